What follows belongs to an exercise in optimizing a design on an open flow for small area, a short achievable clock period and few clock cycles; a production flow would make more cautious choices. Where RTL was checked, it was by simulation tests only, not by an equivalence proof against the original. The runs stand in the order in which they began. Some may have run side by side, so a run need not build on the results above it, and the first need not be the original design. The series may have gaps, and a smaller design here may also do less where the tests do not look. For runs 1, 9, 14 and 16 to 20, only the layout was checked, not whether the RTL still works.

--- flow/design.v ---
module lkg (
    input  wire        clk,
    input  wire        rst,           
    input  wire        cmd_valid,
    output wire        cmd_ready,
    input  wire [47:0] cmd_data,
    output wire        rsp_valid,
    input  wire        rsp_ready,
    output wire [1:0]  rsp_status,
    output wire [31:0] rsp_data
);
    localparam [16:0] TAPS_A_REF = 17'h04001;
    localparam [24:0] TAPS_B_REF = 25'h0001019;
    localparam [1:0] ST_OK      = 2'd0;
    localparam [1:0] ST_ILLEGAL = 2'd1;
    localparam [1:0] ST_UNINIT  = 2'd2;
    localparam [7:0] OP_INIT  = 8'h01, OP_NEXT  = 8'h02, OP_SETC  = 8'h03, OP_RDC   = 8'h04,
                     OP_SEEDA = 8'h10, OP_LDA   = 8'h11, OP_RDA   = 8'h12, OP_EMITA = 8'h13,
                     OP_WTAPA = 8'h14, OP_RTAPA = 8'h15,
                     OP_SEEDB = 8'h20, OP_LDB   = 8'h21, OP_RDB   = 8'h22, OP_EMITB = 8'h23,
                     OP_WTAPB = 8'h24, OP_RTAPB = 8'h25, OP_RDST  = 8'h3F;
    localparam [2:0] S_IDLE = 3'd0,    
                     S_EXEC = 3'd1,    
                     S_STEP = 3'd2,    
                     S_DONE = 3'd3,    
                     S_RESP = 3'd4;    
    localparam [1:0] K_INIT = 2'd0, K_NEXT = 2'd1, K_EMITA = 2'd2, K_EMITB = 2'd3;
    reg  [2:0]  state;
    reg  [47:0] cmd_q;          
    reg  [1:0]  kind;           
    reg  [16:0] reg_a;          
    reg  [24:0] reg_b;          
    reg         cy;             
    reg  [16:0] taps_a;
    reg  [24:0] taps_b;
    reg         av, bv, cv;     
    reg  [4:0]  steps_a;        
    reg  [4:0]  steps_b;        
    reg  [7:0]  byte_a;         
    reg  [7:0]  byte_b;         
    reg  [1:0]  rsp_status_q;
    reg  [31:0] rsp_data_q;
    wire [7:0]  opcode  = cmd_q[47:40];
    wire [39:0] operand = cmd_q[39:0];
    wire opd_zero   = (operand == 40'd0);
    wire opd_c1     = (operand[39:1]  == 39'd0);
    wire opd_k2     = (operand[39:16] == 24'd0);
    wire opd_k3     = (operand[39:24] == 16'd0);
    wire opd_w17    = (operand[39:17] == 23'd0);
    wire opd_w25    = (operand[39:25] == 15'd0);
    wire [7:0] k0 = operand[39:32];
    wire [7:0] k1 = operand[31:24];
    wire [7:0] k2 = operand[23:16];
    wire [7:0] k3 = operand[15:8];
    wire [7:0] k4 = operand[7:0];
    wire [7:0] k0_rev = {k0[0], k0[1], k0[2], k0[3], k0[4], k0[5], k0[6], k0[7]};
    wire [7:0] k1_rev = {k1[0], k1[1], k1[2], k1[3], k1[4], k1[5], k1[6], k1[7]};
    wire [7:0] k2_rev = {k2[0], k2[1], k2[2], k2[3], k2[4], k2[5], k2[6], k2[7]};
    wire [7:0] k3_rev = {k3[0], k3[1], k3[2], k3[3], k3[4], k3[5], k3[6], k3[7]};
    wire [7:0] k4_rev = {k4[0], k4[1], k4[2], k4[3], k4[4], k4[5], k4[6], k4[7]};
    wire [16:0] seed_a_init = {k0_rev, 1'b1, k1_rev};
    wire [16:0] seed_a_cmd  = {k3_rev, 1'b1, k4_rev};
    wire [23:0] seed_b_bits = {k2_rev, k3_rev, k4_rev};
    wire [24:0] seed_b      = {seed_b_bits[23:21], 1'b1, seed_b_bits[20:0]};
    wire        fb_a     = ^(reg_a & taps_a);
    wire        fb_b     = ^(reg_b & taps_b);
    wire [16:0] reg_a_sh = {fb_a, reg_a[16:1]};
    wire [24:0] reg_b_sh = {fb_b, reg_b[24:1]};
    wire [8:0]  sum_xy   = {1'b0, byte_a} + {1'b0, byte_b};
    wire [7:0]  sum_out  = byte_a + byte_b + {7'd0, cy};
    assign cmd_ready  = (state == S_IDLE) && !rst;
    assign rsp_valid  = (state == S_RESP) && !rst;
    assign rsp_status = rsp_status_q;
    assign rsp_data   = rsp_data_q;
    always @(posedge clk) begin
        if (rst) begin
            state  <= S_IDLE;
            taps_a <= TAPS_A_REF;
            taps_b <= TAPS_B_REF;
            av     <= 1'b0;
            bv     <= 1'b0;
            cv     <= 1'b0;
        end else begin
            case (state)
                S_IDLE: begin
                    if (cmd_valid) begin
                        cmd_q <= cmd_data;
                        state <= S_EXEC;
                    end
                end
                S_EXEC: begin
                    rsp_status_q <= ST_OK;
                    rsp_data_q   <= 32'd0;
                    state        <= S_RESP;
                    case (opcode)
                        OP_INIT: begin
                            reg_a   <= seed_a_init;
                            reg_b   <= seed_b;
                            cy      <= 1'b0;
                            av      <= 1'b1;
                            bv      <= 1'b1;
                            cv      <= 1'b1;
                            steps_a <= 5'd8;
                            steps_b <= 5'd16;
                            kind    <= K_INIT;
                            state   <= S_STEP;
                        end
                        OP_NEXT: begin
                            if (!opd_zero)
                                rsp_status_q <= ST_ILLEGAL;
                            else if (!(av && bv && cv))
                                rsp_status_q <= ST_UNINIT;
                            else begin
                                steps_a <= 5'd8;
                                steps_b <= 5'd8;
                                kind    <= K_NEXT;
                                state   <= S_STEP;
                            end
                        end
                        OP_SETC: begin
                            if (!opd_c1)
                                rsp_status_q <= ST_ILLEGAL;
                            else begin
                                cy <= operand[0];
                                cv <= 1'b1;
                            end
                        end
                        OP_RDC: begin
                            if (!opd_zero)
                                rsp_status_q <= ST_ILLEGAL;
                            else if (!cv)
                                rsp_status_q <= ST_UNINIT;
                            else
                                rsp_data_q <= {31'd0, cy};
                        end
                        OP_SEEDA: begin
                            if (!opd_k2)
                                rsp_status_q <= ST_ILLEGAL;
                            else begin
                                reg_a <= seed_a_cmd;
                                av    <= 1'b1;
                            end
                        end
                        OP_LDA: begin
                            if (!opd_w17)
                                rsp_status_q <= ST_ILLEGAL;
                            else begin
                                reg_a <= operand[16:0];
                                av    <= 1'b1;
                            end
                        end
                        OP_RDA: begin
                            if (!opd_zero)
                                rsp_status_q <= ST_ILLEGAL;
                            else if (!av)
                                rsp_status_q <= ST_UNINIT;
                            else
                                rsp_data_q <= {15'd0, reg_a};
                        end
                        OP_EMITA: begin
                            if (!opd_zero)
                                rsp_status_q <= ST_ILLEGAL;
                            else if (!av)
                                rsp_status_q <= ST_UNINIT;
                            else begin
                                steps_a <= 5'd8;
                                steps_b <= 5'd0;
                                kind    <= K_EMITA;
                                state   <= S_STEP;
                            end
                        end
                        OP_WTAPA: begin
                            if (!opd_w17)
                                rsp_status_q <= ST_ILLEGAL;
                            else
                                taps_a <= operand[16:0];
                        end
                        OP_RTAPA: begin
                            if (!opd_zero)
                                rsp_status_q <= ST_ILLEGAL;
                            else
                                rsp_data_q <= {15'd0, taps_a};
                        end
                        OP_SEEDB: begin
                            if (!opd_k3)
                                rsp_status_q <= ST_ILLEGAL;
                            else begin
                                reg_b <= seed_b;
                                bv    <= 1'b1;
                            end
                        end
                        OP_LDB: begin
                            if (!opd_w25)
                                rsp_status_q <= ST_ILLEGAL;
                            else begin
                                reg_b <= operand[24:0];
                                bv    <= 1'b1;
                            end
                        end
                        OP_RDB: begin
                            if (!opd_zero)
                                rsp_status_q <= ST_ILLEGAL;
                            else if (!bv)
                                rsp_status_q <= ST_UNINIT;
                            else
                                rsp_data_q <= {7'd0, reg_b};
                        end
                        OP_EMITB: begin
                            if (!opd_zero)
                                rsp_status_q <= ST_ILLEGAL;
                            else if (!bv)
                                rsp_status_q <= ST_UNINIT;
                            else begin
                                steps_a <= 5'd0;
                                steps_b <= 5'd8;
                                kind    <= K_EMITB;
                                state   <= S_STEP;
                            end
                        end
                        OP_WTAPB: begin
                            if (!opd_w25)
                                rsp_status_q <= ST_ILLEGAL;
                            else
                                taps_b <= operand[24:0];
                        end
                        OP_RTAPB: begin
                            if (!opd_zero)
                                rsp_status_q <= ST_ILLEGAL;
                            else
                                rsp_data_q <= {7'd0, taps_b};
                        end
                        OP_RDST: begin
                            if (!opd_zero)
                                rsp_status_q <= ST_ILLEGAL;
                            else
                                rsp_data_q <= {28'd0, 1'b0, cv, bv, av};   
                        end
                        default: rsp_status_q <= ST_ILLEGAL;
                    endcase
                end
                S_STEP: begin
                    if (steps_a != 5'd0) begin
                        reg_a   <= reg_a_sh;
                        byte_a  <= {byte_a[6:0], reg_a[0]};
                        steps_a <= steps_a - 5'd1;
                    end
                    if (steps_b != 5'd0) begin
                        reg_b   <= reg_b_sh;
                        byte_b  <= {byte_b[6:0], reg_b[0]};
                        steps_b <= steps_b - 5'd1;
                    end
                    if (steps_a <= 5'd1 && steps_b <= 5'd1)
                        state <= S_DONE;
                end
                S_DONE: begin
                    case (kind)
                        K_NEXT: begin
                            rsp_data_q <= {24'd0, sum_out};
                            cy         <= sum_xy[8];
                        end
                        K_EMITA: rsp_data_q <= {24'd0, byte_a};
                        K_EMITB: rsp_data_q <= {24'd0, byte_b};
                        default: rsp_data_q <= 32'd0;    
                    endcase
                    state <= S_RESP;
                end
                S_RESP: begin
                    if (rsp_ready)
                        state <= S_IDLE;
                end
                default: state <= S_IDLE;
            endcase
        end
    end
endmodule
--- flow/run.sh ---
#!/bin/bash
# synth_recipe.tcl (not shown) runs the flow's synth.tcl, then flattens the netlist and writes it again
# the make line also repeats each setting of config.mk as NAME=value (left out here)
make -C /OpenROAD-flow-scripts/flow DESIGN_CONFIG=/design/flow/config.mk WORK_HOME=/design/flow/orfs CLKGATE_MAP_FILE= SYNTH_SCRIPT=/design/flow/synth_recipe.tcl finish
--- flow/config.mk ---
export PLATFORM = sky130hd
export DESIGN_NAME = lkg
export DESIGN_NICKNAME = lkg
export VERILOG_FILES = /design/flow/design.v
export SDC_FILE = /design/flow/constraint.sdc
export NUM_CORES = 4
export LEC_CHECK = 0
export CAP_MARGIN = 20
export CORE_MARGIN = 2
export CORE_UTILIZATION = 40
export SLEW_MARGIN = 20
--- flow/constraint.sdc ---
create_clock -name core_clock -period 10.0 [get_ports {clk}]
set_input_delay 2.0000 -clock core_clock [delete_from_list [all_inputs] [get_ports {clk}]]
set_output_delay 2.0000 -clock core_clock [all_outputs]
set_load 0.01 [all_outputs]
==> results of run 1 <==
==> cell type report <==
cell class | instances | area share (%)
clock buffers | 22 | 4.095
clock inverters | 10 | 0.8831
inverters | 20 | 0.6623
multi-input cells | 687 | 35.80
flip-flops and latches | 194 | 47.16
well taps | 319 | 3.521
repair buffers | 93 | 7.882
==> cell usage in the layout, fill, tap and decap left out, types with 14 or more instances in the layout <==
cell               n
nand2_1          159
ha_1              14
nor3_1            16
a21oi_1           54
edfxtp_1         146
dfxtp_1           48
a31oi_1           20
nor4_1            14
o21ai_0           50
clkbuf_16         17
mux2i_1           39
xnor2_1           42
a22oi_1           49
clkdlybuf4s50_1   79
nor2_1           106
inv_1             20
==> logic make-up after synthesis <==
family	Yosys count
other	1
and+or+nand+nor	354
buffers and inverters	80
AOI/OAI and AO/OA	217
muxes	39
xor gates and xnor gates	54
DFF	194
adders and majority gates	16
==> per-stage QoR <==
stage | instance area (um2) | hold slack, ns
floorplan | 9708 | 0.4493
global placement | 10760 | 0.4582
detailed placement | 10760 | 0.4607
CTS | 11320 | 0.4707
global route | 11330 | 0.4952
finish | 11330 | 0.4708
==> worst max-delay path: cells and delay by family <==
family        cells  cell delay (ns)
buf+inv           3             1.00
simple gates      1             0.34
==> routing by layer <==
layer | GRT usage, % | vias up | wire, um
met1 | 29.21 | 3581 | 11660
li1 | - | 3564 | -
met4 | 5.992 | 0 | 454
met3 | 3.543 | 36 | 1937
met2 | 31.48 | 338 | 11780
met5 | 0 | - | 0
==> registers in the layout (all words and copies together), names as in the netlist <==
register and cells:
av 1, bv 1, byte_a 8, byte_b 8
cmd_q 48, cv 1, cy 1, kind 2
reg_a 17, reg_b 25, rsp_data_q 25, rsp_status_q 2
state 3, steps_a 5, steps_b 5, taps_a 17
taps_b 25
==> how the worst max path moves through the flow <==
stage / startpoint / slack, ns / endpoint
after CTS: rst / 4.64 / rsp_valid
after floorplan: rst / 5.19 / rsp_valid
after detailed placement: rst / 4.67 / rsp_valid
after global routing: rst / 4.57 / rsp_valid
after global placement: rst / 4.65 / cmd_ready
final: rst / 4.66 / rsp_valid
==> metrics.md, run 1 <==
| Metric | Value |
|---|---|
| Synth top area share | `45.27%` |
| GP Congestion | `0.8800` |
| #FFs+latches synth | `194` |
| Number of global-route vias before repair | `7000` |
| CTS tree | `done` |
| Worst Reg-to-Reg Cells | `8` |
| Worst hold path type | `reg2reg` |
| Unique cell type count in the Yosys netlist | `54` |
| Adder-Cell Fraction of Synth Area | `2.222%` |
| Worst endpoint data arrival time | `3.34 ns` |
| Final hold violation count | `0` |
| Nature of the critical path startpoint | `primary input` |
| Max stage delay on crit path | `0.59 ns` |
| Share of flip-flops with an asynchronous set or reset | `0%` |
| Final Cycle Share | `53.38%` |
| Clk latency of the worst-skew pair | `0.44 ns` |
| Net count, final | `1081` |
| Critical path type | `in2out` |
| Share of layout cells above drive strength 1 | `5.750%` |
| Sequential-to-total area share from yosys stat | `55.19%` |
| CP endpoint kind | `primary output` |
| Postcts setup bufs | `0` |
| Hold_sp | `taps_b[14]$_SDFFE_PP0P_` |
| Most common library cells after synthesis | `nand2_1, edfxtp_1, nor2_1` |
| CTS H-tree lvls | `4` |
| Worst Hold Depth | `2` |
| Worst path slowest cell | `clkdlybuf4s50_1` |
| First-pass GRT wire length | `40230 um` |
| TritonCTS buffer count | `17` |
| Die Wd | `159.6 um` |
| # resized after CTS | `0` |
| Congestion Overflow GR | `0` |
| Largest net degree at the start of global routing | `60` |
| Clock root buffer | `clkbuf_16` |
| Final setup fails | `0` |
| Die Ht | `159.6 um` |
| Main synth FF type | `edfxtp_1` |
| Area growth from synthesis to layout | `17.03%` |
| Pins Over Slew Limit | `0` |
| DR vias | `7519` |
| Worst Setup Slack, final | `4.662 ns` |
| Reg area | `0.005345 mm2` |
| CTS Hold Bufs | `0` |
| Multi-input gate area | `0.004058 mm2` |
| Synth area leaders | `edfxtp_1, dfxtp_1, nand2_1` |
| CP required | `8.00 ns` |
| Drt wl/cell | `19.21 um` |
| N_diodes | `0` |
| Clk pin slew, worst setup/hold paths | `0.07 ns` |
| Synth area leader | `edfxtp_1` |
| Worst reg2reg setup slack | `6.42 ns` |
| # IOs | `88` |
| Drt pass-1 iters | `7` |
| Gr usage total | `20.33%` |
| Routed WL | `25830 um` |
| Post-Place Cells | `1313` |
| Mux share of post-synthesis cell area | `4.030%` |
| EDFF count, synth | `146` |
| Worst Skew | `0.01539 ns` |
| Fillers | `2246` |
| Max capacitance violation total | `0` |
| Largest family of logic cells by synthesized area | `simple AND/OR/NAND/NOR gates` |
| Critical R2R Launch | `cmd_q[20]$_DFFE_PP_` |
| Non-Filler Instances | `1345` |
| Pre-CTS WS | `4.665 ns` |
| Initial drt markers | `580` |
| Hold worst-path end | `taps_b[14]$_SDFFE_PP0P_` |
| Core ar. | `0.02361 mm2` |
| Worst R2R End | `steps_b[4]$_DFFE_PP_` |
| Average cell area after synthesis | `10.14 um2` |
| Rows | `56` |
| Post-DP HPWL | `17690 um` |
| Status | `complete, no violations` |
| Mapped cell area | `0.009686 mm2` |
| Via-to-Cell Ratio | `5.590` |
| IO Port Bufs | `80` |
| Critical Path Fanout Max | `56` |
| Antenna violations before repair | `0` |
| Compound-gate portion of the synthesized area | `14.09%` |
| DRT antenna net count | `0` |
| TritonCTS Sinks | `194` |
| Max Freq | `0.1873 GHz` |
| YS warnings | `1` |
| Worst-path cell chain | `buf_2, buf_4, nor4b_1, clkdlybuf4s50_1` |
| Clk buf depth | `2` |
| Initial core utilization | `41.02%` |
| Post-synthesis simple-gate area fraction | `15.97%` |
| Worst slew pin tran | `1.104 ns` |
| Tmin final | `5.338 ns` |
| RSZ-0062 raised after global routing | `no` |
| Xor and xnor area share after synthesis | `4.883%` |
| Setup tns final | `0 ns` |
| Mapped Cells | `955` |
| Worst slew margin | `26.40%` |
| Top-count cell post-synth | `nand2_1` |
| DIE AREA | `0.02547 mm2` |
| Final Util | `48.00%` |
| Number of remaining DRC errors | `0` |
Power of run 1 is not shown: the default activity estimate is doubtful for this run.
==> run 2: changes to the inputs <==
==> flow/design.v (replaced) <==
module lkg (
    input  wire        clk,
    input  wire        rst,           
    input  wire        cmd_valid,
    output wire        cmd_ready,
    input  wire [47:0] cmd_data,
    output wire        rsp_valid,
    input  wire        rsp_ready,
    output wire [1:0]  rsp_status,
    output wire [31:0] rsp_data
);
    localparam [16:0] TAPS_A_REF = 17'h04001;
    localparam [24:0] TAPS_B_REF = 25'h0001019;
    localparam [3:0] R_ZERO = 4'd0, R_NEXT = 4'd1, R_EMITA = 4'd2, R_EMITB = 4'd3,
                     R_RDA  = 4'd4, R_RDB  = 4'd5, R_RTAPA = 4'd6, R_RTAPB = 4'd7,
                     R_RDST = 4'd8, R_RDC  = 4'd9;
    reg         rv;             
    reg         iw;             
    reg  [3:0]  rsel;           
    reg  [1:0]  rst_q;          
    reg  [16:0] reg_a;
    reg  [24:0] reg_b;
    reg         cy;
    reg  [16:0] taps_a;
    reg  [24:0] taps_b;
    reg         av, bv, cv;
    reg  [1:0]  na;             
    reg  [2:0]  nb;             
    wire [7:0]  op = cmd_data[47:40];
    wire [39:0] o  = cmd_data[39:0];
    wire z25 = (o[39:25] == 15'd0);
    wire z24 = z25 & ~o[24];
    wire z17 = z24 & (o[23:17] == 7'd0);
    wire z16 = z17 & ~o[16];
    wire z1  = z16 & (o[15:1] == 15'd0);
    wire z40 = z1 & ~o[0];
    wire is_init  = (op == 8'h01);
    wire is_next  = (op == 8'h02);
    wire is_setc  = (op == 8'h03);
    wire is_rdc   = (op == 8'h04);
    wire is_seeda = (op == 8'h10);
    wire is_lda   = (op == 8'h11);
    wire is_rda   = (op == 8'h12);
    wire is_emita = (op == 8'h13);
    wire is_wtapa = (op == 8'h14);
    wire is_rtapa = (op == 8'h15);
    wire is_seedb = (op == 8'h20);
    wire is_ldb   = (op == 8'h21);
    wire is_rdb   = (op == 8'h22);
    wire is_emitb = (op == 8'h23);
    wire is_wtapb = (op == 8'h24);
    wire is_rtapb = (op == 8'h25);
    wire is_rdst  = (op == 8'h3F);
    wire legal = is_init
               | ((is_next | is_rdc | is_rda | is_emita | is_rtapa | is_rdb | is_emitb
                   | is_rtapb | is_rdst) & z40)
               | (is_setc & z1)
               | (is_seeda & z16)
               | ((is_lda | is_wtapa) & z17)
               | (is_seedb & z24)
               | ((is_ldb | is_wtapb) & z25);
    wire need_ok = ~((is_next & ~(av & bv & cv))
                   | (is_rdc & ~cv)
                   | ((is_rda | is_emita) & ~av)
                   | ((is_rdb | is_emitb) & ~bv));
    wire accept = cmd_valid & ~rv & ~iw;
    wire ok     = accept & legal & need_ok;
    function [7:0] rev8(input [7:0] v);
        integer i;
        for (i = 0; i < 8; i = i + 1) rev8[i] = v[7-i];
    endfunction
    wire [16:0] seed_a_init = {rev8(o[39:32]), 1'b1, rev8(o[31:24])};
    wire [16:0] seed_a_cmd  = {rev8(o[15:8]),  1'b1, rev8(o[7:0])};
    wire [23:0] seed_b_bits = {rev8(o[23:16]), rev8(o[15:8]), rev8(o[7:0])};
    wire [24:0] seed_b      = {seed_b_bits[23:21], 1'b1, seed_b_bits[20:0]};
    function [16:0] step4a(input [16:0] s, input [16:0] t);
        integer i;
        reg [16:0] x;
        begin
            x = s;
            for (i = 0; i < 4; i = i + 1) x = {^(x & t), x[16:1]};
            step4a = x;
        end
    endfunction
    function [24:0] step4b(input [24:0] s, input [24:0] t);
        integer i;
        reg [24:0] x;
        begin
            x = s;
            for (i = 0; i < 4; i = i + 1) x = {^(x & t), x[24:1]};
            step4b = x;
        end
    endfunction
    wire run    = ~(rv & ~rsp_ready);
    wire step_a = run & (na != 2'd0);
    wire step_b = run & (nb != 3'd0);
    wire taken  = rv & rsp_ready;
    wire [7:0] xa     = rev8(reg_a[7:0]);
    wire [7:0] yb     = rev8(reg_b[7:0]);
    wire [8:0] sum_xy = {1'b0, xa} + {1'b0, yb};
    wire [7:0] sum_o  = xa + yb + {7'd0, cy};
    assign cmd_ready  = ~rv & ~iw & ~rst;
    assign rsp_valid  = rv & ~rst;
    assign rsp_status = rst_q;
    reg [24:0] rd;
    always @(*) begin
        case (rsel)
            R_NEXT:  rd = {17'd0, sum_o};
            R_EMITA: rd = {17'd0, xa};
            R_EMITB: rd = {17'd0, yb};
            R_RDA:   rd = {8'd0, reg_a};
            R_RDB:   rd = reg_b;
            R_RTAPA: rd = {8'd0, taps_a};
            R_RTAPB: rd = taps_b;
            R_RDST:  rd = {22'd0, cv, bv, av};
            R_RDC:   rd = {24'd0, cy};
            default: rd = 25'd0;
        endcase
    end
    assign rsp_data = {7'd0, rd};
    always @(posedge clk) begin
        if (rst) begin
            rv     <= 1'b0;
            iw     <= 1'b0;
            taps_a <= TAPS_A_REF;
            taps_b <= TAPS_B_REF;
            av     <= 1'b0;
            bv     <= 1'b0;
            cv     <= 1'b0;
            na     <= 2'd0;
            nb     <= 3'd0;
        end else begin
            if (accept) begin
                rst_q <= ~legal ? 2'd1 : ~need_ok ? 2'd2 : 2'd0;
                if (ok & is_init)
                    iw <= 1'b1;
                else
                    rv <= 1'b1;
            end
            if (iw & ~nb[2]) begin
                iw <= 1'b0;
                rv <= 1'b1;
            end
            if (taken)
                rv <= 1'b0;
            if (accept) begin
                if (!ok)          rsel <= R_ZERO;
                else if (is_next)  rsel <= R_NEXT;
                else if (is_emita) rsel <= R_EMITA;
                else if (is_emitb) rsel <= R_EMITB;
                else if (is_rda)   rsel <= R_RDA;
                else if (is_rdb)   rsel <= R_RDB;
                else if (is_rtapa) rsel <= R_RTAPA;
                else if (is_rtapb) rsel <= R_RTAPB;
                else if (is_rdst)  rsel <= R_RDST;
                else if (is_rdc)   rsel <= R_RDC;
                else               rsel <= R_ZERO;
            end
            if (ok & is_init) begin
                reg_a <= seed_a_init;
                na    <= 2'd2;
            end else if (ok & is_seeda) begin
                reg_a <= seed_a_cmd;
                na    <= 2'd0;
            end else if (ok & is_lda) begin
                reg_a <= o[16:0];
                na    <= 2'd0;
            end else begin
                if (step_a) reg_a <= step4a(reg_a, taps_a);
                if (ok & (is_next | is_emita))
                    na <= 2'd2;
                else if (step_a)
                    na <= na - 2'd1;
            end
            if (ok & (is_init | is_seedb)) begin
                reg_b <= seed_b;
                nb    <= is_init ? 3'd4 : 3'd0;
            end else if (ok & is_ldb) begin
                reg_b <= o[24:0];
                nb    <= 3'd0;
            end else begin
                if (step_b) reg_b <= step4b(reg_b, taps_b);
                if (ok & (is_next | is_emitb))
                    nb <= 3'd2;
                else if (step_b)
                    nb <= nb - 3'd1;
            end
            if (ok & is_init)
                cy <= 1'b0;
            else if (ok & is_setc)
                cy <= o[0];
            else if (taken & (rsel == R_NEXT))
                cy <= sum_xy[8];
            if (ok & (is_init | is_seeda | is_lda)) av <= 1'b1;
            if (ok & (is_init | is_seedb | is_ldb)) bv <= 1'b1;
            if (ok & (is_init | is_setc))            cv <= 1'b1;
            if (ok & is_wtapa) taps_a <= o[16:0];
            if (ok & is_wtapb) taps_b <= o[24:0];
        end
    end
endmodule
==> run 2 against run 1 <==
Against the previous run: still clean; die area fell by 14%; non-clock buffer count fell by 2; hold slack improved by 0.041 ns; cell area fell by 15%; synthesized area fell by 14%; core utilization fell by 0.73 points; clock skew fell by 0.0037 ns; synthesized cell count rose by 10%; first-iteration DRC count rose by 31%; final cell count rose by 2.8%; critical path type is now in2reg.
==> metrics.md, run 2 <==
| Metric | Value |
|---|---|
| Hold_sp | `iw$_SDFFE_PP0P_` |
| DIE AREA | `0.02190 mm2 (-14%)` |
| Die Wd | `148 um (-7.3%)` |
| Worst slew pin tran | `1.081 ns (-0.02289 ns)` |
| Rows | `52 (-7.1%)` |
| CTS Hold Bufs | `0 (unchanged)` |
| Core ar. | `0.02030 mm2 (-14%)` |
| Clock root buffer | `clkbuf_16` |
| Worst Hold Depth | `2 (unchanged)` |
| Dpl cell area | `0.009270 mm2 (-14%)` |
| Clk latency of the worst-skew pair | `0.36 ns (-0.08 ns)` |
| CTS H-tree lvls | `3 (-1)` |
| Worst hold path type | `reg2reg` |
| Initial core utilization | `40.86% (-0.16 points)` |
| Unique cell type count in the Yosys netlist | `68 (+26%)` |
| Antenna violations before repair | `0 (unchanged)` |
| Via-to-Cell Ratio | `5.678 (+1.6%)` |
| GP Congestion | `0.9397 (+6.8%)` |
| DRT antenna net count | `0 (unchanged)` |
| Main synth FF type | `dfxtp_1` |
| # resized after CTS | `0 (unchanged)` |
| Worst endpoint data arrival time | `5.73 ns (+2.39 ns)` |
| Mapped cell area | `0.008294 mm2 (-14%)` |
| Most common library cells after synthesis | `nand2_1, xnor2_1, a21oi_1` |
| Drt pass-1 iters | `6 (-1)` |
| Worst Setup SP | `cmd_data[40]` |
| RSZ-0062 raised after global routing | `no` |
| Sequential-to-total area share from yosys stat | `30.29% (-25 points)` |
| Final setup fails | `0 (unchanged)` |
| Die Ht | `148 um (-7.3%)` |
| CP required | `10.00 ns (+2.00 ns)` |
| Final Cycle Share | `57.35% (+4.0 points)` |
| TritonCTS Sinks | `101 (-48%)` |
| Registers with the most flip-flops | `reg_b x25, taps_b x25` |
| Number of remaining DRC errors | `0 (unchanged)` |
| Largest net degree at the start of global routing | `59 (-1.7%)` |
| Tmin final | `5.735 ns (+0.3963 ns)` |
| Worst path slowest cell | `clkdlybuf4s50_1` |
| Worst-path cell chain | `clkdlybuf4s50_1, inv_1, nor2_1, nor3_1, o21ai_0, nor3b_2, o31ai_1, or3_1, nand2b_1, o21ba_2` |
| Pins Over Slew Limit | `0 (unchanged)` |
| IO Port Bufs | `80 (unchanged)` |
| Status | `complete, no violations` |
| Clk buf depth | `2 (unchanged)` |
| Synth top area share | `17.74% (-28 points)` |
| Critical R2R Launch | `cv$_SDFFE_PP0P_` |
| Net count, final | `1173 (+8.5%)` |
| Worst Reg-to-Reg Cells | `9 (+1)` |
| #FFs+latches synth | `101 (-48%)` |
| Most frequent cells in the layout | `nand2_1, xnor2_1, a21oi_1, clkdlybuf4s50_1, nor2_1` |
| Max capacitance violation total | `0 (unchanged)` |
| Worst slew margin | `27.75% (+1.4 points)` |
| Synth area leaders | `edfxtp_1, nand2_1, xnor2_1` |
| Setup tns final | `0 ns (unchanged)` |
| DR vias | `7853 (+4.4%)` |
| N_diodes | `0 (unchanged)` |
| Area growth from synthesis to layout | `15.70%` |
| Initial drt markers | `758 (+31%)` |
| # IOs | `88 (unchanged)` |
| Routed WL | `28900 um (+12%)` |
| Share of flip-flops with an asynchronous set or reset | `0% (unchanged)` |
| Max stage delay on crit path | `0.85 ns (+0.26 ns)` |
| TritonCTS buffer count | `9 (-8)` |
| Fillers | `2060 (-8.3%)` |
| EDFF count, synth | `49 (-66%)` |
| Worst Skew | `0.01172 ns (-0.003676 ns)` |
| Critical Path Fanout Max | `25 (-55%)` |
| Worst reg2reg setup slack | `6.71 ns (+0.29 ns)` |
| Mapped Cells | `1055 (+10%)` |
| Gr usage total | `26.60% (+6.3 points)` |
| WP depth | `10 (+6)` |
| Post-DP HPWL | `21140 um (+19%)` |
| Share of layout cells above drive strength 1 | `4.223% (-1.5 points)` |
| Number of global-route vias before repair | `7200 (+2.9%)` |
| Postcts setup bufs | `0 (unchanged)` |
| Hold Worst Slack | `0.5120 ns (+0.04113 ns)` |
| Top-count cell post-synth | `nand2_1` |
| Worst path top cell family by delay | `simple AND/OR/NAND/NOR gates` |
| Drt wl/cell | `20.90 um (+8.8%)` |
| Clk pin slew, worst setup/hold paths | `0.08 ns (about the same)` |
| Critical path type | `in2reg` |
| First-pass GRT wire length | `44640 um (+11%)` |
| Synth area leader | `edfxtp_1` |
| CP endpoint kind | `register` |
| Most common cell after layout, fill and taps aside | `nand2_1` |
| Design Area, Final | `0.009597 mm2 (-15%)` |
| Worst path bufs/invs | `2 (-1)` |
| Final hold violation count | `0 (unchanged)` |
| Congestion Overflow GR | `0 (unchanged)` |
| Average cell area after synthesis | `7.862 um2 (-22%)` |
| Max Freq | `0.1744 GHz (-6.9%)` |
| Nature of the critical path startpoint | `primary input` |
| CTS tree | `done` |
| YS warnings | `1 (unchanged)` |
run 2: changes by cell type after synthesis, sizes merged, moves of 8 or more:
cell | before | now
nand2 | 161 | 292
edfxtp | 146 | 49
xnor2 | 42 | 125
a21oi | 56 | 88
nor2 | 107 | 75
o21ai | 50 | 18
xor2 | 12 | 33
clkbuf | 47 | 28
a31oi | 20 | 3
buf | 13 | 27
a22oi | 49 | 37
a221oi | 12 | 4
run 2: tightest hold or removal path: cells and delay by family, from the launching register on:
kind	cells	cell delay (ns)
flops	1	0.35
simple gates	1	0.07
compound gates	1	0.05
run 2: through the flow:
step,instances,utilization [%],setup slack [ns]
3_3_place_gp,1366,45.64,4.006
4_1_cts,1382,47.18,4.336
6_report,1383,47.28,4.265
5_1_grt,1383,47.28,3.882
2_1_floorplan,1061,-,4.940
3_5_place_dp,1366,45.67,3.967
run 2: kinds of logic (layout without fill, tap and decap cells):
| group | count (synthesis) | in the layout | share of synthesized area (%) |
|---|---|---|---|
| AO/OA/AOI/OAI | 204 | 204 | 16.01 |
| XOR/XNOR | 163 | 163 | 18.34 |
| adder cells (fa/ha/maj) | 13 | 13 | 2.142 |
| buffers and inverters | 75 | 127 | 4.133 |
| flip-flops | 101 | 101 | 30.29 |
| multiplexers | 41 | 41 | 5.008 |
| other | 1 | 7 | 0.04521 |
| AND/OR/NAND/NOR | 457 | 457 | 24.03 |
run 2: worst paths after layout:
kind,endpoint
setup / recovery,reg_b[2]$_DFFE_PP_
hold reg to reg,iw$_SDFFE_PP0P_
hold / removal,iw$_SDFFE_PP0P_
setup reg to reg,reg_b[2]$_DFFE_PP_
run 2: cell type report:
| class | count | area (um2) | share of cell area, % |
|---|---|---|---|
| clock buffer | 10 | 229.0 | 2.386 |
| clock inverter | 6 | 77.57 | 0.8083 |
| inverter | 20 | 75.07 | 0.7823 |
| multi-input combinational | 885 | 5483 | 57.13 |
| sequential | 101 | 2512 | 26.18 |
| tap | 270 | 337.8 | 3.520 |
| timing repair buffer | 91 | 882.1 | 9.192 |
run 2: metal layers:
| metal | vias to the layer above | GRT usage [%] | wire [um] |
|---|---|---|---|
| li1 | 3729 | - | - |
| met4 | 0 | 7.857 | 694 |
| met5 | - | 0 | 0 |
| met1 | 3737 | 37.51 | 12890 |
| met2 | 342 | 41.57 | 13110 |
| met3 | 45 | 4.877 | 2206 |
Testbench counts for the RTL of run 2, summed over its fixed seeds: cycles 22,836.
Power of run 2 is not shown: the default activity estimate is doubtful for this run.
==> run 3: changes to the inputs <==
--- a/flow/config.mk
+++ b/flow/config.mk
@@ -8,4 +8,5 @@
 export CAP_MARGIN = 20
 export CORE_MARGIN = 2
 export CORE_UTILIZATION = 40
+export SETUP_SLACK_MARGIN = 5
 export SLEW_MARGIN = 20
==> run 3 against run 2 <==
Against the previous run: final cell count up 0.43%; die area unchanged; critical path depth is 2 higher; hold slack worse by 0.0091 ns; still clean on timing, DRC and antenna; synthesized area unchanged; worst setup slack gained 0.82 ns; sequential cell count unchanged; highest routed layer unchanged; via count grew 0.42%.
==> metrics.md, run 3 <==
| Metric | Value |
|---|---|
| Status | `complete, no violations` |
| Sequential-to-total area share from yosys stat | `30.29% (unchanged)` |
| DRT antenna net count | `0 (unchanged)` |
| Routed WL | `29140 um (+0.84%)` |
| Max capacitance violation total | `0 (unchanged)` |
| Average cell area after synthesis | `7.862 um2 (unchanged)` |
| Clk latency of the worst-skew pair | `0.36 ns (about the same)` |
| Clk buf depth | `2 (unchanged)` |
| CTS tree | `done` |
| Share of layout cells above drive strength 1 | `6.077% (+1.9 points)` |
| Drt wl/cell | `20.98 um (+0.41%)` |
| # IOs | `88 (unchanged)` |
| DR vias | `7886 (+0.42%)` |
| Hold_sp | `iw$_SDFFE_PP0P_` |
| Largest net degree at the start of global routing | `60 (+1.7%)` |
| Mapped cell area | `0.008294 mm2 (unchanged)` |
| Worst Hold Depth | `2 (unchanged)` |
| Setup tns final | `0 ns (unchanged)` |
| N_diodes | `0 (unchanged)` |
| Mapped Cells | `1055 (unchanged)` |
| Synth top area share | `17.74% (unchanged)` |
| Post-DP HPWL | `20940 um (-0.95%)` |
| Clk pin slew, worst setup/hold paths | `0.08 ns (about the same)` |
| Area growth from synthesis to layout | `17.45%` |
| Unique cell type count in the Yosys netlist | `68 (unchanged)` |
| Number of global-route vias before repair | `7356 (+2.2%)` |
| EDFF count, synth | `49 (unchanged)` |
| Critical path type | `in2reg` |
| Critical Path Fanout Max | `15 (-40%)` |
| Initial core utilization | `40.86% (unchanged)` |
| Final hold violation count | `0 (unchanged)` |
| Rows | `52 (unchanged)` |
| Final setup fails | `0 (unchanged)` |
| Gr usage total | `26.41% (-0.19 points)` |
| Via-to-Cell Ratio | `5.677 (about the same)` |
| Die Wd | `148 um (unchanged)` |
| Worst slew pin tran | `0.9308 ns (-0.1504 ns)` |
| Registers with the most flip-flops | `reg_b x25, taps_b x25` |
| Synth area leader | `edfxtp_1` |
| Top-count cell post-synth | `nand2_1` |
| Congestion Overflow GR | `0 (unchanged)` |
| Tmin final | `4.911 ns (-0.8236 ns)` |
| First-pass GRT wire length | `44280 um (-0.82%)` |
| Final Cycle Share | `49.11% (-8.2 points)` |
| Synth area leaders | `edfxtp_1, nand2_1, xnor2_1` |
| Worst hold path type | `reg2reg` |
| DIE AREA | `0.02190 mm2 (unchanged)` |
| Die Ht | `148 um (unchanged)` |
| Core ar. | `0.02030 mm2 (unchanged)` |
| Nature of the critical path startpoint | `primary input` |
| RSZ-0062 raised after global routing | `no` |
| Most frequent cells in the layout | `nand2_1, xnor2_1, a21oi_1, nor2_1, clkdlybuf4s50_1` |
| IO Port Bufs | `80 (unchanged)` |
| Multi-input gate area | `0.005602 mm2 (+2.2%)` |
| YS warnings | `1 (unchanged)` |
| Worst Setup SP | `cmd_data[41]` |
| CTS H-tree lvls | `3 (unchanged)` |
| Main synth FF type | `dfxtp_1` |
| Initial drt markers | `692 (-8.7%)` |
| Max Freq | `0.2036 GHz (+17%)` |
| Worst Reg-to-Reg Cells | `12 (+3)` |
| Net count, final | `1179 (+0.51%)` |
| Fillers | `2063 (+0.15%)` |
| Number of remaining DRC errors | `0 (unchanged)` |
| Worst Skew | `0.01605 ns (+0.004338 ns)` |
| Reg area | `0.002512 mm2 (unchanged)` |
| TritonCTS buffer count | `9 (unchanged)` |
| Most common cell after layout, fill and taps aside | `nand2_1` |
| Critical R2R Launch | `reg_a[7]$_DFFE_PP_` |
| CTS Hold Bufs | `0 (unchanged)` |
| Pins Over Slew Limit | `0 (unchanged)` |
| Most common library cells after synthesis | `nand2_1, xnor2_1, a21oi_1` |
| Share of flip-flops with an asynchronous set or reset | `0% (unchanged)` |
| #FFs+latches synth | `101 (unchanged)` |
| Worst endpoint data arrival time | `5.03 ns (-0.70 ns)` |
| GP Congestion | `0.8880 (-5.5%)` |
| Worst slew margin | `37.47% (+9.7 points)` |
| CP required | `10.12 ns (+0.12 ns)` |
| Drt pass-1 iters | `5 (-1)` |
| Clock root buffer | `clkbuf_16` |
| TritonCTS Sinks | `101 (unchanged)` |
| Antenna violations before repair | `0 (unchanged)` |
| CP endpoint kind | `register` |
-- run 3: cell counts after synthesis --
No cell type changed its count.
-- run 3: final timing paths --
path | end | slack [ns]
setup / recovery | reg_a[5]$_DFFE_PP_ | 5.09
hold / removal | iw$_SDFFE_PP0P_ | 0.50
setup reg to reg | reg_a[16]$_DFFE_PP_ | 6.71
hold reg to reg | iw$_SDFFE_PP0P_ | 0.50
-- run 3: layout make-up --
cell class | instances | area share, %
repair buffers | 94 | 9.324
well taps | 270 | 3.468
clock inverters | 6 | 0.5780
multi-input cells | 888 | 57.50
clock buffers | 10 | 2.569
inverters | 20 | 0.7706
flip-flops and latches | 101 | 25.79
-- run 3: layer usage --
metal | part of all wire, % | track usage (%) | vias to the layer above
li1 | - | - | 3749
met1 | 43 | 36.94 | 3758
met2 | 46 | 42.22 | 326
met3 | 7.5 | 4.321 | 53
met4 | 2.6 | 7.429 | 0
met5 | 0 | 0 | -
-- run 3: what timing repair did --
action	in CTS	in global routing
gates cloned	1	2
pin swaps	1	4
resized for setup	29	10
hold endpoints to repair	0	0
setup endpoints to repair	147	74
setup buffers	4	2
-- run 3: worst max-delay path, stage by stage --
cell,delay [ns]
dlygate4sd2_1,0.54
nor2b_1,0.37
o21ai_0,0.15
a21o_1,0.17
a21o_1,0.16
a21oi_1,0.22
o31ai_1,0.17
buf_4,0.22
or4_4,0.52
nand2_4,0.16
nor2_1,0.07
a221o_1,0.26
-- run 3: cells by family (layout without fill, tap and decap cells) --
family,after synthesis,count (layout),share of synthesized area [%]
and+or+nand+nor,457,458,24.03
buffers and inverters,75,130,4.133
xor gates and xnor gates,163,163,18.34
DFF,101,101,30.29
other,1,7,0.04521
muxes,41,41,5.008
adders and majority gates,13,13,2.142
AOI/OAI and AO/OA,204,206,16.01
-- run 3: metrics by stage --
stage	util (%)	cell area (um2)	setup WS [ns]	std cells	hold WS [ns]
after global routing	47.99	9742	5.000	1389	0.5438
after CTS	47.63	9668	5.002	1385	0.4976
after floorplan	-	8323	5.330	1061	0.4447
after detailed placement	45.61	9258	3.668	1364	0.4851
final	47.99	9742	5.089	1389	0.5028
after global placement	45.56	9249	3.613	1364	0.4858
Power of run 3 is not shown: the default activity estimate is doubtful for this run.
==> run 4: changes to the inputs <==
--- a/flow/config.mk
+++ b/flow/config.mk
@@ -5,6 +5,7 @@
 export SDC_FILE = /design/flow/constraint.sdc
 export NUM_CORES = 4
 export LEC_CHECK = 0
+export ABC_AREA = 1
 export CAP_MARGIN = 20
 export CORE_MARGIN = 2
 export CORE_UTILIZATION = 40
==> run 4 against run 3 <==
Against the previous run: hold slack gained 0.017 ns; sequential cell count is the same; critical path type is now reg2out; non-clock buffer count shrank 5; fmax grew 0.99%; cell area grew 16%; final cell count grew 40%; worst setup slack gained 0.048 ns; synthesized cell count grew 46%.
==> metrics.md, run 4 <==
| Metric | Value |
|---|---|
| Die Wd | `160.8 um (+8.6%)` |
| Worst slew margin | `26.50% (-11 points)` |
| Hold worst-path end | `nb[1]$_SDFFE_PP0P_` |
| Die Ht | `160.8 um (+8.6%)` |
| CP dominant cell by count | `nor2_1` |
| EDFF count, synth | `49 (unchanged)` |
| RSZ-0062 raised after global routing | `yes` |
| TritonCTS buffer count | `9 (unchanged)` |
| Worst path top cell family by delay | `buffers and inverters` |
| CTS Hold Bufs | `0 (unchanged)` |
| CP endpoint kind | `primary output` |
| Most common library cells after synthesis | `nand2_1, inv_1, nor2_1` |
| Final Cycle Share | `48.63% (-0.48 points)` |
| Initial drt markers | `956 (+38%)` |
| Max Freq | `0.2056 GHz (+0.99%)` |
| Worst endpoint data arrival time | `2.86 ns (-2.17 ns)` |
| Number of remaining DRC errors | `0 (unchanged)` |
| Most frequent cells in the layout | `nand2_1, inv_1, nor2_1, clkdlybuf4s50_1, xnor2_1` |
| Antenna violations before repair | `0 (unchanged)` |
| Clk pin slew, worst setup/hold paths | `0.07 ns (about the same)` |
| Synth top area share | `22.71% (+5.0 points)` |
| Worst Reg-to-Reg Cells | `19 (+7)` |
| Max capacitance violation total | `0 (unchanged)` |
| Mapped Cells | `1543 (+46%)` |
| Share of flip-flops with an asynchronous set or reset | `0% (unchanged)` |
| Drt wl/cell | `17.59 um (-16%)` |
| Worst R2R End | `reg_a[16]$_DFFE_PP_` |
| Worst path slowest cell | `clkdlybuf4s50_1` |
| Clk latency of the worst-skew pair | `0.36 ns (about the same)` |
| CP required | `8.00 ns (-2.12 ns)` |
| Initial core utilization | `40.56% (-0.30 points)` |
| Main synth FF type | `dfxtp_1` |
| Critical path type | `reg2out` |
| TritonCTS Sinks | `101 (unchanged)` |
| DR vias | `10340 (+31%)` |
| IO Port Bufs | `80 (unchanged)` |
| Area growth from synthesis to layout | `14.80%` |
| Drt pass-1 iters | `5 (unchanged)` |
| Max stage delay on crit path | `0.56 ns (+0.02 ns)` |
| Worst-path cell chain | `nor2_1, inv_1, nor2_1, buf_4, clkinvlp_4, o22ai_1, a2111oi_2, o21ai_1, clkdlybuf4s50_1` |
| Worst slew pin tran | `1.098 ns (+0.1668 ns)` |
| #FFs+latches synth | `101 (unchanged)` |
| Worst Skew | `0.009554 ns (-0.006500 ns)` |
| Tmin final | `4.863 ns (-0.04828 ns)` |
| Registers with the most flip-flops | `reg_b x25, taps_b x25` |
| Hold_sp | `nb[1]$_SDFFE_PP0P_` |
| First-pass GRT wire length | `52730 um (+19%)` |
| Most common cell after layout, fill and taps aside | `nand2_1` |
| Congestion Overflow GR | `0 (unchanged)` |
| Final setup fails | `0 (unchanged)` |
| Worst hold path type | `reg2reg` |
| DRT antenna net count | `0 (unchanged)` |
| Critical R2R Launch | `reg_a[7]$_DFFE_PP_` |
| Routed WL | `34090 um (+17%)` |
| Rows | `57 (+9.6%)` |
| Pre-CTS WS | `4.617 ns (+0.9498 ns)` |
| Sequential-to-total area share from yosys stat | `25.55% (-4.7 points)` |
| Final hold violation count | `0 (unchanged)` |
| CTS H-tree lvls | `3 (unchanged)` |
| CTS tree | `done` |
| DIE AREA | `0.02586 mm2 (+18%)` |
| Via-to-Cell Ratio | `5.335 (-6.0%)` |
| Average cell area after synthesis | `6.374 um2 (-19%)` |
| Number of global-route vias before repair | `9540 (+30%)` |
| Worst reg2reg setup slack | `7.22 ns (+0.51 ns)` |
| Worst Hold Depth | `2 (unchanged)` |
| Setup tns final | `0 ns (unchanged)` |
| Worst Setup Slack, final | `5.137 ns (+0.04828 ns)` |
| Nature of the critical path startpoint | `register` |
| Clk buf depth | `2 (unchanged)` |
| Largest net degree at the start of global routing | `51 (-15%)` |
| Pins Over Slew Limit | `0 (unchanged)` |
| Worst path bufs/invs | `4 (+2)` |
| YS warnings | `1 (unchanged)` |
| Top-count cell post-synth | `nand2_1` |
| Unique cell type count in the Yosys netlist | `51 (-25%)` |
| Gr usage total | `26.16% (-0.25 points)` |
| Net count, final | `1674 (+42%)` |
| Share of layout cells above drive strength 1 | `6.691% (+0.61 points)` |
| # IOs | `88 (unchanged)` |
| Synth area leader | `nand2_1` |
| Clock root buffer | `clkbuf_16` |
| Status | `complete, no violations` |
| Critical Path Fanout Max | `13 (-2)` |
| N_diodes | `0 (unchanged)` |
| Core ar. | `0.02425 mm2 (+19%)` |
| Post-DP HPWL | `25500 um (+22%)` |
| GP Congestion | `0.9684 (+9.1%)` |
| Synth area leaders | `nand2_1, edfxtp_1, dfxtp_1` |
| Mapped cell area | `0.009834 mm2 (+19%)` |
run 4: changes by cell type after synthesis, sizes merged, moves of 16 or more:
cell,change
a211oi,+37
a21oi,-61
a22oi,-26
clkbuf,-16
inv,+170
mux2i,-40
nand2,+312
nand3,+56
nor2,+76
o211ai,+16
o21ai,+46
o22ai,+31
xnor2,-54
run 4: cells by family (layout without fill, tap and decap cells):
| group | count (synthesis) | count (layout) | share of synthesized area (%) |
|---|---|---|---|
| and+or+nand+nor | 862 | 863 | 36.16 |
| buffers and inverters | 232 | 296 | 10.14 |
| DFF | 101 | 101 | 25.55 |
| adders and majority gates | 13 | 13 | 1.807 |
| AOI/OAI and AO/OA | 218 | 218 | 15.98 |
| xor gates and xnor gates | 116 | 116 | 10.33 |
| other | 1 | 7 | 0.03813 |
run 4: how the worst max path moves through the flow:
stage                     cells after the start                   from  slack (ns)                  to
final                                         9  rsel[3]$_SDFFCE_PP0P_        5.14         rsp_data[2]
after detailed placement                      4                    rst        4.62           rsp_valid
after floorplan                              17           cmd_data[47]        5.05  reg_b[0]$_DFFE_PP_
after global placement                        4                    rst        4.66           rsp_valid
after global routing                         16           cmd_data[44]        4.97  reg_b[0]$_DFFE_PP_
after CTS                                     4                    rst        4.97           rsp_valid
run 4: area by class of cell:
type / instances / area, um2
inverter: 191 / 730.7
tap: 324 / 405.4
multi-input combinational: 1217 / 6402
sequential: 101 / 2512
clock buffer: 13 / 314.1
fill: 2521 / 12960
timing repair buffer: 89 / 898.4
clock inverter: 3 / 26.28
run 4: through the flow:
step / std cells / utilization (%) / instance area, um2 / hold slack, ns
floorplan: 1549 / - / 9857 / 0.4511
global placement: 1916 / 44.63 / 10820 / 0.4956
detailed placement: 1916 / 44.63 / 10820 / 0.5100
CTS: 1934 / 46.18 / 11200 / 0.5304
global route: 1938 / 46.56 / 11290 / 0.5805
finish: 1938 / 46.56 / 11290 / 0.5201
run 4: timing repair:
action	in CTS	in global routing
cloned	0	2
setup endpoints to repair	6	52
resized for setup	10	18
pin swaps	0	3
setup buffers	2	2
run 4: routing by layer:
metal  track usage, %  vias to the layer above  wire (um)
met1            34.39                     4701      14330
met5            1.515                        -         54
met2            42.85                      460      15200
met3            4.778                       69       3215
li1                 -                     5107          -
met4            9.537                        2       1292
run 4: tightest hold or removal path: stages, from the launching register on:
cell     delay [ns]
dfxtp_1        0.32
o21ai_0        0.09
nor2_1         0.08
Power of run 4 is not shown: the default activity estimate is doubtful for this run.
==> run 5: changes to the inputs <==
==> flow/design.v (replaced) <==
module lkg (
    input  wire        clk,
    input  wire        rst,           
    input  wire        cmd_valid,
    output wire        cmd_ready,
    input  wire [47:0] cmd_data,
    output wire        rsp_valid,
    input  wire        rsp_ready,
    output wire [1:0]  rsp_status,
    output wire [31:0] rsp_data
);
    localparam [16:0] TAPS_A_REF = 17'h04001;
    localparam [24:0] TAPS_B_REF = 25'h0001019;
    reg         busy;           
    reg         rv;             
    reg         iw;             
    reg         r_next, r_emita, r_emitb, r_rdc;
    reg         r_rda, r_rdb, r_rtapa, r_rtapb, r_rdst;
    reg  [1:0]  st_q;           
    reg  [16:0] reg_a;
    reg  [24:0] reg_b;
    reg         cy;
    reg  [16:0] taps_a;
    reg  [24:0] taps_b;
    reg         av, bv, cv;
    reg  [1:0]  na;             
    reg  [2:0]  nb;             
    wire [7:0]  op = cmd_data[47:40];
    wire [39:0] o  = cmd_data[39:0];
    wire g_hi  = ~|o[39:25];
    wire g_24  = ~o[24];
    wire g_mid = ~|o[23:17];
    wire g_16  = ~o[16];
    wire g_lo  = ~|o[15:1];
    wire g_0   = ~o[0];
    wire z25 = g_hi;
    wire z24 = g_hi & g_24;
    wire z17 = g_hi & g_24 & g_mid;
    wire z16 = g_hi & g_24 & g_mid & g_16;
    wire z1  = g_hi & g_24 & g_mid & g_16 & g_lo;
    wire z40 = g_hi & g_24 & g_mid & g_16 & g_lo & g_0;
    wire h0 = (op[7:4] == 4'h0);
    wire h1 = (op[7:4] == 4'h1);
    wire h2 = (op[7:4] == 4'h2);
    wire h3 = (op[7:4] == 4'h3);
    wire l0 = (op[3:0] == 4'h0);
    wire l1 = (op[3:0] == 4'h1);
    wire l2 = (op[3:0] == 4'h2);
    wire l3 = (op[3:0] == 4'h3);
    wire l4 = (op[3:0] == 4'h4);
    wire l5 = (op[3:0] == 4'h5);
    wire lf = (op[3:0] == 4'hF);
    wire is_init  = h0 & l1;
    wire is_next  = h0 & l2;
    wire is_setc  = h0 & l3;
    wire is_rdc   = h0 & l4;
    wire is_seeda = h1 & l0;
    wire is_lda   = h1 & l1;
    wire is_rda   = h1 & l2;
    wire is_emita = h1 & l3;
    wire is_wtapa = h1 & l4;
    wire is_rtapa = h1 & l5;
    wire is_seedb = h2 & l0;
    wire is_ldb   = h2 & l1;
    wire is_rdb   = h2 & l2;
    wire is_emitb = h2 & l3;
    wire is_wtapb = h2 & l4;
    wire is_rtapb = h2 & l5;
    wire is_rdst  = h3 & lf;
    wire accept = cmd_valid & ~busy;
    wire ok_init  = is_init;
    wire ok_next  = is_next  & z40 & av & bv & cv;
    wire ok_setc  = is_setc  & z1;
    wire ok_rdc   = is_rdc   & z40 & cv;
    wire ok_seeda = is_seeda & z16;
    wire ok_lda   = is_lda   & z17;
    wire ok_rda   = is_rda   & z40 & av;
    wire ok_emita = is_emita & z40 & av;
    wire ok_wtapa = is_wtapa & z17;
    wire ok_rtapa = is_rtapa & z40;
    wire ok_seedb = is_seedb & z24;
    wire ok_ldb   = is_ldb   & z25;
    wire ok_rdb   = is_rdb   & z40 & bv;
    wire ok_emitb = is_emitb & z40 & bv;
    wire ok_wtapb = is_wtapb & z25;
    wire ok_rtapb = is_rtapb & z40;
    wire ok_rdst  = is_rdst  & z40;
    wire legal = is_init
               | ((is_next | is_rdc | is_rda | is_emita | is_rtapa | is_rdb | is_emitb
                   | is_rtapb | is_rdst) & z40)
               | (is_setc & z1)
               | (is_seeda & z16)
               | ((is_lda | is_wtapa) & z17)
               | (is_seedb & z24)
               | ((is_ldb | is_wtapb) & z25);
    wire uninit = ((is_next & ~(av & bv & cv)) | (is_rdc & ~cv)
                   | ((is_rda | is_emita) & ~av) | ((is_rdb | is_emitb) & ~bv)) & z40;
    function [7:0] rev8(input [7:0] v);
        integer i;
        for (i = 0; i < 8; i = i + 1) rev8[i] = v[7-i];
    endfunction
    wire [16:0] seed_a_init = {rev8(o[39:32]), 1'b1, rev8(o[31:24])};
    wire [16:0] seed_a_cmd  = {rev8(o[15:8]),  1'b1, rev8(o[7:0])};
    wire [23:0] seed_b_bits = {rev8(o[23:16]), rev8(o[15:8]), rev8(o[7:0])};
    wire [24:0] seed_b      = {seed_b_bits[23:21], 1'b1, seed_b_bits[20:0]};
    function [16:0] step4a(input [16:0] s, input [16:0] t);
        integer i;
        reg [16:0] x;
        begin
            x = s;
            for (i = 0; i < 4; i = i + 1) x = {^(x & t), x[16:1]};
            step4a = x;
        end
    endfunction
    function [24:0] step4b(input [24:0] s, input [24:0] t);
        integer i;
        reg [24:0] x;
        begin
            x = s;
            for (i = 0; i < 4; i = i + 1) x = {^(x & t), x[24:1]};
            step4b = x;
        end
    endfunction
    wire run    = ~(rv & ~rsp_ready);
    wire taken  = rv & rsp_ready;
    wire blk_a  = accept & (is_init | is_seeda | is_lda);
    wire blk_b  = accept & (is_init | is_seedb | is_ldb);
    wire step_a = run & (na != 2'd0) & ~blk_a;
    wire step_b = run & (nb != 3'd0) & ~blk_b;
    wire ld_a_init = accept & ok_init;
    wire ld_a_seed = accept & ok_seeda;
    wire ld_a_lda  = accept & ok_lda;
    wire ld_a      = ld_a_init | ld_a_seed | ld_a_lda;
    wire ld_b_seed = accept & (ok_init | ok_seedb);
    wire ld_b_ldb  = accept & ok_ldb;
    wire ld_b      = ld_b_seed | ld_b_ldb;
    wire [16:0] a_d = ({17{ld_a_init}} & seed_a_init)
                    | ({17{ld_a_seed}} & seed_a_cmd)
                    | ({17{ld_a_lda}}  & o[16:0])
                    | ({17{step_a}}    & step4a(reg_a, taps_a));
    wire [24:0] b_d = ({25{ld_b_seed}} & seed_b)
                    | ({25{ld_b_ldb}}  & o[24:0])
                    | ({25{step_b}}    & step4b(reg_b, taps_b));
    wire [7:0] xa     = rev8(reg_a[7:0]);
    wire [7:0] yb     = rev8(reg_b[7:0]);
    wire [8:0] sum_xy = {1'b0, xa} + {1'b0, yb};
    wire [7:0] sum_o  = xa + yb + {7'd0, cy};
    assign cmd_ready  = ~busy & ~rst;
    assign rsp_valid  = rv & ~rst;
    assign rsp_status = st_q;
    wire [24:0] rd = ({25{r_next}}  & {17'd0, sum_o})
                   | ({25{r_emita}} & {17'd0, xa})
                   | ({25{r_emitb}} & {17'd0, yb})
                   | ({25{r_rdc}}   & {24'd0, cy})
                   | ({25{r_rda}}   & {8'd0, reg_a})
                   | ({25{r_rdb}}   & reg_b)
                   | ({25{r_rtapa}} & {8'd0, taps_a})
                   | ({25{r_rtapb}} & taps_b)
                   | ({25{r_rdst}}  & {22'd0, cv, bv, av});
    assign rsp_data = {7'd0, rd};
    always @(posedge clk) begin
        if (rst) begin
            busy   <= 1'b0;
            rv     <= 1'b0;
            iw     <= 1'b0;
            taps_a <= TAPS_A_REF;
            taps_b <= TAPS_B_REF;
            av     <= 1'b0;
            bv     <= 1'b0;
            cv     <= 1'b0;
            na     <= 2'd0;
            nb     <= 3'd0;
        end else begin
            if (accept) begin
                busy <= 1'b1;
                st_q <= ~legal ? 2'd1 : uninit ? 2'd2 : 2'd0;
                if (is_init)
                    iw <= 1'b1;
                else
                    rv <= 1'b1;
                r_next  <= ok_next;
                r_emita <= ok_emita;
                r_emitb <= ok_emitb;
                r_rdc   <= ok_rdc;
                r_rda   <= ok_rda;
                r_rdb   <= ok_rdb;
                r_rtapa <= ok_rtapa;
                r_rtapb <= ok_rtapb;
                r_rdst  <= ok_rdst;
            end
            if (iw & ~nb[2]) begin
                iw <= 1'b0;
                rv <= 1'b1;
            end
            if (taken) begin
                rv   <= 1'b0;
                busy <= 1'b0;
            end
            if (ld_a | step_a)
                reg_a <= a_d;
            if (ld_a_init | (accept & (ok_next | ok_emita)))
                na <= 2'd2;
            else if (ld_a)
                na <= 2'd0;
            else if (step_a)
                na <= na - 2'd1;
            if (ld_b | step_b)
                reg_b <= b_d;
            if (accept & ok_init)
                nb <= 3'd4;
            else if (accept & (ok_next | ok_emitb))
                nb <= 3'd2;
            else if (ld_b)
                nb <= 3'd0;
            else if (step_b)
                nb <= nb - 3'd1;
            if (accept & (ok_init | ok_setc))
                cy <= ok_setc & o[0];
            else if (taken & r_next)
                cy <= sum_xy[8];
            if (ld_a) av <= 1'b1;
            if (ld_b) bv <= 1'b1;
            if (accept & (ok_init | ok_setc)) cv <= 1'b1;
            if (accept & ok_wtapa) taps_a <= o[16:0];
            if (accept & ok_wtapb) taps_b <= o[24:0];
        end
    end
endmodule
--- a/flow/config.mk
+++ b/flow/config.mk
@@ -5,7 +5,6 @@
 export SDC_FILE = /design/flow/constraint.sdc
 export NUM_CORES = 4
 export LEC_CHECK = 0
-export ABC_AREA = 1
 export CAP_MARGIN = 20
 export CORE_MARGIN = 2
 export CORE_UTILIZATION = 40
==> run 5 against run 4 <==
Against the previous run: global-route usage up 0.35 points; critical path depth up 1; sequential share of layout area up 6.2 points; count of clock-buffer cells in the layout down 3; cell area down 17%; synthesized area down 19%; largest cell class unchanged.
==> metrics.md, run 5 <==
| Metric | Value |
|---|---|
| Setup tns final | `0 ns (unchanged)` |
| Final Cycle Share | `48.46% (-0.17 points)` |
| Max Freq | `0.2064 GHz (+0.34%)` |
| Antenna violations before repair | `1 (+1)` |
| Reg area | `0.002683 mm2 (+6.8%)` |
| First-pass GRT wire length | `43410 um (-18%)` |
| GP Congestion | `0.9143 (-5.6%)` |
| DR vias | `7695 (-26%)` |
| Synth area leaders | `edfxtp_1, nand2_1, dfxtp_1` |
| Multi-input gate area | `0.004990 mm2 (-22%)` |
| Net count, final | `1115 (-33%)` |
| Clock root buffer | `clkbuf_16` |
| Fillers | `1923 (-24%)` |
| Top-count cell post-synth | `nand2_1` |
| Number of remaining DRC errors | `0 (unchanged)` |
| Average cell area after synthesis | `8.039 um2 (+26%)` |
| Critical Path Fanout Max | `16 (+3)` |
| TritonCTS Sinks | `107 (+5.9%)` |
| Max capacitance violation total | `0 (unchanged)` |
| CP required | `10.06 ns (+2.06 ns)` |
| Clk pin slew, worst setup/hold paths | `0.08 ns (about the same)` |
| CTS tree | `done` |
| Synth top area share | `20.25% (-2.5 points)` |
| Largest net degree at the start of global routing | `58 (+14%)` |
| Main synth FF type | `edfxtp_1` |
| Pins Over Slew Limit | `0 (unchanged)` |
| Critical path type | `in2reg` |
| CTS Hold Bufs | `0 (unchanged)` |
| Area growth from synthesis to layout | `17.63%` |
| TritonCTS buffer count | `9 (unchanged)` |
| Worst slew pin tran | `1.108 ns (+0.01049 ns)` |
| CP endpoint kind | `register` |
| CTS H-tree lvls | `3 (unchanged)` |
| DRT antenna net count | `0 (unchanged)` |
| Final setup fails | `0 (unchanged)` |
| Synth area leader | `edfxtp_1` |
| N_diodes | `0 (unchanged)` |
| Most frequent cells in the layout | `nand2_1, xnor2_1, clkdlybuf4s50_1, edfxtp_1` |
| Nature of the critical path startpoint | `primary input` |
| Mapped Cells | `996 (-35%)` |
| RSZ-0062 raised after global routing | `yes` |
| Congestion Overflow GR | `0 (unchanged)` |
| Share of flip-flops with an asynchronous set or reset | `0% (unchanged)` |
| Die Ht | `145.5 um (-9.5%)` |
| YS warnings | `1 (unchanged)` |
| Die Wd | `145.5 um (-9.5%)` |
| IO Port Bufs | `80 (unchanged)` |
| Core ar. | `0.01953 mm2 (-19%)` |
| Worst path slowest cell | `clkdlybuf4s50_1` |
| Rows | `51 (-11%)` |
| Sequential-to-total area share from yosys stat | `33.51% (+8.0 points)` |
| Drt wl/cell | `21.69 um (+23%)` |
| Worst hold path type | `reg2reg` |
| Gr usage total | `26.51% (+0.35 points)` |
| Most common library cells after synthesis | `nand2_1, xnor2_1, a21oi_1` |
| Number of global-route vias before repair | `7238 (-24%)` |
| Worst Skew | `0.01222 ns (+0.002661 ns)` |
| DIE AREA | `0.02116 mm2 (-18%)` |
| Worst endpoint data arrival time | `4.91 ns (+2.05 ns)` |
| Clk latency of the worst-skew pair | `0.37 ns (about the same)` |
| Final hold violation count | `0 (unchanged)` |
| Via-to-Cell Ratio | `5.830 (+9.3%)` |
| Tmin final | `4.846 ns (-0.01666 ns)` |
| Most common cell after layout, fill and taps aside | `nand2_1` |
| Registers with the most flip-flops | `reg_b x25, taps_b x25` |
| Unique cell type count in the Yosys netlist | `58 (+14%)` |
| #FFs+latches synth | `107 (+5.9%)` |
| EDFF count, synth | `54 (+10%)` |
| Share of layout cells above drive strength 1 | `5.118% (-1.6 points)` |
| Max stage delay on crit path | `0.46 ns (-0.10 ns)` |
| Post-DP HPWL | `20280 um (-20%)` |
| Clk buf depth | `2 (unchanged)` |
| Drt pass-1 iters | `9 (+4)` |
| Mapped cell area | `0.008006 mm2 (-19%)` |
| Initial core utilization | `41.00% (+0.45 points)` |
| Status | `complete, no violations` |
| # IOs | `88 (unchanged)` |
| Worst-path cell chain | `clkdlybuf4s50_1, nor4_1, nand4_1, nor3_2, nand2_1, nor2_4, or2_2, nor3_1, nor2_1, buf_4` |
| Initial drt markers | `1322 (+38%)` |
| Routed WL | `28640 um (-16%)` |
| Worst slew margin | `26.12% (-0.38 points)` |
run 5: cell types whose count changed after synthesis, sizes merged, moves of 19 or more:
cell,previous run,this run
o22ai,33,2
nand2,604,300
inv,190,37
o211ai,20,1
a211oi,40,2
xnor2,71,122
clkbuf,12,50
nand3,66,10
nor2,151,26
a22oi,11,43
a21oi,27,56
a222oi,0,36
o21ai,64,14
run 5: logic make-up (layout without fill, tap and decap cells):
kind of cell    Yosys count  count (layout)  synth area share [%]
mux                       6               6                0.8594
flops                   107             107                 33.51
other cells               1               7               0.04684
compound gates          197             197                 17.86
fa+ha+maj                13              13                 2.219
buf+inv                  98             151                 5.016
simple gates            414             414                 21.93
xor+xnor                160             160                 18.57
run 5: area by class of cell:
cell class	count	share of cell area, %
Multi-Input combinational cell	797	52.98
Sequential cell	107	28.48
Timing Repair Buffer	98	10.00
Tap cell	265	3.521
Clock buffer	10	2.538
Inverter	37	1.475
Clock inverter	6	0.9964
run 5: repair_timing:
| item | CTS | global route |
|---|---|---|
| pin swaps | 1 | 1 |
| endpoints found under the setup margin | 39 | 33 |
| hold endpoints to repair | 0 | 0 |
| gates resized for setup | 12 | 3 |
| setup buffers | 6 | 4 |
run 5: per-layer routing:
layer	global-route usage [%]	wire, um	vias up
met1	36.92	12070	3602
li1	-	-	3577
met5	0	14	-
met3	5.799	2833	70
met2	40.33	12680	444
met4	10.00	1036	2
run 5: final timing paths:
check                                           end  slack (ns)  cells after the start               start
worst max register to register  reg_b[23]$_DFFE_PP_        6.88                     11  reg_b[6]$_DFFE_PP_
worst min-delay path                iw$_SDFFE_PP0P_        0.49                      2     iw$_SDFFE_PP0P_
worst min register to register      iw$_SDFFE_PP0P_        0.49                      2     iw$_SDFFE_PP0P_
worst max-delay path             reg_a[6]$_DFFE_PP_        5.15                     10        cmd_data[31]
run 5: metrics by stage:
| stage | cell area, um2 | std cells | worst slack, ns | utilization, % | hold slack (ns) |
|---|---|---|---|---|---|
| 2_1_floorplan | 8033 | 1002 | 5.251 | - | 0.4640 |
| 3_3_place_gp | 8962 | 1294 | 4.396 | 45.90 | 0.4738 |
| 3_5_place_dp | 8962 | 1294 | 4.208 | 45.90 | 0.4846 |
| 4_1_cts | 9376 | 1316 | 4.915 | 48.02 | 0.4952 |
| 5_1_grt | 9418 | 1320 | 4.944 | 48.23 | 0.5142 |
| 6_report | 9418 | 1320 | 5.154 | 48.23 | 0.4895 |
run 5: worst max-delay path, delay by kind of cell:
family	cells	cell delay, ns
and+or+nand+nor	8	2.15
buffers and inverters	2	0.74
Testbench counts for the RTL of run 5, summed over its fixed seeds: cycles 22,836.
Power of run 5 is not shown: the default activity estimate is doubtful for this run.
==> run 6: changes to the inputs <==
==> flow/flow/run.sh (new file) <==
#!/bin/bash
set -euo pipefail
bash standard.sh \
    "BUFFER_PORTS_ARGS=-buffer_cell sky130_fd_sc_hd__buf_1" \
    SETUP_SLACK_MARGIN=5.5 \
    finish > standard.log 2>&1
==> flow/standard.sh (new file) <==
#!/bin/bash
# synth_recipe.tcl (not shown) runs the flow's synth.tcl, then flattens the netlist and writes it again
# the make line also repeats each setting of config.mk as NAME=value (left out here)
make -C /OpenROAD-flow-scripts/flow DESIGN_CONFIG=/design/flow/config.mk WORK_HOME=/design/flow/orfs CLKGATE_MAP_FILE= SYNTH_SCRIPT=/design/flow/synth_recipe.tcl "${@:-finish}"
removed: flow/run.sh
==> run 6 against run 5 <==
Against the previous run: largest cell class unchanged; final cell count increased by 0.61%; register-to-register slack got worse by 0.02 ns; count of clock-buffer cells in the layout increased by 1; critical endpoint is now rsp_data[6].
==> metrics.md, run 6 <==
| Metric | Value |
|---|---|
| Max Freq | `0.2189 GHz (+6.1%)` |
| Unique cell type count in the Yosys netlist | `58 (unchanged)` |
| Core ar. | `0.01953 mm2 (unchanged)` |
| Number of remaining DRC errors | `0 (unchanged)` |
| WP depth | `13 (+3)` |
| Max capacitance violation total | `0 (unchanged)` |
| # IOs | `88 (unchanged)` |
| CP endpoint kind | `primary output` |
| Worst slew margin | `27.74% (+1.6 points)` |
| Drt wl/cell | `21.67 um (-0.13%)` |
| Sequential-to-total area share from yosys stat | `33.51% (unchanged)` |
| Synth area leader | `edfxtp_1` |
| Tmin final | `4.569 ns (-0.2771 ns)` |
| Die Wd | `145.5 um (unchanged)` |
| Drt pass-1 iters | `9 (unchanged)` |
| Crit path to | `rsp_data[6]` |
| Worst hold path type | `reg2reg` |
| Most common library cells after synthesis | `nand2_1, xnor2_1, a21oi_1` |
| Worst reg2reg setup slack | `6.86 ns (-0.02 ns)` |
| Setup tns final | `0 ns (unchanged)` |
| Pins Over Slew Limit | `0 (unchanged)` |
| RSZ-0062 raised after global routing | `yes` |
| Worst path top cell family by delay | `adder cells` |
| GP Congestion | `0.8930 (-2.3%)` |
| Max stage delay on crit path | `0.48 ns (+0.02 ns)` |
| Nature of the critical path startpoint | `register` |
| Post-Place Cells | `1293 (-0.077%)` |
| Worst R2R End | `reg_a[16]$_DFFE_PP_` |
| Largest net degree at the start of global routing | `29 (-50%)` |
| N_diodes | `0 (unchanged)` |
| Average cell area after synthesis | `8.039 um2 (unchanged)` |
| Die Ht | `145.5 um (unchanged)` |
| Antenna violations before repair | `1 (unchanged)` |
| Worst-path cell chain | `fa_2, inv_2, fa_2, inv_1, a21oi_1, o21bai_1, a21oi_1, nor2_1, nor2_1, xnor2_1, nand2_1, nand3_2, buf_6` |
| Area growth from synthesis to layout | `13.77%` |
| Hold Worst Slack | `0.4979 ns (+0.008447 ns)` |
| Worst path bufs/invs | `3 (+1)` |
| Worst Setup SP | `reg_b[7]$_DFFE_PP_` |
| DIE AREA | `0.02116 mm2 (unchanged)` |
| Most frequent cells in the layout | `nand2_1, xnor2_1, buf_1, edfxtp_1, dfxtp_1` |
| Initial drt markers | `1199 (-9.3%)` |
| Worst Skew | `0.009268 ns (-0.002948 ns)` |
| TritonCTS buffer count | `9 (unchanged)` |
| Non-Filler Instances | `1328 (+0.61%)` |
| DR vias | `7793 (+1.3%)` |
| Share of flip-flops with an asynchronous set or reset | `0% (unchanged)` |
| Net count, final | `1123 (+0.72%)` |
| Worst endpoint data arrival time | `2.57 ns (-2.34 ns)` |
| Clk pin slew, worst setup/hold paths | `0.08 ns (about the same)` |
| CP required | `8.00 ns (-2.06 ns)` |
| Congestion Overflow GR | `0 (unchanged)` |
| Final setup fails | `0 (unchanged)` |
| Gr usage total | `26.54% (+0.035 points)` |
| Worst path slowest cell | `fa_2` |
| Synth top area share | `20.25% (unchanged)` |
| YS warnings | `1 (unchanged)` |
| EDFF count, synth | `54 (unchanged)` |
| Critical R2R Launch | `reg_a[6]$_DFFE_PP_` |
| Number of global-route vias before repair | `7224 (-0.19%)` |
| TritonCTS Sinks | `107 (unchanged)` |
| First-pass GRT wire length | `43540 um (+0.30%)` |
| Post-DP HPWL | `19880 um (-2.0%)` |
| Clock root buffer | `clkbuf_16` |
| IO Port Bufs | `80 (unchanged)` |
| #FFs+latches synth | `107 (unchanged)` |
| Initial core utilization | `41.00% (unchanged)` |
| Via-to-Cell Ratio | `5.868 (+0.66%)` |
| Mapped cell area | `0.008006 mm2 (unchanged)` |
| Clk buf depth | `2 (unchanged)` |
| Share of layout cells above drive strength 1 | `6.773% (+1.7 points)` |
| Final hold violation count | `0 (unchanged)` |
| Clk latency of the worst-skew pair | `0.36 ns (about the same)` |
| CTS tree | `done` |
| CTS H-tree lvls | `3 (unchanged)` |
| Registers with the most flip-flops | `reg_b x25, taps_b x25` |
| Critical Path Fanout Max | `2 (-14)` |
| Mapped Cells | `996 (unchanged)` |
| Most common cell after layout, fill and taps aside | `nand2_1` |
| Top-count cell post-synth | `nand2_1` |
| Synth area leaders | `edfxtp_1, nand2_1, dfxtp_1` |
| Status | `complete, no violations` |
| Main synth FF type | `edfxtp_1` |
| Worst slew pin tran | `1.084 ns (-0.02428 ns)` |
| Critical path type | `reg2out` |
| Final Cycle Share | `45.69% (-2.8 points)` |
| Worst Reg-to-Reg Cells | `11 (unchanged)` |
| Routed WL | `28770 um (+0.47%)` |
| DRT antenna net count | `0 (unchanged)` |
| Rows | `51 (unchanged)` |
[run 6: cell types whose count changed in the layout (fill, tap and decap cells not counted), moves of 3 or more]
cell and change:
buf_6 +3, buf_12 +3, buf_1 +74, dlygate4sd2_1 -3, clkdlybuf4s50_1 -75, clkinv_8 -3
[run 6: repair_timing]
| item | in CTS | in global routing |
|---|---|---|
| hold endpoints to repair | 0 | 0 |
| resized for setup | 22 | 9 |
| cloned | 3 | 0 |
| hold buffers | 0 | 0 |
| setup endpoints to repair | 50 | 47 |
| setup buffers | 10 | 6 |
| pin swaps | 11 | 9 |
[run 6: worst min path at each step]
| stage | startpoint | cells after the start | to |
|---|---|---|---|
| after floorplan | iw$_SDFFE_PP0P_ | 2 | iw$_SDFFE_PP0P_ |
| after global placement | iw$_SDFFE_PP0P_ | 2 | iw$_SDFFE_PP0P_ |
| after detailed placement | iw$_SDFFE_PP0P_ | 2 | iw$_SDFFE_PP0P_ |
| after CTS | iw$_SDFFE_PP0P_ | 2 | iw$_SDFFE_PP0P_ |
| after global routing | iw$_SDFFE_PP0P_ | 2 | iw$_SDFFE_PP0P_ |
| final | iw$_SDFFE_PP0P_ | 2 | iw$_SDFFE_PP0P_ |
[run 6: logic make-up (layout without fill, tap and decap cells)]
kind of cell | count (synthesis) | count (layout) | synth area share, %
compound gates | 197 | 198 | 17.86
xor+xnor | 160 | 160 | 18.57
fa+ha+maj | 13 | 13 | 2.219
buf+inv | 98 | 158 | 5.016
flops | 107 | 107 | 33.51
mux | 6 | 6 | 0.8594
other cells | 1 | 7 | 0.04684
simple gates | 414 | 414 | 21.93
[run 6: area by class of cell]
type,count,area [um2]
repair buffers,105,623.1
clock inverters,5,61.31
multi-input cells,798,5039
inverters,37,138.9
flip-flops and latches,107,2683
fillers,2003,10420
well taps,265,331.6
clock buffers,11,232.7
[run 6: metal layers]
metal / part of all wire [%] / vias up / global-route usage (%)
met5: 0 / - / 0
met4: 2.8 / 0 / 10.20
met3: 10 / 51 / 4.138
met2: 45 / 466 / 40.73
met1: 42 / 3681 / 37.65
li1: - / 3595 / -
[run 6: metrics by stage]
stage	setup WS (ns)	cell area [um2]	utilization [%]
global placement	4.471	8471	43.38
global route	5.281	9109	46.65
finish	5.431	9109	46.65
detailed placement	4.410	8471	43.38
CTS	5.440	8991	46.05
floorplan	5.523	8043	-
[run 6: tightest hold or removal path: stages (launching register included)]
cell and delay [ns]:
dfxtp_1 0.31, nor2_1 0.10, nor3_1 0.05
Power of run 6 is not shown: the default activity estimate is doubtful for this run.
==> run 7: changes to the inputs <==
==> flow/flow/run.sh (replaced) <==
#!/bin/bash
set -euo pipefail
here=$(pwd)
rm -rf "$here/scripts"
cp -r "$FLOW_HOME/scripts" "$here/scripts"
cp "$here/flow/abc_area.script" "$here/scripts/abc_speed.script"
bash standard.sh \
    "SCRIPTS_DIR=$here/scripts" \
    "BUFFER_PORTS_ARGS=-buffer_cell sky130_fd_sc_hd__buf_1" \
    SETUP_SLACK_MARGIN=5.5 \
    finish > standard.log 2>&1
==> flow/flow/abc_area.script (new file) <==
strash
balance; rewrite; refactor; balance; rewrite; rewrite -z; balance; refactor -z; rewrite -z; balance
balance -l; resub -K 6 -l; rewrite -l; resub -K 6 -N 2 -l; refactor -l; resub -K 8 -l; balance -l; resub -K 8 -N 2 -l; rewrite -l; resub -K 10 -l; rewrite -z -l; resub -K 10 -N 2 -l; balance -l; resub -K 12 -l; refactor -z -l; resub -K 12 -N 2 -l; rewrite -z -l; balance -l
&get -n
&st
&dch -f
&nf -a -R 1000
&put
topo
stime -c
==> run 7 against run 6 <==
Against the previous run: non-clock buffer count up 10; wire length down 7.3%; critical path depth down 1; global-route usage down 0.22 points; critical path type unchanged; final cell count down 2.7%.
==> metrics.md, run 7 <==
| Metric | Value |
|---|---|
| N_diodes | `0 (unchanged)` |
| Number of global-route vias before repair | `7100 (-1.7%)` |
| Critical Path Fanout Max | `2 (unchanged)` |
| Max capacitance violation total | `0 (unchanged)` |
| Pins Over Slew Limit | `0 (unchanged)` |
| RSZ-0062 raised after global routing | `yes` |
| Worst hold path type | `reg2reg` |
| Worst reg2reg setup slack | `6.28 ns (-0.58 ns)` |
| Dpl cell area | `0.008237 mm2 (-2.8%)` |
| CP required | `8.00 ns (about the same)` |
| Antenna violations before repair | `1 (unchanged)` |
| CTS tree | `done` |
| TritonCTS Sinks | `107 (unchanged)` |
| Net count, final | `1118 (-0.45%)` |
| Fillers | `1858 (-7.2%)` |
| # IOs | `88 (unchanged)` |
| IO Port Bufs | `80 (unchanged)` |
| Top-count cell post-synth | `nand2_1` |
| CP endpoint kind | `primary output` |
| Core ar. | `0.01858 mm2 (-4.8%)` |
| Design Area, Final | `0.008964 mm2 (-1.6%)` |
| Clk latency of the worst-skew pair | `0.37 ns (about the same)` |
| Average cell area after synthesis | `8.121 um2 (+1.0%)` |
| Critical path type | `reg2out` |
| Initial drt markers | `1129 (-5.8%)` |
| Share of flip-flops with an asynchronous set or reset | `0% (unchanged)` |
| Status | `complete, no violations` |
| GP Congestion | `0.8912 (-0.20%)` |
| Drt wl/cell | `20.64 um (-4.8%)` |
| Initial core utilization | `40.52% (-0.48 points)` |
| Worst slew pin tran | `1.072 ns (-0.01170 ns)` |
| YS warnings | `1 (unchanged)` |
| Congestion Overflow GR | `0 (unchanged)` |
| Unique cell type count in the Yosys netlist | `39 (-33%)` |
| Nature of the critical path startpoint | `register` |
| Main synth FF type | `edfxtp_1` |
| Die Wd | `141.2 um (-2.9%)` |
| Worst endpoint data arrival time | `2.64 ns (+0.07 ns)` |
| Tmin final | `4.638 ns (+0.06869 ns)` |
| EDFF count, synth | `54 (unchanged)` |
| DRT antenna net count | `0 (unchanged)` |
| Clock root buffer | `clkbuf_16` |
| Via-to-Cell Ratio | `5.842 (-0.45%)` |
| Drt pass-1 iters | `7 (-2)` |
| Setup tns final | `0 ns (unchanged)` |
| Routed WL | `26660 um (-7.3%)` |
| Most common cell after layout, fill and taps aside | `nand2_1` |
| TritonCTS buffer count | `9 (unchanged)` |
| Worst Skew | `0.01475 ns (+0.005477 ns)` |
| DR vias | `7548 (-3.1%)` |
| Clk pin slew, worst setup/hold paths | `0.08 ns (about the same)` |
| Final Cycle Share | `46.38% (+0.69 points)` |
| Synth top area share | `21.54% (+1.3 points)` |
| Post-DP HPWL | `18160 um (-8.7%)` |
| Area growth from synthesis to layout | `19.06%` |
| First-pass GRT wire length | `40650 um (-6.6%)` |
| Gr usage total | `26.32% (-0.22 points)` |
| Synth area leaders | `edfxtp_1, nand2_1, xnor2_1` |
| Final hold violation count | `0 (unchanged)` |
| Most frequent cells in the layout | `nand2_1, xnor2_1, buf_1, a222oi_1, a21oi_1` |
| Sequential-to-total area share from yosys stat | `35.63% (+2.1 points)` |
| Rows | `50 (-2.0%)` |
| Largest net degree at the start of global routing | `32 (+10%)` |
| Pre-CTS WS | `4.517 ns (+0.1078 ns)` |
| Mapped cell area | `0.007528 mm2 (-6.0%)` |
| Worst slew margin | `28.52% (+0.78 points)` |
| Registers with the most flip-flops | `reg_b x25, taps_b x25` |
| Worst Setup Slack, final | `5.362 ns (-0.06869 ns)` |
| Most common library cells after synthesis | `nand2_1, xnor2_1, a21oi_1, a222oi_1, edfxtp_1` |
| Max Freq | `0.2156 GHz (-1.5%)` |
| Share of layout cells above drive strength 1 | `8.034% (+1.3 points)` |
| Clk buf depth | `2 (unchanged)` |
| Synth area leader | `edfxtp_1` |
| Number of remaining DRC errors | `0 (unchanged)` |
| Mapped Cells | `927 (-6.9%)` |
| CTS H-tree lvls | `3 (unchanged)` |
| Final setup fails | `0 (unchanged)` |
| Die Ht | `141.2 um (-2.9%)` |
| #FFs+latches synth | `107 (unchanged)` |
| DIE AREA | `0.01993 mm2 (-5.8%)` |
-- run 7: changes by cell type after synthesis, moves of 7 or more --
cell	previous run	this run
a222oi_1	36	63
a22oi_1	42	5
a21oi_1	56	63
nand3b_1	7	0
nand2_1	300	325
clkinv_1	0	35
inv_1	37	0
xnor2_1	120	129
clkbuf_1	50	0
-- run 7: layout make-up --
class | instances | area (um2) | share of cell area (%)
clock inverters | 6 | 83.83 | 0.9352
well taps | 234 | 292.8 | 3.266
multi-input cells | 785 | 4857 | 54.19
flip-flops and latches | 107 | 2683 | 29.93
repair buffers | 115 | 686.9 | 7.663
clock buffers | 10 | 229.0 | 2.554
inverters | 35 | 131.4 | 1.466
-- run 7: cells by family (layout without fill, tap and decap cells) --
family	after synthesis	in the layout	share of synthesized area (%)
simple gates	431	432	23.72
xor+xnor	167	167	19.43
compound gates	166	166	16.37
flops	107	107	35.63
buf+inv	42	166	2.443
fa+ha+maj	13	13	2.360
other cells	1	7	0.04981
-- run 7: metal layers --
metal,up-vias,track usage (%),routed length [um]
met5,-,0,7
met4,2,9.316,669
met3,48,5.707,2437
met2,394,42.28,12560
met1,3570,35.06,10990
li1,3534,-,-
-- run 7: worst max-delay path, cell delays in order (launching register included) --
cell	delay, ns
edfxtp_1	0.49
fa_2	0.41
a21o_1	0.18
a21oi_2	0.17
nor2b_1	0.07
o21a_1	0.20
o21ai_2	0.13
nand2b_1	0.09
a21oi_2	0.13
xnor2_1	0.12
nand2_1	0.06
nand3_1	0.09
buf_2	0.14
-- run 7: final timing paths --
path / start / end / cells after the start
hold reg to reg: iw$_SDFFE_PP0P_ / iw$_SDFFE_PP0P_ / 2
hold / removal: iw$_SDFFE_PP0P_ / iw$_SDFFE_PP0P_ / 2
setup / recovery: reg_b[7]$_DFFE_PP_ / rsp_data[7] / 12
setup reg to reg: reg_b[7]$_DFFE_PP_ / reg_b[24]$_DFFE_PP_ / 17
-- run 7: repair_timing --
item / CTS / global route
setup endpoints to repair: 56 / 69
setup buffers: 13 / 8
pin swaps: 6 / 7
cloned: 2 / 0
resized for setup: 22 / 29
hold buffers: 0 / 0
-- run 7: through the flow --
stage	instances	hold WS (ns)	utilization [%]
floorplan	933	0.4448	-
global placement	1253	0.4741	44.33
detailed placement	1253	0.4932	44.33
CTS	1284	0.5044	47.20
global route	1292	0.5168	48.24
finish	1292	0.5094	48.24
Power of run 7 is not shown: the default activity estimate is doubtful for this run.
==> run 8: changes to the inputs <==
==> flow/flow/run.sh (replaced) <==
#!/bin/bash
set -euo pipefail
bash standard.sh \
    "BUFFER_PORTS_ARGS=-buffer_cell sky130_fd_sc_hd__buf_1" \
    SETUP_SLACK_MARGIN=5.5 \
    finish > standard.log 2>&1
--- a/flow/config.mk
+++ b/flow/config.mk
@@ -8,5 +8,6 @@
 export CAP_MARGIN = 20
 export CORE_MARGIN = 2
 export CORE_UTILIZATION = 40
+export CTS_BUF_LIST = sky130_fd_sc_hd__clkbuf_8
 export SETUP_SLACK_MARGIN = 5
 export SLEW_MARGIN = 20
removed: flow/flow/abc_area.script
==> run 8 against run 7 <==
Against the previous run: synthesized cell count increased by 7.4%; non-clock buffer count decreased by 3; global-route usage rose by 0.36 points; sequential share of layout area shrank 0.46 points; synthesized area up 6.3%; first-iteration DRC count shrank 1.5%; cell area rose by 1.5%; worst setup slack got worse by 0.022 ns; hold slack lost 0.0072 ns; fmax down 0.47%; largest cell class unchanged; highest routed layer is now met4.
==> metrics.md, run 8 <==
| Metric | Value |
|---|---|
| Status | `complete, no violations` |
| Net count, final | `1130 (+1.1%)` |
| Final hold violation count | `0 (unchanged)` |
| Worst Reg-to-Reg Cells | `11 (-6)` |
| Pins Over Slew Limit | `0 (unchanged)` |
| Worst reg2reg setup slack | `6.79 ns (+0.51 ns)` |
| Worst Hold Depth | `2 (unchanged)` |
| TritonCTS buffer count | `9 (unchanged)` |
| Share of flip-flops with an asynchronous set or reset | `0% (unchanged)` |
| # IOs | `88 (unchanged)` |
| Mapped cell area | `0.008006 mm2 (+6.3%)` |
| Congestion Overflow GR | `0 (unchanged)` |
| Setup tns final | `0 ns (unchanged)` |
| Hold Worst Slack | `0.5022 ns (-0.007198 ns)` |
| RSZ-0062 raised after global routing | `yes` |
| DR vias | `7932 (+5.1%)` |
| First-pass GRT wire length | `43620 um (+7.3%)` |
| Core ar. | `0.01953 mm2 (+5.1%)` |
| Most common library cells after synthesis | `nand2_1, xnor2_1, a21oi_1` |
| Number of global-route vias before repair | `7207 (+1.5%)` |
| Final Cycle Share | `46.60% (+0.22 points)` |
| Final setup fails | `0 (unchanged)` |
| Worst slew pin tran | `1.076 ns (+0.003507 ns)` |
| CP endpoint kind | `primary output` |
| CTS H-tree lvls | `3 (unchanged)` |
| Die Wd | `145.5 um (+3.0%)` |
| Synth top area share | `20.25% (-1.3 points)` |
| IO Port Bufs | `80 (unchanged)` |
| Clk buf depth | `2 (unchanged)` |
| DIE AREA | `0.02116 mm2 (+6.2%)` |
| TritonCTS Sinks | `107 (unchanged)` |
| DRT antenna net count | `0 (unchanged)` |
| Unique cell type count in the Yosys netlist | `58 (+49%)` |
| CTS tree | `done` |
| Worst slew margin | `28.12% (-0.41 points)` |
| Rows | `51 (+2.0%)` |
| YS warnings | `1 (unchanged)` |
| Most frequent cells in the layout | `nand2_1, xnor2_1, buf_1, edfxtp_1` |
| EDFF count, synth | `54 (unchanged)` |
| Worst hold path type | `reg2reg` |
| Main synth FF type | `edfxtp_1` |
| Clk pin slew, worst setup/hold paths | `0.11 ns (+0.03 ns)` |
| Initial drt markers | `1112 (-1.5%)` |
| Synth area leaders | `edfxtp_1, nand2_1, dfxtp_1` |
| Critical path type | `reg2out` |
| Max Freq | `0.2146 GHz (-0.47%)` |
| Critical R2R Launch | `reg_a[6]$_DFFE_PP_` |
| Worst R2R End | `reg_a[16]$_DFFE_PP_` |
| Worst Skew | `0.01401 ns (-0.0007357 ns)` |
| Share of layout cells above drive strength 1 | `7.757% (-0.28 points)` |
| GP Congestion | `0.8930 (+0.20%)` |
| Max capacitance violation total | `0 (unchanged)` |
| Via-to-Cell Ratio | `5.937 (+1.6%)` |
| Most common cell after layout, fill and taps aside | `nand2_1` |
| Antenna violations before repair | `1 (unchanged)` |
| Hold worst-path end | `iw$_SDFFE_PP0P_` |
| Mapped Cells | `996 (+7.4%)` |
| Largest net degree at the start of global routing | `29 (-9.4%)` |
| Initial core utilization | `41.00% (+0.48 points)` |
| Nature of the critical path startpoint | `register` |
| Clk latency of the worst-skew pair | `0.39 ns (+0.02 ns)` |
| Tmin final | `4.660 ns (+0.02202 ns)` |
| Top-count cell post-synth | `nand2_1` |
| Area growth from synthesis to layout | `13.69%` |
| Registers with the most flip-flops | `reg_b x25, taps_b x25` |
| Number of remaining DRC errors | `0 (unchanged)` |
| Critical Path Fanout Max | `2 (unchanged)` |
| Clock root buffer | `clkbuf_8` |
| Drt wl/cell | `21.78 um (+5.6%)` |
| Hold_sp | `iw$_SDFFE_PP0P_` |
| Synth area leader | `edfxtp_1` |
| Die Ht | `145.5 um (+3.0%)` |
| Average cell area after synthesis | `8.039 um2 (-1.0%)` |
| Worst endpoint data arrival time | `2.66 ns (+0.02 ns)` |
| Post-DP HPWL | `19880 um (+9.5%)` |
| Sequential-to-total area share from yosys stat | `33.51% (-2.1 points)` |
| CP required | `8.00 ns (about the same)` |
| #FFs+latches synth | `107 (unchanged)` |
| Drt pass-1 iters | `7 (unchanged)` |
| Routed WL | `29100 um (+9.2%)` |
| Gr usage total | `26.69% (+0.36 points)` |
-- run 8: cell types whose count changed after synthesis, sizes merged, moves of 7 or more --
cell    delta
clkbuf    +50
a22oi     +38
inv       +37
clkinv    -35
a222oi    -27
nand2     -25
a21oi      -7
nand3b     +7
xnor2      -7
-- run 8: final cells by class --
cell class,instances,area (um2)
multi-input cells,798,5055
fillers,2007,10420
repair buffers,112,699.4
diodes,1,2.502
flip-flops and latches,107,2683
inverters,37,138.9
clock inverters,7,68.82
clock buffers,9,123.9
well taps,265,331.6
-- run 8: timing repair --
action,4_1_cts,5_1_grt
resized for setup,24,18
pin swaps,13,10
setup buffers,15,8
gates cloned,3,0
setup endpoints to repair,51,49
hold buffers,0,0
-- run 8: routing by layer --
metal	share of wire, %	vias to the layer above	GRT usage (%)
met5	0	-	0
met4	2.9	0	9.804
met3	11	56	5.768
met2	44	489	40.50
met1	41	3783	37.40
li1	-	3604	-
-- run 8: kinds of logic after synthesis --
family,after synthesis,synth area share [%]
multiplexers,6,0.8594
adder cells (fa/ha/maj),13,2.219
buffers and inverters,98,5.016
flip-flops,107,33.51
other,1,0.04684
XOR/XNOR,160,18.57
AND/OR/NAND/NOR,414,21.93
AO/OA/AOI/OAI,197,17.86
-- run 8: metrics by stage --
step / setup WS (ns) / std cells / util, % / cell area [um2]
final: 5.340 / 1336 / 46.62 / 9102
after floorplan: 5.523 / 1002 / - / 8043
after detailed placement: 4.410 / 1293 / 43.38 / 8471
after global placement: 4.471 / 1293 / 43.38 / 8471
after CTS: 5.401 / 1327 / 45.78 / 8939
after global routing: 5.183 / 1335 / 46.60 / 9100
-- run 8: critical path, cell delays in order (launching register included) --
cell,delay [ns]
edfxtp_1,0.44
fa_2,0.48
a21o_1,0.22
a21oi_2,0.15
o21bai_1,0.10
a21oi_2,0.19
o21bai_1,0.08
a21oi_1,0.17
xnor2_1,0.13
nand2_1,0.08
nand3_2,0.12
buf_6,0.11
-- run 8: worst max-delay path by stage --
stage | from | cells past startpoint | slack [ns] | to
6_report | reg_b[7]$_DFFE_PP_ | 11 | 5.34 | rsp_data[7]
5_1_grt | reg_b[7]$_DFFE_PP_ | 11 | 5.18 | rsp_data[7]
4_1_cts | cy$_DFFE_PP_ | 13 | 5.40 | rsp_data[6]
3_5_place_dp | cmd_data[31] | 9 | 4.41 | reg_a[13]$_DFFE_PP_
3_3_place_gp | cmd_data[26] | 9 | 4.47 | reg_a[13]$_DFFE_PP_
2_1_floorplan | cmd_data[31] | 8 | 5.52 | reg_a[0]$_DFFE_PP_
Power of run 8 is not shown: the default activity estimate is doubtful for this run.
==> run 9: changes to the inputs <==
--- a/flow/design.v
+++ b/flow/design.v
@@ -22,6 +22,7 @@
     reg         cy;
     reg  [16:0] taps_a;
     reg  [24:0] taps_b;
+    reg         rst_t;          
     reg         av, bv, cv;
     reg  [1:0]  na;             
     reg  [2:0]  nb;             
@@ -144,7 +145,10 @@
     wire [7:0] xa     = rev8(reg_a[7:0]);
     wire [7:0] yb     = rev8(reg_b[7:0]);
     wire [8:0] sum_xy = {1'b0, xa} + {1'b0, yb};
-    wire [7:0] sum_o  = xa + yb + {7'd0, cy};
+    wire [4:0] sum_lo  = {1'b0, xa[3:0]} + {1'b0, yb[3:0]} + {4'd0, cy};
+    wire [3:0] sum_hi0 = xa[7:4] + yb[7:4];
+    wire [3:0] sum_hi1 = xa[7:4] + yb[7:4] + 4'd1;
+    wire [7:0] sum_o   = {sum_lo[4] ? sum_hi1 : sum_hi0, sum_lo[3:0]};
     assign cmd_ready  = ~busy & ~rst;
     assign rsp_valid  = rv & ~rst;
     assign rsp_status = st_q;
@@ -163,8 +167,6 @@
             busy   <= 1'b0;
             rv     <= 1'b0;
             iw     <= 1'b0;
-            taps_a <= TAPS_A_REF;
-            taps_b <= TAPS_B_REF;
             av     <= 1'b0;
             bv     <= 1'b0;
             cv     <= 1'b0;
@@ -221,8 +223,19 @@
             if (ld_a) av <= 1'b1;
             if (ld_b) bv <= 1'b1;
             if (accept & (ok_init | ok_setc)) cv <= 1'b1;
-            if (accept & ok_wtapa) taps_a <= o[16:0];
-            if (accept & ok_wtapb) taps_b <= o[24:0];
         end
     end
+    wire wr_a = ~rst & accept & ok_wtapa;
+    wire wr_b = ~rst & accept & ok_wtapb;
+    always @(posedge clk) begin
+        rst_t <= rst;
+        if (rst_t & ~wr_a)
+            taps_a <= TAPS_A_REF;
+        else if (wr_a)
+            taps_a <= o[16:0];
+        if (rst_t & ~wr_b)
+            taps_b <= TAPS_B_REF;
+        else if (wr_b)
+            taps_b <= o[24:0];
+    end
 endmodule
==> flow/flow/run.sh (replaced) <==
#!/bin/bash
set -euo pipefail
here=$(pwd)
rm -rf "$here/scripts"
cp -r "$FLOW_HOME/scripts" "$here/scripts"
cp "$here/flow/abc_area.script" "$here/scripts/abc_speed.script"
bash standard.sh \
    "SCRIPTS_DIR=$here/scripts" \
    "BUFFER_PORTS_ARGS=-buffer_cell sky130_fd_sc_hd__buf_1" \
    SETUP_SLACK_MARGIN=5.5 \
    finish > standard.log 2>&1
==> flow/flow/abc_area.script (new file) <==
strash
balance; rewrite; refactor; balance; rewrite; rewrite -z; balance; refactor -z; rewrite -z; balance
balance -l; resub -K 6 -l; rewrite -l; resub -K 6 -N 2 -l; refactor -l; resub -K 8 -l; balance -l; resub -K 8 -N 2 -l; rewrite -l; resub -K 10 -l; rewrite -z -l; resub -K 10 -N 2 -l; balance -l; resub -K 12 -l; refactor -z -l; resub -K 12 -N 2 -l; rewrite -z -l; balance -l
&get -n
&st
&dch -f
&nf -a -R 1000
&put
topo
stime -c
==> flow/config.mk (replaced) <==
export PLATFORM = sky130hd
export DESIGN_NAME = lkg
export DESIGN_NICKNAME = lkg
export VERILOG_FILES = /design/flow/design.v
export SDC_FILE = /design/flow/constraint.sdc
export NUM_CORES = 4
export LEC_CHECK = 0
export CAP_MARGIN = 0
export CORE_MARGIN = 2
export CORE_UTILIZATION = 40
export SETUP_SLACK_MARGIN = 5
export SLEW_MARGIN = 0
==> run 9 against run 8 <==
Against the previous run: still clean; via count decreased by 4.9%; hold slack lost 0.015 ns; cell area is 3.0% lower; worst setup slack better by 0.19 ns; sequential share of layout area grew 1.1 points; final cell count shrank 8.9%; clock skew is essentially flat; first-iteration DRC count is 18% higher; critical endpoint is now cmd_ready; largest cell class unchanged; highest routed layer unchanged.
==> metrics.md, run 9 <==
| Metric | Value |
|---|---|
| Number of global-route vias before repair | `6670 (-7.5%)` |
| First-pass GRT wire length | `40700 um (-6.7%)` |
| Max Freq | `0.2239 GHz (+4.3%)` |
| Worst hold path type | `reg2reg` |
| Die Ht | `140.5 um (-3.4%)` |
| Synth area leaders | `edfxtp_1, xnor2_1, dfxtp_1` |
| Average cell area after synthesis | `8.680 um2 (+8.0%)` |
| Worst Skew | `0.01398 ns (-0.00003430 ns)` |
| Most frequent cells in the layout | `nand2_1, xnor2_1, buf_1, a222oi_1` |
| Mapped cell area | `0.007456 mm2 (-6.9%)` |
| Worst-path cell chain | `buf_2, buf_12, nor2_1, clkbuf_2` |
| CTS tree | `done` |
| Most common cell after layout, fill and taps aside | `nand2_1` |
| Mapped Cells | `859 (-14%)` |
| Drt wl/cell | `22.37 um (+2.7%)` |
| Synth top area share | `21.75% (+1.5 points)` |
| Initial core utilization | `41.09% (+0.082 points)` |
| Final hold violation count | `0 (unchanged)` |
| TritonCTS buffer count | `9 (unchanged)` |
| Setup tns final | `0 ns (unchanged)` |
| Critical path type | `in2out` |
| Most common library cells after synthesis | `nand2_1, xnor2_1, a222oi_1` |
| Rows | `49 (-3.9%)` |
| # IOs | `88 (unchanged)` |
| CP endpoint kind | `primary output` |
| Tmin final | `4.466 ns (-0.1934 ns)` |
| Share of flip-flops with an asynchronous set or reset | `0% (unchanged)` |
| Core ar. | `0.01815 mm2 (-7.1%)` |
| Worst path slowest cell | `buf_2` |
| Worst slew pin tran | `1.264 ns (+0.1885 ns)` |
| Initial drt markers | `1314 (+18%)` |
| Drt pass-1 iters | `9 (+2)` |
| Nature of the critical path startpoint | `primary input` |
| Clk pin slew, worst setup/hold paths | `0.06 ns (-0.05 ns)` |
| Final setup fails | `0 (unchanged)` |
| Worst slew margin | `15.26% (-13 points)` |
| IO Port Bufs | `80 (unchanged)` |
| CTS Hold Bufs | `0 (unchanged)` |
| RSZ-0062 raised after global routing | `yes` |
| Routed WL | `27230 um (-6.4%)` |
| YS warnings | `1 (unchanged)` |
| #FFs+latches synth | `108 (+0.93%)` |
| Gr usage total | `26.94% (+0.26 points)` |
| Worst endpoint data arrival time | `2.47 ns (-0.19 ns)` |
| Largest net degree at the start of global routing | `29 (unchanged)` |
| Main synth FF type | `edfxtp_1` |
| DR vias | `7540 (-4.9%)` |
| Clk buf depth | `2 (unchanged)` |
| Clk latency of the worst-skew pair | `0.36 ns (-0.03 ns)` |
| Antenna violations before repair | `0 (-1)` |
| Net count, final | `1050 (-7.1%)` |
| Post-DP HPWL | `18070 um (-9.1%)` |
| TritonCTS Sinks | `108 (+0.93%)` |
| Top-count cell post-synth | `nand2_1` |
| Critical Path Fanout Max | `4 (+2)` |
| Registers with the most flip-flops | `reg_b x25, taps_b x25` |
| Clock root buffer | `clkbuf_16` |
| Final Cycle Share | `44.66% (-1.9 points)` |
| GP Congestion | `0.9873 (+11%)` |
| Via-to-Cell Ratio | `6.196 (+4.4%)` |
| Sequential-to-total area share from yosys stat | `36.25% (+2.7 points)` |
| Synth area leader | `edfxtp_1` |
| CTS H-tree lvls | `3 (unchanged)` |
| Die Wd | `140.5 um (-3.4%)` |
| Max stage delay on crit path | `0.13 ns (-0.35 ns)` |
| CP required | `8.00 ns (about the same)` |
| DRT antenna net count | `0 (unchanged)` |
| Pins Over Slew Limit | `0 (unchanged)` |
| Status | `complete, no violations` |
| Congestion Overflow GR | `0 (unchanged)` |
| N_diodes | `0 (-1)` |
| EDFF count, synth | `54 (unchanged)` |
| Number of remaining DRC errors | `0 (unchanged)` |
| Unique cell type count in the Yosys netlist | `43 (-26%)` |
| Max capacitance violation total | `0 (unchanged)` |
| DIE AREA | `0.01975 mm2 (-6.7%)` |
| Area growth from synthesis to layout | `18.39%` |
| Share of layout cells above drive strength 1 | `8.502% (+0.75 points)` |
-- run 9: changes by cell type in the layout (fill, tap and decap cells not counted), moves of 12 or more --
cell,before,now
a222oi_1,36,62
inv_1,38,0
a22oi_1,42,7
xnor2_1,118,130
a21oi_1,53,14
a22o_1,13,43
clkinv_1,0,39
nand2_1,300,247
-- run 9: worst paths after layout --
check	startpoint	end	slack, ns	cells after the start
max reg2reg	reg_b[11]$_DFFE_PP_	reg_b[24]$_DFFE_PP_	6.19	16
max	rst	cmd_ready	5.53	4
min	iw$_SDFFE_PP0P_	iw$_SDFFE_PP0P_	0.49	2
min reg2reg	iw$_SDFFE_PP0P_	iw$_SDFFE_PP0P_	0.49	2
-- run 9: kinds of logic after synthesis --
kind of cell	count (synthesis)	synth area share [%]
and+or+nand+nor	360	20.24
xor gates and xnor gates	168	19.73
AOI/OAI and AO/OA	160	18.19
DFF	108	36.25
buffers and inverters	47	2.719
adders and majority gates	15	2.819
other	1	0.05030
-- run 9: timing repair --
item | CTS | global route
resized for setup | 20 | 20
endpoints found under the setup margin | 88 | 69
setup buffers | 12 | 11
pin swaps | 8 | 9
endpoints found under the hold margin | 0 | 0
cloned | 5 | 1
-- run 9: layer usage --
metal	share of wire [%]	track usage (%)	up-vias	wire, um
met5	0	0	-	0
met4	3.2	10.32	0	870
met3	12	6.120	52	3147
met2	44	40.35	490	12010
met1	41	37.93	3617	11200
li1	-	-	3381	-
-- run 9: final cells by class --
| type | count | area [um2] |
|---|---|---|
| Fill cell | 1726 | 9320 |
| Multi-Input combinational cell | 715 | 4843 |
| Sequential cell | 108 | 2703 |
| Timing Repair Buffer | 109 | 586.8 |
| Tap cell | 229 | 286.5 |
| Clock buffer | 13 | 240.2 |
| Inverter | 40 | 150.1 |
| Clock inverter | 3 | 17.52 |
-- run 9: metrics by stage --
stage | util, % | hold WS [ns] | cell area (um2) | cells | setup slack (ns)
after CTS | 47.57 | 0.4892 | 8633 | 1205 | 5.508
after floorplan | - | 0.4640 | 7542 | 865 | 5.470
after global routing | 48.64 | 0.5039 | 8827 | 1217 | 5.499
final | 48.64 | 0.4871 | 8827 | 1217 | 5.534
after global placement | 44.82 | 0.4754 | 8134 | 1172 | 4.365
after detailed placement | 44.82 | 0.4770 | 8134 | 1172 | 4.264
-- run 9: worst max-delay path, delay by kind of cell --
kind | cells | cell delay (ns)
buf+inv | 3 | 0.39
simple gates | 1 | 0.07
Power of run 9 is not shown: the default activity estimate is doubtful for this run.
==> run 10: changes to the inputs <==
--- a/flow/design.v
+++ b/flow/design.v
@@ -13,10 +13,21 @@
     localparam [24:0] TAPS_B_REF = 25'h0001019;
     reg         busy;           
     reg         rv;             
-    reg         iw;             
-    reg         r_next, r_emita, r_emitb, r_rdc;
-    reg         r_rda, r_rdb, r_rtapa, r_rtapb, r_rdst;
-    reg  [1:0]  st_q;           
+    wire        iw = busy & ~rv;    
+    localparam [3:0] K_OK    = 4'd0,  K_ILL   = 4'd1,  K_UNI   = 4'd2,
+                     K_NEXT  = 4'd3,  K_EMITA = 4'd4,  K_EMITB = 4'd5,
+                     K_RDC   = 4'd6,  K_RDA   = 4'd7,  K_RDB   = 4'd8,
+                     K_RTAPA = 4'd9,  K_RTAPB = 4'd10, K_RDST  = 4'd11;
+    reg  [3:0]  rk;
+    wire r_next  = (rk == K_NEXT);
+    wire r_emita = (rk == K_EMITA);
+    wire r_emitb = (rk == K_EMITB);
+    wire r_rdc   = (rk == K_RDC);
+    wire r_rda   = (rk == K_RDA);
+    wire r_rdb   = (rk == K_RDB);
+    wire r_rtapa = (rk == K_RTAPA);
+    wire r_rtapb = (rk == K_RTAPB);
+    wire r_rdst  = (rk == K_RDST);
     reg  [16:0] reg_a;
     reg  [24:0] reg_b;
     reg         cy;
@@ -151,7 +162,7 @@
     wire [7:0] sum_o   = {sum_lo[4] ? sum_hi1 : sum_hi0, sum_lo[3:0]};
     assign cmd_ready  = ~busy & ~rst;
     assign rsp_valid  = rv & ~rst;
-    assign rsp_status = st_q;
+    assign rsp_status = {rk == K_UNI, rk == K_ILL};
     wire [24:0] rd = ({25{r_next}}  & {17'd0, sum_o})
                    | ({25{r_emita}} & {17'd0, xa})
                    | ({25{r_emitb}} & {17'd0, yb})
@@ -166,7 +177,6 @@
         if (rst) begin
             busy   <= 1'b0;
             rv     <= 1'b0;
-            iw     <= 1'b0;
             av     <= 1'b0;
             bv     <= 1'b0;
             cv     <= 1'b0;
@@ -175,25 +185,15 @@
         end else begin
             if (accept) begin
                 busy <= 1'b1;
-                st_q <= ~legal ? 2'd1 : uninit ? 2'd2 : 2'd0;
-                if (is_init)
-                    iw <= 1'b1;
-                else
+                if (!is_init)
                     rv <= 1'b1;
-                r_next  <= ok_next;
-                r_emita <= ok_emita;
-                r_emitb <= ok_emitb;
-                r_rdc   <= ok_rdc;
-                r_rda   <= ok_rda;
-                r_rdb   <= ok_rdb;
-                r_rtapa <= ok_rtapa;
-                r_rtapb <= ok_rtapb;
-                r_rdst  <= ok_rdst;
+                rk <= ~legal   ? K_ILL   : uninit   ? K_UNI   :
+                      is_next  ? K_NEXT  : is_emita ? K_EMITA : is_emitb ? K_EMITB :
+                      is_rdc   ? K_RDC   : is_rda   ? K_RDA   : is_rdb   ? K_RDB   :
+                      is_rtapa ? K_RTAPA : is_rtapb ? K_RTAPB : is_rdst  ? K_RDST  : K_OK;
             end
-            if (iw & ~nb[2]) begin
-                iw <= 1'b0;
+            if (iw & ~nb[2])
                 rv <= 1'b1;
-            end
             if (taken) begin
                 rv   <= 1'b0;
                 busy <= 1'b0;
--- a/flow/flow/run.sh
+++ b/flow/flow/run.sh
@@ -7,5 +7,5 @@
 bash standard.sh \
     "SCRIPTS_DIR=$here/scripts" \
     "BUFFER_PORTS_ARGS=-buffer_cell sky130_fd_sc_hd__buf_1" \
-    SETUP_SLACK_MARGIN=5.5 \
+    SETUP_SLACK_MARGIN=5.7 \
     finish > standard.log 2>&1
==> run 10 against run 9 <==
Against the previous run: still clean on timing, DRC and antenna; critical path depth grew 7; wire length shrank 6.5%; register-to-register slack gained 0.46 ns; sequential share of layout area shrank 2.7 points; cell area grew 0.44%; sequential cell count shrank 8; final cell count grew 3.3%; count of clock-buffer cells in the layout shrank 3; clock skew shrank 0.0091 ns; synthesized area shrank 1.6%; global-route usage shrank 1.2 points; largest cell class unchanged.
==> metrics.md, run 10 <==
| Metric | Value |
|---|---|
| #FFs+latches synth | `100 (-7.4%)` |
| Critical path type | `reg2out` |
| CTS H-tree lvls | `3 (unchanged)` |
| Main synth FF type | `dfxtp_1` |
| Max capacitance violation total | `0 (unchanged)` |
| Area growth from synthesis to layout | `20.80%` |
| Worst R2R End | `reg_b[24]$_DFFE_PP_` |
| CTS tree | `done` |
| Die Ht | `139.5 um (-0.76%)` |
| Clock root buffer | `clkbuf_16` |
| Clk latency of the worst-skew pair | `0.36 ns (about the same)` |
| First-pass GRT wire length | `39160 um (-3.8%)` |
| Mapped cell area | `0.007340 mm2 (-1.6%)` |
| Critical R2R Launch | `reg_b[7]$_DFFE_PP_` |
| Net count, final | `1090 (+3.8%)` |
| Hold Worst Slack | `0.5592 ns (+0.07215 ns)` |
| # IOs | `88 (unchanged)` |
| Routed WL | `25450 um (-6.5%)` |
| DR vias | `7346 (-2.6%)` |
| Most common library cells after synthesis | `nand2_1, xnor2_1, dfxtp_1` |
| Post-DP HPWL | `17460 um (-3.4%)` |
| DIE AREA | `0.01945 mm2 (-1.5%)` |
| Antenna violations before repair | `0 (unchanged)` |
| CP dominant cell by count | `fa_2` |
| Mapped Cells | `890 (+3.6%)` |
| Unique cell type count in the Yosys netlist | `42 (-2.3%)` |
| TritonCTS buffer count | `9 (unchanged)` |
| Number of remaining DRC errors | `0 (unchanged)` |
| Registers with the most flip-flops | `reg_b x25, taps_b x25` |
| Synth area leaders | `edfxtp_1, xnor2_1, nand2_1` |
| Max stage delay on crit path | `0.48 ns (+0.35 ns)` |
| Largest net degree at the start of global routing | `31 (+6.9%)` |
| EDFF count, synth | `47 (-13%)` |
| Hold_sp | `cv$_SDFFE_PP0P_` |
| Worst Skew | `0.004853 ns (-0.009122 ns)` |
| Die Wd | `139.5 um (-0.76%)` |
| Congestion Overflow GR | `0 (unchanged)` |
| Worst Reg-to-Reg Cells | `17 (+1)` |
| Worst hold path type | `reg2reg` |
| Worst reg2reg setup slack | `6.65 ns (+0.46 ns)` |
| Worst slew pin tran | `1.002 ns (-0.2624 ns)` |
| Nature of the critical path startpoint | `register` |
| Clk pin slew, worst setup/hold paths | `0.07 ns (about the same)` |
| Drt pass-1 iters | `8 (-1)` |
| Number of global-route vias before repair | `6744 (+1.1%)` |
| Final setup fails | `0 (unchanged)` |
| Max Freq | `0.2228 GHz (-0.47%)` |
| Sequential-to-total area share from yosys stat | `33.69% (-2.6 points)` |
| Setup tns final | `0 ns (unchanged)` |
| Share of flip-flops with an asynchronous set or reset | `0% (unchanged)` |
| Core ar. | `0.01796 mm2 (-1.0%)` |
| Synth area leader | `edfxtp_1` |
| Top-count cell post-synth | `nand2_1` |
| Rows | `49 (unchanged)` |
| Clk buf depth | `2 (unchanged)` |
| Worst-path cell chain | `fa_2, clkinv_2, fa_2, nor2b_1, o21ai_1, nand2b_1, nand4_1, xnor2_1, nand2_1, nand3_2, buf_6` |
| Multi-input gate area | `0.004972 mm2 (+2.7%)` |
| Status | `complete, no violations` |
| Reg area | `0.002472 mm2 (-8.5%)` |
| Fillers | `1749 (+1.3%)` |
| Worst Hold Depth | `2 (unchanged)` |
| CTS Hold Bufs | `0 (unchanged)` |
| Share of layout cells above drive strength 1 | `9.436% (+0.93 points)` |
| Tmin final | `4.488 ns (+0.02130 ns)` |
| YS warnings | `1 (unchanged)` |
| Most common cell after layout, fill and taps aside | `nand2_1` |
| CP required | `8.00 ns (about the same)` |
| GP Congestion | `0.9102 (-7.8%)` |
| DRT antenna net count | `0 (unchanged)` |
| IO Port Bufs | `80 (unchanged)` |
| CP endpoint kind | `primary output` |
| N_diodes | `0 (unchanged)` |
| Initial core utilization | `40.86% (-0.23 points)` |
| RSZ-0062 raised after global routing | `yes` |
| Initial drt markers | `807 (-39%)` |
| TritonCTS Sinks | `100 (-7.4%)` |
| Hold worst-path end | `cv$_SDFFE_PP0P_` |
| Drt wl/cell | `20.24 um (-9.5%)` |
| Via-to-Cell Ratio | `5.844 (-5.7%)` |
| Most frequent cells in the layout | `nand2_1, xnor2_1, buf_1, dfxtp_1, edfxtp_1` |
| Synth top area share | `19.23% (-2.5 points)` |
| Worst path slowest cell | `edfxtp_1` |
| Final hold violation count | `0 (unchanged)` |
| Pins Over Slew Limit | `0 (unchanged)` |
| Worst endpoint data arrival time | `2.49 ns (+0.02 ns)` |
| Critical Path Fanout Max | `4 (unchanged)` |
| Average cell area after synthesis | `8.247 um2 (-5.0%)` |
| Worst slew margin | `33.22% (+18 points)` |
| Gr usage total | `25.71% (-1.2 points)` |
| Final Cycle Share | `44.88% (+0.21 points)` |
run 10: cell types whose count changed in the layout (fill, tap and decap cells not counted), moves of 8 or more:
| cell | delta |
|---|---|
| a222oi_1 | -29 |
| a22oi_1 | +26 |
| buf_4 | +10 |
| clkinv_1 | -24 |
| nand2_1 | +41 |
| nand3_1 | -8 |
| nor2_1 | +8 |
run 10: how the worst max path moves through the flow:
| stage | startpoint | to | slack (ns) | cells past startpoint |
|---|---|---|---|---|
| 3_3_place_gp | cmd_data[30] | reg_a[10]$_DFFE_PP_ | 4.71 | 11 |
| 4_1_cts | reg_a[7]$_DFFE_PP_ | rsp_data[7] | 5.53 | 11 |
| 2_1_floorplan | cmd_valid | reg_b[0]$_DFFE_PP_ | 5.45 | 5 |
| 3_5_place_dp | cmd_data[30] | reg_a[10]$_DFFE_PP_ | 4.62 | 11 |
| 5_1_grt | reg_a[7]$_DFFE_PP_ | rsp_data[7] | 5.40 | 11 |
| 6_report | reg_a[7]$_DFFE_PP_ | rsp_data[7] | 5.51 | 11 |
run 10: stage by stage:
| stage | std cells | utilization (%) | setup WS [ns] | cell area (um2) |
|---|---|---|---|---|
| after floorplan | 896 | - | 5.450 | 7425 |
| final | 1257 | 49.36 | 5.512 | 8866 |
| after detailed placement | 1211 | 44.90 | 4.624 | 8066 |
| after global placement | 1211 | 44.90 | 4.714 | 8066 |
| after CTS | 1247 | 48.45 | 5.533 | 8703 |
| after global routing | 1257 | 49.36 | 5.402 | 8866 |
run 10: layout make-up:
cell class	count	area share [%]
multi-input combinational	775	56.08
sequential	100	27.89
timing repair buffer	121	8.242
tap	229	3.232
clock buffer	10	2.822
clock inverter	6	1.044
inverter	16	0.6915
run 10: timing repair:
| item | in CTS | in global routing |
|---|---|---|
| gates cloned | 3 | 0 |
| endpoints found under the setup margin | 71 | 65 |
| resized for setup | 30 | 15 |
| pin swaps | 15 | 8 |
| setup buffers | 17 | 10 |
run 10: kinds of logic after synthesis:
| kind of cell | Yosys count | synth area share [%] |
|---|---|---|
| compound gates | 171 | 18.29 |
| xor+xnor | 167 | 19.93 |
| fa+ha+maj | 15 | 2.864 |
| buf+inv | 23 | 1.534 |
| flops | 100 | 33.69 |
| mux | 1 | 0.3068 |
| other cells | 1 | 0.05109 |
| simple gates | 412 | 23.34 |
run 10: metal layers:
metal | track usage, % | wire length, um | up-vias
met1 | 34.93 | 10720 | 3460
met5 | 0 | 0 | -
li1 | - | - | 3455
met3 | 6.194 | 2304 | 57
met4 | 8.559 | 698 | 0
met2 | 40.30 | 11720 | 374
run 10: critical path: cells and delay by family (launching register included):
| family | cells | cell delay [ns] |
|---|---|---|
| xor gates and xnor gates | 1 | 0.15 |
| buffers and inverters | 2 | 0.21 |
| DFF | 1 | 0.48 |
| adders and majority gates | 2 | 0.65 |
| AOI/OAI and AO/OA | 1 | 0.07 |
| and+or+nand+nor | 5 | 0.57 |
Testbench counts for the RTL of run 10, summed over its fixed seeds: cycles 22,836.
Power of run 10 is not shown: the default activity estimate is doubtful for this run.
==> run 11: changes to the inputs <==
--- a/flow/flow/run.sh
+++ b/flow/flow/run.sh
@@ -7,5 +7,5 @@
 bash standard.sh \
     "SCRIPTS_DIR=$here/scripts" \
     "BUFFER_PORTS_ARGS=-buffer_cell sky130_fd_sc_hd__buf_1" \
-    SETUP_SLACK_MARGIN=5.7 \
+    SETUP_SLACK_MARGIN=5.5 \
     finish > standard.log 2>&1
==> run 11 against run 10 <==
Against the previous run: final cell count fell by 1.4%; hold slack worse by 0.025 ns; sequential cell count unchanged; first-iteration DRC count is 17% higher; fmax decreased by 0.30%; largest cell class unchanged.
==> metrics.md, run 11 <==
| Metric | Value |
|---|---|
| DIE AREA | `0.01945 mm2 (unchanged)` |
| Number of global-route vias before repair | `6749 (+0.074%)` |
| Net count, final | `1073 (-1.6%)` |
| Max capacitance violation total | `0 (unchanged)` |
| Most common library cells after synthesis | `nand2_1, xnor2_1, dfxtp_1` |
| Final hold violation count | `0 (unchanged)` |
| Share of layout cells above drive strength 1 | `7.023% (-2.4 points)` |
| Critical path type | `reg2out` |
| Registers with the most flip-flops | `reg_b x25, taps_b x25` |
| Mapped Cells | `890 (unchanged)` |
| Initial drt markers | `944 (+17%)` |
| N_diodes | `0 (unchanged)` |
| TritonCTS Sinks | `100 (unchanged)` |
| Average cell area after synthesis | `8.247 um2 (unchanged)` |
| Worst path slowest cell | `edfxtp_1` |
| YS warnings | `1 (unchanged)` |
| Clk buf depth | `2 (unchanged)` |
| Status | `complete, no violations` |
| Worst Skew | `0.007489 ns (+0.002635 ns)` |
| CTS H-tree lvls | `3 (unchanged)` |
| Most common cell after layout, fill and taps aside | `nand2_1` |
| Synth area leader | `edfxtp_1` |
| CP required | `8.00 ns (about the same)` |
| Critical R2R Launch | `reg_b[7]$_DFFE_PP_` |
| Final setup fails | `0 (unchanged)` |
| Hold_sp | `busy$_SDFFE_PP0P_` |
| Tmin final | `4.501 ns (+0.01337 ns)` |
| #FFs+latches synth | `100 (unchanged)` |
| Worst endpoint data arrival time | `2.50 ns (about the same)` |
| Clk latency of the worst-skew pair | `0.36 ns (about the same)` |
| First-pass GRT wire length | `39000 um (-0.42%)` |
| Gr usage total | `25.43% (-0.27 points)` |
| Max Freq | `0.2222 GHz (-0.30%)` |
| Worst slew pin tran | `1.131 ns (+0.1290 ns)` |
| Mapped cell area | `0.007340 mm2 (unchanged)` |
| Largest net degree at the start of global routing | `31 (unchanged)` |
| Via-to-Cell Ratio | `5.964 (+2.0%)` |
| Die Wd | `139.5 um (unchanged)` |
| Drt pass-1 iters | `6 (-2)` |
| Routed WL | `25300 um (-0.56%)` |
| Sequential-to-total area share from yosys stat | `33.69% (unchanged)` |
| Drt wl/cell | `20.40 um (+0.80%)` |
| Worst path top cell family by delay | `adder cells` |
| Main synth FF type | `dfxtp_1` |
| Clk pin slew, worst setup/hold paths | `0.07 ns (about the same)` |
| RSZ-0062 raised after global routing | `yes` |
| Top-count cell post-synth | `nand2_1` |
| Critical Path Fanout Max | `4 (unchanged)` |
| Congestion Overflow GR | `0 (unchanged)` |
| IO Port Bufs | `80 (unchanged)` |
| Area growth from synthesis to layout | `17.22%` |
| Setup tns final | `0 ns (unchanged)` |
| CTS Hold Bufs | `0 (unchanged)` |
| Worst hold path type | `reg2reg` |
| TritonCTS buffer count | `9 (unchanged)` |
| Rows | `49 (unchanged)` |
| Share of flip-flops with an asynchronous set or reset | `0% (unchanged)` |
| DR vias | `7395 (+0.67%)` |
| Worst-path cell chain | `fa_2, inv_2, fa_2, nor2b_1, o21ai_1, nand2b_1, buf_4, xor2_1, nand2_1, nand3_2, buf_6` |
| Initial core utilization | `40.86% (unchanged)` |
| Worst Setup SP | `reg_a[7]$_DFFE_PP_` |
| # IOs | `88 (unchanged)` |
| GP Congestion | `0.9337 (+2.6%)` |
| CTS tree | `done` |
| Max stage delay on crit path | `0.49 ns (about the same)` |
| CP dominant cell by count | `fa_2` |
| Pins Over Slew Limit | `0 (unchanged)` |
| Worst slew margin | `24.34% (-8.9 points)` |
| EDFF count, synth | `47 (unchanged)` |
| CP endpoint kind | `primary output` |
| Clock root buffer | `clkbuf_16` |
| Final Cycle Share | `45.01% (+0.13 points)` |
| Synth area leaders | `edfxtp_1, xnor2_1, nand2_1` |
| Most frequent cells in the layout | `nand2_1, xnor2_1, buf_1, dfxtp_1, edfxtp_1` |
| Nature of the critical path startpoint | `register` |
| Worst path bufs/invs | `3 (+1)` |
| Post-DP HPWL | `17330 um (-0.77%)` |
| Die Ht | `139.5 um (unchanged)` |
| Number of remaining DRC errors | `0 (unchanged)` |
| Core ar. | `0.01796 mm2 (unchanged)` |
| Antenna violations before repair | `0 (unchanged)` |
| Synth top area share | `19.23% (unchanged)` |
| Unique cell type count in the Yosys netlist | `42 (unchanged)` |
| DRT antenna net count | `0 (unchanged)` |
-- run 11: changes by cell type in the layout (fill, tap and decap cells not counted), sizes merged --
| cell | change |
|---|---|
| buf | -17 |
| clkbuf | +1 |
| clkinv | -1 |
| inv | +1 |
| bufinv | -1 |
-- run 11: cells by family (layout without fill, tap and decap cells) --
kind of cell               Yosys count  in the layout  share of synthesized area [%]
other                                1              7                        0.05109
and+or+nand+nor                    412            413                          23.34
muxes                                1              1                         0.3068
adders and majority gates           15             15                          2.864
DFF                                100            100                          33.69
AOI/OAI and AO/OA                  171            172                          18.29
buffers and inverters               23            136                          1.534
xor gates and xnor gates           167            167                          19.93
-- run 11: worst register-to-register path, delay by kind of cell (launching register included) --
| family | cells | cell delay, ns |
|---|---|---|
| flip-flops | 1 | 0.48 |
| AO/OA/AOI/OAI | 1 | 0.09 |
| AND/OR/NAND/NOR | 6 | 0.54 |
| buffers and inverters | 1 | 0.22 |
| XOR/XNOR | 9 | 1.70 |
-- run 11: final cells by class --
type / count / area (um2)
clock buffers: 11 / 232.7
clock inverters: 5 / 60.06
fillers: 1811 / 9360
inverters: 16 / 60.06
multi-input cells: 775 / 4941
flip-flops and latches: 100 / 2472
well taps: 229 / 286.5
repair buffers: 104 / 550.5
-- run 11: final timing paths --
path | slack, ns | endpoint | cells past startpoint
worst min register to register | 0.53 | busy$_SDFFE_PP0P_ | 2
worst max-delay path | 5.50 | rsp_data[4] | 11
worst max register to register | 6.71 | reg_b[24]$_DFFE_PP_ | 17
worst min-delay path | 0.53 | busy$_SDFFE_PP0P_ | 2
-- run 11: what timing repair did --
item                       in CTS  in global routing
pin swaps                       8                  4
cloned                          3                  0
setup endpoints to repair      81                 64
resized for setup              22                 11
setup buffers                  11                  2
-- run 11: routing by layer --
layer	vias to the layer above	track usage [%]	share of wire, %
met5	-	0	0
li1	3423	-	-
met3	36	4.061	8.5
met4	0	6.007	1.8
met1	3548	35.95	43
met2	388	40.94	47
-- run 11: per-stage QoR --
step	cell area (um2)	util, %	setup WS (ns)	instances	hold slack, ns
floorplan	7407	-	5.290	896	0.4842
global route	8603	47.89	5.362	1240	0.5676
detailed placement	8036	44.74	4.050	1208	0.5135
CTS	8554	47.62	5.489	1238	0.5232
global placement	8036	44.74	4.153	1208	0.5145
finish	8603	47.89	5.499	1240	0.5337
Power of run 11 is not shown: the default activity estimate is doubtful for this run.
==> run 12: changes to the inputs <==
--- a/flow/config.mk
+++ b/flow/config.mk
@@ -7,6 +7,7 @@
 export LEC_CHECK = 0
 export CAP_MARGIN = 0
 export CORE_MARGIN = 2
-export CORE_UTILIZATION = 40
+export CORE_UTILIZATION = 65
+export PLACE_DENSITY = 0.8
 export SETUP_SLACK_MARGIN = 5
 export SLEW_MARGIN = 0
==> run 12 against run 11 <==
Against the previous run: count of clock-buffer cells in the layout grew 2; global-route usage grew 17 points; register-to-register slack lost 0.27 ns; cell area shrank 1.5%; largest cell class unchanged.
==> metrics.md, run 12 <==
| Metric | Value |
|---|---|
| Area growth from synthesis to layout | `15.44%` |
| Clk latency of the worst-skew pair | `0.36 ns (about the same)` |
| Worst Skew | `0.007736 ns (+0.0002468 ns)` |
| Worst endpoint data arrival time | `2.48 ns (-0.02 ns)` |
| Mapped cell area | `0.007340 mm2 (unchanged)` |
| Nature of the critical path startpoint | `register` |
| Mapped Cells | `890 (unchanged)` |
| GP Congestion | `0.9774 (+4.7%)` |
| Worst hold path type | `reg2reg` |
| Top-count cell post-synth | `nand2_1` |
| Most common cell after layout, fill and taps aside | `nand2_1` |
| First-pass GRT wire length | `38990 um (about the same)` |
| Final Cycle Share | `44.83% (-0.18 points)` |
| Most frequent cells in the layout | `nand2_1, xnor2_1, buf_1, dfxtp_1, edfxtp_1` |
| Setup tns final | `0 ns (unchanged)` |
| Initial drt markers | `1450 (+54%)` |
| Die Wd | `110.3 um (-21%)` |
| Synth top area share | `19.23% (unchanged)` |
| Pins Over Slew Limit | `0 (unchanged)` |
| Largest family of logic cells by synthesized area | `simple AND/OR/NAND/NOR gates` |
| Drt pass-1 iters | `9 (+3)` |
| Adder-Cell Fraction of Synth Area | `2.864% (unchanged)` |
| Tmin final | `4.483 ns (-0.01755 ns)` |
| Synth area leader | `edfxtp_1` |
| Post-DP HPWL | `17370 um (+0.23%)` |
| Initial core utilization | `67.12% (+26 points)` |
| Post-synthesis simple-gate area fraction | `23.34% (unchanged)` |
| Clk buf depth | `2 (unchanged)` |
| IO Port Bufs | `80 (unchanged)` |
| Core ar. | `0.01094 mm2 (-39%)` |
| Average cell area after synthesis | `8.247 um2 (unchanged)` |
| Xor and xnor area share after synthesis | `19.93% (unchanged)` |
| EDFF count, synth | `47 (unchanged)` |
| DIE AREA | `0.01216 mm2 (-37%)` |
| Main synth FF type | `dfxtp_1` |
| Gr usage total | `42.92% (+17 points)` |
| Hold Worst Slack | `0.5500 ns (+0.01629 ns)` |
| Share of layout cells above drive strength 1 | `6.938% (-0.085 points)` |
| Worst slew pin tran | `1.131 ns (+0.0006735 ns)` |
| Share of flip-flops with an asynchronous set or reset | `0% (unchanged)` |
| Compound-gate portion of the synthesized area | `18.29% (unchanged)` |
| Largest net degree at the start of global routing | `32 (+3.2%)` |
| Number of remaining DRC errors | `0 (unchanged)` |
| Worst slew margin | `24.30% (-0.045 points)` |
| Rows | `38 (-22%)` |
| Clk pin slew, worst setup/hold paths | `0.07 ns (about the same)` |
| Final hold violation count | `0 (unchanged)` |
| Max Freq | `0.2230 GHz (+0.39%)` |
| Most common library cells after synthesis | `nand2_1, xnor2_1, dfxtp_1` |
| Drt wl/cell | `22.46 um (+10%)` |
| CTS Hold Bufs | `0 (unchanged)` |
| CP required | `8.00 ns (about the same)` |
| DRT antenna net count | `0 (unchanged)` |
| RSZ-0062 raised after global routing | `yes` |
| Congestion Overflow GR | `0 (unchanged)` |
| TritonCTS buffer count | `9 (unchanged)` |
| Unique cell type count in the Yosys netlist | `42 (unchanged)` |
| CTS H-tree lvls | `3 (unchanged)` |
| Registers with the most flip-flops | `reg_b x25, taps_b x25` |
| Sequential-to-total area share from yosys stat | `33.69% (unchanged)` |
| Multi-input gate area | `0.004945 mm2 (about the same)` |
| Max capacitance violation total | `0 (unchanged)` |
| # IOs | `88 (unchanged)` |
| Reg area | `0.002472 mm2 (unchanged)` |
| CP endpoint kind | `primary output` |
| Synth area leaders | `edfxtp_1, xnor2_1, nand2_1` |
| Clock root buffer | `clkbuf_16` |
| DR vias | `7898 (+6.8%)` |
| Via-to-Cell Ratio | `6.874 (+15%)` |
| Critical path type | `reg2out` |
| Die Ht | `110.3 um (-21%)` |
| #FFs+latches synth | `100 (unchanged)` |
| YS warnings | `1 (unchanged)` |
| TritonCTS Sinks | `100 (unchanged)` |
| Critical Path Fanout Max | `3 (-1)` |
| Number of global-route vias before repair | `7390 (+9.5%)` |
| Antenna violations before repair | `0 (unchanged)` |
| Status | `complete, no violations` |
| Mux share of post-synthesis cell area | `0.3069% (unchanged)` |
| Net count, final | `1071 (-0.19%)` |
| Routed WL | `25810 um (+2.0%)` |
| Fillers | `779 (-57%)` |
| CTS tree | `done` |
| Final setup fails | `0 (unchanged)` |
| N_diodes | `0 (unchanged)` |
-- run 12: cell types whose count changed in the layout (fill, tap and decap cells not counted), moves of 2 or more --
| cell | before | now |
|---|---|---|
| a21oi_2 | 0 | 2 |
| buf_4 | 21 | 18 |
| buf_6 | 2 | 0 |
| clkbuf_2 | 0 | 2 |
| clkbuf_8 | 0 | 2 |
| nand3_1 | 9 | 12 |
| nand3_2 | 3 | 0 |
-- run 12: layer usage --
layer	up-vias	GRT usage, %	wire, um
li1	3422	-	-
met1	3660	54.36	9180
met2	678	67.44	11670
met3	138	11.82	3752
met4	0	21.34	1206
met5	-	0	0
-- run 12: area by class of cell --
class / instances / share of cell area, %
inverters: 16 / 0.7088
multi-input cells: 776 / 58.36
clock buffers: 13 / 3.071
repair buffers: 101 / 6.099
clock inverters: 3 / 0.5168
well taps: 140 / 2.067
flip-flops and latches: 100 / 29.18
-- run 12: what timing repair did --
item	CTS	global route
setup endpoints to repair	64	51
setup buffers	10	2
gates cloned	4	0
pin swaps	6	6
resized for setup	16	18
endpoints found under the hold margin	0	0
-- run 12: cell families (layout without fill, tap and decap cells) --
group           count (synthesis)  after routing
xor+xnor                      167            167
simple gates                  412            414
other cells                     1              7
buf+inv                        23            133
flops                         100            100
fa+ha+maj                      15             15
mux                             1              1
compound gates                171            172
-- run 12: through the flow --
step                setup WS (ns)  cells  util (%)  instance area (um2)
floorplan                   5.290    896         -                 7407
global placement            4.413   1117     72.31                 7908
detailed placement          4.186   1117     72.31                 7908
CTS                         5.512   1147     76.89                 8408
global route                5.423   1149     77.48                 8473
finish                      5.517   1149     77.48                 8473
-- run 12: critical path, cell delays in order (launching register included) --
cell and delay, ns:
edfxtp_1 0.49, fa_2 0.28, inv_2 0.05, fa_2 0.36, nor2b_1 0.13, o21ai_1 0.07, nand2b_1 0.12, nand4_1 0.12
xnor2_1 0.19, nand2_1 0.08, nand3_1 0.10, buf_2 0.14
-- run 12: final timing paths --
| check | endpoint | slack, ns | cells past startpoint | startpoint |
|---|---|---|---|---|
| max reg2reg | reg_b[24]$_DFFE_PP_ | 6.44 | 16 | reg_b[10]$_DFFE_PP_ |
| min | busy$_SDFFE_PP0P_ | 0.55 | 2 | busy$_SDFFE_PP0P_ |
| min reg2reg | busy$_SDFFE_PP0P_ | 0.55 | 2 | busy$_SDFFE_PP0P_ |
| max | rsp_data[7] | 5.52 | 11 | reg_a[7]$_DFFE_PP_ |
Power of run 12 is not shown: the default activity estimate is doubtful for this run.
==> run 13: changes to the inputs <==
--- a/flow/config.mk
+++ b/flow/config.mk
@@ -7,7 +7,7 @@
 export LEC_CHECK = 0
 export CAP_MARGIN = 0
 export CORE_MARGIN = 2
-export CORE_UTILIZATION = 65
-export PLACE_DENSITY = 0.8
+export CORE_UTILIZATION = 40
 export SETUP_SLACK_MARGIN = 5
 export SLEW_MARGIN = 0
+export TNS_END_PERCENT = 0
==> run 13 against run 12 <==
Against the previous run: synthesized area unchanged; synthesized cell count stayed put; cell area down 0.16%; critical path depth down 7; sequential cell count is the same; register-to-register slack improved by 0.23 ns; first-iteration DRC count decreased by 33%; via count shrank 7.8%; wire length decreased by 5.5%; critical path type is now in2out; critical endpoint is now rsp_valid.
==> metrics.md, run 13 <==
| Metric | Value |
|---|---|
| Critical R2R Launch | `reg_b[17]$_DFFE_PP_` |
| Max stage delay on crit path | `0.19 ns (-0.30 ns)` |
| CTS H-tree lvls | `3 (unchanged)` |
| Number of global-route vias before repair | `6565 (-11%)` |
| Worst Reg-to-Reg Cells | `16 (unchanged)` |
| Unique cell type count in the Yosys netlist | `42 (unchanged)` |
| Worst slew margin | `30.42% (+6.1 points)` |
| Worst R2R End | `reg_b[24]$_DFFE_PP_` |
| Clk buf depth | `2 (unchanged)` |
| IO Port Bufs | `80 (unchanged)` |
| Main synth FF type | `dfxtp_1` |
| N_diodes | `0 (unchanged)` |
| #FFs+latches synth | `100 (unchanged)` |
| DIE AREA | `0.01945 mm2 (+60%)` |
| Status | `complete, no violations` |
| Net count, final | `1072 (+0.093%)` |
| Largest net degree at the start of global routing | `32 (unchanged)` |
| Antenna violations before repair | `0 (unchanged)` |
| DR vias | `7283 (-7.8%)` |
| Synth top area share | `19.23% (unchanged)` |
| Worst Skew | `0.01070 ns (+0.002969 ns)` |
| Clk pin slew, worst setup/hold paths | `0.07 ns (about the same)` |
| Die Wd | `139.5 um (+26%)` |
| Share of layout cells above drive strength 1 | `5.941% (-1.0 points)` |
| Drt wl/cell | `19.68 um (-12%)` |
| # IOs | `88 (unchanged)` |
| Drt pass-1 iters | `8 (-1)` |
| Worst-path cell chain | `buf_1, buf_4, nor2b_1, buf_1` |
| Initial core utilization | `40.86% (-26 points)` |
| Average cell area after synthesis | `8.247 um2 (unchanged)` |
| Tmin final | `4.541 ns (+0.05773 ns)` |
| Worst reg2reg setup slack | `6.67 ns (+0.23 ns)` |
| CP endpoint kind | `primary output` |
| Initial drt markers | `970 (-33%)` |
| Area growth from synthesis to layout | `15.26%` |
| CP dominant cell by count | `buf_1` |
| Share of flip-flops with an asynchronous set or reset | `0% (unchanged)` |
| Critical Path Fanout Max | `19 (+16)` |
| Mapped cell area | `0.007340 mm2 (unchanged)` |
| Synth area leaders | `edfxtp_1, xnor2_1, nand2_1` |
| Rows | `49 (+29%)` |
| Max Freq | `0.2202 GHz (-1.3%)` |
| Routed WL | `24390 um (-5.5%)` |
| Core ar. | `0.01796 mm2 (+64%)` |
| GP Congestion | `0.9267 (-5.2%)` |
| Die Ht | `139.5 um (+26%)` |
| Worst Setup SP | `rst` |
| CTS tree | `done` |
| Most common cell after layout, fill and taps aside | `nand2_1` |
| Nature of the critical path startpoint | `primary input` |
| Most common library cells after synthesis | `nand2_1, xnor2_1, dfxtp_1` |
| TritonCTS buffer count | `9 (unchanged)` |
| Critical path type | `in2out` |
| Top-count cell post-synth | `nand2_1` |
| Number of remaining DRC errors | `0 (unchanged)` |
| Via-to-Cell Ratio | `5.878 (-14%)` |
| DRT antenna net count | `0 (unchanged)` |
| Final Cycle Share | `45.41% (+0.58 points)` |
| CP required | `8.00 ns (about the same)` |
| Max capacitance violation total | `0 (unchanged)` |
| Worst endpoint data arrival time | `2.54 ns (+0.06 ns)` |
| Congestion Overflow GR | `0 (unchanged)` |
| Registers with the most flip-flops | `reg_b x25, taps_b x25` |
| Pins Over Slew Limit | `0 (unchanged)` |
| Worst path slowest cell | `buf_4` |
| EDFF count, synth | `47 (unchanged)` |
| Final hold violation count | `0 (unchanged)` |
| Sequential-to-total area share from yosys stat | `33.69% (unchanged)` |
| Post-DP HPWL | `17400 um (+0.18%)` |
| Most frequent cells in the layout | `nand2_1, xnor2_1, buf_1, dfxtp_1, edfxtp_1` |
| Clk latency of the worst-skew pair | `0.36 ns (about the same)` |
| Final setup fails | `0 (unchanged)` |
| TritonCTS Sinks | `100 (unchanged)` |
| Crit path to | `rsp_valid` |
| Mapped Cells | `890 (unchanged)` |
| Gr usage total | `25.07% (-18 points)` |
| Setup tns final | `0 ns (unchanged)` |
| Worst hold path type | `reg2reg` |
| Synth area leader | `edfxtp_1` |
| RSZ-0062 raised after global routing | `yes` |
| First-pass GRT wire length | `38180 um (-2.1%)` |
| Clock root buffer | `clkbuf_16` |
| YS warnings | `1 (unchanged)` |
| Worst slew pin tran | `1.040 ns (-0.09153 ns)` |
| CTS Hold Bufs | `0 (unchanged)` |
[run 13: cells by family (layout without fill, tap and decap cells)]
family          after synthesis  in the layout  synth area share, %
compound gates              171            171                18.29
xor+xnor                    167            167                19.93
fa+ha+maj                    15             15                2.864
buf+inv                      23            137                1.534
flops                       100            100                33.69
mux                           1              1               0.3068
other cells                   1              7              0.05109
simple gates                412            412                23.34
[run 13: per-stage QoR]
step	util (%)	area (um2)	std cells	hold WS [ns]	worst slack, ns
floorplan	-	7380	896	0.4842	4.912
finish	47.09	8459	1239	0.5169	5.459
global placement	44.86	8059	1213	0.5163	4.487
CTS	46.71	8391	1232	0.5260	5.358
global route	47.09	8459	1239	0.5895	5.348
detailed placement	44.86	8059	1213	0.5183	4.510
[run 13: final cells by class]
type                       instances  area, um2
timing repair buffer             105      491.7
multi-input combinational        773       4862
sequential                       100       2472
clock buffer                      11      242.7
clock inverter                     5      43.79
tap                              229      286.5
fill                            1775       9504
inverter                          16      60.06
[run 13: worst min path at each step]
stage	cells past startpoint	slack (ns)	from	endpoint
after floorplan	1	0.48	rv$_SDFFE_PP0P_	rv$_SDFFE_PP0P_
after global routing	2	0.59	busy$_SDFFE_PP0P_	busy$_SDFFE_PP0P_
after detailed placement	2	0.52	busy$_SDFFE_PP0P_	busy$_SDFFE_PP0P_
after CTS	2	0.53	busy$_SDFFE_PP0P_	busy$_SDFFE_PP0P_
final	2	0.52	busy$_SDFFE_PP0P_	busy$_SDFFE_PP0P_
after global placement	2	0.52	busy$_SDFFE_PP0P_	busy$_SDFFE_PP0P_
[run 13: per-layer routing]
layer | share of wire [%] | GRT usage, % | up-vias
met4 | 2.2 | 7.337 | 0
li1 | - | - | 3424
met5 | 0 | 0 | -
met3 | 8.8 | 4.611 | 46
met2 | 45 | 38.91 | 361
met1 | 44 | 35.70 | 3452
[run 13: critical path: cells and delay by family]
family | cells | cell delay, ns
buffers and inverters | 3 | 0.41
and+or+nand+nor | 1 | 0.12
[run 13: what timing repair did]
| action | CTS | global route |
|---|---|---|
| endpoints found under the setup margin | 48 | 55 |
| resized for setup | 5 | 9 |
| setup buffers | 3 | 7 |
| pin swaps | 0 | 6 |
Power of run 13 is not shown: the default activity estimate is doubtful for this run.
==> run 14: changes to the inputs <==
--- a/flow/design.v
+++ b/flow/design.v
@@ -146,20 +146,22 @@
     wire ld_b_seed = accept & (ok_init | ok_seedb);
     wire ld_b_ldb  = accept & ok_ldb;
     wire ld_b      = ld_b_seed | ld_b_ldb;
+    wire hold_a = ~(ld_a | step_a);
+    wire hold_b = ~(ld_b | step_b);
     wire [16:0] a_d = ({17{ld_a_init}} & seed_a_init)
                     | ({17{ld_a_seed}} & seed_a_cmd)
                     | ({17{ld_a_lda}}  & o[16:0])
-                    | ({17{step_a}}    & step4a(reg_a, taps_a));
+                    | ({17{step_a}}    & step4a(reg_a, taps_a))
+                    | ({17{hold_a}}    & reg_a);
     wire [24:0] b_d = ({25{ld_b_seed}} & seed_b)
                     | ({25{ld_b_ldb}}  & o[24:0])
-                    | ({25{step_b}}    & step4b(reg_b, taps_b));
+                    | ({25{step_b}}    & step4b(reg_b, taps_b))
+                    | ({25{hold_b}}    & reg_b);
     wire [7:0] xa     = rev8(reg_a[7:0]);
     wire [7:0] yb     = rev8(reg_b[7:0]);
-    wire [8:0] sum_xy = {1'b0, xa} + {1'b0, yb};
-    wire [4:0] sum_lo  = {1'b0, xa[3:0]} + {1'b0, yb[3:0]} + {4'd0, cy};
-    wire [3:0] sum_hi0 = xa[7:4] + yb[7:4];
-    wire [3:0] sum_hi1 = xa[7:4] + yb[7:4] + 4'd1;
-    wire [7:0] sum_o   = {sum_lo[4] ? sum_hi1 : sum_hi0, sum_lo[3:0]};
+    wire [8:0] sum_c  = {1'b0, xa} + {1'b0, yb} + {8'd0, cy};
+    wire [7:0] sum_o  = sum_c[7:0];
+    wire       cy_new = sum_c[8] & ~(cy & (&(xa ^ yb)));
     assign cmd_ready  = ~busy & ~rst;
     assign rsp_valid  = rv & ~rst;
     assign rsp_status = {rk == K_UNI, rk == K_ILL};
@@ -198,16 +200,12 @@
                 rv   <= 1'b0;
                 busy <= 1'b0;
             end
-            if (ld_a | step_a)
-                reg_a <= a_d;
             if (ld_a_init | (accept & (ok_next | ok_emita)))
                 na <= 2'd2;
             else if (ld_a)
                 na <= 2'd0;
             else if (step_a)
                 na <= na - 2'd1;
-            if (ld_b | step_b)
-                reg_b <= b_d;
             if (accept & ok_init)
                 nb <= 3'd4;
             else if (accept & (ok_next | ok_emitb))
@@ -219,11 +217,15 @@
             if (accept & (ok_init | ok_setc))
                 cy <= ok_setc & o[0];
             else if (taken & r_next)
-                cy <= sum_xy[8];
+                cy <= cy_new;
             if (ld_a) av <= 1'b1;
             if (ld_b) bv <= 1'b1;
             if (accept & (ok_init | ok_setc)) cv <= 1'b1;
         end
+    end
+    always @(posedge clk) begin
+        reg_a <= a_d;
+        reg_b <= b_d;
     end
     wire wr_a = ~rst & accept & ok_wtapa;
     wire wr_b = ~rst & accept & ok_wtapb;
--- a/flow/config.mk
+++ b/flow/config.mk
@@ -7,7 +7,8 @@
 export LEC_CHECK = 0
 export CAP_MARGIN = 0
 export CORE_MARGIN = 2
-export CORE_UTILIZATION = 40
+export CORE_UTILIZATION = 65
+export PLACE_DENSITY = 0.8
 export SETUP_SLACK_MARGIN = 5
 export SLEW_MARGIN = 0
 export TNS_END_PERCENT = 0
==> run 14 against run 13 <==
Against the previous run: global-route usage increased by 15 points; hold slack is essentially flat; synthesized cell count up 1.6%; first-iteration DRC count is 44% higher; critical path depth rose by 8; wire length down 3.4%; via count increased by 5.9%; fmax fell by 3.4%; still clean on timing, DRC and antenna; synthesized area is 4.1% lower.
==> metrics.md, run 14 <==
| Metric | Value |
|---|---|
| Worst endpoint data arrival time | `4.97 ns (+2.43 ns)` |
| Initial drt markers | `1401 (+44%)` |
| Post-DP HPWL | `16890 um (-2.9%)` |
| Number of remaining DRC errors | `0 (unchanged)` |
| CTS Hold Bufs | `0 (unchanged)` |
| Gr usage total | `40.17% (+15 points)` |
| Initial core utilization | `67.59% (+27 points)` |
| Share of flip-flops with an asynchronous set or reset | `0% (unchanged)` |
| CP endpoint kind | `register` |
| Worst hold path type | `reg2reg` |
| Congestion Overflow GR | `0 (unchanged)` |
| Sequential-to-total area share from yosys stat | `29.15% (-4.5 points)` |
| Share of layout cells above drive strength 1 | `5.424% (-0.52 points)` |
| Dpl cell area | `0.007597 mm2 (-5.7%)` |
| Final setup fails | `0 (unchanged)` |
| Status | `complete, no violations` |
| IO Port Bufs | `80 (unchanged)` |
| EDFF count, synth | `5 (-89%)` |
| Unique cell type count in the Yosys netlist | `44 (+4.8%)` |
| N_diodes | `0 (unchanged)` |
| Most frequent cells in the layout | `nand2_1, xnor2_1, dfxtp_1, buf_1, a222oi_1` |
| Rows | `37 (-24%)` |
| Core ar. | `0.01042 mm2 (-42%)` |
| Worst Skew | `0.01635 ns (+0.005645 ns)` |
| # IOs | `88 (unchanged)` |
| Net count, final | `1074 (+0.19%)` |
| Mapped Cells | `904 (+1.6%)` |
| Number of global-route vias before repair | `7138 (+8.7%)` |
| Final Util | `75.82% (+29 points)` |
| Clk latency of the worst-skew pair | `0.38 ns (+0.02 ns)` |
| Max Freq | `0.2127 GHz (-3.4%)` |
| RSZ-0062 raised after global routing | `yes` |
| Design Area, Final | `0.007898 mm2 (-6.6%)` |
| DR vias | `7713 (+5.9%)` |
| Worst slew margin | `10.08% (-20 points)` |
| DIE AREA | `0.01168 mm2 (-40%)` |
| DRT antenna net count | `0 (unchanged)` |
| TritonCTS buffer count | `9 (unchanged)` |
| Critical Path Fanout Max | `18 (-1)` |
| Worst slew pin tran | `1.338 ns (+0.2986 ns)` |
| Final Cycle Share | `47.02% (+1.6 points)` |
| YS warnings | `1 (unchanged)` |
| CTS H-tree lvls | `3 (unchanged)` |
| CP required | `10.27 ns (+2.27 ns)` |
| Die Ht | `108.1 um (-23%)` |
| Area growth from synthesis to layout | `12.17%` |
| Clk buf depth | `2 (unchanged)` |
| CTS tree | `done` |
| Clk pin slew, worst setup/hold paths | `0.11 ns (+0.04 ns)` |
| Drt pass-1 iters | `9 (+1)` |
| Setup tns final | `0 ns (unchanged)` |
| Top-count cell post-synth | `nand2_1` |
| Synth area leaders | `dfxtp_1, xnor2_1, nand2_1` |
| Largest net degree at the start of global routing | `31 (-3.1%)` |
| Synth top area share | `27.01% (+7.8 points)` |
| Mapped cell area | `0.007041 mm2 (-4.1%)` |
| Drt wl/cell | `20.49 um (+4.1%)` |
| Most common cell after layout, fill and taps aside | `nand2_1` |
| Pre-CTS WS | `4.517 ns (+0.007400 ns)` |
| Main synth FF type | `dfxtp_1` |
| Worst Setup Slack, final | `5.298 ns (-0.1610 ns)` |
| Synth area leader | `dfxtp_1` |
| Final hold violation count | `0 (unchanged)` |
| Tmin final | `4.702 ns (+0.1610 ns)` |
| First-pass GRT wire length | `36690 um (-3.9%)` |
| Average cell area after synthesis | `7.788 um2 (-5.6%)` |
| GP Congestion | `0.9791 (+5.7%)` |
| Via-to-Cell Ratio | `6.707 (+14%)` |
| Nature of the critical path startpoint | `primary input` |
| Most common library cells after synthesis | `nand2_1, xnor2_1, dfxtp_1` |
| #FFs+latches synth | `100 (unchanged)` |
| Pins Over Slew Limit | `0 (unchanged)` |
| TritonCTS Sinks | `100 (unchanged)` |
| Max capacitance violation total | `0 (unchanged)` |
| Clock root buffer | `clkbuf_8` |
| Registers with the most flip-flops | `reg_b x25, taps_b x25` |
| Antenna violations before repair | `0 (unchanged)` |
| Critical path type | `in2reg` |
| Routed WL | `23570 um (-3.4%)` |
| Die Wd | `108.1 um (-23%)` |
## run 14: cell types whose count changed after synthesis, moves of 4 or more
cell and delta:
a22oi_1 -20, nand3_1 +17, a221o_1 +4, a31oi_1 -4, dfxtp_1 +42, a222oi_1 +22
edfxtp_1 -42
## run 14: metal layers
| layer | part of all wire [%] | track usage (%) | vias to the layer above |
|---|---|---|---|
| met3 | 12 | 7.173 | 105 |
| met2 | 44 | 62.71 | 600 |
| li1 | - | - | 3466 |
| met4 | 5.0 | 20.42 | 0 |
| met1 | 38 | 53.34 | 3542 |
| met5 | 0 | 0 | - |
## run 14: path summary, 6_finish.rpt
path	start	to	slack, ns	depth (start not counted)
setup / recovery	cmd_data[34]	reg_a[14]$_DFF_P_	5.30	12
hold / removal	cv$_SDFFE_PP0P_	cv$_SDFFE_PP0P_	0.52	2
hold reg to reg	cv$_SDFFE_PP0P_	cv$_SDFFE_PP0P_	0.52	2
setup reg to reg	reg_a[7]$_DFF_P_	reg_a[16]$_DFF_P_	6.65	17
## run 14: final cells by class
class | count | area, um2
Clock buffer | 9 | 123.9
Clock inverter | 7 | 68.82
Fill cell | 845 | 2519
Inverter | 19 | 71.32
Multi-Input combinational cell | 784 | 4985
Sequential cell | 100 | 2064
Tap cell | 136 | 170.2
Timing Repair Buffer | 95 | 414.1
## run 14: cell families (layout without fill, tap and decap cells)
logic type | Yosys count | after routing | synth area share, %
AO/OA/AOI/OAI | 174 | 174 | 20.53
XOR/XNOR | 167 | 167 | 20.77
adder cells (fa/ha/maj) | 13 | 13 | 2.524
buffers and inverters | 26 | 130 | 1.759
flip-flops | 100 | 100 | 29.15
other | 1 | 7 | 0.05326
AND/OR/NAND/NOR | 423 | 423 | 25.22
## run 14: timing repair
item / 4_1_cts / 5_1_grt
pin swaps: 0 / 0
endpoints found under the hold margin: 0 / 0
resized for setup: 17 / 5
endpoints found under the setup margin: 37 / 26
setup buffers: 2 / 4
## run 14: through the flow
stage	std cells	hold WS (ns)
floorplan	910	0.4373
CTS	1146	0.5108
global placement	1128	0.4868
detailed placement	1128	0.4934
global route	1150	0.5341
finish	1150	0.5170
## run 14: worst max-delay path: stages
cell,delay [ns]
buf_1,0.09
nor4_1,0.32
nand4_1,0.31
nor2_1,0.24
nand3_1,0.22
nor2_1,0.22
nand3_1,0.17
nor2_4,0.43
or3_1,0.25
nor2_2,0.17
a222oi_1,0.43
nand3_1,0.12
Power of run 14 is not shown: the default activity estimate is doubtful for this run.
==> run 15: changes to the inputs <==
--- a/flow/design.v
+++ b/flow/design.v
@@ -159,9 +159,11 @@
                     | ({25{hold_b}}    & reg_b);
     wire [7:0] xa     = rev8(reg_a[7:0]);
     wire [7:0] yb     = rev8(reg_b[7:0]);
-    wire [8:0] sum_c  = {1'b0, xa} + {1'b0, yb} + {8'd0, cy};
-    wire [7:0] sum_o  = sum_c[7:0];
-    wire       cy_new = sum_c[8] & ~(cy & (&(xa ^ yb)));
+    wire [8:0] sum_xy = {1'b0, xa} + {1'b0, yb};
+    wire [4:0] sum_lo  = {1'b0, xa[3:0]} + {1'b0, yb[3:0]} + {4'd0, cy};
+    wire [3:0] sum_hi0 = xa[7:4] + yb[7:4];
+    wire [3:0] sum_hi1 = xa[7:4] + yb[7:4] + 4'd1;
+    wire [7:0] sum_o   = {sum_lo[4] ? sum_hi1 : sum_hi0, sum_lo[3:0]};
     assign cmd_ready  = ~busy & ~rst;
     assign rsp_valid  = rv & ~rst;
     assign rsp_status = {rk == K_UNI, rk == K_ILL};
@@ -217,7 +219,7 @@
             if (accept & (ok_init | ok_setc))
                 cy <= ok_setc & o[0];
             else if (taken & r_next)
-                cy <= cy_new;
+                cy <= sum_xy[8];
             if (ld_a) av <= 1'b1;
             if (ld_b) bv <= 1'b1;
             if (accept & (ok_init | ok_setc)) cv <= 1'b1;
--- a/flow/config.mk
+++ b/flow/config.mk
@@ -7,8 +7,6 @@
 export LEC_CHECK = 0
 export CAP_MARGIN = 0
 export CORE_MARGIN = 2
-export CORE_UTILIZATION = 65
-export PLACE_DENSITY = 0.8
+export CORE_UTILIZATION = 40
 export SETUP_SLACK_MARGIN = 5
 export SLEW_MARGIN = 0
-export TNS_END_PERCENT = 0
==> run 15 against run 14 <==
Against the previous run: still clean on timing, DRC and antenna; die area rose by 61%; fmax rose by 5.5%; final cell count rose by 8.2%; sequential cell count did not move; synthesized area rose by 0.55%; register-to-register slack got worse by 0.17 ns; hold slack improved by 0.015 ns; critical endpoint is now rsp_data[7]; largest cell class unchanged.
==> metrics.md, run 15 <==
| Metric | Value |
|---|---|
| CP endpoint kind | `primary output` |
| Tmin final | `4.456 ns (-0.2459 ns)` |
| Rows | `48 (+30%)` |
| Pre-CTS WS | `5.123 ns (+0.6052 ns)` |
| #FFs+latches synth | `100 (unchanged)` |
| Registers with the most flip-flops | `reg_b x25, taps_b x25` |
| Gr usage total | `26.93% (-13 points)` |
| Synth area leaders | `dfxtp_1, xnor2_1, nand2_1` |
| YS warnings | `1 (unchanged)` |
| Synth area leader | `dfxtp_1` |
| Die Wd | `137.0 um (+27%)` |
| Grt peak-use layer | `met2` |
| TritonCTS buffer count | `9 (unchanged)` |
| Sequential-to-total area share from yosys stat | `28.99% (-0.16 points)` |
| TritonCTS Sinks | `100 (unchanged)` |
| Post-DP HPWL | `17720 um (+4.9%)` |
| Worst endpoint data arrival time | `2.46 ns (-2.51 ns)` |
| RSZ-0062 raised after global routing | `yes` |
| Synth top area share | `26.86% (-0.15 points)` |
| Critical R2R Launch | `reg_b[8]$_DFF_P_` |
| Initial drt markers | `1044 (-25%)` |
| Worst hold path type | `reg2reg` |
| Final setup fails | `0 (unchanged)` |
| Congestion Overflow GR | `0 (unchanged)` |
| Worst slew margin | `50.66% (+41 points)` |
| Initial core utilization | `40.93% (-27 points)` |
| Non-Filler Instances | `1244 (+8.2%)` |
| Worst Hold Depth | `2 (unchanged)` |
| Status | `complete, no violations` |
| EDFF count, synth | `5 (unchanged)` |
| Antenna violations before repair | `0 (unchanged)` |
| Most common cell after layout, fill and taps aside | `nand2_1` |
| Critical path type | `reg2out` |
| # IOs | `88 (unchanged)` |
| Top-count cell post-synth | `nand2_1` |
| Mapped Cells | `897 (-0.77%)` |
| Critical Path Fanout Max | `6 (-12)` |
| Clk latency of the worst-skew pair | `0.37 ns (about the same)` |
| N_diodes | `0 (unchanged)` |
| Final Cycle Share | `44.56% (-2.5 points)` |
| DIE AREA | `0.01878 mm2 (+61%)` |
| Clk pin slew, worst setup/hold paths | `0.07 ns (-0.04 ns)` |
| Number of global-route vias before repair | `6795 (-4.8%)` |
| CTS tree | `done` |
| Worst Reg-to-Reg Cells | `17 (unchanged)` |
| GP Congestion | `0.8844 (-9.7%)` |
| Pins Over Slew Limit | `0 (unchanged)` |
| Number of remaining DRC errors | `0 (unchanged)` |
| Worst Skew | `0.01152 ns (-0.004830 ns)` |
| Area growth from synthesis to layout | `16.84%` |
| Setup tns final | `0 ns (unchanged)` |
| Clk buf depth | `2 (unchanged)` |
| Average cell area after synthesis | `7.892 um2 (+1.3%)` |
| Share of flip-flops with an asynchronous set or reset | `0% (unchanged)` |
| Die Ht | `137.0 um (+27%)` |
| Worst Setup Slack, final | `5.544 ns (+0.2459 ns)` |
| DRT antenna net count | `0 (unchanged)` |
| IO Port Bufs | `80 (unchanged)` |
| Core ar. | `0.01730 mm2 (+66%)` |
| Drt wl/cell | `19.91 um (-2.8%)` |
| Max capacitance violation total | `0 (unchanged)` |
| Clock root buffer | `clkbuf_16` |
| CP required | `8.00 ns (-2.27 ns)` |
| Nature of the critical path startpoint | `register` |
| Via-to-Cell Ratio | `5.930 (-12%)` |
| Post-Place Cells | `1218 (+8.0%)` |
| Largest net degree at the start of global routing | `31 (unchanged)` |
| Met1 Use GR | `38.89% (-14 points)` |
| Worst Setup SP | `reg_a[7]$_DFF_P_` |
| Share of layout cells above drive strength 1 | `6.869% (+1.4 points)` |
| Fillers | `1775 (+110%)` |
| First-pass GRT wire length | `38750 um (+5.6%)` |
| Met2 Resource Use GR | `40.27% (-22 points)` |
| Drt pass-1 iters | `8 (-1)` |
| Worst slew pin tran | `0.7393 ns (-0.5992 ns)` |
| CTS Hold Bufs | `0 (unchanged)` |
| Mapped cell area | `0.007079 mm2 (+0.55%)` |
| Most frequent cells in the layout | `nand2_1, xnor2_1, dfxtp_1, buf_1, a22o_1` |
| CTS H-tree lvls | `3 (unchanged)` |
| Most common library cells after synthesis | `nand2_1, xnor2_1, dfxtp_1` |
| Net count, final | `1081 (+0.65%)` |
| Final hold violation count | `0 (unchanged)` |
| Main synth FF type | `dfxtp_1` |
| Max Freq | `0.2244 GHz (+5.5%)` |
| Met3 global-route usage | `4.926% (-2.2 points)` |
| Unique cell type count in the Yosys netlist | `45 (+2.3%)` |
| Hold_sp | `busy$_SDFFE_PP0P_` |
| DR vias | `7377 (-4.4%)` |
| Routed WL | `24770 um (+5.1%)` |
run 15: worst paths after layout:
path,endpoint,slack [ns]
worst max register to register,reg_b[24]$_DFF_P_,6.48
worst min register to register,busy$_SDFFE_PP0P_,0.53
worst min-delay path,busy$_SDFFE_PP0P_,0.53
worst max-delay path,rsp_data[7],5.54
run 15: logic make-up after synthesis:
group                    Yosys count  share of synthesized area (%)
adder cells (fa/ha/maj)           15                          2.969
other                              1                        0.05297
multiplexers                       1                         0.3181
AND/OR/NAND/NOR                  410                          24.44
AO/OA/AOI/OAI                    180                          20.91
buffers and inverters             22                          1.538
XOR/XNOR                         168                          20.78
flip-flops                       100                          28.99
run 15: final cells by class:
cell class | count | area (um2) | share of cell area [%]
repair buffers | 107 | 506.7 | 6.126
clock buffers | 11 | 242.7 | 2.935
inverters | 15 | 56.30 | 0.6807
well taps | 225 | 281.5 | 3.403
flip-flops and latches | 100 | 2067 | 24.99
multi-input cells | 781 | 5032 | 60.84
clock inverters | 5 | 85.08 | 1.029
run 15: per-stage QoR:
stage               area (um2)  hold slack, ns  utilization [%]
floorplan                 7139          0.4763                -
global route              8272          0.5675            47.82
finish                    8272          0.5319            47.82
detailed placement        7825          0.5232            45.24
CTS                       8170          0.5336            47.24
global placement          7825          0.5064            45.24
run 15: layer usage:
layer | routed length [um] | up-vias
met4 | 792 | 0
met1 | 10840 | 3443
met3 | 2417 | 44
li1 | - | 3481
met2 | 10720 | 409
met5 | 0 | -
run 15: what timing repair did:
item,in CTS,in global routing
endpoints found under the setup margin,8,13
endpoints found under the hold margin,0,0
setup buffers,0,10
pin swaps,0,1
resized for setup,9,12
run 15: critical path, stage by stage, from the launching register on:
cell and delay, ns:
dfxtp_4 0.41, fa_2 0.23, clkinv_1 0.08, fa_2 0.35, nor2b_1 0.11, o21ai_0 0.08
nand2b_1 0.17, nand4_1 0.15, xnor2_1 0.15, o211ai_1 0.21, clkbuf_2 0.17
Testbench counts for the RTL of run 15, summed over its fixed seeds: cycles 22,836.
Power of run 15 is not shown: the default activity estimate is doubtful for this run.
==> run 16: changes to the inputs <==
--- a/flow/design.v
+++ b/flow/design.v
@@ -159,11 +159,9 @@
                     | ({25{hold_b}}    & reg_b);
     wire [7:0] xa     = rev8(reg_a[7:0]);
     wire [7:0] yb     = rev8(reg_b[7:0]);
-    wire [8:0] sum_xy = {1'b0, xa} + {1'b0, yb};
-    wire [4:0] sum_lo  = {1'b0, xa[3:0]} + {1'b0, yb[3:0]} + {4'd0, cy};
-    wire [3:0] sum_hi0 = xa[7:4] + yb[7:4];
-    wire [3:0] sum_hi1 = xa[7:4] + yb[7:4] + 4'd1;
-    wire [7:0] sum_o   = {sum_lo[4] ? sum_hi1 : sum_hi0, sum_lo[3:0]};
+    wire [8:0] sum_c  = {1'b0, xa} + {1'b0, yb} + {8'd0, cy};
+    wire [7:0] sum_o  = sum_c[7:0];
+    wire       cy_new = sum_c[8] & ~(cy & (&(xa ^ yb)));
     assign cmd_ready  = ~busy & ~rst;
     assign rsp_valid  = rv & ~rst;
     assign rsp_status = {rk == K_UNI, rk == K_ILL};
@@ -184,17 +182,11 @@
             av     <= 1'b0;
             bv     <= 1'b0;
             cv     <= 1'b0;
-            na     <= 2'd0;
-            nb     <= 3'd0;
         end else begin
             if (accept) begin
                 busy <= 1'b1;
                 if (!is_init)
                     rv <= 1'b1;
-                rk <= ~legal   ? K_ILL   : uninit   ? K_UNI   :
-                      is_next  ? K_NEXT  : is_emita ? K_EMITA : is_emitb ? K_EMITB :
-                      is_rdc   ? K_RDC   : is_rda   ? K_RDA   : is_rdb   ? K_RDB   :
-                      is_rtapa ? K_RTAPA : is_rtapb ? K_RTAPB : is_rdst  ? K_RDST  : K_OK;
             end
             if (iw & ~nb[2])
                 rv <= 1'b1;
@@ -202,30 +194,35 @@
                 rv   <= 1'b0;
                 busy <= 1'b0;
             end
-            if (ld_a_init | (accept & (ok_next | ok_emita)))
-                na <= 2'd2;
-            else if (ld_a)
-                na <= 2'd0;
-            else if (step_a)
-                na <= na - 2'd1;
-            if (accept & ok_init)
-                nb <= 3'd4;
-            else if (accept & (ok_next | ok_emitb))
-                nb <= 3'd2;
-            else if (ld_b)
-                nb <= 3'd0;
-            else if (step_b)
-                nb <= nb - 3'd1;
-            if (accept & (ok_init | ok_setc))
-                cy <= ok_setc & o[0];
-            else if (taken & r_next)
-                cy <= sum_xy[8];
             if (ld_a) av <= 1'b1;
             if (ld_b) bv <= 1'b1;
             if (accept & (ok_init | ok_setc)) cv <= 1'b1;
         end
     end
     always @(posedge clk) begin
+        if (accept)
+            rk <= ~legal   ? K_ILL   : uninit   ? K_UNI   :
+                  is_next  ? K_NEXT  : is_emita ? K_EMITA : is_emitb ? K_EMITB :
+                  is_rdc   ? K_RDC   : is_rda   ? K_RDA   : is_rdb   ? K_RDB   :
+                  is_rtapa ? K_RTAPA : is_rtapb ? K_RTAPB : is_rdst  ? K_RDST  : K_OK;
+        if (ld_a_init | (accept & (ok_next | ok_emita)))
+            na <= 2'd2;
+        else if (ld_a)
+            na <= 2'd0;
+        else if (step_a)
+            na <= na - 2'd1;
+        if (accept & ok_init)
+            nb <= 3'd4;
+        else if (accept & (ok_next | ok_emitb))
+            nb <= 3'd2;
+        else if (ld_b)
+            nb <= 3'd0;
+        else if (step_b)
+            nb <= nb - 3'd1;
+        if (accept & (ok_init | ok_setc))
+            cy <= ok_setc & o[0];
+        else if (taken & r_next)
+            cy <= cy_new;
         reg_a <= a_d;
         reg_b <= b_d;
     end
--- a/flow/config.mk
+++ b/flow/config.mk
@@ -7,6 +7,8 @@
 export LEC_CHECK = 0
 export CAP_MARGIN = 0
 export CORE_MARGIN = 2
-export CORE_UTILIZATION = 40
+export CORE_UTILIZATION = 65
+export PLACE_DENSITY = 0.8
 export SETUP_SLACK_MARGIN = 5
 export SLEW_MARGIN = 0
+export TNS_END_PERCENT = 0
==> run 16 against run 15 <==
Against the previous run: register-to-register slack better by 0.09 ns; via count is 4.8% higher; count of clock-buffer cells in the layout is 2 lower; hold slack hardly changed; synthesized area is 1.2% lower; wire length is 4.4% lower; sequential share of layout area is 1.5 points higher; critical path type unchanged; critical endpoint is now rsp_data[6]; largest cell class unchanged.
==> metrics.md, run 16 <==
| Metric | Value |
|---|---|
| Met3 global-route usage | `9.080% (+4.2 points)` |
| N_diodes | `0 (unchanged)` |
| First-pass GRT wire length | `36470 um (-5.9%)` |
| Tmin final | `4.694 ns (+0.2379 ns)` |
| Worst slew pin tran | `1.289 ns (+0.5498 ns)` |
| Worst Reg-to-Reg Cells | `16 (-1)` |
| Critical Path Fanout Max | `2 (-4)` |
| Final Util | `75.43% (+28 points)` |
| Mapped cell area | `0.006997 mm2 (-1.2%)` |
| RSZ-0062 raised after global routing | `yes` |
| Worst Hold Depth | `2 (unchanged)` |
| Most common library cells after synthesis | `nand2_1, xnor2_1, dfxtp_1` |
| IO Port Bufs | `80 (unchanged)` |
| Post-DP HPWL | `16820 um (-5.1%)` |
| DIE AREA | `0.01161 mm2 (-38%)` |
| Clk latency of the worst-skew pair | `0.39 ns (+0.02 ns)` |
| Die Wd | `107.8 um (-21%)` |
| Die Ht | `107.8 um (-21%)` |
| Clock root buffer | `clkbuf_8` |
| DR vias | `7731 (+4.8%)` |
| Hold worst-path end | `busy$_SDFFE_PP0P_` |
| Met1 Use GR | `53.29% (+14 points)` |
| Largest net degree at the start of global routing | `31 (unchanged)` |
| #FFs+latches synth | `100 (unchanged)` |
| Grt peak-use layer | `met2` |
| Most frequent cells in the layout | `nand2_1, xnor2_1, dfxtp_1, buf_1, a222oi_1` |
| Clk pin slew, worst setup/hold paths | `0.10 ns (+0.03 ns)` |
| CTS H-tree lvls | `3 (unchanged)` |
| CP required | `8.00 ns (about the same)` |
| Critical R2R Launch | `reg_b[4]$_DFF_P_` |
| Congestion Overflow GR | `0 (unchanged)` |
| Final setup fails | `0 (unchanged)` |
| Core ar. | `0.01037 mm2 (-40%)` |
| Drt pass-1 iters | `9 (+1)` |
| Worst Skew | `0.02083 ns (+0.009314 ns)` |
| Main synth FF type | `dfxtp_1` |
| Final Cycle Share | `46.94% (+2.4 points)` |
| Number of global-route vias before repair | `6869 (+1.1%)` |
| Hold_sp | `busy$_SDFFE_PP0P_` |
| Number of remaining DRC errors | `0 (unchanged)` |
| Multi-input gate area | `0.004940 mm2 (-1.8%)` |
| Worst reg2reg setup slack | `6.57 ns (+0.09 ns)` |
| Drt wl/cell | `20.85 um (+4.7%)` |
| TritonCTS buffer count | `9 (unchanged)` |
| YS warnings | `1 (unchanged)` |
| Reg area | `0.002069 mm2 (+0.12%)` |
| Worst R2R End | `reg_b[24]$_DFF_P_` |
| GP Congestion | `1.003 (+13%)` |
| EDFF count, synth | `5 (unchanged)` |
| Synth area leader | `dfxtp_1` |
| Net count, final | `1060 (-1.9%)` |
| Antenna violations before repair | `0 (unchanged)` |
| CP endpoint kind | `primary output` |
| # IOs | `88 (unchanged)` |
| Share of flip-flops with an asynchronous set or reset | `0% (unchanged)` |
| Nature of the critical path startpoint | `register` |
| Most common cell after layout, fill and taps aside | `nand2_1` |
| Max Freq | `0.2130 GHz (-5.1%)` |
| Met2 Resource Use GR | `63.39% (+23 points)` |
| CTS tree | `done` |
| Status | `complete, no violations` |
| Average cell area after synthesis | `7.835 um2 (-0.72%)` |
| CTS Hold Bufs | `0 (unchanged)` |
| Setup tns final | `0 ns (unchanged)` |
| Critical path type | `reg2out` |
| Hold Worst Slack | `0.5321 ns (+0.0002330 ns)` |
| Unique cell type count in the Yosys netlist | `45 (unchanged)` |
| Sequential-to-total area share from yosys stat | `29.33% (+0.34 points)` |
| Clk buf depth | `2 (unchanged)` |
| Max capacitance violation total | `0 (unchanged)` |
| Final hold violation count | `0 (unchanged)` |
| Fillers | `847 (-52%)` |
| Routed WL | `23690 um (-4.4%)` |
| Initial core utilization | `67.47% (+27 points)` |
| Pins Over Slew Limit | `0 (unchanged)` |
| Share of layout cells above drive strength 1 | `4.900% (-2.0 points)` |
| Rows | `37 (-23%)` |
| Gr usage total | `40.16% (+13 points)` |
| DRT antenna net count | `0 (unchanged)` |
| Synth top area share | `27.18% (+0.32 points)` |
| Initial drt markers | `1443 (+38%)` |
| Via-to-Cell Ratio | `6.805 (+15%)` |
| Registers with the most flip-flops | `reg_b x25, taps_b x25` |
| TritonCTS Sinks | `100 (unchanged)` |
| Mapped Cells | `893 (-0.45%)` |
| Worst slew margin | `13.74% (-37 points)` |
| Synth area leaders | `dfxtp_1, xnor2_1, nand2_1` |
| Worst endpoint data arrival time | `2.69 ns (+0.23 ns)` |
| Area growth from synthesis to layout | `11.80%` |
| Top-count cell post-synth | `nand2_1` |
| Worst Setup SP | `cy$_DFFE_PP_` |
| Worst hold path type | `reg2reg` |
-- run 16: cell types whose count changed in the layout (fill, tap and decap cells not counted), moves of 8 or more --
cell,previous run,this run
a222oi_1,48,58
a22oi_1,15,7
buf_4,24,12
clkbuf_16,9,0
clkbuf_8,1,9
nand2_1,277,286
nand3_1,22,31
-- run 16: worst max-delay path by stage --
| stage | endpoint | slack (ns) | depth (start not counted) |
|---|---|---|---|
| global placement | reg_a[16]$_DFF_P_ | 4.83 | 9 |
| detailed placement | reg_a[16]$_DFF_P_ | 4.57 | 9 |
| CTS | rsp_data[6] | 5.32 | 13 |
| global route | rsp_data[6] | 5.13 | 13 |
| floorplan | reg_b[0]$_DFF_P_ | 5.23 | 7 |
| finish | rsp_data[6] | 5.31 | 13 |
-- run 16: repair_timing --
item / in CTS / in global routing
setup buffers: 2 / 0
gates resized for setup: 11 / 6
endpoints found under the setup margin: 36 / 67
gates cloned: 0 / 0
-- run 16: routing by layer --
| metal | vias up | share of wire (%) |
|---|---|---|
| li1 | 3428 | - |
| met1 | 3589 | 38 |
| met2 | 620 | 45 |
| met3 | 94 | 13 |
| met4 | 0 | 4.1 |
| met5 | - | 0 |
-- run 16: kinds of logic after synthesis --
family	count (synthesis)	synth area share [%]
compound gates	170	20.33
xor+xnor	166	20.78
fa+ha+maj	13	2.539
buf+inv	21	1.502
flops	100	29.33
other cells	1	0.05360
simple gates	422	25.47
-- run 16: cell type report --
| cell class | count | share of cell area, % |
|---|---|---|
| inverter | 14 | 0.6718 |
| sequential | 100 | 26.46 |
| clock buffer | 9 | 1.583 |
| timing repair buffer | 92 | 5.006 |
| clock inverter | 7 | 0.9597 |
| tap | 136 | 2.175 |
| multi-input combinational | 778 | 63.15 |
-- run 16: through the flow --
step / setup slack [ns] / cell area, um2 / instances
finish: 5.306 / 7823 / 1136
global placement: 4.830 / 7570 / 1118
global route: 5.129 / 7823 / 1136
detailed placement: 4.568 / 7570 / 1118
CTS: 5.316 / 7806 / 1136
floorplan: 5.228 / 7052 / 899
-- run 16: worst max-delay path: stages, from the launching register on --
cell	delay, ns
edfxtp_1	0.44
fa_2	0.37
clkinv_1	0.06
fa_1	0.20
clkinv_1	0.07
a21oi_1	0.15
o21bai_1	0.08
and2_0	0.17
o21a_1	0.18
nor2_2	0.14
xnor2_1	0.13
nand2_1	0.07
nand3_1	0.11
buf_2	0.14
Power of run 16 is not shown: the default activity estimate is doubtful for this run.
==> run 17: changes to the inputs <==
--- a/flow/flow/run.sh
+++ b/flow/flow/run.sh
@@ -7,5 +7,5 @@
 bash standard.sh \
     "SCRIPTS_DIR=$here/scripts" \
     "BUFFER_PORTS_ARGS=-buffer_cell sky130_fd_sc_hd__buf_1" \
-    SETUP_SLACK_MARGIN=5.5 \
+    SETUP_SLACK_MARGIN=5.35 \
     finish > standard.log 2>&1
==> run 17 against run 16 <==
Against the previous run: critical path depth is the same; via count increased by 0.14%; highest routed layer unchanged; cell area grew 0.27%; synthesized area unchanged; critical path type unchanged; wire length down 0.67%; non-clock buffer count increased by 2; sequential share of layout area is 0.18 points lower.
==> metrics.md, run 17 <==
| Metric | Value |
|---|---|
| Status | `complete, no violations` |
| CTS H-tree lvls | `3 (unchanged)` |
| Initial core utilization | `67.47% (unchanged)` |
| Tmin final | `4.776 ns (+0.08145 ns)` |
| Worst slew pin tran | `1.284 ns (-0.005255 ns)` |
| CP endpoint kind | `primary output` |
| N_diodes | `0 (unchanged)` |
| Adder-Cell Fraction of Synth Area | `2.539% (unchanged)` |
| Worst slew margin | `14.10% (+0.35 points)` |
| #FFs+latches synth | `100 (unchanged)` |
| Worst Skew | `0.01202 ns (-0.008814 ns)` |
| TritonCTS Sinks | `100 (unchanged)` |
| Clk buf depth | `2 (unchanged)` |
| Critical R2R Launch | `reg_b[3]$_DFF_P_` |
| Pins Over Slew Limit | `0 (unchanged)` |
| Max capacitance violation total | `0 (unchanged)` |
| Clk pin slew, worst setup/hold paths | `0.10 ns (about the same)` |
| Final setup fails | `0 (unchanged)` |
| CTS Hold Bufs | `0 (unchanged)` |
| Worst Hold Depth | `2 (unchanged)` |
| Gr usage total | `40.18% (about the same)` |
| GP Congestion | `0.9700 (-3.3%)` |
| Synth area leader | `dfxtp_1` |
| YS warnings | `1 (unchanged)` |
| Most common cell after layout, fill and taps aside | `nand2_1` |
| DR vias | `7742 (+0.14%)` |
| CTS tree | `done` |
| Largest net degree at the start of global routing | `31 (unchanged)` |
| Worst hold path type | `reg2reg` |
| RSZ-0062 raised after global routing | `yes` |
| Initial drt markers | `1314 (-8.9%)` |
| Antenna violations before repair | `0 (unchanged)` |
| Core ar. | `0.01037 mm2 (unchanged)` |
| DRT antenna net count | `0 (unchanged)` |
| Mux share of post-synthesis cell area | `0% (unchanged)` |
| TritonCTS buffer count | `9 (unchanged)` |
| Critical Path Fanout Max | `2 (unchanged)` |
| Worst endpoint data arrival time | `2.78 ns (+0.09 ns)` |
| Worst Setup SP | `cy$_DFFE_PP_` |
| Number of global-route vias before repair | `7087 (+3.2%)` |
| Net count, final | `1062 (+0.19%)` |
| Number of remaining DRC errors | `0 (unchanged)` |
| Die Wd | `107.8 um (unchanged)` |
| # IOs | `88 (unchanged)` |
| Xor and xnor area share after synthesis | `20.78% (unchanged)` |
| Crit path to | `rsp_data[6]` |
| Fillers | `806 (-4.8%)` |
| Rows | `37 (unchanged)` |
| Top-count cell post-synth | `nand2_1` |
| Most common library cells after synthesis | `nand2_1, xnor2_1, dfxtp_1` |
| Critical path type | `reg2out` |
| IO Port Bufs | `80 (unchanged)` |
| Post-DP HPWL | `16620 um (-1.2%)` |
| Compound-gate portion of the synthesized area | `20.33% (unchanged)` |
| Average cell area after synthesis | `7.835 um2 (unchanged)` |
| Nature of the critical path startpoint | `register` |
| Synth top area share | `27.18% (unchanged)` |
| Unique cell type count in the Yosys netlist | `45 (unchanged)` |
| Max Freq | `0.2094 GHz (-1.7%)` |
| DIE AREA | `0.01161 mm2 (unchanged)` |
| Die Ht | `107.8 um (unchanged)` |
| CP required | `8.00 ns (about the same)` |
| First-pass GRT wire length | `36620 um (+0.42%)` |
| Drt pass-1 iters | `10 (+1)` |
| Drt wl/cell | `20.69 um (-0.75%)` |
| Clock root buffer | `clkbuf_8` |
| Setup tns final | `0 ns (unchanged)` |
| Worst R2R End | `reg_b[24]$_DFF_P_` |
| Mapped cell area | `0.006997 mm2 (unchanged)` |
| Final Cycle Share | `47.76% (+0.81 points)` |
| Share of layout cells above drive strength 1 | `5.395% (+0.49 points)` |
| Sequential-to-total area share from yosys stat | `29.33% (unchanged)` |
| Via-to-Cell Ratio | `6.809 (about the same)` |
| Worst reg2reg setup slack | `6.54 ns (-0.03 ns)` |
| Registers with the most flip-flops | `reg_b x25, taps_b x25` |
| Most frequent cells in the layout | `nand2_1, xnor2_1, dfxtp_1, buf_1, a222oi_1` |
| Congestion Overflow GR | `0 (unchanged)` |
| Largest family of logic cells by synthesized area | `simple AND/OR/NAND/NOR gates` |
| Main synth FF type | `dfxtp_1` |
| Area growth from synthesis to layout | `12.11%` |
| Post-synthesis simple-gate area fraction | `25.46% (unchanged)` |
| Routed WL | `23530 um (-0.67%)` |
| Share of flip-flops with an asynchronous set or reset | `0% (unchanged)` |
| Mapped Cells | `893 (unchanged)` |
| Final hold violation count | `0 (unchanged)` |
| Worst Reg-to-Reg Cells | `16 (unchanged)` |
| EDFF count, synth | `5 (unchanged)` |
| Synth area leaders | `dfxtp_1, xnor2_1, nand2_1` |
| Clk latency of the worst-skew pair | `0.39 ns (about the same)` |
-- run 17: cell counts after synthesis --
No cell type changed its count.
-- run 17: how the worst min path moves through the flow --
| stage | startpoint | endpoint | slack, ns |
|---|---|---|---|
| 4_1_cts | nb[1]$_SDFFE_PP0P_ | nb[1]$_SDFFE_PP0P_ | 0.54 |
| 6_report | nb[1]$_SDFFE_PP0P_ | nb[1]$_SDFFE_PP0P_ | 0.54 |
| 3_5_place_dp | nb[1]$_SDFFE_PP0P_ | nb[1]$_SDFFE_PP0P_ | 0.51 |
| 2_1_floorplan | reg_a[0]$_DFF_P_ | reg_a[0]$_DFF_P_ | 0.48 |
| 5_1_grt | nb[1]$_SDFFE_PP0P_ | nb[1]$_SDFFE_PP0P_ | 0.55 |
| 3_3_place_gp | nb[1]$_SDFFE_PP0P_ | nb[1]$_SDFFE_PP0P_ | 0.50 |
-- run 17: layout make-up --
class | count | area [um2] | area share, %
inverter | 14 | 52.55 | 0.6700
clock buffer | 11 | 152.6 | 1.946
tap | 136 | 170.2 | 2.169
multi-input combinational | 778 | 4949 | 63.09
clock inverter | 4 | 46.29 | 0.5902
timing repair buffer | 94 | 412.9 | 5.264
sequential | 100 | 2061 | 26.27
-- run 17: per-stage QoR --
step | hold slack, ns | worst slack [ns] | cells | util, % | cell area (um2)
5_1_grt | 0.5526 | 5.071 | 1137 | 75.64 | 7844
4_1_cts | 0.5393 | 5.276 | 1134 | 75.19 | 7797
2_1_floorplan | 0.4794 | 5.079 | 899 | - | 7032
3_3_place_gp | 0.4952 | 4.832 | 1117 | 72.95 | 7565
6_report | 0.5392 | 5.224 | 1137 | 75.64 | 7844
3_5_place_dp | 0.5108 | 4.605 | 1117 | 72.95 | 7565
-- run 17: logic make-up (layout without fill, tap and decap cells) --
| kind of cell | Yosys count | count (layout) |
|---|---|---|
| and+or+nand+nor | 422 | 422 |
| AOI/OAI and AO/OA | 170 | 170 |
| xor gates and xnor gates | 166 | 166 |
| DFF | 100 | 100 |
| buffers and inverters | 21 | 123 |
| adders and majority gates | 13 | 13 |
| other | 1 | 7 |
-- run 17: worst max-delay path, stage by stage, from the launching register on --
cell and delay (ns):
edfxtp_1 0.47, fa_2 0.43, inv_2 0.07, fa_2 0.21, inv_2 0.04, a21oi_2 0.11
o21bai_1 0.10, and2_1 0.16, o21a_1 0.18, nor2_2 0.16, xnor2_1 0.15, nand2_1 0.09
nand3_2 0.11, buf_6 0.11
-- run 17: what timing repair did --
action                                  CTS  global route
pin swaps                                 0             7
setup buffers                             2             3
gates resized for setup                  10             9
endpoints found under the setup margin   21            36
-- run 17: layer usage --
| layer | track usage, % | part of all wire [%] |
|---|---|---|
| met5 | 0 | 0 |
| met4 | 13.74 | 4.3 |
| met3 | 10.53 | 14 |
| met2 | 64.60 | 45 |
| met1 | 52.13 | 37 |
Power of run 17 is not shown: the default activity estimate is doubtful for this run.
==> run 18: changes to the inputs <==
--- a/flow/flow/run.sh
+++ b/flow/flow/run.sh
@@ -7,5 +7,5 @@
 bash standard.sh \
     "SCRIPTS_DIR=$here/scripts" \
     "BUFFER_PORTS_ARGS=-buffer_cell sky130_fd_sc_hd__buf_1" \
-    SETUP_SLACK_MARGIN=5.35 \
+    SETUP_SLACK_MARGIN=5.5 \
     finish > standard.log 2>&1
--- a/flow/config.mk
+++ b/flow/config.mk
@@ -7,8 +7,6 @@
 export LEC_CHECK = 0
 export CAP_MARGIN = 0
 export CORE_MARGIN = 2
-export CORE_UTILIZATION = 65
-export PLACE_DENSITY = 0.8
+export CORE_UTILIZATION = 40
 export SETUP_SLACK_MARGIN = 5
 export SLEW_MARGIN = 0
-export TNS_END_PERCENT = 0
==> run 18 against run 17 <==
Against the previous run: fmax grew 4.7%; cell area grew 4.2%; non-clock buffer count grew 9; via count shrank 5.1%; synthesized area is the same; still clean; register-to-register slack gained 0.02 ns; core utilization shrank 28 points; hold slack lost 0.014 ns; clock skew grew 0.0052 ns.
==> metrics.md, run 18 <==
| Metric | Value |
|---|---|
| Number of remaining DRC errors | `0 (unchanged)` |
| CTS Hold Bufs | `0 (unchanged)` |
| Hold_sp | `nb[1]$_SDFFE_PP0P_` |
| Critical Path Fanout Max | `2 (unchanged)` |
| Via-to-Cell Ratio | `5.947 (-13%)` |
| Worst slew margin | `19.79% (+5.7 points)` |
| Clk latency of the worst-skew pair | `0.36 ns (-0.03 ns)` |
| Synth area leaders | `dfxtp_1, xnor2_1, nand2_1` |
| Worst path bufs/invs | `3 (unchanged)` |
| Share of layout cells above drive strength 1 | `7.715% (+2.3 points)` |
| Final hold violation count | `0 (unchanged)` |
| Worst reg2reg setup slack | `6.56 ns (+0.02 ns)` |
| Worst path top cell family by delay | `adder cells` |
| Number of global-route vias before repair | `6573 (-7.3%)` |
| Sequential-to-total area share from yosys stat | `29.33% (unchanged)` |
| # IOs | `88 (unchanged)` |
| TritonCTS Sinks | `100 (unchanged)` |
| Share of flip-flops with an asynchronous set or reset | `0% (unchanged)` |
| Routed WL | `24970 um (+6.1%)` |
| Worst endpoint data arrival time | `2.56 ns (-0.22 ns)` |
| Most common cell after layout, fill and taps aside | `nand2_1` |
| Max stage delay on crit path | `0.44 ns (-0.03 ns)` |
| Max capacitance violation total | `0 (unchanged)` |
| Tmin final | `4.562 ns (-0.2137 ns)` |
| Average cell area after synthesis | `7.835 um2 (unchanged)` |
| Final Cycle Share | `45.62% (-2.1 points)` |
| RSZ-0062 raised after global routing | `yes` |
| Max Freq | `0.2192 GHz (+4.7%)` |
| Net count, final | `1071 (+0.85%)` |
| Die Wd | `136.3 um (+26%)` |
| Rows | `48 (+30%)` |
| Top-count cell post-synth | `nand2_1` |
| Critical path type | `reg2out` |
| Main synth FF type | `dfxtp_1` |
| Unique cell type count in the Yosys netlist | `45 (unchanged)` |
| Worst slew pin tran | `1.199 ns (-0.08517 ns)` |
| Gr usage total | `26.89% (-13 points)` |
| Mapped cell area | `0.006997 mm2 (unchanged)` |
| Worst Hold Depth | `2 (unchanged)` |
| Worst hold path type | `reg2reg` |
| CTS tree | `done` |
| EDFF count, synth | `5 (unchanged)` |
| Clock root buffer | `clkbuf_16` |
| GP Congestion | `0.8957 (-7.7%)` |
| TritonCTS buffer count | `9 (unchanged)` |
| Synth area leader | `dfxtp_1` |
| Congestion Overflow GR | `0 (unchanged)` |
| Final setup fails | `0 (unchanged)` |
| First-pass GRT wire length | `38410 um (+4.9%)` |
| Initial drt markers | `954 (-27%)` |
| Area growth from synthesis to layout | `16.81%` |
| Antenna violations before repair | `0 (unchanged)` |
| Pins Over Slew Limit | `0 (unchanged)` |
| CP endpoint kind | `primary output` |
| DIE AREA | `0.01857 mm2 (+60%)` |
| Hold worst-path end | `nb[1]$_SDFFE_PP0P_` |
| Drt pass-1 iters | `9 (-1)` |
| N_diodes | `0 (unchanged)` |
| Synth top area share | `27.18% (unchanged)` |
| Post-DP HPWL | `17440 um (+4.9%)` |
| Largest net degree at the start of global routing | `31 (unchanged)` |
| YS warnings | `1 (unchanged)` |
| Status | `complete, no violations` |
| DRT antenna net count | `0 (unchanged)` |
| IO Port Bufs | `80 (unchanged)` |
| Setup tns final | `0 ns (unchanged)` |
| Die Ht | `136.3 um (+26%)` |
| Worst-path cell chain | `fa_2, clkinv_2, fa_2, clkinv_2, a21oi_2, o21bai_1, and2_4, o21a_1, nor2_2, xnor2_1, nand2_1, nand3_2, buf_6` |
| Nature of the critical path startpoint | `register` |
| Critical R2R Launch | `reg_b[3]$_DFF_P_` |
| Registers with the most flip-flops | `reg_b x25, taps_b x25` |
| Worst Skew | `0.01725 ns (+0.005227 ns)` |
| Core ar. | `0.01718 mm2 (+66%)` |
| Initial core utilization | `40.73% (-27 points)` |
| Most common library cells after synthesis | `nand2_1, xnor2_1, dfxtp_1` |
| Worst R2R End | `reg_b[24]$_DFF_P_` |
| #FFs+latches synth | `100 (unchanged)` |
| Clk buf depth | `2 (unchanged)` |
| Most frequent cells in the layout | `nand2_1, xnor2_1, dfxtp_1, buf_1, a222oi_1` |
| CP required | `8.00 ns (about the same)` |
| DR vias | `7351 (-5.1%)` |
| Mapped Cells | `893 (unchanged)` |
| CTS H-tree lvls | `3 (unchanged)` |
| Drt wl/cell | `20.20 um (-2.4%)` |
| Worst path slowest cell | `edfxtp_1` |
| Worst Reg-to-Reg Cells | `16 (unchanged)` |
| Clk pin slew, worst setup/hold paths | `0.07 ns (-0.03 ns)` |
run 18: repair_timing:
action                     in CTS  in global routing
hold endpoints to repair        0                  0
setup buffers                   3                  6
setup endpoints to repair      22                 53
pin swaps                       9                  8
resized for setup              25                 14
run 18: per-layer routing:
metal	global-route usage, %	vias to the layer above	wire, um
met5	0	-	0
met4	8.449	0	635
met2	40.93	376	11100
met1	38.78	3477	11220
met3	4.213	40	2008
li1	-	3458	-
run 18: cell families after synthesis:
| group | count (synthesis) | share of synthesized area, % |
|---|---|---|
| AND/OR/NAND/NOR | 422 | 25.47 |
| AO/OA/AOI/OAI | 170 | 20.33 |
| XOR/XNOR | 166 | 20.78 |
| flip-flops | 100 | 29.33 |
| buffers and inverters | 21 | 1.502 |
| adder cells (fa/ha/maj) | 13 | 2.539 |
| other | 1 | 0.05360 |
run 18: worst reg2reg max path, cell delays in order, from the launching register on:
cell      delay (ns)
dfxtp_1         0.56
nand2_1         0.12
xor2_1          0.18
xnor2_1         0.14
xnor2_1         0.30
xnor2_1         0.15
xnor2_1         0.36
nand2_1         0.12
xnor2_1         0.31
nand2_1         0.11
xor2_1          0.18
xnor2_1         0.18
xnor2_1         0.17
xnor2_1         0.19
nand2_1         0.09
o211ai_1        0.10
nand3_1         0.08
run 18: cell type report:
type / count / area (um2)
Clock buffer: 9 / 225.2
Clock inverter: 7 / 57.56
Fill cell: 1771 / 9004
Inverter: 14 / 55.05
Multi-Input combinational cell: 778 / 4990
Sequential cell: 100 / 2069
Tap cell: 225 / 281.5
Timing Repair Buffer: 103 / 494.2
run 18: per-stage QoR:
stage / instance area (um2) / hold slack, ns / cells / util (%) / setup slack [ns]
2_1_floorplan: 7067 / 0.4794 / 899 / - / 5.449
3_3_place_gp: 7711 / 0.5019 / 1211 / 44.89 / 4.811
3_5_place_dp: 7711 / 0.5060 / 1211 / 44.89 / 4.674
4_1_cts: 8075 / 0.5257 / 1230 / 47.01 / 5.328
5_1_grt: 8173 / 0.5599 / 1236 / 47.58 / 5.294
6_report: 8173 / 0.5250 / 1236 / 47.58 / 5.438
run 18: worst max-delay path by stage:
stage                       startpoint                end  cells after the start
after detailed placement  cmd_data[40]  reg_a[16]$_DFF_P_                     10
after floorplan           cmd_data[26]  reg_a[16]$_DFF_P_                     10
after global routing      cy$_DFFE_PP_        rsp_data[6]                     13
final                     cy$_DFFE_PP_        rsp_data[6]                     13
after CTS                 cy$_DFFE_PP_        rsp_data[6]                     13
after global placement    cmd_data[40]  reg_a[16]$_DFF_P_                     10
Power of run 18 is not shown: the default activity estimate is doubtful for this run.
==> run 19: changes to the inputs <==
--- a/flow/config.mk
+++ b/flow/config.mk
@@ -10,3 +10,4 @@
 export CORE_UTILIZATION = 40
 export SETUP_SLACK_MARGIN = 5
 export SLEW_MARGIN = 0
+export TNS_END_PERCENT = 0
==> run 19 against run 18 <==
Against the previous run: largest cell class unchanged; count of clock-buffer cells in the layout grew 1; still clean on timing, DRC and antenna; via count shrank 0.67%; synthesized area is the same; fmax shrank 2.0%; critical path depth is the same; clock skew shrank 0.0090 ns; global-route usage shrank 0.29 points; first-iteration DRC count grew 1.0%; highest routed layer unchanged.
==> metrics.md, run 19 <==
| Metric | Value |
|---|---|
| Number of remaining DRC errors | `0 (unchanged)` |
| Clk pin slew, worst setup/hold paths | `0.07 ns (about the same)` |
| Drt wl/cell | `20.04 um (-0.76%)` |
| Met1 Use GR | `38.04% (-0.74 points)` |
| Net count, final | `1069 (-0.19%)` |
| Fillers | `1740 (-1.8%)` |
| Registers with the most flip-flops | `reg_b x25, taps_b x25` |
| First-pass GRT wire length | `37990 um (-1.1%)` |
| Post-synthesis simple-gate area fraction | `25.46% (unchanged)` |
| TritonCTS buffer count | `9 (unchanged)` |
| Unique cell type count in the Yosys netlist | `45 (unchanged)` |
| Hold worst-path end | `nb[1]$_SDFFE_PP0P_` |
| CP required | `8.00 ns (about the same)` |
| Critical Path Fanout Max | `2 (unchanged)` |
| Die Wd | `136.3 um (unchanged)` |
| #FFs+latches synth | `100 (unchanged)` |
| Clock root buffer | `clkbuf_16` |
| GP Congestion | `0.8927 (-0.33%)` |
| RSZ-0062 raised after global routing | `yes` |
| Worst path slowest cell | `edfxtp_1` |
| # IOs | `88 (unchanged)` |
| Top-count cell post-synth | `nand2_1` |
| Worst Skew | `0.008282 ns (-0.008965 ns)` |
| Gr usage total | `26.59% (-0.29 points)` |
| YS warnings | `1 (unchanged)` |
| Xor and xnor area share after synthesis | `20.78% (unchanged)` |
| Worst reg2reg setup slack | `6.57 ns (about the same)` |
| Reg area | `0.002064 mm2 (-0.24%)` |
| Synth area leaders | `dfxtp_1, xnor2_1, nand2_1` |
| Max stage delay on crit path | `0.44 ns (about the same)` |
| Worst-path cell chain | `fa_2, inv_2, fa_2, inv_2, a21oi_2, o21bai_1, and2_4, o21a_1, nor2_2, xnor2_1, nand2_1, nand3_2, buf_6` |
| Clk latency of the worst-skew pair | `0.36 ns (about the same)` |
| Setup tns final | `0 ns (unchanged)` |
| Via-to-Cell Ratio | `5.917 (-0.51%)` |
| Worst endpoint data arrival time | `2.65 ns (+0.09 ns)` |
| Adder-Cell Fraction of Synth Area | `2.539% (unchanged)` |
| EDFF count, synth | `5 (unchanged)` |
| Most frequent cells in the layout | `nand2_1, xnor2_1, dfxtp_1, buf_1, a222oi_1` |
| Mapped cell area | `0.006997 mm2 (unchanged)` |
| Worst slew pin tran | `1.211 ns (+0.01207 ns)` |
| Largest net degree at the start of global routing | `29 (-6.5%)` |
| Synth area leader | `dfxtp_1` |
| Most common library cells after synthesis | `nand2_1, xnor2_1, dfxtp_1` |
| IO Port Bufs | `80 (unchanged)` |
| Worst Reg-to-Reg Cells | `16 (unchanged)` |
| Drt pass-1 iters | `8 (-1)` |
| Compound-gate portion of the synthesized area | `20.33% (unchanged)` |
| CTS H-tree lvls | `3 (unchanged)` |
| Nature of the critical path startpoint | `register` |
| Routed WL | `24730 um (-0.93%)` |
| Number of global-route vias before repair | `6585 (+0.18%)` |
| Mux share of post-synthesis cell area | `0% (unchanged)` |
| CTS Hold Bufs | `0 (unchanged)` |
| Worst Hold Depth | `2 (unchanged)` |
| Tmin final | `4.653 ns (+0.09156 ns)` |
| Final hold violation count | `0 (unchanged)` |
| Status | `complete, no violations` |
| Met3 global-route usage | `4.773% (+0.56 points)` |
| Initial core utilization | `40.73% (unchanged)` |
| Critical R2R Launch | `reg_b[11]$_DFF_P_` |
| DIE AREA | `0.01857 mm2 (unchanged)` |
| Synth top area share | `27.18% (unchanged)` |
| Worst slew margin | `18.99% (-0.81 points)` |
| DRT antenna net count | `0 (unchanged)` |
| Worst Setup SP | `cy$_DFFE_PP_` |
| Max Freq | `0.2149 GHz (-2.0%)` |
| Met2 Resource Use GR | `40.42% (-0.50 points)` |
| Hold_sp | `nb[1]$_SDFFE_PP0P_` |
| Worst hold path type | `reg2reg` |
| CP endpoint kind | `primary output` |
| Congestion Overflow GR | `0 (unchanged)` |
| Area growth from synthesis to layout | `16.42%` |
| Share of layout cells above drive strength 1 | `6.442% (-1.3 points)` |
| Share of flip-flops with an asynchronous set or reset | `0% (unchanged)` |
| Mapped Cells | `893 (unchanged)` |
| N_diodes | `0 (unchanged)` |
| CTS tree | `done` |
| Worst path bufs/invs | `3 (unchanged)` |
| Final Cycle Share | `46.53% (+0.92 points)` |
| Worst path top cell family by delay | `adder cells` |
| TritonCTS Sinks | `100 (unchanged)` |
| Critical path type | `reg2out` |
| Clk buf depth | `2 (unchanged)` |
| Grt peak-use layer | `met2` |
| Main synth FF type | `dfxtp_1` |
| Average cell area after synthesis | `7.835 um2 (unchanged)` |
| Core ar. | `0.01718 mm2 (unchanged)` |
| Most common cell after layout, fill and taps aside | `nand2_1` |
| Multi-input gate area | `0.004946 mm2 (-0.88%)` |
| Rows | `48 (unchanged)` |
| Max capacitance violation total | `0 (unchanged)` |
| Worst R2R End | `reg_b[24]$_DFF_P_` |
| Die Ht | `136.3 um (unchanged)` |
| Pins Over Slew Limit | `0 (unchanged)` |
| Final setup fails | `0 (unchanged)` |
| Largest family of logic cells by synthesized area | `simple AND/OR/NAND/NOR gates` |
| Antenna violations before repair | `0 (unchanged)` |
| DR vias | `7302 (-0.67%)` |
| Post-DP HPWL | `17600 um (+0.93%)` |
| Initial drt markers | `964 (+1.0%)` |
| Sequential-to-total area share from yosys stat | `29.33% (unchanged)` |
[run 19: cell counts after synthesis]
Identical to the previous run, type by type.
[run 19: logic make-up after synthesis]
| family | Yosys count |
|---|---|
| buffers and inverters | 21 |
| other | 1 |
| flip-flops | 100 |
| XOR/XNOR | 166 |
| AND/OR/NAND/NOR | 422 |
| AO/OA/AOI/OAI | 170 |
| adder cells (fa/ha/maj) | 13 |
[run 19: worst max-delay path by stage]
| stage | end | slack [ns] | cells past startpoint |
|---|---|---|---|
| 6_report | rsp_data[6] | 5.35 | 13 |
| 3_5_place_dp | reg_a[16]$_DFF_P_ | 4.70 | 10 |
| 2_1_floorplan | reg_b[0]$_DFF_P_ | 5.23 | 7 |
| 3_3_place_gp | reg_a[16]$_DFF_P_ | 4.79 | 10 |
| 5_1_grt | rsp_data[6] | 5.21 | 13 |
| 4_1_cts | rsp_data[6] | 5.32 | 13 |
[run 19: area by class of cell]
type	count	share of cell area (%)
Timing Repair Buffer	101	5.745
Clock buffer	10	2.934
Multi-Input combinational cell	778	60.72
Clock inverter	6	1.152
Tap cell	225	3.456
Sequential cell	100	25.35
Inverter	14	0.6452
[run 19: routing by layer]
metal / up-vias / part of all wire [%]
li1: 3452 / -
met1: 3423 / 44
met2: 375 / 44
met3: 52 / 8.5
met4: 0 / 2.8
met5: - / 0
[run 19: per-stage QoR]
stage	worst slack (ns)	cells	hold slack [ns]	cell area, um2	utilization, %
final	5.347	1234	0.5140	8145	47.42
after global routing	5.211	1234	0.5468	8145	47.42
after CTS	5.319	1229	0.5203	8082	47.05
after detailed placement	4.700	1212	0.5009	7719	44.94
after global placement	4.787	1212	0.4981	7719	44.94
after floorplan	5.228	899	0.4794	7052	-
[run 19: repair_timing]
action | in CTS | in global routing
setup endpoints to repair | 22 | 20
setup buffers | 1 | 5
resized for setup | 13 | 11
pin swaps | 0 | 8
[run 19: worst register-to-register path, delay by kind of cell, from the launching register on]
kind | cells | cell delay (ns)
xor gates and xnor gates | 10 | 2.17
and+or+nand+nor | 5 | 0.52
DFF | 1 | 0.54
AOI/OAI and AO/OA | 1 | 0.10
Power of run 19 is not shown: the default activity estimate is doubtful for this run.
==> run 20: changes to the inputs <==
--- a/flow/config.mk
+++ b/flow/config.mk
@@ -7,7 +7,6 @@
 export LEC_CHECK = 0
 export CAP_MARGIN = 0
 export CORE_MARGIN = 2
-export CORE_UTILIZATION = 40
+export CORE_UTILIZATION = 55
 export SETUP_SLACK_MARGIN = 5
 export SLEW_MARGIN = 0
-export TNS_END_PERCENT = 0
==> run 20 against run 19 <==
Against the previous run: global-route usage rose by 9.9 points; sequential share of layout area barely moved; first-iteration DRC count rose by 34%; synthesized cell count did not move; wire length rose by 0.98%; cell area rose by 0.32%; final cell count fell by 3.7%; worst setup slack improved by 0.059 ns; highest routed layer unchanged; critical path type unchanged.
==> metrics.md, run 20 <==
| Metric | Value |
|---|---|
| Clock root buffer | `clkbuf_16` |
| Number of global-route vias before repair | `6898 (+4.8%)` |
| Main synth FF type | `dfxtp_1` |
| Top-count cell post-synth | `nand2_1` |
| Worst-path cell chain | `fa_2, clkinv_2, fa_2, clkinv_2, a21oi_2, o21bai_1, and2_4, o21a_1, nor2_2, xnor2_1, nand2_1, nand3_1, buf_2` |
| Clk buf depth | `2 (unchanged)` |
| YS warnings | `1 (unchanged)` |
| Average cell area after synthesis | `7.835 um2 (unchanged)` |
| Max capacitance violation total | `0 (unchanged)` |
| Worst Skew | `0.01077 ns (+0.002491 ns)` |
| Clk latency of the worst-skew pair | `0.36 ns (about the same)` |
| Critical Path Fanout Max | `3 (+1)` |
| Worst path top cell family by delay | `adder cells` |
| Synth area leader | `dfxtp_1` |
| Initial drt markers | `1295 (+34%)` |
| Final Cycle Share | `45.95% (-0.59 points)` |
| Final setup fails | `0 (unchanged)` |
| First-pass GRT wire length | `38120 um (+0.34%)` |
| #FFs+latches synth | `100 (unchanged)` |
| GP Congestion | `0.9413 (+5.4%)` |
| Die Wd | `116.8 um (-14%)` |
| Nature of the critical path startpoint | `register` |
| IO Port Bufs | `80 (unchanged)` |
| Synth area leaders | `dfxtp_1, xnor2_1, nand2_1` |
| Reg area | `0.002069 mm2 (+0.24%)` |
| Most common cell after layout, fill and taps aside | `nand2_1` |
| Drt wl/cell | `21.02 um (+4.9%)` |
| Grt peak-use layer | `met2` |
| Tmin final | `4.595 ns (-0.05862 ns)` |
| Met1 Use GR | `51.10% (+13 points)` |
| Antenna violations before repair | `0 (unchanged)` |
| Met3 global-route usage | `6.128% (+1.4 points)` |
| Worst slew margin | `23.42% (+4.4 points)` |
| Setup tns final | `0 ns (unchanged)` |
| Area growth from synthesis to layout | `16.79%` |
| Number of remaining DRC errors | `0 (unchanged)` |
| Worst Setup Slack, final | `5.405 ns (+0.05862 ns)` |
| TritonCTS buffer count | `9 (unchanged)` |
| Core ar. | `0.01252 mm2 (-27%)` |
| N_diodes | `0 (unchanged)` |
| RSZ-0062 raised after global routing | `yes` |
| TritonCTS Sinks | `100 (unchanged)` |
| Worst reg2reg setup slack | `6.56 ns (about the same)` |
| Met2 Resource Use GR | `56.03% (+16 points)` |
| CTS Hold Bufs | `0 (unchanged)` |
| CTS H-tree lvls | `3 (unchanged)` |
| Post-DP HPWL | `17430 um (-1.0%)` |
| Multi-input gate area | `0.004992 mm2 (+0.94%)` |
| EDFF count, synth | `5 (unchanged)` |
| DRT antenna net count | `0 (unchanged)` |
| Gr usage total | `36.51% (+9.9 points)` |
| Worst hold path type | `reg2reg` |
| CP endpoint kind | `primary output` |
| Congestion Overflow GR | `0 (unchanged)` |
| Worst endpoint data arrival time | `2.59 ns (-0.06 ns)` |
| Net count, final | `1077 (+0.75%)` |
| Die Ht | `116.8 um (-14%)` |
| Max Freq | `0.2176 GHz (+1.3%)` |
| Worst path slowest cell | `edfxtp_1` |
| Most common library cells after synthesis | `nand2_1, xnor2_1, dfxtp_1` |
| Status | `complete, no violations` |
| Share of layout cells above drive strength 1 | `8.268% (+1.8 points)` |
| Sequential-to-total area share from yosys stat | `29.33% (unchanged)` |
| Mapped cell area | `0.006997 mm2 (unchanged)` |
| Final hold violation count | `0 (unchanged)` |
| Largest net degree at the start of global routing | `28 (-3.4%)` |
| CTS tree | `done` |
| # IOs | `88 (unchanged)` |
| DIE AREA | `0.01364 mm2 (-27%)` |
| Mapped Cells | `893 (unchanged)` |
| Worst path bufs/invs | `3 (unchanged)` |
| CP required | `8.00 ns (about the same)` |
| Share of flip-flops with an asynchronous set or reset | `0% (unchanged)` |
| Pins Over Slew Limit | `0 (unchanged)` |
| Routed WL | `24980 um (+0.98%)` |
| Initial core utilization | `55.90% (+15 points)` |
| Most frequent cells in the layout | `nand2_1, xnor2_1, dfxtp_1, buf_1, a222oi_1` |
| Fillers | `1138 (-35%)` |
| Via-to-Cell Ratio | `6.566 (+11%)` |
| Worst slew pin tran | `1.144 ns (-0.06630 ns)` |
| Max stage delay on crit path | `0.45 ns (about the same)` |
| Clk pin slew, worst setup/hold paths | `0.07 ns (about the same)` |
| Registers with the most flip-flops | `reg_b x25, taps_b x25` |
| Drt pass-1 iters | `9 (+1)` |
| Critical path type | `reg2out` |
| DR vias | `7800 (+6.8%)` |
| Synth top area share | `27.18% (unchanged)` |
| Unique cell type count in the Yosys netlist | `45 (unchanged)` |
| Pre-CTS WS | `4.725 ns (+0.02512 ns)` |
| Rows | `41 (-15%)` |
[run 20: cell counts after synthesis]
No cell type changed its count.
[run 20: area by class of cell]
cell class	count	share of cell area, %
sequential	100	25.33
clock inverter	5	0.7196
multi-input combinational	778	61.09
tap	172	2.634
clock buffer	10	2.925
timing repair buffer	109	6.584
inverter	14	0.7196
[run 20: worst min-delay path, cell delays in order, from the launching register on]
cell      delay [ns]
dfxtp_1         0.33
nor2_1          0.10
a211oi_1        0.05
[run 20: logic make-up after synthesis]
logic type      after synthesis  synth area share, %
compound gates              170                20.33
xor+xnor                    166                20.78
fa+ha+maj                    13                2.539
buf+inv                      21                1.502
flops                       100                29.33
other cells                   1              0.05360
simple gates                422                25.47
[run 20: per-stage QoR]
stage	hold WS [ns]	utilization, %	cells	area, um2
3_3_place_gp	0.4945	61.02	1157	7637
2_1_floorplan	0.4794	-	899	7067
6_report	0.5235	65.28	1188	8172
4_1_cts	0.5229	64.34	1180	8054
3_5_place_dp	0.5135	61.02	1157	7637
5_1_grt	0.5539	65.28	1188	8172
[run 20: timing repair]
action                     in CTS  in global routing
pin swaps                      11                 12
setup buffers                   8                  8
setup endpoints to repair      36                 53
resized for setup              27                 17
[run 20: path summary, 6_finish.rpt]
check                         start                end  depth (start not counted)
setup / recovery       cy$_DFFE_PP_        rsp_data[6]                         13
hold / removal    busy$_SDFFE_PP0P_  busy$_SDFFE_PP0P_                          2
setup reg to reg   reg_b[3]$_DFF_P_  reg_b[24]$_DFF_P_                         16
hold reg to reg   busy$_SDFFE_PP0P_  busy$_SDFFE_PP0P_                          2
[run 20: per-layer routing]
metal | vias up | share of wire (%)
li1 | 3477 | -
met1 | 3753 | 41
met2 | 507 | 46
met3 | 63 | 10
met4 | 0 | 3.1
met5 | - | 0
Power of run 20 is not shown: the default activity estimate is doubtful for this run.
==> run 21: changes to the inputs <==
--- a/flow/design.v
+++ b/flow/design.v
@@ -159,9 +159,12 @@
                     | ({25{hold_b}}    & reg_b);
     wire [7:0] xa     = rev8(reg_a[7:0]);
     wire [7:0] yb     = rev8(reg_b[7:0]);
-    wire [8:0] sum_c  = {1'b0, xa} + {1'b0, yb} + {8'd0, cy};
-    wire [7:0] sum_o  = sum_c[7:0];
-    wire       cy_new = sum_c[8] & ~(cy & (&(xa ^ yb)));
+    wire [4:0] sum_lo  = {1'b0, xa[3:0]} + {1'b0, yb[3:0]} + {4'd0, cy};
+    wire [4:0] sum_hi0 = {1'b0, xa[7:4]} + {1'b0, yb[7:4]};
+    wire [4:0] sum_hi1 = {1'b0, xa[7:4]} + {1'b0, yb[7:4]} + 5'd1;
+    wire [4:0] sum_hi  = sum_lo[4] ? sum_hi1 : sum_hi0;
+    wire [7:0] sum_o   = {sum_hi[3:0], sum_lo[3:0]};
+    wire       cy_new  = sum_hi[4] & ~(cy & (&(xa ^ yb)));
     assign cmd_ready  = ~busy & ~rst;
     assign rsp_valid  = rv & ~rst;
     assign rsp_status = {rk == K_UNI, rk == K_ILL};
--- a/flow/config.mk
+++ b/flow/config.mk
@@ -7,6 +7,6 @@
 export LEC_CHECK = 0
 export CAP_MARGIN = 0
 export CORE_MARGIN = 2
-export CORE_UTILIZATION = 55
+export CORE_UTILIZATION = 40
 export SETUP_SLACK_MARGIN = 5
 export SLEW_MARGIN = 0
==> run 21 against run 20 <==
Against the previous run: final cell count increased by 5.0%; highest routed layer unchanged; register-to-register slack about the same; non-clock buffer count is 3 lower; global-route usage decreased by 9.1 points; largest cell class unchanged.
==> metrics.md, run 21 <==
| Metric | Value |
|---|---|
| Status | `complete, no violations` |
| Synth area leaders | `dfxtp_1, xnor2_1, nand2_1` |
| Xor and xnor area share after synthesis | `20.91% (+0.13 points)` |
| Number of global-route vias before repair | `6847 (-0.74%)` |
| Clk pin slew, worst setup/hold paths | `0.07 ns (about the same)` |
| Hold Worst Slack | `0.4943 ns (-0.02926 ns)` |
| Hold_sp | `cv$_SDFFE_PP0P_` |
| Pins Over Slew Limit | `0 (unchanged)` |
| CTS tree | `done` |
| Crit path to | `rsp_valid` |
| Registers with the most flip-flops | `reg_b x25, taps_b x25` |
| Post-Place Cells | `1221 (+5.5%)` |
| Antenna violations before repair | `0 (unchanged)` |
| Post-synthesis simple-gate area fraction | `25.61% (+0.14 points)` |
| # IOs | `88 (unchanged)` |
| RSZ-0062 raised after global routing | `no` |
| Unique cell type count in the Yosys netlist | `41 (-8.9%)` |
| Core ar. | `0.01730 mm2 (+38%)` |
| Congestion Overflow GR | `0 (unchanged)` |
| Die Wd | `137.0 um (+17%)` |
| Worst path bufs/invs | `2 (-1)` |
| CP endpoint kind | `primary output` |
| Worst-path cell chain | `buf_2, nor2b_1, buf_1` |
| Non-Filler Instances | `1247 (+5.0%)` |
| TritonCTS buffer count | `9 (unchanged)` |
| Worst Skew | `0.008272 ns (-0.002501 ns)` |
| Clk latency of the worst-skew pair | `0.36 ns (about the same)` |
| Number of remaining DRC errors | `0 (unchanged)` |
| Post-DP HPWL | `18040 um (+3.5%)` |
| Area growth from synthesis to layout | `16.65%` |
| Worst slew pin tran | `1.207 ns (+0.06247 ns)` |
| Synth area leader | `dfxtp_1` |
| Mapped cell area | `0.007079 mm2 (+1.2%)` |
| CP required | `8.00 ns (about the same)` |
| Clock root buffer | `clkbuf_16` |
| Share of layout cells above drive strength 1 | `6.360% (-1.9 points)` |
| Max capacitance violation total | `0 (unchanged)` |
| Most frequent cells in the layout | `nand2_1, xnor2_1, dfxtp_1, buf_1, a222oi_1` |
| Critical path type | `in2out` |
| Final Util | `47.74% (-18 points)` |
| Worst R2R End | `reg_b[24]$_DFF_P_` |
| Initial drt markers | `1181 (-8.8%)` |
| Tmin final | `4.448 ns (-0.1470 ns)` |
| Drt pass-1 iters | `8 (-1)` |
| Most common library cells after synthesis | `nand2_1, xnor2_1, dfxtp_1` |
| Mux share of post-synthesis cell area | `0.1414% (+0.14 points)` |
| IO Port Bufs | `80 (unchanged)` |
| Final hold violation count | `0 (unchanged)` |
| Worst hold path type | `reg2reg` |
| Via-to-Cell Ratio | `5.973 (-9.0%)` |
| GP Congestion | `0.9189 (-2.4%)` |
| Worst Setup SP | `rst` |
| DIE AREA | `0.01878 mm2 (+38%)` |
| Setup tns final | `0 ns (unchanged)` |
| Max Freq | `0.2248 GHz (+3.3%)` |
| Largest family of logic cells by synthesized area | `simple AND/OR/NAND/NOR gates` |
| Clk buf depth | `2 (unchanged)` |
| Worst path top cell family by delay | `buffers and inverters` |
| Main synth FF type | `dfxtp_1` |
| Final setup fails | `0 (unchanged)` |
| Grt peak-use layer | `met2` |
| Adder-Cell Fraction of Synth Area | `2.969% (+0.43 points)` |
| Largest net degree at the start of global routing | `28 (unchanged)` |
| Initial core utilization | `40.93% (-15 points)` |
| First-pass GRT wire length | `39510 um (+3.6%)` |
| Met2 Resource Use GR | `40.24% (-16 points)` |
| Die Ht | `137.0 um (+17%)` |
| Sequential-to-total area share from yosys stat | `28.99% (-0.34 points)` |
| YS warnings | `1 (unchanged)` |
| Net count, final | `1084 (+0.65%)` |
| #FFs+latches synth | `100 (unchanged)` |
| Share of flip-flops with an asynchronous set or reset | `0% (unchanged)` |
| DR vias | `7448 (-4.5%)` |
| Worst Reg-to-Reg Cells | `16 (unchanged)` |
| Nature of the critical path startpoint | `primary input` |
| Met1 Use GR | `39.55% (-12 points)` |
| Worst path slowest cell | `buf_2` |
| Routed WL | `25170 um (+0.79%)` |
| Average cell area after synthesis | `7.857 um2 (+0.28%)` |
| TritonCTS Sinks | `100 (unchanged)` |
| Fillers | `1798 (+58%)` |
| DRT antenna net count | `0 (unchanged)` |
| Max stage delay on crit path | `0.18 ns (-0.27 ns)` |
| Most common cell after layout, fill and taps aside | `nand2_1` |
| WP depth | `3 (-10)` |
| CTS H-tree lvls | `3 (unchanged)` |
| Drt wl/cell | `20.19 um (-4.0%)` |
| Final Cycle Share | `44.48% (-1.5 points)` |
| Top-count cell post-synth | `nand2_1` |
| Rows | `48 (+17%)` |
| Worst slew margin | `19.24% (-4.2 points)` |
| Critical Path Fanout Max | `11 (+8)` |
| Met3 global-route usage | `4.000% (-2.1 points)` |
| Mapped Cells | `901 (+0.90%)` |
| Worst endpoint data arrival time | `2.45 ns (-0.14 ns)` |
| Compound-gate portion of the synthesized area | `19.85% (-0.48 points)` |
| N_diodes | `0 (unchanged)` |
| Synth top area share | `26.86% (-0.32 points)` |
| Critical R2R Launch | `reg_b[11]$_DFF_P_` |
| Gr usage total | `27.44% (-9.1 points)` |
| Worst reg2reg setup slack | `6.55 ns (about the same)` |
| EDFF count, synth | `5 (unchanged)` |
## run 21: changes by cell type in the layout (fill, tap and decap cells not counted), sizes merged, moves of 4 or more
cell and delta:
buf -5, a222oi -4, o21ai -6, a22o +4, clkbuf +5, nand2 -6, nand3 +7, a221o +4
## run 21: worst min-delay path by stage
stage | cells after the start | slack, ns | end
finish | 2 | 0.49 | cv$_SDFFE_PP0P_
global route | 2 | 0.54 | cv$_SDFFE_PP0P_
CTS | 2 | 0.50 | cv$_SDFFE_PP0P_
detailed placement | 2 | 0.49 | cv$_SDFFE_PP0P_
global placement | 2 | 0.48 | cv$_SDFFE_PP0P_
floorplan | 2 | 0.44 | cv$_SDFFE_PP0P_
## run 21: through the flow
stage | instance area (um2) | setup WS, ns
after global routing | 8258 | 5.490
after global placement | 7806 | 4.925
after CTS | 8164 | 5.483
after detailed placement | 7806 | 4.830
after floorplan | 7149 | 5.586
final | 8258 | 5.552
## run 21: repair_timing
item / CTS / global route
pin swaps: 0 / 4
hold buffers: 0 / 0
hold endpoints to repair: 0 / 0
resized for setup: 8 / 12
endpoints found under the setup margin: 23 / 53
setup buffers: 2 / 8
## run 21: kinds of logic after synthesis
kind of cell / after synthesis
XOR/XNOR: 169
other: 1
AO/OA/AOI/OAI: 166
buffers and inverters: 21
adder cells (fa/ha/maj): 15
AND/OR/NAND/NOR: 428
flip-flops: 100
multiplexers: 1
## run 21: cell type report
type                            instances  area [um2]  area share, %
Clock buffer                           13       281.5          3.409
Multi-Input combinational cell        786        5032          60.94
Inverter                               14       52.55         0.6364
Clock inverter                          3       47.55         0.5758
Timing Repair Buffer                  106       500.5          6.061
Tap cell                              225       281.5          3.409
Sequential cell                       100        2062          24.97
## run 21: worst reg2reg max path, delay by kind of cell (launching register included)
| family | cells | cell delay [ns] |
|---|---|---|
| DFF | 1 | 0.56 |
| xor gates and xnor gates | 10 | 2.13 |
| and+or+nand+nor | 5 | 0.54 |
| AOI/OAI and AO/OA | 1 | 0.10 |
## run 21: per-layer routing
layer,up-vias,routed length [um],part of all wire (%)
met5,-,0,0
met4,0,943,3.7
met3,63,1993,7.9
met2,362,10810,43
met1,3533,11430,45
li1,3490,-,-
Testbench counts for the RTL of run 21, summed over its fixed seeds: cycles 22,836.
Power of run 21 is not shown: the default activity estimate is doubtful for this run.
==> run 22: changes to the inputs <==
--- a/flow/flow/run.sh
+++ b/flow/flow/run.sh
@@ -7,5 +7,5 @@
 bash standard.sh \
     "SCRIPTS_DIR=$here/scripts" \
     "BUFFER_PORTS_ARGS=-buffer_cell sky130_fd_sc_hd__buf_1" \
-    SETUP_SLACK_MARGIN=5.5 \
+    SETUP_SLACK_MARGIN=5.7 \
     finish > standard.log 2>&1
==> run 22 against run 21 <==
Against the previous run: still clean; fmax rose by 2.9%; synthesized cell count did not move; count of clock-buffer cells in the layout fell by 3; non-clock buffer count fell by 2.
==> metrics.md, run 22 <==
| Metric | Value |
|---|---|
| Via-to-Cell Ratio | `6.067 (+1.6%)` |
| EDFF count, synth | `5 (unchanged)` |
| Grt peak-use layer | `met2` |
| Most common cell after layout, fill and taps aside | `nand2_1` |
| Multi-input gate area | `0.005137 mm2 (+2.1%)` |
| Status | `complete, no violations` |
| TritonCTS Sinks | `100 (unchanged)` |
| Synth area leaders | `dfxtp_1, xnor2_1, nand2_1` |
| Hold_sp | `cv$_SDFFE_PP0P_` |
| Mapped Cells | `901 (unchanged)` |
| Final setup fails | `0 (unchanged)` |
| Share of flip-flops with an asynchronous set or reset | `0% (unchanged)` |
| Average cell area after synthesis | `7.857 um2 (unchanged)` |
| Share of layout cells above drive strength 1 | `8.423% (+2.1 points)` |
| Final hold violation count | `0 (unchanged)` |
| Clock root buffer | `clkbuf_16` |
| Die Ht | `137.0 um (unchanged)` |
| Synth area leader | `dfxtp_1` |
| # IOs | `88 (unchanged)` |
| Main synth FF type | `dfxtp_1` |
| Gr usage total | `28.36% (+0.92 points)` |
| Rows | `48 (unchanged)` |
| Mapped cell area | `0.007079 mm2 (unchanged)` |
| Registers with the most flip-flops | `reg_b x25, taps_b x25` |
| Met3 global-route usage | `4.741% (+0.74 points)` |
| DRT antenna net count | `0 (unchanged)` |
| Routed WL | `26160 um (+3.9%)` |
| RSZ-0062 raised after global routing | `yes` |
| Worst slew pin tran | `0.9386 ns (-0.2683 ns)` |
| Largest family of logic cells by synthesized area | `simple AND/OR/NAND/NOR gates` |
| Worst path bufs/invs | `2 (unchanged)` |
| Worst Hold Depth | `2 (unchanged)` |
| Initial drt markers | `1007 (-15%)` |
| Congestion Overflow GR | `0 (unchanged)` |
| TritonCTS buffer count | `9 (unchanged)` |
| Critical R2R Launch | `reg_b[2]$_DFF_P_` |
| Worst path slowest cell | `buf_2` |
| Drt pass-1 iters | `7 (-1)` |
| GP Congestion | `0.9213 (+0.26%)` |
| Fillers | `1757 (-2.3%)` |
| Drt wl/cell | `20.99 um (+4.0%)` |
| Most frequent cells in the layout | `nand2_1, xnor2_1, dfxtp_1, buf_1, a222oi_1` |
| Post-DP HPWL | `18080 um (+0.22%)` |
| Tmin final | `4.322 ns (-0.1259 ns)` |
| CTS tree | `done` |
| Clk latency of the worst-skew pair | `0.36 ns (about the same)` |
| DR vias | `7560 (+1.5%)` |
| Worst slew margin | `37.20% (+18 points)` |
| Max capacitance violation total | `0 (unchanged)` |
| Met1 Use GR | `39.95% (+0.40 points)` |
| Worst Skew | `0.01120 ns (+0.002923 ns)` |
| Area growth from synthesis to layout | `18.47%` |
| Adder-Cell Fraction of Synth Area | `2.969% (unchanged)` |
| Xor and xnor area share after synthesis | `20.91% (unchanged)` |
| Initial core utilization | `40.93% (unchanged)` |
| Worst R2R End | `reg_b[24]$_DFF_P_` |
| Worst path top cell family by delay | `buffers and inverters` |
| Core ar. | `0.01730 mm2 (unchanged)` |
| Net count, final | `1084 (unchanged)` |
| Antenna violations before repair | `0 (unchanged)` |
| Mux share of post-synthesis cell area | `0.1414% (unchanged)` |
| Critical Path Fanout Max | `4 (-7)` |
| Reg area | `0.002069 mm2 (+0.36%)` |
| Post-synthesis simple-gate area fraction | `25.61% (unchanged)` |
| First-pass GRT wire length | `40570 um (+2.7%)` |
| Sequential-to-total area share from yosys stat | `28.99% (unchanged)` |
| Worst endpoint data arrival time | `2.32 ns (-0.13 ns)` |
| Final Cycle Share | `43.22% (-1.3 points)` |
| Most common library cells after synthesis | `nand2_1, xnor2_1, dfxtp_1` |
| Critical path type | `in2out` |
| Setup tns final | `0 ns (unchanged)` |
| Worst-path cell chain | `buf_12, nor2b_1, buf_2` |
| Top-count cell post-synth | `nand2_1` |
| Synth top area share | `26.86% (unchanged)` |
| CTS H-tree lvls | `3 (unchanged)` |
| Worst Reg-to-Reg Cells | `16 (unchanged)` |
| CTS Hold Bufs | `0 (unchanged)` |
| Largest net degree at the start of global routing | `29 (+3.6%)` |
| Clk buf depth | `2 (unchanged)` |
| Number of global-route vias before repair | `6959 (+1.6%)` |
| Max Freq | `0.2314 GHz (+2.9%)` |
| Number of remaining DRC errors | `0 (unchanged)` |
| IO Port Bufs | `80 (unchanged)` |
| Worst reg2reg setup slack | `6.48 ns (-0.07 ns)` |
| Unique cell type count in the Yosys netlist | `41 (unchanged)` |
| Nature of the critical path startpoint | `primary input` |
| Hold worst-path end | `cv$_SDFFE_PP0P_` |
| Pins Over Slew Limit | `0 (unchanged)` |
| Max stage delay on crit path | `0.13 ns (-0.05 ns)` |
| WP depth | `3 (unchanged)` |
| Worst hold path type | `reg2reg` |
| N_diodes | `0 (unchanged)` |
| Clk pin slew, worst setup/hold paths | `0.07 ns (about the same)` |
| DIE AREA | `0.01878 mm2 (unchanged)` |
| CP required | `8.00 ns (about the same)` |
| CP endpoint kind | `primary output` |
| Met2 Resource Use GR | `42.68% (+2.4 points)` |
| #FFs+latches synth | `100 (unchanged)` |
| YS warnings | `1 (unchanged)` |
| Die Wd | `137.0 um (unchanged)` |
| Compound-gate portion of the synthesized area | `19.85% (unchanged)` |
run 22: cell count changes in the layout (fill, tap and decap cells not counted), moves of 3 or more:
cell	delta
buf_1	-4
buf_12	+3
buf_4	-4
nor2_1	-6
nor2_2	+3
nor2_4	+4
nor3_4	+3
run 22: metal layers:
metal	up-vias	share of wire (%)
met5	-	0
met4	0	3.3
met3	61	9.2
met2	425	44
met1	3587	44
li1	3487	-
run 22: cell type report:
cell class | instances | share of cell area (%)
Timing Repair Buffer | 104 | 6.475
Clock inverter | 5 | 0.7161
Sequential cell | 100 | 24.68
Clock buffer | 10 | 2.849
Inverter | 14 | 0.6713
Tap cell | 225 | 3.357
Multi-Input combinational cell | 788 | 61.26
run 22: kinds of logic after synthesis:
| logic type | count (synthesis) |
|---|---|
| AND/OR/NAND/NOR | 428 |
| other | 1 |
| adder cells (fa/ha/maj) | 15 |
| flip-flops | 100 |
| buffers and inverters | 21 |
| AO/OA/AOI/OAI | 166 |
| multiplexers | 1 |
| XOR/XNOR | 169 |
run 22: worst reg2reg max path, stage by stage, from the launching register on:
cell      delay (ns)
dfxtp_1         0.55
nand2_1         0.12
xor2_1          0.16
xnor2_1         0.14
xnor2_1         0.30
xnor2_1         0.14
xnor2_1         0.34
nand2_1         0.13
xnor2_1         0.35
nand2_1         0.12
xor2_1          0.18
xnor2_1         0.13
xnor2_1         0.14
xnor2_1         0.26
nand2_1         0.10
o211ai_1        0.13
nand3_1         0.10
run 22: what timing repair did:
item                                    4_1_cts  5_1_grt
gates cloned                                  2        0
endpoints found under the setup margin       79       75
gates resized for setup                      32       24
pin swaps                                     3        9
setup buffers                                 7        4
endpoints found under the hold margin         0        0
run 22: stage by stage:
step	instances	worst slack (ns)	cell area [um2]	util, %	hold slack [ns]
4_1_cts	1242	5.674	8242	47.65	0.4990
3_3_place_gp	1218	4.925	7790	45.04	0.4915
3_5_place_dp	1218	4.876	7790	45.04	0.4892
5_1_grt	1246	5.549	8387	48.49	0.5507
2_1_floorplan	907	5.586	7161	-	0.4368
6_report	1246	5.678	8387	48.49	0.5020
run 22: how the worst max path moves through the flow:
stage / start / to
final: rst / rsp_valid
after CTS: cy$_DFFE_PP_ / rsp_data[7]
after global routing: cy$_DFFE_PP_ / rsp_data[4]
after detailed placement: cmd_valid / reg_a[16]$_DFF_P_
after floorplan: cmd_data[26] / reg_a[16]$_DFF_P_
after global placement: cmd_valid / reg_a[16]$_DFF_P_
Power of run 22 is not shown: the default activity estimate is doubtful for this run.
==> run 23: changes to the inputs <==
--- a/flow/flow/run.sh
+++ b/flow/flow/run.sh
@@ -7,5 +7,5 @@
 bash standard.sh \
     "SCRIPTS_DIR=$here/scripts" \
     "BUFFER_PORTS_ARGS=-buffer_cell sky130_fd_sc_hd__buf_1" \
-    SETUP_SLACK_MARGIN=5.7 \
+    SETUP_SLACK_MARGIN=5.85 \
     finish > standard.log 2>&1
==> run 23 against run 22 <==
Against the previous run: fmax decreased by 0.48%; non-clock buffer count increased by 8; critical endpoint is now rsp_data[7]; clock skew decreased by 0.00081 ns; critical path depth increased by 5; final cell count increased by 0.80%; count of clock-buffer cells in the layout decreased by 1; core utilization increased by 0.94 points.
==> metrics.md, run 23 <==
| Metric | Value |
|---|---|
| Status | `complete, no violations` |
| Via-to-Cell Ratio | `5.987 (-1.3%)` |
| Share of layout cells above drive strength 1 | `9.990% (+1.6 points)` |
| Clock root buffer | `clkbuf_16` |
| Sequential-to-total area share from yosys stat | `28.99% (unchanged)` |
| Largest net degree at the start of global routing | `31 (+6.9%)` |
| Gr usage total | `27.73% (-0.63 points)` |
| DRT antenna net count | `0 (unchanged)` |
| TritonCTS buffer count | `9 (unchanged)` |
| First-pass GRT wire length | `39630 um (-2.3%)` |
| Initial drt markers | `1081 (+7.3%)` |
| Antenna violations before repair | `0 (unchanged)` |
| Number of remaining DRC errors | `0 (unchanged)` |
| Initial core utilization | `40.93% (unchanged)` |
| N_diodes | `0 (unchanged)` |
| Clk latency of the worst-skew pair | `0.36 ns (about the same)` |
| Nature of the critical path startpoint | `register` |
| IO Port Bufs | `80 (unchanged)` |
| Grt peak-use layer | `met2` |
| Drt pass-1 iters | `9 (+2)` |
| Most common cell after layout, fill and taps aside | `nand2_1` |
| # IOs | `88 (unchanged)` |
| Top-count cell post-synth | `nand2_1` |
| Synth area leader | `dfxtp_1` |
| TritonCTS Sinks | `100 (unchanged)` |
| Congestion Overflow GR | `0 (unchanged)` |
| Worst Skew | `0.01038 ns (-0.0008137 ns)` |
| Max Freq | `0.2303 GHz (-0.48%)` |
| Synth area leaders | `dfxtp_1, xnor2_1, nand2_1` |
| Die Ht | `137.0 um (unchanged)` |
| Met2 Resource Use GR | `43.39% (+0.72 points)` |
| Met3 global-route usage | `5.037% (+0.30 points)` |
| Met1 Use GR | `38.38% (-1.6 points)` |
| Registers with the most flip-flops | `reg_b x25, taps_b x25` |
| Setup tns final | `0 ns (unchanged)` |
| Core ar. | `0.01730 mm2 (unchanged)` |
| Most frequent cells in the layout | `nand2_1, xnor2_1, dfxtp_1, buf_1, a222oi_1` |
| YS warnings | `1 (unchanged)` |
| Area growth from synthesis to layout | `20.77%` |
| Final hold violation count | `0 (unchanged)` |
| DR vias | `7520 (-0.53%)` |
| Average cell area after synthesis | `7.857 um2 (unchanged)` |
| Worst hold path type | `reg2reg` |
| Synth top area share | `26.86% (unchanged)` |
| CP required | `8.00 ns (about the same)` |
| GP Congestion | `0.8963 (-2.7%)` |
| DIE AREA | `0.01878 mm2 (unchanged)` |
| Tmin final | `4.343 ns (+0.02063 ns)` |
| Most common library cells after synthesis | `nand2_1, xnor2_1, dfxtp_1` |
| CTS H-tree lvls | `3 (unchanged)` |
| Pins Over Slew Limit | `0 (unchanged)` |
| Die Wd | `137.0 um (unchanged)` |
| Mapped Cells | `901 (unchanged)` |
| Clk buf depth | `2 (unchanged)` |
| Worst slew pin tran | `0.7615 ns (-0.1771 ns)` |
| RSZ-0062 raised after global routing | `yes` |
| CP endpoint kind | `primary output` |
| Net count, final | `1093 (+0.83%)` |
| Routed WL | `25940 um (-0.83%)` |
| Share of flip-flops with an asynchronous set or reset | `0% (unchanged)` |
| Main synth FF type | `dfxtp_1` |
| Unique cell type count in the Yosys netlist | `41 (unchanged)` |
| #FFs+latches synth | `100 (unchanged)` |
| CTS tree | `done` |
| Clk pin slew, worst setup/hold paths | `0.08 ns (about the same)` |
| Post-DP HPWL | `17910 um (-0.98%)` |
| Max capacitance violation total | `0 (unchanged)` |
| Worst endpoint data arrival time | `2.34 ns (+0.02 ns)` |
| Rows | `48 (unchanged)` |
| Critical path type | `reg2out` |
| Drt wl/cell | `20.65 um (-1.6%)` |
| Number of global-route vias before repair | `6963 (+0.057%)` |
| Critical Path Fanout Max | `8 (+4)` |
| Final Cycle Share | `43.43% (+0.21 points)` |
| Final setup fails | `0 (unchanged)` |
| Mapped cell area | `0.007079 mm2 (unchanged)` |
| Worst slew margin | `49.18% (+12 points)` |
| EDFF count, synth | `5 (unchanged)` |
==> run 23: worst paths after layout <==
| kind | from | endpoint | slack [ns] | depth (start not counted) |
|---|---|---|---|---|
| worst min-delay path | cv$_SDFFE_PP0P_ | cv$_SDFFE_PP0P_ | 0.50 | 2 |
| worst min register to register | cv$_SDFFE_PP0P_ | cv$_SDFFE_PP0P_ | 0.50 | 2 |
| worst max-delay path | reg_a[3]$_DFF_P_ | rsp_data[7] | 5.66 | 8 |
| worst max register to register | reg_b[8]$_DFF_P_ | reg_b[24]$_DFF_P_ | 6.53 | 16 |
==> run 23: kinds of logic after synthesis <==
family / count (synthesis) / share of synthesized area, %
buffers and inverters: 21 / 1.485
AO/OA/AOI/OAI: 166 / 19.85
other: 1 / 0.05297
XOR/XNOR: 169 / 20.91
adder cells (fa/ha/maj): 15 / 2.969
multiplexers: 1 / 0.1414
AND/OR/NAND/NOR: 428 / 25.61
flip-flops: 100 / 28.99
==> run 23: area by class of cell <==
cell class	instances	area, um2
Fill cell	1718	8747
Multi-Input combinational cell	789	5215
Inverter	14	58.81
Clock buffer	9	225.2
Sequential cell	100	2068
Tap cell	225	281.5
Clock inverter	7	73.82
Timing Repair Buffer	112	626.9
==> run 23: worst max-delay path, stage by stage, from the launching register on <==
cell and delay (ns):
dfxtp_1 0.40, ha_1 0.27, fa_1 0.41, xor2_1 0.29, nand4_1 0.15, xnor2_1 0.16, nand2_1 0.07, nand3_1 0.09
buf_2 0.14
==> run 23: repair_timing <==
action                     in CTS  in global routing
resized for setup              46                 25
hold endpoints to repair        0                  0
hold buffers                    0                  0
setup endpoints to repair     116                 98
gates cloned                    3                  0
pin swaps                      11                  9
setup buffers                  15                  8
==> run 23: routing by layer <==
metal	wire length [um]	up-vias
li1	-	3514
met1	11150	3555
met2	11650	418
met3	2572	33
met4	567	0
met5	0	-
==> run 23: per-stage QoR <==
| step | std cells | hold slack (ns) | util (%) | setup WS [ns] | instance area [um2] |
|---|---|---|---|---|---|
| 2_1_floorplan | 907 | 0.4368 | - | 5.744 | 7188 |
| 3_3_place_gp | 1214 | 0.4817 | 45.02 | 4.985 | 7787 |
| 3_5_place_dp | 1214 | 0.4866 | 45.02 | 4.942 | 7787 |
| 4_1_cts | 1248 | 0.4938 | 48.42 | 5.631 | 8376 |
| 6_report | 1256 | 0.5000 | 49.43 | 5.658 | 8549 |
| 5_1_grt | 1256 | 0.5247 | 49.43 | 5.491 | 8549 |
Power of run 23 is not shown: the default activity estimate is doubtful for this run.
==> run 24: changes to the inputs <==
--- a/flow/flow/run.sh
+++ b/flow/flow/run.sh
@@ -7,5 +7,5 @@
 bash standard.sh \
     "SCRIPTS_DIR=$here/scripts" \
     "BUFFER_PORTS_ARGS=-buffer_cell sky130_fd_sc_hd__buf_1" \
-    SETUP_SLACK_MARGIN=5.85 \
+    SETUP_SLACK_MARGIN=5.6 \
     finish > standard.log 2>&1
==> run 24 against run 23 <==
Against the previous run: clock skew shrank 0.0038 ns; critical path depth down 5; sequential cell count did not move; synthesized cell count did not move; hold slack improved by 0.0047 ns; count of clock-buffer cells in the layout up 4; critical endpoint is now rsp_valid; largest cell class unchanged.
==> metrics.md, run 24 <==
| Metric | Value |
|---|---|
| Max stage delay on crit path | `0.13 ns (-0.28 ns)` |
| CTS tree | `done` |
| Adder-Cell Fraction of Synth Area | `2.969% (unchanged)` |
| Rows | `48 (unchanged)` |
| Initial core utilization | `40.93% (unchanged)` |
| Reg area | `0.002067 mm2 (about the same)` |
| Number of remaining DRC errors | `0 (unchanged)` |
| Status | `complete, no violations` |
| Worst Skew | `0.006562 ns (-0.003819 ns)` |
| Max Freq | `0.2291 GHz (-0.50%)` |
| RSZ-0062 raised after global routing | `yes` |
| Worst-path cell chain | `buf_6, nor2b_1, buf_2` |
| DRT antenna net count | `0 (unchanged)` |
| Synth area leaders | `dfxtp_1, xnor2_1, nand2_1` |
| Multi-input gate area | `0.005071 mm2 (-2.8%)` |
| Final hold violation count | `0 (unchanged)` |
| Mux share of post-synthesis cell area | `0.1414% (unchanged)` |
| Largest family of logic cells by synthesized area | `simple AND/OR/NAND/NOR gates` |
| Sequential-to-total area share from yosys stat | `28.99% (unchanged)` |
| Post-DP HPWL | `18100 um (+1.1%)` |
| Die Wd | `137.0 um (unchanged)` |
| First-pass GRT wire length | `39640 um (about the same)` |
| #FFs+latches synth | `100 (unchanged)` |
| IO Port Bufs | `80 (unchanged)` |
| Pins Over Slew Limit | `0 (unchanged)` |
| Final Util | `47.93% (-1.5 points)` |
| Critical Path Fanout Max | `11 (+3)` |
| Worst endpoint data arrival time | `2.36 ns (+0.02 ns)` |
| Worst hold path type | `reg2reg` |
| Worst R2R End | `reg_b[24]$_DFF_P_` |
| DIE AREA | `0.01878 mm2 (unchanged)` |
| Mapped Cells | `901 (unchanged)` |
| Worst path top cell family by delay | `buffers and inverters` |
| Congestion Overflow GR | `0 (unchanged)` |
| Worst slew pin tran | `0.9295 ns (+0.1680 ns)` |
| Top-count cell post-synth | `nand2_1` |
| EDFF count, synth | `5 (unchanged)` |
| GP Congestion | `0.9368 (+4.5%)` |
| Average cell area after synthesis | `7.857 um2 (unchanged)` |
| Routed WL | `25570 um (-1.4%)` |
| Setup tns final | `0 ns (unchanged)` |
| Critical R2R Launch | `reg_b[8]$_DFF_P_` |
| CTS Hold Bufs | `0 (unchanged)` |
| Area growth from synthesis to layout | `17.11%` |
| Compound-gate portion of the synthesized area | `19.85% (unchanged)` |
| Most frequent cells in the layout | `nand2_1, xnor2_1, dfxtp_1, buf_1, a222oi_1` |
| Synth top area share | `26.86% (unchanged)` |
| Worst Setup SP | `rst` |
| Post-synthesis simple-gate area fraction | `25.61% (unchanged)` |
| Die Ht | `137.0 um (unchanged)` |
| TritonCTS Sinks | `100 (unchanged)` |
| CTS H-tree lvls | `3 (unchanged)` |
| Worst path slowest cell | `buf_6` |
| Drt pass-1 iters | `10 (+1)` |
| Critical path type | `in2out` |
| Final Cycle Share | `43.64% (+0.22 points)` |
| Xor and xnor area share after synthesis | `20.91% (unchanged)` |
| Max capacitance violation total | `0 (unchanged)` |
| CP endpoint kind | `primary output` |
| Fillers | `1783 (+3.8%)` |
| N_diodes | `0 (unchanged)` |
| DR vias | `7348 (-2.3%)` |
| Clock root buffer | `clkbuf_16` |
| Largest net degree at the start of global routing | `28 (-9.7%)` |
| Tmin final | `4.364 ns (+0.02197 ns)` |
| # IOs | `88 (unchanged)` |
| Most common library cells after synthesis | `nand2_1, xnor2_1, dfxtp_1` |
| Via-to-Cell Ratio | `5.912 (-1.3%)` |
| Number of global-route vias before repair | `6736 (-3.3%)` |
| Worst Reg-to-Reg Cells | `16 (unchanged)` |
| Nature of the critical path startpoint | `primary input` |
| Drt wl/cell | `20.57 um (-0.40%)` |
| Antenna violations before repair | `0 (unchanged)` |
| Share of layout cells above drive strength 1 | `7.367% (-2.6 points)` |
| Final setup fails | `0 (unchanged)` |
| Crit path to | `rsp_valid` |
| Worst reg2reg setup slack | `6.55 ns (+0.02 ns)` |
| Net count, final | `1080 (-1.2%)` |
| Most common cell after layout, fill and taps aside | `nand2_1` |
| YS warnings | `1 (unchanged)` |
| Core ar. | `0.01730 mm2 (unchanged)` |
| Worst path bufs/invs | `2 (+1)` |
| Gr usage total | `27.80% (+0.071 points)` |
| Clk buf depth | `2 (unchanged)` |
| Mapped cell area | `0.007079 mm2 (unchanged)` |
| Synth area leader | `dfxtp_1` |
| Clk pin slew, worst setup/hold paths | `0.07 ns (about the same)` |
| Registers with the most flip-flops | `reg_b x25, taps_b x25` |
| Main synth FF type | `dfxtp_1` |
| Unique cell type count in the Yosys netlist | `41 (unchanged)` |
| Share of flip-flops with an asynchronous set or reset | `0% (unchanged)` |
| WP depth | `3 (-5)` |
| TritonCTS buffer count | `9 (unchanged)` |
| Worst slew margin | `37.80% (-11 points)` |
| Clk latency of the worst-skew pair | `0.36 ns (about the same)` |
| CP required | `8.00 ns (about the same)` |
| Initial drt markers | `1021 (-5.6%)` |
## run 24: cell count changes in the layout (fill, tap and decap cells not counted), moves of 4 or more
cell / delta
clkinv_2: -4
buf_4: -4
nor2_4: -5
buf_6: -4
nor3_4: -5
## run 24: layout make-up
cell class | count | share of cell area [%]
clock buffers | 13 | 3.516
clock inverters | 3 | 0.5735
inverters | 14 | 0.6339
multi-input cells | 787 | 61.17
flip-flops and latches | 100 | 24.93
well taps | 225 | 3.396
repair buffers | 101 | 5.780
## run 24: tightest hold or removal path, delay by kind of cell (launching register included)
kind	cells	cell delay [ns]
flip-flops	1	0.34
AO/OA/AOI/OAI	1	0.05
buffers and inverters	1	0.06
## run 24: kinds of logic (layout without fill, tap and decap cells)
group	count (synthesis)	count (layout)
buffers and inverters	21	131
muxes	1	1
other	1	7
DFF	100	100
and+or+nand+nor	428	429
adders and majority gates	15	15
xor gates and xnor gates	169	169
AOI/OAI and AO/OA	166	166
## run 24: metal layers
metal	routed length, um	GRT usage [%]
met5	0	0
met4	718	10.37
met1	11560	39.61
met3	2036	4.852
met2	11260	41.74
## run 24: worst min path at each step
stage	startpoint	to	slack, ns	cells past startpoint
after floorplan	cv$_SDFFE_PP0P_	cv$_SDFFE_PP0P_	0.44	2
after global placement	cv$_SDFFE_PP0P_	cv$_SDFFE_PP0P_	0.49	2
after detailed placement	cv$_SDFFE_PP0P_	cv$_SDFFE_PP0P_	0.49	2
after CTS	cv$_SDFFE_PP0P_	cv$_SDFFE_PP0P_	0.50	2
after global routing	cv$_SDFFE_PP0P_	cv$_SDFFE_PP0P_	0.52	2
final	cv$_SDFFE_PP0P_	cv$_SDFFE_PP0P_	0.50	2
## run 24: what timing repair did
action,4_1_cts,5_1_grt
setup buffers,5,2
endpoints found under the hold margin,0,0
setup endpoints to repair,61,44
pin swaps,1,7
resized for setup,16,25
cloned,0,1
## run 24: through the flow
stage / setup WS, ns / cells / hold WS (ns) / area (um2)
detailed placement: 4.893 / 1219 / 0.4911 / 7791
global route: 5.504 / 1243 / 0.5178 / 8290
CTS: 5.533 / 1240 / 0.5003 / 8200
finish: 5.636 / 1243 / 0.5047 / 8290
global placement: 4.985 / 1219 / 0.4877 / 7791
floorplan: 5.586 / 907 / 0.4368 / 7154
Power of run 24 is not shown: the default activity estimate is doubtful for this run.

[what the ideal ports hide]
In the flow no input, the clock included, has a driving cell. The finished layouts below were timed again as built, in two steps.
Step 1: set_driving_cell puts a clkbuf_16 on clk and a buf_2 on each other input, an assumption about the parent block.
Step 2, shift: input delay + t, output delay - t, t = (earliest + latest rising clock arrival at the registers) / 2. This alone moves slack from input paths to output paths.
Three values: no drivers, after step 1, after step 2; two values: the first two.
run | t (ns) | slack for setup (ns) | hold WS [ns] | slew at the worst register clock pin (ns)
run 1 | 0.478 | 4.662 / 4.636 / 4.636 | 0.471 / 0.471 / 0.471 | 0.08 / 0.08
run 2 | 0.406 | 4.265 / 4.291 / 3.885 | 0.512 / 0.512 / 0.512 | 0.08 / 0.08
run 3 | 0.404 | 5.089 / 5.081 / 4.713 | 0.503 / 0.503 / 0.503 | 0.08 / 0.08
run 4 | 0.403 | 5.137 / 5.094 / 4.904 | 0.520 / 0.520 / 0.520 | 0.08 / 0.08
run 5 | 0.408 | 5.154 / 5.135 / 4.770 | 0.489 / 0.489 / 0.489 | 0.09 / 0.09
run 6 | 0.397 | 5.431 / 5.386 / 5.309 | 0.498 / 0.498 / 0.498 | 0.08 / 0.08
run 7 | 0.406 | 5.362 / 5.319 / 5.295 | 0.509 / 0.509 / 0.509 | 0.08 / 0.08
run 8 | 0.428 | 5.340 / 5.298 / 5.303 | 0.502 / 0.502 / 0.502 | 0.11 / 0.11
run 9 | 0.401 | 5.534 / 5.515 / 5.215 | 0.487 / 0.487 / 0.487 | 0.08 / 0.08
run 10 | 0.402 | 5.512 / 5.467 / 5.439 | 0.559 / 0.559 / 0.559 | 0.07 / 0.07
run 11 | 0.393 | 5.499 / 5.460 / 5.282 | 0.534 / 0.534 / 0.534 | 0.07 / 0.07
run 12 | 0.407 | 5.517 / 5.470 / 5.200 | 0.550 / 0.550 / 0.550 | 0.07 / 0.07
run 13 | 0.404 | 5.459 / 5.435 / 5.218 | 0.517 / 0.517 / 0.517 | 0.08 / 0.08
run 14 | 0.409 | 5.298 / 5.308 / 4.899 | 0.517 / 0.517 / 0.517 | 0.11 / 0.11
run 15 | 0.400 | 5.544 / 5.504 / 5.372 | 0.532 / 0.532 / 0.532 | 0.08 / 0.08
run 16 | 0.413 | 5.306 / 5.273 / 4.905 | 0.532 / 0.532 / 0.532 | 0.11 / 0.11
run 17 | 0.424 | 5.224 / 5.188 / 5.006 | 0.539 / 0.539 / 0.539 | 0.10 / 0.10
run 18 | 0.392 | 5.438 / 5.394 / 5.315 | 0.525 / 0.525 / 0.525 | 0.08 / 0.08
run 19 | 0.392 | 5.347 / 5.307 / 5.072 | 0.514 / 0.514 / 0.514 | 0.08 / 0.08
run 20 | 0.399 | 5.405 / 5.361 / 5.260 | 0.524 / 0.524 / 0.524 | 0.07 / 0.07
run 21 | 0.399 | 5.552 / 5.533 / 5.297 | 0.494 / 0.494 / 0.494 | 0.07 / 0.07
run 22 | 0.400 | 5.678 / 5.629 / 5.522 | 0.502 / 0.502 / 0.502 | 0.07 / 0.07
run 23 | 0.401 | 5.657 / 5.612 / 5.606 | 0.500 / 0.500 / 0.500 | 0.08 / 0.08
run 24 | 0.401 | 5.636 / 5.605 / 5.408 | 0.505 / 0.505 / 0.505 | 0.07 / 0.07
After both steps every run listed still meets setup and hold. For run 16, which loses most, drivers alone change the setup slack by -0.033 ns; drivers and shift together by -0.401 ns.
